Background: an optimization exercise with open tools, aiming at small area, a short achievable clock period and few clock cycles per item. Do not read the settings as production practice.
At most, simulation tests tie the RTL to the original design; equivalence was not proved.
Runs are listed by start time; runs that overlapped did not see each other's results, and the first one shown may already differ from the original design.
Not every run is shown, and edits may drop behaviour that the tests do not exercise.
No functional check of the RTL was part of runs 4, 5, 9, 11 to 13, 16 to 22, 25 and 37.
Power figures rest on the tool's default switching activity, not on a simulated workload.

===== run.sh =====
#!/bin/bash
# synth_recipe.tcl (not shown) runs the flow's synth.tcl, then flattens the netlist and writes it again
# the make line also repeats each setting of config.mk as NAME=value (left out here)
make -C /OpenROAD-flow-scripts/flow DESIGN_CONFIG=/design/flow/config.mk WORK_HOME=/design/flow/orfs CLKGATE_MAP_FILE= SYNTH_SCRIPT=/design/flow/synth_recipe.tcl finish

===== design.v =====
module varint_unit (
  input             clk,
  input             rst,
  input             cmd_valid,
  output            cmd_ready,
  input      [7:0]  cmd_op,
  input      [63:0] cmd_arg,
  output            snk_valid,
  output     [7:0]  snk_data,
  input             snk_ready,
  input      [1:0]  snk_resp,
  output            src_req,
  input             src_ready,
  input      [7:0]  src_data,
  input      [1:0]  src_resp,
  output reg        rsp_valid,
  output reg [3:0]  rsp_status,
  output reg [63:0] rsp_res,
  output reg [79:0] rsp_buf
);
  localparam OP_VENC  = 8'h00;
  localparam OP_VENCB = 8'h01;
  localparam OP_VCNT  = 8'h02;
  localparam OP_VDEC  = 8'h10;
  localparam ST_OK      = 4'd0;
  localparam ST_EOS     = 4'd1;
  localparam ST_OVF     = 4'd2;
  localparam ST_IOERR   = 4'd6;
  localparam ST_ILLEGAL = 4'd7;
  localparam S_IDLE = 2'd0;
  localparam S_CALC = 2'd1;
  localparam S_ENC  = 2'd2;
  localparam S_DEC  = 2'd3;
  reg [1:0]  state;
  reg [7:0]  op;
  reg [63:0] val;      
  reg [63:0] acc;      
  reg [3:0]  nbytes;   
  function [3:0] varint_len(input [63:0] v);
    integer i;
    begin
      varint_len = 4'd1;
      for (i = 1; i < 10; i = i + 1)
        if ((v >> (7 * i)) != 64'd0)
          varint_len = i + 1;
    end
  endfunction
  function [79:0] varint_bytes(input [63:0] v);
    integer i;
    reg [63:0] rest;
    begin
      varint_bytes = 80'd0;
      rest = v;
      for (i = 0; i < 10; i = i + 1) begin
        if (i == 0 || rest != 64'd0) begin
          varint_bytes[8*i +: 7] = rest[6:0];
          varint_bytes[8*i + 7]  = (rest >> 7) != 64'd0;
        end
        rest = rest >> 7;
      end
    end
  endfunction
  assign cmd_ready = (state == S_IDLE);
  wire more_bytes = (val[63:7] != 57'd0);
  assign snk_valid = (state == S_ENC);
  assign snk_data  = {more_bytes, val[6:0]};
  assign src_req = (state == S_DEC);
  wire [63:0] acc_next = acc | ({57'd0, src_data[6:0]} << (7 * nbytes));
  always @(posedge clk) begin
    if (rst) begin
      state     <= S_IDLE;
      rsp_valid <= 1'b0;
    end else begin
      rsp_valid <= 1'b0;
      case (state)
        S_IDLE: begin
          if (cmd_valid) begin
            op     <= cmd_op;
            val    <= cmd_arg;
            acc    <= 64'd0;
            nbytes <= 4'd0;
            case (cmd_op)
              OP_VENC: state <= S_ENC;
              OP_VDEC: state <= S_DEC;
              default: state <= S_CALC;
            endcase
          end
        end
        S_CALC: begin
          rsp_valid <= 1'b1;
          state     <= S_IDLE;
          case (op)
            OP_VENCB: begin
              rsp_status <= ST_OK;
              rsp_res    <= {60'd0, varint_len(val)};
              rsp_buf    <= varint_bytes(val);
            end
            OP_VCNT: begin
              rsp_status <= ST_OK;
              rsp_res    <= {60'd0, varint_len(val)};
            end
            default: rsp_status <= ST_ILLEGAL;
          endcase
        end
        S_ENC: begin
          if (snk_ready) begin
            if (snk_resp != 2'd0) begin
              rsp_valid  <= 1'b1;
              rsp_status <= snk_resp[1] ? ST_IOERR : ST_EOS;
              state      <= S_IDLE;
            end else begin
              nbytes <= nbytes + 4'd1;
              val    <= val >> 7;
              if (!more_bytes) begin
                rsp_valid  <= 1'b1;
                rsp_status <= ST_OK;
                rsp_res    <= {60'd0, nbytes + 4'd1};
                state      <= S_IDLE;
              end
            end
          end
        end
        S_DEC: begin
          if (src_ready) begin
            if (src_resp != 2'd0) begin
              rsp_valid  <= 1'b1;
              rsp_status <= src_resp[1] ? ST_IOERR : ST_EOS;
              state      <= S_IDLE;
            end else begin
              acc    <= acc_next;
              nbytes <= nbytes + 4'd1;
              if (!src_data[7]) begin
                rsp_valid  <= 1'b1;
                rsp_status <= ST_OK;
                rsp_res    <= acc_next;
                state      <= S_IDLE;
              end else if (nbytes == 4'd9) begin
                rsp_valid  <= 1'b1;
                rsp_status <= ST_OVF;
                state      <= S_IDLE;
              end
            end
          end
        end
      endcase
    end
  end
endmodule

===== config.mk =====
export PLATFORM = sky130hd
export DESIGN_NAME = varint_unit
export DESIGN_NICKNAME = varint_unit
export VERILOG_FILES = /design/flow/design.v
export SDC_FILE = /design/flow/constraint.sdc
export NUM_CORES = 4
export LEC_CHECK = 0
export CAP_MARGIN = 20
export CORE_MARGIN = 2
export CORE_UTILIZATION = 40
export SLEW_MARGIN = 20

===== constraint.sdc =====
create_clock -name core_clock -period 5.0 [get_ports {clk}]
set_input_delay 1.0000 -clock core_clock [delete_from_list [all_inputs] [get_ports {clk}]]
set_output_delay 1.0000 -clock core_clock [all_outputs]
set_load 0.01 [all_outputs]

==> results of run 1 <==
-- cells in the mapped netlist, drive strengths merged, types with 2 or more instances --
library cell,n
ha,7
nor3,14
nand2,20
a31oi,2
nor4,14
a221o,3
mux2i,2
nand4,4
dfxtp,3
a21oi,65
a221oi,4
edfxtp,280
inv,9
o21ai,6
xor2,2
nor2b,10
nand3,4
nor2,141
clkbuf,85
mux2,57
buf,22
nand2b,6
and2,3
-- worst max-delay path, stage by stage, from the launching register on --
cell,delay [ns]
edfxtp_1,0.41
nor4_1,0.57
nand4_1,0.30
nor4_4,0.57
inv_2,0.13
clkdlybuf4s50_1,0.52
-- sequential cells by signal, indices dropped and copies added, names as in the netlist, 2 cells and up --
register    flops
nbytes          4
val            64
rsp_buf        73
state           2
acc            64
rsp_res        64
rsp_status      3
op              8
-- routing by layer --
layer,global-route usage,up-vias
met2,0.298,205
met5,0,-
met3,0.0330,31
met1,0.227,3324
met4,0.0384,0
li1,-,3136
-- final cells by class --
type                       count  share of cell area
timing repair buffer         246               0.166
multi-input combinational    389               0.166
clock buffer                  38              0.0515
tap                          378              0.0321
sequential                   283               0.574
clock inverter                11             0.00696
inverter                      10             0.00263
-- per-stage QoR --
stage / utilization / setup WS, ns / hold slack (ns) / cells
global route: 0.529 / 0.743 / 0.459 / 1355
CTS: 0.529 / 0.895 / 0.455 / 1355
floorplan: - / 0.170 / 0.428 / 790
global placement: 0.498 / 1.51 / 0.435 / 1306
detailed placement: 0.498 / 1.47 / 0.442 / 1306
finish: 0.529 / 0.975 / 0.451 / 1355
-- final timing paths --
path | start | cells past startpoint | end | slack (ns)
max | val[30] | 5 | snk_data[7] | 0.97
min | val[4] | 0 | rsp_buf[4] | 0.45
max reg2reg | val[30] | 6 | rsp_res[47] | 1.59
min reg2reg | val[4] | 0 | rsp_buf[4] | 0.45
-- power groups by stage --
stage          Sequential [uW]  Combinational, uW  Clock, uW
2_1_floorplan             3080                328          0
4_1_cts                   3010                685       2050
6_report                  3010                677       2000
3_5_place_dp              3060                680          0
3_3_place_gp              3050                684          0
5_1_grt                   3030                736       2150
-- cells by family after synthesis --
group / synth area share
AOI/OAI and AO/OA: 0.0483
xor gates and xnor gates: 0.00154
adders and majority gates: 0.00771
muxes: 0.0583
DFF: 0.746
buffers and inverters: 0.0457
and+or+nand+nor: 0.0924
other: 0.000330
==> impl_metrics.toml, run 1 <==
[synthesis]
synth.avg_cell_area_sq_um = 14.5
synth_enable_flop_cells = 280
ys_warn_count = 1
yosysTopAreaCellShare = 0.740
synth_area_leaders = "edfxtp_1 (74%), mux2_2 (5.7%), nor2_1 (4.7%)"
synth_seq_cells = 283
synth_flop_cell = "edfxtp_1"
synth_cells = 783
async_reset_ff_frac = 0
seq_area_frac_synth = 0.746
synthesis.area_sq_um = 11400
synth.distinct_cells = 52
synth_area_leader_cell = "edfxtp_1"

[final_layout]
drive_above_1_share = 0.122
layout_common_cells = "edfxtp_1 (280), clkdlybuf4s50_1 (240), nor2_1 (141)"
area_growth_pct = 29.8
fin_nets = 1055
multi_input_area_sq_um = 2450
register_area_sq_um = 8470
diodes = 0
final_cell_area_sq_um = 14700
mostFrequentLayoutCell = "edfxtp_1"
fillers = 2351

[status]
status = "no timing/DRC/antenna violations"

[cts]
cts_sinks = 283
cts_hold_buffers = 0
clk_pin_slew_ns = 0.06
ctsLongestPathBuffers = 3
htreeDepth = 1
cts.repair.resized = 0
cts_buffers = 29
insertion_delay_ns = 0.53
tritoncts = "done"
cts_setup_buffers = 0
root_buffer = "clkbuf_16"

[routing]
wl_per_cell_um = 19.2
drt-met1-wl_um = 10800
firstDrtPassIters = 7
via_per_inst = 4.94
wl_met3_um = 1840
drtIter0Drc = 411
highest_layer = "met4"
totalWireLength_um = 26100
wl_met2_um = 13000
drc = 0
ant_nets = 0
vias = 6696

[power]
p_clk_frac = 0.352
peakVddDrop_uv = 264
p_comb_frac = 0.119
seqPwrFrac = 0.529
leakage_uw = 0.00485
power.density_nw_per_um2 = 386
p_switching_uw = 1330
internal_power_uw = 4360
finalPower_uw = 5690
p_sw_frac = 0.234

[worst_hold_path]
hold_path_class = "register to register"

[place]
post_dp_cell_area_sq_um = 13900
dp_hpwl_um = 17600
port_buffers = 240
globalplace.congestion = 0.768

[sta]
rsz0062_at_grt = "no"
hold_viol_final = 0
fin_setup_tns_ns = 0
finalSetupViolCount = 0
final_max_slew_viol_count = 0
skew_ns = 0.0141
tightest_slew_ns = 0.973
max_freq_mhz = 248
max_slew_margin = 0.351
fin_crit_sh = 0.805
period_minus_slack_ns = 4.03

[floorplan]
initial_utilization = 0.408
rows = 61
ios = 249
die_x_um = 172
die_h_um = 172
die_area_sq_um = 29800
core-area_sq_um = 27900

[worst_setup_path]
endpoint_kind = "output pin"
critPathRequiredTime_ns = 4.00
start_kind = "register"
crit_type = "register to output pin"
path_max_fanout = 4
critPathArrivalTime_ns = 3.03

[grt]
grtUsageTotal = 0.172
grt_pass1_vias = 6743
grt_first_pass_wirelength_um = 38900
grt_max_degree = 73
antenna_found_initial = 1
grt-ovfl-total = 0

[run]
cap_violations = 0
Testbench counts, summed over its fixed seeds: cycles 23,574, items 4,800.
==> run 2, diff against run 1 <==
==> design.v (replaced) <==
module varint_unit (
  input             clk,
  input             rst,
  input             cmd_valid,
  output            cmd_ready,
  input      [7:0]  cmd_op,
  input      [63:0] cmd_arg,
  output            snk_valid,
  output     [7:0]  snk_data,
  input             snk_ready,
  input      [1:0]  snk_resp,
  output            src_req,
  input             src_ready,
  input      [7:0]  src_data,
  input      [1:0]  src_resp,
  output            rsp_valid,
  output     [3:0]  rsp_status,
  output     [63:0] rsp_res,
  output     [79:0] rsp_buf
);
  reg        st_enc;    
  reg        st_dec;    
  reg [3:0]  k;         
  reg [3:0]  lm1;       
  reg [62:0] val;       
  wire idle = ~st_enc & ~st_dec;
  wire is_e = (cmd_op == 8'h00);
  wire is_b = (cmd_op == 8'h01);
  wire is_c = (cmd_op == 8'h02);
  wire is_d = (cmd_op == 8'h10);
  wire [9:0] nz;
  genvar g;
  generate
    for (g = 0; g < 9; g = g + 1) begin : g_nz
      assign nz[g] = |cmd_arg[7*g +: 7];
    end
  endgenerate
  assign nz[9] = cmd_arg[63];
  wire [8:0] cont;
  assign cont[8] = nz[9];
  generate
    for (g = 7; g >= 0; g = g - 1) begin : g_cont
      assign cont[g] = cont[g+1] | nz[g+1];
    end
  endgenerate
  wire [3:0] alen_m1 = nz[9] ? 4'd9 : nz[8] ? 4'd8 : nz[7] ? 4'd7 : nz[6] ? 4'd6 :
                       nz[5] ? 4'd5 : nz[4] ? 4'd4 : nz[3] ? 4'd3 : nz[2] ? 4'd2 :
                       nz[1] ? 4'd1 : 4'd0;
  wire [3:0] alen = alen_m1 + 4'd1;
  generate
    for (g = 0; g < 9; g = g + 1) begin : g_buf
      assign rsp_buf[8*g +: 7] = cmd_arg[7*g +: 7];
      assign rsp_buf[8*g + 7]  = cont[g];
    end
  endgenerate
  assign rsp_buf[79:72] = {7'd0, cmd_arg[63]};
  wire e_act = st_enc | (idle & cmd_valid & is_e);
  wire d_act = st_dec | (idle & cmd_valid & is_d);
  wire o_act = idle & cmd_valid & ~is_e & ~is_d;    
  assign cmd_ready = idle & (is_e ? snk_ready : is_d ? src_ready : 1'b1);
  wire [6:0] val_grp = (k == 4'd1) ? val[6:0]   : (k == 4'd2) ? val[13:7]  :
                       (k == 4'd3) ? val[20:14] : (k == 4'd4) ? val[27:21] :
                       (k == 4'd5) ? val[34:28] : (k == 4'd6) ? val[41:35] :
                       (k == 4'd7) ? val[48:42] : (k == 4'd8) ? val[55:49] :
                       {6'd0, val[56]};
  wire e_more = st_enc ? (k != lm1) : cont[0];
  assign snk_valid = e_act;
  assign snk_data  = st_enc ? {e_more, val_grp} : {cont[0], cmd_arg[6:0]};
  wire e_step = e_act & snk_ready;
  wire e_err  = snk_resp != 2'd0;
  wire e_done = e_step & (e_err | ~e_more);
  assign src_req = d_act;
  wire d_step = d_act & src_ready;
  wire d_err  = src_resp != 2'd0;
  wire d_ovf  = src_data[7] & (k == 4'd9);
  wire d_done = d_step & (d_err | ~src_data[7] | (k == 4'd9));
  wire illegal = o_act & ~is_b & ~is_c;
  wire err  = d_act ? d_err : e_err;
  wire err1 = d_act ? src_resp[1] : snk_resp[1];
  wire err_now = (d_act | e_act) & err;
  assign rsp_valid  = o_act | e_done | d_done;
  assign rsp_status = {1'b0,
                       illegal | (err_now & err1),
                       illegal | (err_now & err1) | (d_act & ~err & d_ovf),
                       illegal | (err_now & ~err1)};
  wire [63:0] dec;
  generate
    for (g = 0; g < 9; g = g + 1) begin : g_dec
      wire lt = st_dec & (k > g);
      wire eq = d_act & (k == g);
      assign dec[7*g +: 7] = ({7{lt}} & val[7*g +: 7]) | ({7{eq}} & src_data[6:0]);
    end
  endgenerate
  assign dec[63] = st_dec & (k == 4'd9) & src_data[0];
  wire [3:0] cnt = st_enc ? (k + 4'd1) : alen;
  assign rsp_res = d_act ? dec : {60'd0, cnt};
  always @(posedge clk) begin
    if (rst) begin
      st_enc <= 1'b0;
      st_dec <= 1'b0;
      k      <= 4'd0;
    end else if (e_done | d_done) begin
      st_enc <= 1'b0;
      st_dec <= 1'b0;
      k      <= 4'd0;
    end else if (e_step) begin
      st_enc <= 1'b1;
      k      <= k + 4'd1;
    end else if (d_step) begin
      st_dec <= 1'b1;
      k      <= k + 4'd1;
    end
  end
  always @(posedge clk) begin
    if (idle) lm1 <= alen_m1;
  end
  integer i;
  always @(posedge clk) begin
    if (idle) begin
      val[62:7] <= cmd_arg[63:14];
      val[6:0]  <= is_d ? src_data[6:0] : cmd_arg[13:7];
    end else if (st_dec & src_ready) begin
      for (i = 1; i < 9; i = i + 1)
        if (k == i) val[7*i +: 7] <= src_data[6:0];
    end
  end
endmodule
==> impl_metrics.toml, run 2 <==
[routing]
vias = 6205
wl_met2_um = 11300
drt-met1-wl_um = 10200
drc = 0
via_per_inst = 6.00
wl_per_cell_um = 23.6
wl_met3_um = 2200
ant_nets = 0
highest_layer = "met4"
firstDrtPassIters = 5
totalWireLength_um = 24400
drtIter0Drc = 744

[cts]
ctsLongestPathBuffers = 2
cts_setup_buffers = 0
htreeDepth = 3
tritoncts = "done"
cts_buffers = 9
cts_sinks = 73
clk_pin_slew_ns = 0.06
cts_hold_buffers = 0
insertion_delay_ns = 0.36
root_buffer = "clkbuf_16"

[synthesis]
synth_area_leader_cell = "edfxtp_1"
synth_enable_flop_cells = 61
synth.avg_cell_area_sq_um = 8.56
synth_area_leaders = "edfxtp_1 (31%), buf_4 (9.4%), a21o_1 (6.4%)"
synth_seq_cells = 73
yosysTopAreaCellShare = 0.311
async_reset_ff_frac = 0
yosysMostFrequentCell = "buf_4"
synth.distinct_cells = 67
ys_warn_count = 1
seq_area_frac_synth = 0.352
synthesis.area_sq_um = 5880
synth_flop_cell = "edfxtp_1"
synth.top_cells.by_count = "buf_4 (74), nor2_1 (65), edfxtp_1 (61)"
synth_cells = 687

[worst_setup_path]
r2r_slack_ns = 2.33
reg2reg_depth = 4
reg2reg_from = "k[2]"
critPathArrivalTime_ns = 3.78
path_cells = "clkdlybuf4s50_1 -> or4_1 -> o211ai_1 -> a21oi_1 -> o221ai_2 -> nand2b_1 -> ha_1 -> mux2i_1 -> a21oi_1 -> clkdlybuf4s50_1"
critPathRequiredTime_ns = 4.00
endpoint_kind = "output pin"
crit_type = "input pin to output pin"
cp_slowest_cell = "or4_1"
slowest_delay_ns = 0.59
crit_path_start = "cmd_arg[8]"
cp_top_family = "buffers and inverters"
r2r_end = "val[28]"
path_max_fanout = 3
worstPathBufferInverterCount = 2
crit_cells = 10
start_kind = "input pin"

[floorplan]
die_area_sq_um = 15700
rows = 44
ios = 249
core-area_sq_um = 14400
initial_utilization = 0.408
die_h_um = 125
die_x_um = 125

[sta]
max_slew_margin = 0.256
rsz0062_at_grt = "no"
skew_ns = 0.00503
holdWs_ns = 0.487
max_freq_mhz = 209
period_minus_slack_ns = 4.78
hold_viol_final = 0
fin_crit_sh = 0.956
setup_slack_ns = 0.222
final_max_slew_viol_count = 0
fin_setup_tns_ns = 0
tightest_slew_ns = 1.11
finalSetupViolCount = 0

[place]
globalplace.congestion = 0.981
dp_slack_ns = 0.0349
dp_hpwl_um = 18300
port_buffers = 240

[worst_hold_path]
hold_path_class = "register to register"
hold_end = "val[57]"
min_path_cells = 2
hp-start = "val[57]"

[grt]
grt_pass1_vias = 6032
antenna_found_initial = 0
grt_first_pass_wirelength_um = 35900
grt_max_degree = 68
grt-ovfl-total = 0
grtUsageTotal = 0.300

[final_layout]
largest_registers = "val x63, k x4, lm1 x4"
layout_common_cells = "clkdlybuf4s50_1 (239), nor2_1 (65), edfxtp_1 (61)"
fin_nets = 940
top_register = "val"
diodes = 0
area_growth_pct = 42.6
drive_above_1_share = 0.0976
mostFrequentLayoutCell = "clkdlybuf4s50_1"
largest_reg_flops = 63

[power]
leakage_uw = 0.00305
peakVddDrop_uv = 173
power.density_nw_per_um2 = 205

[status]
status = "no timing/DRC/antenna violations"

[run]
cap_violations = 0
run 2: cell count changes in the layout (fill, tap and decap cells not counted), sizes merged, moves of 31 or more:
cell    change
edfxtp    -219
nor2       -75
a21o       +50
mux2       -50
a22oi      +44
a21oi      -32
buf        +31
run 2: cells by family after synthesis:
kind of cell,Yosys count,synth area share
buffers and inverters,157,0.149
other,1,0.000637
DFF,73,0.352
xor gates and xnor gates,6,0.00893
adders and majority gates,7,0.0145
AOI/OAI and AO/OA,213,0.258
and+or+nand+nor,218,0.195
muxes,12,0.0219
run 2: what timing repair did:
item	4_1_cts	5_1_grt
endpoints found under the setup margin	0	2
resized for setup	0	4
hold endpoints to repair	0	0
run 2: worst max-delay path by stage:
stage | end | slack, ns
floorplan | rsp_res[2] | 1.23
global placement | rsp_res[2] | 0.11
detailed placement | rsp_res[2] | 0.03
CTS | rsp_res[2] | 0.01
global route | rsp_res[1] | 0.12
finish | rsp_res[1] | 0.22
run 2: area by class of cell:
cell class	count	area, sq um
clock buffer	12	289
timing repair buffer	277	2680
fill	1263	6030
clock inverter	4	52.6
tap	184	230
inverter	20	78.8
sequential	73	2070
multi-input combinational	464	2990
run 2: where the power goes:
| part | total [uW] | internal [uW] | switching, uW | leakage, uW |
|---|---|---|---|---|
| logic | 272 | 153 | 118 | 0.00214 |
| registers | 708 | 687 | 20.8 | 0.000743 |
| clock network | 738 | 462 | 276 | 0.000169 |
| total | 1720 | 1300 | 415 | 0.00305 |
run 2: metal layers:
metal | up-vias | global-route usage
li1 | 2776 | -
met1 | 2995 | 0.410
met2 | 388 | 0.477
met3 | 46 | 0.0573
met4 | 0 | 0.104
met5 | - | 0
run 2: through the flow:
step | utilization | total power (uW) | area (sq um) | instances
finish | 0.582 | 1720 | 8390 | 1034
global route | 0.582 | 1760 | 8390 | 1034
CTS | 0.580 | 1720 | 8370 | 1034
detailed placement | 0.557 | 987 | 8030 | 1018
global placement | 0.556 | 985 | 8020 | 1018
floorplan | - | 829 | 5910 | 694
run 2: tightest hold or removal path: cells and delay by family (launching register included):
family | cells | cell delay (ns)
AOI/OAI and AO/OA | 2 | 0.13
DFF | 1 | 0.31
Testbench counts for the RTL of run 2, summed over its fixed seeds: cycles 18,766, items 4,800.
==> run 3, diff against run 2 <==
==> flow/run.sh (new file) <==
#!/bin/bash
# Standard layout, but the port buffers are the small, fast buf_1 (instead of
# the default pick, a clkdlybuf4s50_1 delay cell).
set -euo pipefail
bash standard.sh "BUFFER_PORTS_ARGS=-buffer_cell sky130_fd_sc_hd__buf_1" finish > standard_flow.log 2>&1
==> standard.sh (new file) <==
#!/bin/bash
# synth_recipe.tcl (not shown) runs the flow's synth.tcl, then flattens the netlist and writes it again
# the make line also repeats each setting of config.mk as NAME=value (left out here)
make -C /OpenROAD-flow-scripts/flow DESIGN_CONFIG=/design/flow/config.mk WORK_HOME=/design/flow/orfs CLKGATE_MAP_FILE= SYNTH_SCRIPT=/design/flow/synth_recipe.tcl "${@:-finish}"
removed: run.sh
==> impl_metrics.toml, run 3 <==
[grt]
grt-ovfl-total = 0
antenna_found_initial = 0
grt_pass1_vias = 5407
grt_max_degree = 62
grtUsageTotal = 0.262
grt_first_pass_wirelength_um = 31500

[final_layout]
fin_nets = 915
fin_util = 0.460
layout_common_cells = "buf_1 (240), nor2_1 (65), edfxtp_1 (61)"
drive_above_1_share = 0.0642
fillers = 1524
diodes = 0
largest_registers = "val x63, k x4, lm1 x4"
top_register = "val"
area_growth_pct = 12.8
register_area_sq_um = 2070
multi_input_area_sq_um = 2970
largest_reg_flops = 63
mostFrequentLayoutCell = "buf_1"

[sta]
rsz0062_at_grt = "no"
fin_setup_tns_ns = 0
fin_crit_sh = 0.893
tightest_slew_ns = 1.07
max_freq_mhz = 224
max_slew_margin = 0.284
holdWs_ns = 0.480
hold_viol_final = 0
finalSetupViolCount = 0
skew_ns = 0.00673
period_minus_slack_ns = 4.46
final_max_slew_viol_count = 0

[routing]
totalWireLength_um = 21400
via_per_inst = 5.79
vias = 5840
drtIter0Drc = 605
wl_per_cell_um = 21.2
drc = 0
firstDrtPassIters = 7
ant_nets = 0

[worst_setup_path]
critPathRequiredTime_ns = 4.00
slowest_delay_ns = 0.57
start_kind = "input pin"
endpoint_kind = "output pin"
cpMostUsedCell = "buf_1"
path_max_fanout = 3
cp_top_family = "simple AND/OR/NAND/NOR gates"
cp_slowest_cell = "or4_4"
critPathArrivalTime_ns = 3.46
path_cells = "buf_1 -> or4_4 -> nor4_1 -> o221ai_1 -> nand2b_1 -> ha_1 -> nor2b_1 -> mux2i_1 -> a31oi_1 -> buf_1"
crit_type = "input pin to output pin"
worstPathBufferInverterCount = 2

[cts]
cts_buffers = 9
tritoncts = "done"
cts.repair.resized = 0
cts_setup_buffers = 0
root_buffer = "clkbuf_16"
htreeDepth = 3
clk_pin_slew_ns = 0.06
cts_hold_buffers = 0
insertion_delay_ns = 0.35
ctsLongestPathBuffers = 2
cts_sinks = 73

[floorplan]
ios = 249
die_x_um = 125
rows = 44
die_h_um = 125
initial_utilization = 0.408
die_area_sq_um = 15700
core-area_sq_um = 14400

[power]
power.density_nw_per_um2 = 231
leakage_uw = 0.00226
peakVddDrop_uv = 151

[synthesis]
synth_seq_cells = 73
ys_warn_count = 1
synth_area_leaders = "edfxtp_1 (31%), buf_4 (9.4%), a21o_1 (6.4%)"
synthesis.area_sq_um = 5880
async_reset_ff_frac = 0
synth.avg_cell_area_sq_um = 8.56
synth_enable_flop_cells = 61
synth_flop_cell = "edfxtp_1"
seq_area_frac_synth = 0.352
yosysMostFrequentCell = "buf_4"
synth.distinct_cells = 67
yosysTopAreaCellShare = 0.311
synth_area_leader_cell = "edfxtp_1"
synth.top_cells.by_count = "buf_4 (74), nor2_1 (65), edfxtp_1 (61)"
synth_cells = 687

[run]
cap_violations = 0

[status]
status = "no timing/DRC/antenna violations"

[place]
port_buffers = 240
globalplace.congestion = 0.950
dp_hpwl_um = 15900

[worst_hold_path]
hold_path_class = "register to register"
==> run 3: path summary, 6_finish.rpt <==
path                    start    endpoint  slack [ns]  depth (start not counted)
setup / recovery  cmd_arg[58]  rsp_res[2]        0.54                         10
hold / removal        val[62]     val[62]        0.48                          2
setup reg to reg       st_enc        k[3]        2.33                          7
hold reg to reg       val[62]     val[62]        0.48                          2
==> run 3: final cells by class <==
type | count | share of cell area
Timing Repair Buffer | 252 | 0.149
Multi-Input combinational cell | 464 | 0.447
Inverter | 20 | 0.0115
Clock inverter | 3 | 0.00622
Tap cell | 184 | 0.0347
Sequential cell | 73 | 0.312
Clock buffer | 13 | 0.0392
==> run 3: stage by stage <==
| step | std cells | cell area, sq um | worst slack (ns) | total power [uW] |
|---|---|---|---|---|
| 2_1_floorplan | 694 | 5910 | 1.23 | 829 |
| 3_3_place_gp | 993 | 6330 | 0.644 | 884 |
| 3_5_place_dp | 993 | 6330 | 0.618 | 884 |
| 4_1_cts | 1009 | 6630 | 0.607 | 1540 |
| 5_1_grt | 1009 | 6640 | 0.350 | 1580 |
| 6_report | 1009 | 6640 | 0.535 | 1540 |
==> run 3: cells by family after synthesis <==
group | synth area share
compound gates | 0.258
xor+xnor | 0.00893
fa+ha+maj | 0.0145
buf+inv | 0.149
flops | 0.352
mux | 0.0219
other cells | 0.000637
simple gates | 0.195
==> run 3: worst min-delay path, cell delays in order, from the launching register on <==
cell and delay [ns]:
dfxtp_1 0.30, o21ai_0 0.07, a21oi_1 0.06
==> run 3: metal layers <==
metal | wire, um | vias to the layer above | global-route usage
met3 | 1890 | 30 | 0.0526
met5 | 0 | - | 0
met1 | 9040 | 2767 | 0.358
li1 | - | 2713 | -
met4 | 348 | 0 | 0.0732
met2 | 10200 | 330 | 0.422
==> run 3: where the power goes <==
part | internal (uW) | leakage [uW] | switching [uW]
sequential | 688 | 0.000743 | 19.2
clock | 412 | 0.000143 | 250
combinational | 59.8 | 0.00137 | 108
==> run 4, diff against run 3 <==
--- a/design.v
+++ b/design.v
@@ -46,7 +46,9 @@
   wire [3:0] alen_m1 = nz[9] ? 4'd9 : nz[8] ? 4'd8 : nz[7] ? 4'd7 : nz[6] ? 4'd6 :
                        nz[5] ? 4'd5 : nz[4] ? 4'd4 : nz[3] ? 4'd3 : nz[2] ? 4'd2 :
                        nz[1] ? 4'd1 : 4'd0;
-  wire [3:0] alen = alen_m1 + 4'd1;
+  wire [3:0] alen    = nz[9] ? 4'd10 : nz[8] ? 4'd9 : nz[7] ? 4'd8 : nz[6] ? 4'd7 :
+                       nz[5] ? 4'd6 : nz[4] ? 4'd5 : nz[3] ? 4'd4 : nz[2] ? 4'd3 :
+                       nz[1] ? 4'd2 : 4'd1;
   generate
     for (g = 0; g < 9; g = g + 1) begin : g_buf
       assign rsp_buf[8*g +: 7] = cmd_arg[7*g +: 7];
@@ -84,16 +86,18 @@
                        illegal | (err_now & err1) | (d_act & ~err & d_ovf),
                        illegal | (err_now & ~err1)};
   wire [63:0] dec;
+  assign dec[6:0] = st_dec ? val[6:0] : ({7{idle & cmd_valid & is_d}} & src_data[6:0]);
   generate
-    for (g = 0; g < 9; g = g + 1) begin : g_dec
+    for (g = 1; g < 9; g = g + 1) begin : g_dec
       wire lt = st_dec & (k > g);
-      wire eq = d_act & (k == g);
+      wire eq = st_dec & (k == g);
       assign dec[7*g +: 7] = ({7{lt}} & val[7*g +: 7]) | ({7{eq}} & src_data[6:0]);
     end
   endgenerate
   assign dec[63] = st_dec & (k == 4'd9) & src_data[0];
   wire [3:0] cnt = st_enc ? (k + 4'd1) : alen;
-  assign rsp_res = d_act ? dec : {60'd0, cnt};
+  assign rsp_res[63:4] = dec[63:4];
+  assign rsp_res[3:0]  = d_act ? dec[3:0] : cnt;
   always @(posedge clk) begin
     if (rst) begin
       st_enc <= 1'b0;
--- a/config.mk
+++ b/config.mk
@@ -8,4 +8,5 @@
 export CAP_MARGIN = 20
 export CORE_MARGIN = 2
 export CORE_UTILIZATION = 40
+export SETUP_SLACK_MARGIN = 2.6
 export SLEW_MARGIN = 20
==> impl_metrics.toml, run 4 <==
[synthesis]
synth_comb_area_leader = "compound AO/OA/AOI/OAI gates"
synth.top_cells.by_count = "buf_4 (73), nor2_1 (66), nand2_1 (64)"
synthAdderAreaFrac = 0.0127
synth_flop_cell = "edfxtp_1"
synth_enable_flop_cells = 61
synth_area_leader_cell = "edfxtp_1"
synth_seq_cells = 73
seq_area_frac_synth = 0.361
synth_compound_area_frac = 0.268
synth.avg_cell_area_sq_um = 8.43
synth_cells = 680
synth.distinct_cells = 63
synth_mux_area_frac = 0.0190
yosysMostFrequentCell = "buf_4"
async_reset_ff_frac = 0
ys_warn_count = 1
synth_xor_area_frac = 0.0122
yosysTopAreaCellShare = 0.320
synthesis.area_sq_um = 5730
synth-simple-area-share = 0.185
synth_area_leaders = "edfxtp_1 (32%), buf_4 (9.6%), a21o_1 (6.7%)"

[routing]
drtIter0Drc = 617
wl_per_cell_um = 21.7
via_per_inst = 5.87
firstDrtPassIters = 5
vias = 6490
ant_nets = 0
drc = 0
totalWireLength_um = 24000

[cts]
ctsLongestPathBuffers = 2
cts_sinks = 73
htreeDepth = 3
clk_pin_slew_ns = 0.06
tritoncts = "done"
insertion_delay_ns = 0.35
root_buffer = "clkbuf_16"
cts_buffers = 9

[run]
cap_violations = 0

[worst_setup_path]
critPathRequiredTime_ns = 4.00
critPathArrivalTime_ns = 2.72
path_cells = "buf_6 -> or4_4 -> nand4b_4 -> buf_12 -> nor2_4 -> o31ai_2 -> mux2i_1 -> o21ai_1 -> buf_2"
r2r_end = "val[34]"
reg2reg_depth = 7
crit_path_start = "cmd_arg[47]"
r2r_slack_ns = 2.69
start_kind = "input pin"
path_max_fanout = 4
cp_slowest_cell = "or4_4"
reg2reg_from = "st_enc"
crit_type = "input pin to output pin"
slowest_delay_ns = 0.54
timing.critical_path.to = "rsp_res[2]"
endpoint_kind = "output pin"

[sta]
finalSetupViolCount = 0
max_freq_mhz = 269
fin_setup_tns_ns = 0
period_minus_slack_ns = 3.72
tightest_slew_ns = 0.874
max_slew_margin = 0.416
final_max_slew_viol_count = 0
hold_viol_final = 0
setup_slack_ns = 1.28
rsz0062_at_grt = "yes"
holdWs_ns = 0.474
fin_crit_sh = 0.744
skew_ns = 0.0103

[floorplan]
core-area_sq_um = 13900
initial_utilization = 0.411
die_area_sq_um = 15300
rows = 43
die_x_um = 124
die_h_um = 124
ios = 249

[power]
p_clk_frac = 0.393
peakVddDrop_uv = 145
power.density_nw_per_um2 = 169
internal_power_uw = 1100
p_sw_frac = 0.266
leakage_uw = 0.00354
seqPwrFrac = 0.474
p_switching_uw = 397
p_comb_frac = 0.133

[final_layout]
mostFrequentLayoutCell = "buf_1"
top_register = "val"
diodes = 0
area_growth_pct = 54.0
fin_nets = 1015
largest_reg_flops = 63
drive_above_1_share = 0.462
largest_registers = "val x63, k x4, lm1 x4"
stdcell_count = 1106
fin_util = 0.634
fillers = 1192
layout_common_cells = "buf_1 (130), buf_2 (76), buf_4 (63)"

[place]
dp_cells = 990
dp_slack_ns = 0.915
port_buffers = 240
dp_hpwl_um = 15800
globalplace.congestion = 0.939

[worst_hold_path]
hp-start = "val[61]"
hold_path_class = "register to register"

[grt]
antenna_found_initial = 0
grt-ovfl-total = 0
grt_pass1_vias = 5981
grt_first_pass_wirelength_um = 33800
grt_max_degree = 55
grtUsageTotal = 0.302

[status]
status = "no timing/DRC/antenna violations"
run 4: cell types whose count changed in the layout (fill, tap and decap cells not counted), moves of 12 or more:
| cell | previous run | this run |
|---|---|---|
| buf_1 | 240 | 130 |
| buf_2 | 0 | 76 |
| buf_4 | 12 | 63 |
| buf_6 | 0 | 48 |
| a22oi_1 | 43 | 6 |
| a22oi_2 | 1 | 26 |
| a21oi_2 | 0 | 22 |
| a22o_1 | 0 | 18 |
| o21ai_0 | 25 | 8 |
| o21ai_2 | 0 | 17 |
| a21oi_1 | 33 | 19 |
| nor3_1 | 17 | 4 |
| clkbuf_2 | 0 | 12 |
| nand2_1 | 38 | 50 |
run 4: worst min-delay path by stage:
stage,end,slack [ns],cells past startpoint
4_1_cts,val[59],0.48,2
3_3_place_gp,val[59],0.46,2
2_1_floorplan,val[57],0.45,2
6_report,val[61],0.47,2
3_5_place_dp,val[59],0.47,2
5_1_grt,val[59],0.50,2
run 4: power by group through the flow:
stage / clock network (uW) / registers, uW / logic [uW]
6_report: 587 / 708 / 199
4_1_cts: 582 / 704 / 190
3_5_place_dp: 0 / 716 / 163
5_1_grt: 611 / 709 / 213
3_3_place_gp: 0 / 715 / 161
2_1_floorplan: 0 / 707 / 124
run 4: cell families (layout without fill, tap and decap cells):
group           after synthesis  count (layout)
other cells                   1               8
xor+xnor                      8               8
simple gates                219             221
buf+inv                     141             378
flops                        73              73
fa+ha+maj                     6               6
compound gates              222             222
mux                          10              10
run 4: worst max-delay path: cells and delay by family:
| kind | cells | cell delay (ns) |
|---|---|---|
| AND/OR/NAND/NOR | 3 | 0.93 |
| AO/OA/AOI/OAI | 2 | 0.18 |
| buffers and inverters | 3 | 0.46 |
| multiplexers | 1 | 0.15 |
run 4: final cells by class:
class                   count  area [sq um]  area share
multi-input cells         475          3950       0.447
repair buffers            346          2230       0.252
flip-flops and latches     73          2090       0.237
clock buffers              12           236      0.0268
well taps                 180           225      0.0255
inverters                  16          78.8     0.00893
clock inverters             4          20.0     0.00227
run 4: metrics by stage:
step / total power [uW] / cell area (sq um)
after global placement: 876 / 6490
after CTS: 1480 / 8280
after global routing: 1530 / 8830
after detailed placement: 879 / 6490
after floorplan: 831 / 6180
final: 1490 / 8830
run 4: timing repair:
action / in CTS / in global routing
hold buffers: 0 / 0
setup buffers: 70 / 28
pin swaps: 81 / 56
gates cloned: 1 / 1
gates resized for setup: 334 / 80
setup endpoints to repair: 212 / 116
run 4: metal layers:
layer | track usage | wire [um] | vias up
met2 | 0.482 | 11600 | 381
li1 | - | - | 2892
met1 | 0.397 | 9430 | 3153
met3 | 0.0563 | 2030 | 64
met4 | 0.141 | 981 | 0
met5 | 0 | 0 | -
==> run 5, diff against run 4 <==
--- a/config.mk
+++ b/config.mk
@@ -8,5 +8,4 @@
 export CAP_MARGIN = 20
 export CORE_MARGIN = 2
 export CORE_UTILIZATION = 40
-export SETUP_SLACK_MARGIN = 2.6
 export SLEW_MARGIN = 20
==> impl_metrics.toml, run 5 <==
[grt]
grtUsageTotal = 0.268
grt_first_pass_wirelength_um = 30100
grt_pass1_vias = 5132
grt_max_degree = 49
antenna_found_initial = 0
grt-ovfl-total = 0

[synthesis]
synth_comb_area_leader = "compound AO/OA/AOI/OAI gates"
synth.distinct_cells = 63
async_reset_ff_frac = 0
synth_area_leader_cell = "edfxtp_1"
synth_mux_area_frac = 0.0190
synthAdderAreaFrac = 0.0127
synth_xor_area_frac = 0.0122
synth_compound_area_frac = 0.268
synth_area_leaders = "edfxtp_1 (32%), buf_4 (9.6%), a21o_1 (6.7%)"
synth_cells = 680
synth_enable_flop_cells = 61
synthesis.area_sq_um = 5730
synth-simple-area-share = 0.185
synth_seq_cells = 73
synth.top_cells.by_count = "buf_4 (73), nor2_1 (66), nand2_1 (64)"
yosysTopAreaCellShare = 0.320
synth.avg_cell_area_sq_um = 8.43
seq_area_frac_synth = 0.361
synth_flop_cell = "edfxtp_1"
ys_warn_count = 1
yosysMostFrequentCell = "buf_4"

[cts]
cts_setup_buffers = 0
insertion_delay_ns = 0.34
cts.repair.resized = 0
tritoncts = "done"
ctsLongestPathBuffers = 2
htreeDepth = 3
cts_hold_buffers = 0
cts_buffers = 9
cts_sinks = 73
root_buffer = "clkbuf_16"
clk_pin_slew_ns = 0.06

[sta]
period_minus_slack_ns = 4.27
holdWs_ns = 0.480
rsz0062_at_grt = "no"
tightest_slew_ns = 1.17
fin_setup_tns_ns = 0
hold_viol_final = 0
finalSetupViolCount = 0
final_max_slew_viol_count = 0
skew_ns = 0.00449
fin_crit_sh = 0.853
max_freq_mhz = 234
setup_slack_ns = 0.734
max_slew_margin = 0.219

[power]
power.density_nw_per_um2 = 230
leakage_uw = 0.00227
finalPower_uw = 1490
peakVddDrop_uv = 131

[floorplan]
initial_utilization = 0.411
die_area_sq_um = 15300
die_h_um = 124
rows = 43
die_x_um = 124
core-area_sq_um = 13900
ios = 249

[routing]
via_per_inst = 5.75
drtIter0Drc = 466
firstDrtPassIters = 5
vias = 5797
totalWireLength_um = 21000
drc = 0
wl_per_cell_um = 20.8
ant_nets = 0

[worst_setup_path]
endpoint_kind = "output pin"
cp_slowest_cell = "nor2_1"
cp_top_family = "simple AND/OR/NAND/NOR gates"
crit_type = "register to output pin"
critPathRequiredTime_ns = 4.00
path_max_fanout = 26
slowest_delay_ns = 0.89
critPathArrivalTime_ns = 3.27
path_cells = "nor2_1 -> and2_0 -> a211o_1 -> a21oi_1 -> o31ai_1 -> o2bb2ai_1 -> buf_1"
worstPathBufferInverterCount = 1
start_kind = "register"

[place]
post_dp_cell_area_sq_um = 6200
dp_slack_ns = 0.925
port_buffers = 240
globalplace.congestion = 0.892
dp_hpwl_um = 15300

[run]
cap_violations = 0

[final_layout]
top_register = "val"
area_growth_pct = 13.1
drive_above_1_share = 0.0531
diodes = 0
layout_common_cells = "buf_1 (240), nor2_1 (66), nand2_1 (64)"
largest_registers = "val x63, k x4, lm1 x4"
mostFrequentLayoutCell = "buf_1"
fin_nets = 917
largest_reg_flops = 63
final_cell_area_sq_um = 6480

[status]
status = "no timing/DRC/antenna violations"

[worst_hold_path]
hold_path_class = "register to register"
==> run 5: stage by stage <==
stage | cells | util
after global routing | 1008 | 0.465
after detailed placement | 991 | 0.445
after global placement | 991 | 0.445
final | 1008 | 0.465
after floorplan | 687 | -
after CTS | 1007 | 0.465
==> run 5: cell type report <==
class                   instances  area (sq um)
clock buffers                  11           233
clock inverters                 5          46.3
fillers                      1431          7450
inverters                      16          60.1
multi-input cells             473          2870
flip-flops and latches         73          2070
well taps                     180           225
repair buffers                250           973
==> run 5: cells by family after synthesis <==
kind of cell,Yosys count
other cells,1
xor+xnor,8
buf+inv,141
fa+ha+maj,6
simple gates,219
flops,73
mux,10
compound gates,222
==> run 5: final timing paths <==
check | start | to | slack [ns] | cells past startpoint
worst min-delay path | val[58] | val[58] | 0.48 | 2
worst min register to register | val[58] | val[58] | 0.48 | 2
worst max-delay path | k[3] | snk_data[0] | 0.73 | 7
worst max register to register | k[3] | val[8] | 1.80 | 3
==> run 5: routing by layer <==
layer,share of wire,global-route usage,wire length [um]
met1,0.42,0.367,8730
met2,0.47,0.436,9950
met3,0.088,0.0449,1840
met4,0.021,0.0788,434
met5,0,0,0
==> run 5: power breakdown <==
group,total [uW],switching (uW),leakage (uW),internal (uW)
logic,153,98.0,0.00139,55.3
clock network,635,254,0.000136,381
registers,704,18.4,0.000743,686
==> run 5: worst register-to-register path, cell delays in order (launching register included) <==
cell and delay [ns]:
dfxtp_1 0.62, nor2_1 0.89, nand2_1 0.35, o21ai_0 0.96
==> run 6, diff against run 5 <==
==> design.v (replaced) <==
module varint_unit (
  input             clk,
  input             rst,
  input             cmd_valid,
  output            cmd_ready,
  input      [7:0]  cmd_op,
  input      [63:0] cmd_arg,
  output            snk_valid,
  output     [7:0]  snk_data,
  input             snk_ready,
  input      [1:0]  snk_resp,
  output            src_req,
  input             src_ready,
  input      [7:0]  src_data,
  input      [1:0]  src_resp,
  output            rsp_valid,
  output     [3:0]  rsp_status,
  output     [63:0] rsp_res,
  output     [79:0] rsp_buf
);
  reg        st_enc;    
  reg        st_dec;    
  reg [9:1]  p;         
  reg [62:0] val;       
  wire idle = ~st_enc & ~st_dec;
  wire is_e = (cmd_op == 8'h00);
  wire is_b = (cmd_op == 8'h01);
  wire is_c = (cmd_op == 8'h02);
  wire is_d = (cmd_op == 8'h10);
  genvar g;
  wire [9:0] nz;    
  generate
    for (g = 0; g < 9; g = g + 1) begin : g_nz
      assign nz[g] = |cmd_arg[7*g +: 7];
    end
  endgenerate
  assign nz[9] = cmd_arg[63];
  wire [8:0] cont;
  assign cont[8] = nz[9];
  generate
    for (g = 7; g >= 0; g = g - 1) begin : g_cont
      assign cont[g] = cont[g+1] | nz[g+1];
    end
  endgenerate
  wire [3:0] alen = nz[9] ? 4'd10 : nz[8] ? 4'd9 : nz[7] ? 4'd8 : nz[6] ? 4'd7 :
                    nz[5] ? 4'd6  : nz[4] ? 4'd5 : nz[3] ? 4'd4 : nz[2] ? 4'd3 :
                    nz[1] ? 4'd2  : 4'd1;
  generate
    for (g = 0; g < 9; g = g + 1) begin : g_buf
      assign rsp_buf[8*g +: 7] = cmd_arg[7*g +: 7];
      assign rsp_buf[8*g + 7]  = cont[g];
    end
  endgenerate
  assign rsp_buf[79:72] = {7'd0, cmd_arg[63]};
  wire e_act = st_enc | (idle & cmd_valid & is_e);
  wire d_act = st_dec | (idle & cmd_valid & is_d);
  wire o_act = idle & cmd_valid & ~is_e & ~is_d;    
  assign cmd_ready = idle & (is_e ? snk_ready : is_d ? src_ready : 1'b1);
  wire [9:1] cv;
  assign cv[9] = 1'b0;
  generate
    for (g = 8; g >= 1; g = g - 1) begin : g_cv
      assign cv[g] = cv[g+1] | (|val[7*g +: 7]);
    end
  endgenerate
  reg [6:0] val_grp;
  integer i;
  always @(*) begin
    val_grp = 7'd0;
    for (i = 1; i <= 9; i = i + 1)
      val_grp = val_grp | ({7{p[i]}} & val[7*(i-1) +: 7]);
  end
  wire e_more = st_enc ? |(p & cv) : cont[0];
  assign snk_valid = e_act;
  assign snk_data  = st_enc ? {e_more, val_grp} : {cont[0], cmd_arg[6:0]};
  wire e_step = e_act & snk_ready;
  wire e_err  = snk_resp != 2'd0;
  wire e_done = e_step & (e_err | ~e_more);
  assign src_req = d_act;
  wire d_step = d_act & src_ready;
  wire d_err  = src_resp != 2'd0;
  wire d_last = st_dec & p[9];      
  wire d_done = d_step & (d_err | ~src_data[7] | d_last);
  wire illegal = o_act & ~is_b & ~is_c;
  wire err  = d_act ? d_err : e_err;
  wire err1 = d_act ? src_resp[1] : snk_resp[1];
  wire err_now = (d_act | e_act) & err;
  assign rsp_valid  = o_act | e_done | d_done;
  assign rsp_status = {1'b0,
                       illegal | (err_now & err1),
                       illegal | (err_now & err1) | (d_last & ~err & src_data[7]),
                       illegal | (err_now & ~err1)};
  wire [63:0] dec;
  assign dec[6:0] = st_dec ? val[6:0] : ({7{idle & cmd_valid & is_d}} & src_data[6:0]);
  generate
    for (g = 1; g < 9; g = g + 1) begin : g_dec
      wire lt = st_dec & (|p[9:g+1]);
      wire eq = st_dec & p[g];
      assign dec[7*g +: 7] = ({7{lt}} & val[7*g +: 7]) | ({7{eq}} & src_data[6:0]);
    end
  endgenerate
  assign dec[63] = d_last & src_data[0];
  wire [3:0] ecnt = {p[7] | p[8] | p[9],
                     p[3] | p[4] | p[5] | p[6],
                     p[1] | p[2] | p[5] | p[6] | p[9],
                     p[2] | p[4] | p[6] | p[8]};
  wire [3:0] cnt = st_enc ? ecnt : alen;
  assign rsp_res[63:4] = dec[63:4];
  assign rsp_res[3:0]  = d_act ? dec[3:0] : cnt;
  always @(posedge clk) begin
    if (rst) begin
      st_enc <= 1'b0;
      st_dec <= 1'b0;
    end else if (e_done | d_done) begin
      st_enc <= 1'b0;
      st_dec <= 1'b0;
    end else if (e_step) begin
      st_enc <= 1'b1;
    end else if (d_step) begin
      st_dec <= 1'b1;
    end
  end
  always @(posedge clk) begin
    if (idle) p <= 9'd1;
    else if (e_step | d_step) p <= {p[8:1], 1'b0};
  end
  always @(posedge clk) begin
    if (idle) begin
      val[62:7] <= {6'd0, cmd_arg[63:14]};
      val[6:0]  <= is_d ? src_data[6:0] : cmd_arg[13:7];
    end else if (st_dec & src_ready) begin
      for (i = 1; i < 9; i = i + 1)
        if (p[i]) val[7*i +: 7] <= src_data[6:0];
    end
  end
endmodule
==> impl_metrics.toml, run 6 <==
[status]
status = "no timing/DRC/antenna violations"

[grt]
antenna_found_initial = 0
grt-ovfl-total = 0
grt_pass1_vias = 5178
grt_max_degree = 54
grtUsageTotal = 0.289
grt_first_pass_wirelength_um = 31000

[cts]
cts_hold_buffers = 0
cts.repair.resized = 0
ctsLongestPathBuffers = 2
cts_sinks = 74
root_buffer = "clkbuf_16"
htreeDepth = 3
cts_buffers = 9
insertion_delay_ns = 0.34
tritoncts = "done"
clk_pin_slew_ns = 0.06
cts_setup_buffers = 0

[sta]
fin_crit_sh = 0.866
max_freq_mhz = 231
max_slew_margin = 0.164
setup_slack_ns = 0.671
tightest_slew_ns = 1.25
final_max_slew_viol_count = 0
hold_viol_final = 0
finalSetupViolCount = 0
rsz0062_at_grt = "no"
fin_setup_tns_ns = 0
skew_ns = 0.00868
period_minus_slack_ns = 4.33

[worst_setup_path]
path_cells = "buf_1 -> or4_1 -> nand4b_1 -> nor4_2 -> a2111oi_1 -> o31ai_1 -> o2bb2ai_1 -> buf_1"
endpoint_kind = "output pin"
start_kind = "input pin"
cp_slowest_cell = "nor4_2"
critPathArrivalTime_ns = 3.33
slowest_delay_ns = 0.69
crit_type = "input pin to output pin"
worstPathBufferInverterCount = 2
critPathRequiredTime_ns = 4.00
path_max_fanout = 5
cp_top_family = "simple AND/OR/NAND/NOR gates"
cpMostUsedCell = "buf_1"

[routing]
totalWireLength_um = 21900
drtIter0Drc = 658
drc = 0
vias = 5515
via_per_inst = 6.06
ant_nets = 0
firstDrtPassIters = 9
wl_per_cell_um = 24.1

[floorplan]
core-area_sq_um = 13300
die_h_um = 121
die_area_sq_um = 14700
initial_utilization = 0.413
rows = 42
die_x_um = 121
ios = 249

[place]
dp_slack_ns = 0.693
globalplace.congestion = 0.991
dp_hpwl_um = 16300
port_buffers = 240

[final_layout]
mostFrequentLayoutCell = "buf_1"
top_register = "val"
fin_nets = 819
layout_common_cells = "buf_1 (240), a21o_1 (58), edfxtp_1 (57)"
drive_above_1_share = 0.0545
largest_registers = "val x63, p x9"
area_growth_pct = 12.8
largest_reg_flops = 63
fillers = 1362
diodes = 0

[synthesis]
synthesis.area_sq_um = 5510
synth_flop_cell = "edfxtp_1"
synth_compound_area_frac = 0.274
synth.distinct_cells = 57
synth-simple-area-share = 0.170
synth_area_leader_cell = "edfxtp_1"
synth_seq_cells = 74
synth.avg_cell_area_sq_um = 9.27
synthAdderAreaFrac = 0.00182
synth.top_cells.by_count = "buf_4 (73), a21o_1 (58), edfxtp_1 (57)"
synth_comb_area_leader = "compound AO/OA/AOI/OAI gates"
synth_mux_area_frac = 0.0345
seq_area_frac_synth = 0.372
yosysTopAreaCellShare = 0.310
synth_enable_flop_cells = 57
yosysMostFrequentCell = "buf_4"
ys_warn_count = 1
synth_area_leaders = "edfxtp_1 (31%), buf_4 (9.9%), a21o_1 (7.9%)"
synth_cells = 595
synth_xor_area_frac = 0
async_reset_ff_frac = 0

[power]
leakage_uw = 0.00226
power.density_nw_per_um2 = 242
peakVddDrop_uv = 218

[worst_hold_path]
hold_path_class = "register to register"

[run]
cap_violations = 0
[run 6: changes by cell type after synthesis, moves of 9 or more]
cell      before  now
nor2b_1       10   21
nand3_1       26   16
o21ai_0       34    8
inv_1         14    4
a21oi_1       44   17
nand2_1       64   28
nor2_1        66   23
clkbuf_1      38   47
a22o_1        18   45
[run 6: report_power, final]
part | leakage, uW | internal [uW] | total [uW] | switching, uW
clock | 0.000130 | 382 | 622 | 240
sequential | 0.000740 | 690 | 722 | 31.8
combinational | 0.00138 | 59.1 | 161 | 102
total | 0.00226 | 1130 | 1500 | 374
[run 6: cell type report]
cell class	count	area (sq um)	area share
well taps	176	220	0.0354
clock buffers	12	236	0.0380
flip-flops and latches	74	2050	0.330
multi-input cells	392	2690	0.433
clock inverters	3	41.3	0.00664
inverters	5	18.8	0.00302
repair buffers	248	961	0.154
[run 6: worst min-delay path, stage by stage (launching register included)]
cell and delay [ns]:
dfxtp_1 0.33, nand2_1 0.06, a21oi_1 0.06
[run 6: kinds of logic after synthesis]
group / after synthesis
AOI/OAI and AO/OA: 195
and+or+nand+nor: 170
buffers and inverters: 136
DFF: 74
muxes: 18
adders and majority gates: 1
other: 1
[run 6: per-stage QoR]
step	utilization	cell area (sq um)	hold slack (ns)	cells	total power (uW)
global route	0.466	6220	0.515	910	1550
floorplan	-	5540	0.460	602	833
global placement	0.445	5940	0.466	895	889
detailed placement	0.445	5940	0.481	895	890
finish	0.466	6220	0.498	910	1500
CTS	0.466	6220	0.489	910	1510
[run 6: worst paths after layout]
| kind | endpoint | slack (ns) | startpoint | depth (start not counted) |
|---|---|---|---|---|
| setup reg to reg | p[7] | 1.84 | st_dec | 9 |
| hold / removal | val[60] | 0.50 | val[60] | 2 |
| setup / recovery | rsp_valid | 0.67 | cmd_arg[44] | 8 |
| hold reg to reg | val[60] | 0.50 | val[60] | 2 |
[run 6: routing by layer]
metal,GRT usage,up-vias,part of all wire
li1,-,2458,-
met1,0.382,2607,0.41
met2,0.463,385,0.46
met3,0.0498,65,0.090
met4,0.130,0,0.040
met5,0,-,0
Testbench counts for the RTL of run 6, summed over its fixed seeds: cycles 18,766, items 4,800.
==> run 7, diff against run 6 <==
==> flow/run.sh (replaced) <==
#!/bin/bash
# Standard layout, but the port buffers are the small, fast buf_1 (instead of
# the default pick, a clkdlybuf4s50_1 delay cell), and timing repair only
# sizes and swaps gates (no new buffers).
set -euo pipefail
bash standard.sh "BUFFER_PORTS_ARGS=-buffer_cell sky130_fd_sc_hd__buf_1" \
  "SETUP_MOVE_SEQUENCE=unbuffer,sizeup,swap" finish > standard_flow.log 2>&1
--- a/config.mk
+++ b/config.mk
@@ -8,4 +8,5 @@
 export CAP_MARGIN = 20
 export CORE_MARGIN = 2
 export CORE_UTILIZATION = 40
+export SETUP_SLACK_MARGIN = 2.0
 export SLEW_MARGIN = 20
==> impl_metrics.toml, run 7 <==
[synthesis]
synth_area_leaders = "edfxtp_1 (31%), buf_4 (9.9%), a21o_1 (7.9%)"
synth_area_leader_cell = "edfxtp_1"
yosysMostFrequentCell = "buf_4"
synth_cells = 595
synth.distinct_cells = 57
synth.avg_cell_area_sq_um = 9.27
synth_enable_flop_cells = 57
yosysTopAreaCellShare = 0.310
synth_flop_cell = "edfxtp_1"
ys_warn_count = 1
synthesis.area_sq_um = 5510
async_reset_ff_frac = 0
seq_area_frac_synth = 0.372
synth_seq_cells = 74
synth.top_cells.by_count = "buf_4 (73), a21o_1 (58), edfxtp_1 (57)"

[routing]
drc = 0
vias = 5527
firstDrtPassIters = 7
drtIter0Drc = 687
totalWireLength_um = 22300
ant_nets = 0
via_per_inst = 6.10
wl_per_cell_um = 24.6

[floorplan]
rows = 42
initial_utilization = 0.413
die_h_um = 121
core-area_sq_um = 13300
die_x_um = 121
ios = 249
die_area_sq_um = 14700

[worst_setup_path]
start_kind = "input pin"
path_max_fanout = 5
critPathArrivalTime_ns = 3.03
reg2reg_depth = 4
reg2reg_from = "st_dec"
crit_path_start = "cmd_arg[47]"
endpoint_kind = "output pin"
r2r_slack_ns = 2.47
crit_type = "input pin to output pin"
r2r_end = "val[46]"
critPathRequiredTime_ns = 4.00

[worst_hold_path]
hold_end = "val[60]"
hp-start = "val[60]"
hold_path_class = "register to register"
min_path_cells = 2

[sta]
fin_setup_tns_ns = 0
finalSetupViolCount = 0
max_slew_margin = 0.197
fin_crit_sh = 0.805
max_freq_mhz = 248
period_minus_slack_ns = 4.03
tightest_slew_ns = 1.20
final_max_slew_viol_count = 0
rsz0062_at_grt = "yes"
setup_slack_ns = 0.974
skew_ns = 0.00294
hold_viol_final = 0

[power]
peakVddDrop_uv = 152
power.density_nw_per_um2 = 228
leakage_uw = 0.00249
finalPower_uw = 1490

[final_layout]
drive_above_1_share = 0.175
fin_util = 0.490
top_register = "val"
mostFrequentLayoutCell = "buf_1"
largest_registers = "val x63, p x9"
fin_nets = 815
fillers = 1304
diodes = 0
area_growth_pct = 18.7
final_cell_area_sq_um = 6540
largest_reg_flops = 63
layout_common_cells = "buf_1 (191), a21o_1 (58), edfxtp_1 (57)"

[grt]
antenna_found_initial = 0
grt_first_pass_wirelength_um = 32000
grt_max_degree = 54
grt_pass1_vias = 5262
grt-ovfl-total = 0
grtUsageTotal = 0.295

[place]
globalplace.congestion = 0.923
port_buffers = 240
dp_hpwl_um = 16400
post_dp_cell_area_sq_um = 5980
dp_slack_ns = 0.633

[cts]
cts_hold_buffers = 0
ctsLongestPathBuffers = 2
cts_buffers = 9
root_buffer = "clkbuf_16"
clk_pin_slew_ns = 0.06
insertion_delay_ns = 0.34
cts_sinks = 74
tritoncts = "done"
htreeDepth = 3
cts_setup_buffers = 0

[run]
cap_violations = 0

[status]
status = "no timing/DRC/antenna violations"
[run 7: final cells by class]
cell class	count	area, sq um	share of cell area
Timing Repair Buffer	244	1070	0.163
Clock inverter	6	45.0	0.00688
Tap cell	176	220	0.0337
Inverter	5	18.8	0.00287
Sequential cell	74	2080	0.317
Multi-Input combinational cell	392	2890	0.442
Clock buffer	9	225	0.0344
[run 7: how the worst max path moves through the flow]
stage                     slack, ns         end
after global routing           0.86   rsp_valid
after detailed placement       0.63   rsp_valid
final                          0.97   rsp_valid
after global placement         0.68   rsp_valid
after CTS                      0.90   rsp_valid
after floorplan                1.48  rsp_res[1]
[run 7: where the power goes]
group / internal [uW] / total (uW) / switching, uW
registers: 687 / 720 / 32.7
logic: 67.8 / 178 / 110
clock network: 333 / 595 / 261
total: 1090 / 1490 / 404
[run 7: routing by layer]
metal / GRT usage / part of all wire / vias up
li1: - / - / 2437
met1: 0.387 / 0.41 / 2682
met2: 0.473 / 0.46 / 350
met3: 0.0550 / 0.087 / 58
met4: 0.135 / 0.041 / 0
met5: 0 / 0 / -
[run 7: critical path, stage by stage]
cell	delay, ns
clkbuf_2	0.11
or4_4	0.52
nand4b_1	0.42
nor4_4	0.43
a2111oi_2	0.14
o31ai_2	0.11
o2bb2ai_1	0.15
buf_2	0.14
[run 7: stage by stage]
stage	std cells	hold slack (ns)
4_1_cts	906	0.502
5_1_grt	906	0.551
2_1_floorplan	602	0.460
6_report	906	0.499
3_5_place_dp	891	0.494
3_3_place_gp	891	0.474
[run 7: logic make-up after synthesis]
family / count (synthesis) / share of synthesized area
and+or+nand+nor: 170 / 0.170
adders and majority gates: 1 / 0.00182
AOI/OAI and AO/OA: 195 / 0.274
other: 1 / 0.000680
DFF: 74 / 0.372
muxes: 18 / 0.0345
buffers and inverters: 136 / 0.147
[run 7: timing repair]
action / in CTS / in global routing
setup endpoints to repair: 92 / 58
gates resized for setup: 71 / 40
pin swaps: 20 / 20
==> run 8, diff against run 7 <==
==> flow/run.sh (replaced) <==
#!/bin/bash
# Standard synthesis and layout, with two changes:
#  - the combinational logic of the standard synthesis netlist is re-mapped
#    by ABC with a delay-driven script (flip-flops untouched), see remap.sh;
#  - the port buffers are the small, fast buf_1 (instead of the default pick,
#    a clkdlybuf4s50_1 delay cell).
set -euo pipefail
BUF="BUFFER_PORTS_ARGS=-buffer_cell sky130_fd_sc_hd__buf_1"
R=orfs/results/$FLOW_PLATFORM/varint_unit/base
bash standard.sh "$BUF" synth > 1_standard_synth.log 2>&1
cp $R/1_2_yosys.v 1_2_yosys.standard.v
export DONT_USE_CELLS="$(awk '/^export DONT_USE_CELLS/{f=1} f{print} f&&!/\\$/{exit}' $FLOW_HOME/platforms/$FLOW_PLATFORM/config.mk | grep -oE 'sky130_fd_sc_hd__[A-Za-z0-9_]+' | tr '\n' ' ')"
bash flow/remap.sh $PWD/1_2_yosys.standard.v $PWD/1_2_yosys.remap.v $PWD/flow/abc_delay.script > 2_remap.log 2>&1
cp 1_2_yosys.remap.v $R/1_2_yosys.v
rm -f $R/1_synth.odb $R/1_synth.sdc
bash standard.sh "$BUF" finish > 3_standard_finish.log 2>&1
==> flow/abc_delay.script (new file) <==
strash
dch -f
map -D 900
topo
buffer -p
upsize -D 900
dnsize -D 900
==> flow/remap.sh (new file) <==
#!/bin/bash
# Re-map the combinational logic of the standard synthesis netlist with a
# delay-driven ABC script. Flip-flops (and their instance names and cell
# types) are left exactly as the standard synthesis made them.
# usage: remap.sh IN.v OUT.v ABC_SCRIPT
set -euo pipefail
in=$1; out=$2; scr=$3
LIB=$FLOW_HOME/platforms/sky130hd/lib/sky130_fd_sc_hd__tt_025C_1v80.lib
seq=$(grep -oE 'sky130_fd_sc_hd__[a-z0-9_]+' "$in" | sort -u | grep -E '__(e?s?df|dl|sdf|edf|conb)' | tr '\n' ' ')
dontuse=""
for c in $DONT_USE_CELLS; do dontuse="$dontuse -dont_use $c"; done
printf 'set_driving_cell sky130_fd_sc_hd__buf_1\nset_load 5\n' > remap_abc.constr
cat > remap.ys <<EOT
read_liberty -ignore_miss_func $LIB
blackbox $seq
read_verilog $in
hierarchy -top $FLOW_TOP
flatten
opt_clean
techmap
opt -fast
abc -script $scr -liberty $LIB $dontuse -constr remap_abc.constr
opt_clean -purge
hilomap -singleton -hicell sky130_fd_sc_hd__conb_1 HI -locell sky130_fd_sc_hd__conb_1 LO
splitnets
rename -hide w:*.*
opt_clean -purge
stat -liberty $LIB
write_verilog -noattr -noexpr -nohex -nodec $out
EOT
yosys -s remap.ys
--- a/config.mk
+++ b/config.mk
@@ -8,5 +8,4 @@
 export CAP_MARGIN = 20
 export CORE_MARGIN = 2
 export CORE_UTILIZATION = 40
-export SETUP_SLACK_MARGIN = 2.0
 export SLEW_MARGIN = 20
==> impl_metrics.toml, run 8 <==
[status]
status = "no timing/DRC/antenna violations"

[worst_setup_path]
endpoint_kind = "output pin"
reg2reg_depth = 9
path_max_fanout = 43
path_cells = "inv_2 -> nand2_4 -> nor2_8 -> nand4_4 -> nand2_2 -> nand3_1 -> nand4_1 -> nand2_1 -> nand2_1 -> o2bb2ai_1 -> buf_1"
critPathArrivalTime_ns = 2.98
slowest_delay_ns = 0.47
cp_slowest_cell = "dfxtp_1"
r2r_end = "p[2]"
start_kind = "register"
reg2reg_from = "st_dec"
crit_path_start = "st_dec"
r2r_slack_ns = 2.18
cpMostUsedCell = "nand2_1"
crit_type = "register to output pin"
critPathRequiredTime_ns = 4.00

[synthesis]
ys_warn_count = 1
synth.avg_cell_area_sq_um = 7.63
synthesis.area_sq_um = 4830
synth_cells = 634

[routing]
ant_nets = 0
wl_per_cell_um = 21.6
via_per_inst = 5.81
drc = 0
firstDrtPassIters = 6
drtIter0Drc = 789
totalWireLength_um = 22200
vias = 5964

[final_layout]
mostFrequentLayoutCell = "buf_1"
diodes = 0
largest_reg_flops = 63
largest_registers = "val x63, p x9"
layout_common_cells = "buf_1 (240), nand2_1 (144), inv_1 (89)"
final_cell_area_sq_um = 6140
drive_above_1_share = 0.0387
stdcell_count = 1026
area_growth_pct = 27.1
top_register = "val"
fin_nets = 963

[sta]
fin_setup_tns_ns = 0
tightest_slew_ns = 1.07
final_max_slew_viol_count = 0
hold_viol_final = 0
fin_crit_sh = 0.797
period_minus_slack_ns = 3.98
rsz0062_at_grt = "no"
skew_ns = 0.00495
max_freq_mhz = 251
holdWs_ns = 0.518
finalSetupViolCount = 0
max_slew_margin = 0.281
setup_slack_ns = 1.02

[grt]
grt_pass1_vias = 5590
antenna_found_initial = 0
grt_max_degree = 48
grtUsageTotal = 0.333
grt_first_pass_wirelength_um = 32000
grt-ovfl-total = 0

[cts]
tritoncts = "done"
cts_buffers = 9
insertion_delay_ns = 0.34
htreeDepth = 3
cts_sinks = 74
clk_pin_slew_ns = 0.06
cts_hold_buffers = 0
cts.repair.resized = 0
ctsLongestPathBuffers = 2
cts_setup_buffers = 0
root_buffer = "clkbuf_16"

[run]
cap_violations = 0

[place]
dp_hpwl_um = 16900
post_dp_cell_area_sq_um = 5860
port_buffers = 240
globalplace.congestion = 1.04
dp_cells = 1010
dp_slack_ns = 1.39

[worst_hold_path]
min_path_cells = 2
hp-start = "val[61]"
hold_path_class = "register to register"
hold_end = "val[61]"

[floorplan]
initial_utilization = 0.406
die_area_sq_um = 13000
die_x_um = 114
die_h_um = 114
core-area_sq_um = 11900
ios = 249
rows = 40

[power]
peakVddDrop_uv = 174
leakage_uw = 0.00242
power.density_nw_per_um2 = 250
-- run 8: how the worst max path moves through the flow --
stage                              to  slack [ns]
after floorplan           snk_data[7]        1.71
after global placement      rsp_valid        1.39
after detailed placement    rsp_valid        1.39
after CTS                   rsp_valid        1.08
after global routing        rsp_valid        0.80
final                       rsp_valid        1.02
-- run 8: per-stage QoR --
stage,util,power (uW)
after global routing,0.516,1570
after detailed placement,0.492,893
after global placement,0.492,890
after CTS,0.516,1530
final,0.516,1530
after floorplan,-,777
-- run 8: cell type report --
class,count,area [sq um]
timing repair buffer,242,916
multi-input combinational,452,2350
inverter,95,357
clock buffer,12,236
fill,1246,5770
tap,147,184
sequential,74,2050
clock inverter,4,46.3
-- run 8: per-layer routing --
metal / GRT usage / part of all wire / routed length [um] / up-vias
li1: - / - / - / 2729
met1: 0.434 / 0.39 / 8620 / 2769
met2: 0.519 / 0.46 / 10100 / 401
met3: 0.0728 / 0.11 / 2410 / 65
met4: 0.179 / 0.045 / 1010 / 0
met5: 0 / 0 / 0 / -
-- run 8: where the power goes --
| group | internal, uW | switching (uW) |
|---|---|---|
| logic | 54.0 | 124 |
| registers | 688 | 17.1 |
| clock network | 385 | 265 |
| total | 1130 | 406 |
-- run 8: critical path, delay by kind of cell, from the launching register on --
kind	cells	cell delay, ns
AND/OR/NAND/NOR	8	1.39
buffers and inverters	2	0.64
flip-flops	1	0.47
AO/OA/AOI/OAI	1	0.12
==> run 9, diff against run 8 <==
--- a/design.v
+++ b/design.v
@@ -20,7 +20,7 @@
 );
   reg        st_enc;    
   reg        st_dec;    
-  reg [9:1]  p;         
+  reg [9:1]  t;         
   reg [62:0] val;       
   wire idle = ~st_enc & ~st_dec;
   wire is_e = (cmd_op == 8'h00);
@@ -36,10 +36,9 @@
   endgenerate
   assign nz[9] = cmd_arg[63];
   wire [8:0] cont;
-  assign cont[8] = nz[9];
   generate
-    for (g = 7; g >= 0; g = g - 1) begin : g_cont
-      assign cont[g] = cont[g+1] | nz[g+1];
+    for (g = 0; g < 9; g = g + 1) begin : g_cont
+      assign cont[g] = |cmd_arg[63:7*g+7];
     end
   endgenerate
   wire [3:0] alen = nz[9] ? 4'd10 : nz[8] ? 4'd9 : nz[7] ? 4'd8 : nz[6] ? 4'd7 :
@@ -56,30 +55,17 @@
   wire d_act = st_dec | (idle & cmd_valid & is_d);
   wire o_act = idle & cmd_valid & ~is_e & ~is_d;    
   assign cmd_ready = idle & (is_e ? snk_ready : is_d ? src_ready : 1'b1);
-  wire [9:1] cv;
-  assign cv[9] = 1'b0;
-  generate
-    for (g = 8; g >= 1; g = g - 1) begin : g_cv
-      assign cv[g] = cv[g+1] | (|val[7*g +: 7]);
-    end
-  endgenerate
-  reg [6:0] val_grp;
   integer i;
-  always @(*) begin
-    val_grp = 7'd0;
-    for (i = 1; i <= 9; i = i + 1)
-      val_grp = val_grp | ({7{p[i]}} & val[7*(i-1) +: 7]);
-  end
-  wire e_more = st_enc ? |(p & cv) : cont[0];
+  wire e_more = st_enc ? |val[62:7] : cont[0];
   assign snk_valid = e_act;
-  assign snk_data  = st_enc ? {e_more, val_grp} : {cont[0], cmd_arg[6:0]};
+  assign snk_data  = st_enc ? {e_more, val[6:0]} : {cont[0], cmd_arg[6:0]};
   wire e_step = e_act & snk_ready;
   wire e_err  = snk_resp != 2'd0;
   wire e_done = e_step & (e_err | ~e_more);
   assign src_req = d_act;
   wire d_step = d_act & src_ready;
   wire d_err  = src_resp != 2'd0;
-  wire d_last = st_dec & p[9];      
+  wire d_last = st_dec & t[9];      
   wire d_done = d_step & (d_err | ~src_data[7] | d_last);
   wire illegal = o_act & ~is_b & ~is_c;
   wire err  = d_act ? d_err : e_err;
@@ -94,16 +80,16 @@
   assign dec[6:0] = st_dec ? val[6:0] : ({7{idle & cmd_valid & is_d}} & src_data[6:0]);
   generate
     for (g = 1; g < 9; g = g + 1) begin : g_dec
-      wire lt = st_dec & (|p[9:g+1]);
-      wire eq = st_dec & p[g];
+      wire lt = st_dec & t[g+1];
+      wire eq = st_dec & t[g] & ~t[g+1];
       assign dec[7*g +: 7] = ({7{lt}} & val[7*g +: 7]) | ({7{eq}} & src_data[6:0]);
     end
   endgenerate
   assign dec[63] = d_last & src_data[0];
-  wire [3:0] ecnt = {p[7] | p[8] | p[9],
-                     p[3] | p[4] | p[5] | p[6],
-                     p[1] | p[2] | p[5] | p[6] | p[9],
-                     p[2] | p[4] | p[6] | p[8]};
+  wire [3:0] ecnt = {t[7],
+                     t[3] & ~t[7],
+                     (t[1] & ~t[3]) | (t[5] & ~t[7]) | t[9],
+                     (t[2] & ~t[3]) | (t[4] & ~t[5]) | (t[6] & ~t[7]) | (t[8] & ~t[9])};
   wire [3:0] cnt = st_enc ? ecnt : alen;
   assign rsp_res[63:4] = dec[63:4];
   assign rsp_res[3:0]  = d_act ? dec[3:0] : cnt;
@@ -121,16 +107,18 @@
     end
   end
   always @(posedge clk) begin
-    if (idle) p <= 9'd1;
-    else if (e_step | d_step) p <= {p[8:1], 1'b0};
+    if (idle) t <= 9'd1;
+    else if (e_step | d_step) t <= {t[8:1], 1'b1};
   end
   always @(posedge clk) begin
     if (idle) begin
       val[62:7] <= {6'd0, cmd_arg[63:14]};
       val[6:0]  <= is_d ? src_data[6:0] : cmd_arg[13:7];
+    end else if (st_enc & snk_ready) begin
+      val <= {7'd0, val[62:7]};
     end else if (st_dec & src_ready) begin
       for (i = 1; i < 9; i = i + 1)
-        if (p[i]) val[7*i +: 7] <= src_data[6:0];
+        if (t[i] & ~t[i+1]) val[7*i +: 7] <= src_data[6:0];
     end
   end
 endmodule
--- a/flow/run.sh
+++ b/flow/run.sh
@@ -6,6 +6,7 @@
 #    a clkdlybuf4s50_1 delay cell).
 set -euo pipefail
 BUF="BUFFER_PORTS_ARGS=-buffer_cell sky130_fd_sc_hd__buf_1"
+SEQ="SETUP_MOVE_SEQUENCE=unbuffer,sizeup,swap"
 R=orfs/results/$FLOW_PLATFORM/varint_unit/base
 bash standard.sh "$BUF" synth > 1_standard_synth.log 2>&1
 cp $R/1_2_yosys.v 1_2_yosys.standard.v
@@ -13,4 +14,4 @@
 bash flow/remap.sh $PWD/1_2_yosys.standard.v $PWD/1_2_yosys.remap.v $PWD/flow/abc_delay.script > 2_remap.log 2>&1
 cp 1_2_yosys.remap.v $R/1_2_yosys.v
 rm -f $R/1_synth.odb $R/1_synth.sdc
-bash standard.sh "$BUF" finish > 3_standard_finish.log 2>&1
+bash standard.sh "$BUF" "$SEQ" finish > 3_standard_finish.log 2>&1
==> flow/abc_delay.script (replaced) <==
strash
dch -f
map -D 1000
topo
buffer -p
upsize -D 1000
dnsize -D 1000
--- a/config.mk
+++ b/config.mk
@@ -7,5 +7,7 @@
 export LEC_CHECK = 0
 export CAP_MARGIN = 20
 export CORE_MARGIN = 2
-export CORE_UTILIZATION = 40
+export CORE_UTILIZATION = 45
+export CTS_BUF_LIST = sky130_fd_sc_hd__clkbuf_8
+export SETUP_SLACK_MARGIN = 1.0
 export SLEW_MARGIN = 20
==> impl_metrics.toml, run 9 <==
[status]
status = "no timing/DRC/antenna violations"

[final_layout]
layout_common_cells = "buf_1 (240), o21ai_0 (122), nand2_1 (102)"
drive_above_1_share = 0.0577
mostFrequentLayoutCell = "buf_1"
register_area_sq_um = 2030
diodes = 0
area_growth_pct = 25.3
multi_input_area_sq_um = 2350
largest_registers = "val x63, t x8"
top_register = "val"
largest_reg_flops = 63
fin_nets = 951
fillers = 1060

[routing]
vias = 5843
wl_met3_um = 1930
drc = 0
highest_layer = "met4"
drtIter0Drc = 557
wl_met2_um = 9560
firstDrtPassIters = 5
via_per_inst = 5.83
wl_per_cell_um = 19.8
ant_nets = 0
drt-met1-wl_um = 7780
totalWireLength_um = 19800

[synthesis]
ys_warn_count = 1
synthesis.area_sq_um = 4780
synth.avg_cell_area_sq_um = 7.66
synth_cells = 624

[sta]
period_minus_slack_ns = 3.89
skew_ns = 0.0125
tightest_slew_ns = 1.06
fin_crit_sh = 0.778
final_max_slew_viol_count = 0
max_freq_mhz = 257
hold_viol_final = 0
finalSetupViolCount = 0
rsz0062_at_grt = "no"
setup_slack_ns = 1.11
holdWs_ns = 0.537
max_slew_margin = 0.284
fin_setup_tns_ns = 0

[grt]
grt-ovfl-total = 0
antenna_found_initial = 0
grt_first_pass_wirelength_um = 29100
grt_pass1_vias = 5355
grt_max_degree = 54
grtUsageTotal = 0.338

[worst_setup_path]
slowest_delay_ns = 0.56
critPathRequiredTime_ns = 4.00
start_kind = "input pin"
cp_slowest_cell = "nor4_2"
path_cells = "buf_1 -> inv_1 -> nand4_1 -> nor4_2 -> nand3_2 -> inv_1 -> nand2_1 -> a21oi_1 -> a31oi_1 -> a21oi_1 -> buf_1"
endpoint_kind = "output pin"
crit_type = "input pin to output pin"
path_max_fanout = 3
critPathArrivalTime_ns = 2.89

[cts]
insertion_delay_ns = 0.36
htreeDepth = 3
clk_pin_slew_ns = 0.08
cts_setup_buffers = 0
ctsLongestPathBuffers = 2
cts_hold_buffers = 0
tritoncts = "done"
cts_buffers = 9
root_buffer = "clkbuf_8"
cts_sinks = 73

[place]
dp_slack_ns = 1.07
globalplace.congestion = 0.926
dp_hpwl_um = 15100
port_buffers = 240

[power]
peakVddDrop_uv = 135
p_comb_frac = 0.120
internal_power_uw = 905
p_sw_frac = 0.288
leakage_uw = 0.00222
power.density_nw_per_um2 = 212
p_clk_frac = 0.331
p_switching_uw = 366
seqPwrFrac = 0.549

[worst_hold_path]
hold_path_class = "register to register"

[floorplan]
die_area_sq_um = 11500
die_h_um = 107
die_x_um = 107
rows = 37
initial_utilization = 0.463
core-area_sq_um = 10300
ios = 249

[run]
cap_violations = 0
==> run 9: path summary, 6_finish.rpt <==
path | from | to | slack [ns] | cells past startpoint
worst max register to register | st_enc | val[55] | 1.87 | 4
worst min register to register | val[61] | val[61] | 0.54 | 2
worst min-delay path | val[61] | val[61] | 0.54 | 2
worst max-delay path | cmd_arg[55] | rsp_res[2] | 1.11 | 11
==> run 9: power groups by stage <==
stage | Combinational (uW) | Clock [uW] | Sequential (uW)
5_1_grt | 169 | 439 | 700
3_5_place_dp | 150 | 0 | 711
6_report | 152 | 421 | 698
2_1_floorplan | 55.6 | 0 | 702
4_1_cts | 150 | 413 | 697
3_3_place_gp | 148 | 0 | 711
==> run 9: through the flow <==
stage / power [uW] / instance area, sq um / instances / utilization
6_report: 1270 / 5990 / 1003 / 0.580
3_5_place_dp: 860 / 5810 / 987 / 0.563
5_1_grt: 1310 / 5990 / 1003 / 0.580
2_1_floorplan: 757 / 4810 / 631 / -
4_1_cts: 1260 / 5970 / 1003 / 0.579
3_3_place_gp: 859 / 5810 / 987 / 0.563
==> run 9: critical path: cells and delay by family <==
kind | cells | cell delay [ns]
and+or+nand+nor | 4 | 1.02
AOI/OAI and AO/OA | 3 | 0.39
buffers and inverters | 4 | 0.49
==> run 9: per-layer routing <==
metal / track usage / up-vias
li1: - / 2694
met1: 0.436 / 2705
met2: 0.562 / 403
met3: 0.0578 / 41
met4: 0.136 / 0
met5: 0 / -
==> run 9: area by class of cell <==
cell class                      count  area share
Clock buffer                        9      0.0207
Sequential cell                    73       0.339
Multi-Input combinational cell    443       0.392
Timing Repair Buffer              245       0.157
Clock inverter                      7     0.00669
Inverter                           90      0.0564
Tap cell                          136      0.0284
==> run 9: timing repair <==
action                     CTS  global route
gates resized for setup      0             2
hold endpoints to repair     0             0
setup endpoints to repair    0             1
==> run 10, diff against run 9 <==
==> design.v: back to that of run 6 <==
--- a/flow/run.sh
+++ b/flow/run.sh
@@ -6,7 +6,6 @@
 #    a clkdlybuf4s50_1 delay cell).
 set -euo pipefail
 BUF="BUFFER_PORTS_ARGS=-buffer_cell sky130_fd_sc_hd__buf_1"
-SEQ="SETUP_MOVE_SEQUENCE=unbuffer,sizeup,swap"
 R=orfs/results/$FLOW_PLATFORM/varint_unit/base
 bash standard.sh "$BUF" synth > 1_standard_synth.log 2>&1
 cp $R/1_2_yosys.v 1_2_yosys.standard.v
@@ -14,4 +13,4 @@
 bash flow/remap.sh $PWD/1_2_yosys.standard.v $PWD/1_2_yosys.remap.v $PWD/flow/abc_delay.script > 2_remap.log 2>&1
 cp 1_2_yosys.remap.v $R/1_2_yosys.v
 rm -f $R/1_synth.odb $R/1_synth.sdc
-bash standard.sh "$BUF" "$SEQ" finish > 3_standard_finish.log 2>&1
+bash standard.sh "$BUF" finish > 3_standard_finish.log 2>&1
--- a/config.mk
+++ b/config.mk
@@ -7,7 +7,5 @@
 export LEC_CHECK = 0
 export CAP_MARGIN = 20
 export CORE_MARGIN = 2
-export CORE_UTILIZATION = 45
-export CTS_BUF_LIST = sky130_fd_sc_hd__clkbuf_8
-export SETUP_SLACK_MARGIN = 1.0
+export CORE_UTILIZATION = 40
 export SLEW_MARGIN = 20
==> impl_metrics.toml, run 10 <==
[routing]
wl_per_cell_um = 21.2
vias = 6001
via_per_inst = 5.88
drc = 0
totalWireLength_um = 21600
ant_nets = 0
drtIter0Drc = 575
firstDrtPassIters = 7

[worst_hold_path]
min_path_cells = 2
hold_path_class = "register to register"
hp-start = "val[62]"
hold_end = "val[62]"

[floorplan]
rows = 39
die_h_um = 113
initial_utilization = 0.415
core-area_sq_um = 11600
die_x_um = 113
die_area_sq_um = 12900
ios = 249

[worst_setup_path]
cp_top_family = "simple AND/OR/NAND/NOR gates"
path_max_fanout = 3
slowest_delay_ns = 0.34
reg2reg_from = "st_enc"
crit_type = "input pin to output pin"
critPathRequiredTime_ns = 4.00
reg2reg_depth = 7
path_cells = "buf_1 -> nor4_1 -> nand3_1 -> nor2_1 -> nand2_1 -> nor2_1 -> nand3_1 -> nand4_1 -> nand2_1 -> o21ai_0 -> buf_1"
r2r_end = "val[26]"
endpoint_kind = "output pin"
cp_slowest_cell = "nor4_1"
start_kind = "input pin"
r2r_slack_ns = 2.50
worstPathBufferInverterCount = 2
critPathArrivalTime_ns = 2.91

[power]
p_switching_uw = 392
p_comb_frac = 0.114
power.density_nw_per_um2 = 248
leakage_uw = 0.00235
p_sw_frac = 0.258
p_clk_frac = 0.420
peakVddDrop_uv = 153
internal_power_uw = 1130
seqPwrFrac = 0.467

[grt]
grt-ovfl-total = 0
grt_pass1_vias = 5644
grtUsageTotal = 0.330
grt_max_degree = 54
antenna_found_initial = 0
grt_first_pass_wirelength_um = 31700

[final_layout]
layout_common_cells = "buf_1 (240), nand2_1 (117), inv_1 (105)"
drive_above_1_share = 0.0421
largest_registers = "val x63, p x9"
area_growth_pct = 28.2
diodes = 0
largest_reg_flops = 63
fin_nets = 962
mostFrequentLayoutCell = "buf_1"
top_register = "val"

[sta]
setup_slack_ns = 1.09
max_slew_margin = 0.286
finalSetupViolCount = 0
final_max_slew_viol_count = 0
rsz0062_at_grt = "no"
tightest_slew_ns = 1.06
skew_ns = 0.00662
period_minus_slack_ns = 3.91
max_freq_mhz = 256
fin_setup_tns_ns = 0
hold_viol_final = 0
fin_crit_sh = 0.781

[cts]
insertion_delay_ns = 0.35
cts_hold_buffers = 0
cts_sinks = 74
htreeDepth = 3
cts.repair.resized = 0
cts_buffers = 9
tritoncts = "done"
cts_setup_buffers = 0
root_buffer = "clkbuf_16"
clk_pin_slew_ns = 0.05
ctsLongestPathBuffers = 2

[place]
port_buffers = 240
globalplace.congestion = 0.985
dp_hpwl_um = 16400
dp_slack_ns = 1.19

[synthesis]
ys_warn_count = 1
synth.avg_cell_area_sq_um = 7.64
synthesis.area_sq_um = 4800
synth_cells = 628

[run]
cap_violations = 0

[status]
status = "no timing/DRC/antenna violations"
==> run 10: worst reg2reg max path, delay by kind of cell (launching register included) <==
family	cells	cell delay, ns
AO/OA/AOI/OAI	1	0.19
buffers and inverters	4	1.03
flip-flops	1	0.32
AND/OR/NAND/NOR	2	0.67
==> run 10: routing by layer <==
layer,routed length [um],global-route usage,share of wire,up-vias
li1,-,-,-,2721
met1,8470,0.416,0.39,2765
met2,9790,0.533,0.45,432
met3,2120,0.0765,0.098,83
met4,1230,0.167,0.057,0
met5,0,0,0,-
==> run 10: power groups by stage <==
stage	logic, uW	clock network, uW	registers, uW
detailed placement	170	0	722
finish	173	639	711
global route	189	672	713
floorplan	64.7	0	713
CTS	171	642	710
global placement	168	0	722
==> run 10: stage by stage <==
step / power (uW) / cells / utilization / hold slack (ns) / area (sq um)
after floorplan: 778 / 635 / - / 0.460 / 4820
after global placement: 890 / 1005 / 0.507 / 0.480 / 5870
after detailed placement: 893 / 1005 / 0.507 / 0.489 / 5870
after CTS: 1520 / 1021 / 0.532 / 0.498 / 6150
after global routing: 1570 / 1021 / 0.532 / 0.539 / 6150
final: 1520 / 1021 / 0.532 / 0.498 / 6150
==> run 10: worst max-delay path by stage <==
stage                startpoint        end  slack (ns)  cells after the start
floorplan           cmd_arg[61]  rsp_valid        1.61                      9
global placement    cmd_arg[61]  rsp_valid        1.22                     11
detailed placement  cmd_arg[61]  rsp_valid        1.19                     11
CTS                 cmd_arg[61]  rsp_valid        1.19                     11
global route        cmd_arg[46]  rsp_valid        0.88                     11
finish              cmd_arg[61]  rsp_valid        1.09                     11
==> run 10: area by class of cell <==
| cell class | count | area [sq um] |
|---|---|---|
| clock buffer | 13 | 240 |
| clock inverter | 3 | 41.3 |
| fill | 1219 | 5420 |
| inverter | 112 | 423 |
| multi-input combinational | 429 | 2260 |
| sequential | 74 | 2050 |
| tap | 143 | 179 |
| timing repair buffer | 247 | 953 |
Testbench counts for the RTL of run 10, summed over its fixed seeds: cycles 18,766, items 4,800.
==> run 11, diff against run 10 <==
==> design.v (replaced) <==
module varint_unit (
  input             clk,
  input             rst,
  input             cmd_valid,
  output            cmd_ready,
  input      [7:0]  cmd_op,
  input      [63:0] cmd_arg,
  output            snk_valid,
  output     [7:0]  snk_data,
  input             snk_ready,
  input      [1:0]  snk_resp,
  output            src_req,
  input             src_ready,
  input      [7:0]  src_data,
  input      [1:0]  src_resp,
  output            rsp_valid,
  output     [3:0]  rsp_status,
  output     [63:0] rsp_res,
  output     [79:0] rsp_buf
);
  reg        st_enc;    
  reg        st_dec;    
  reg [9:1]  t;         
  reg [62:0] val;       
  wire idle = ~st_enc & ~st_dec;
  wire is_e = (cmd_op == 8'h00);
  wire is_b = (cmd_op == 8'h01);
  wire is_c = (cmd_op == 8'h02);
  wire is_d = (cmd_op == 8'h10);
  genvar g;
  wire [9:0] nz;    
  generate
    for (g = 0; g < 9; g = g + 1) begin : g_nz
      assign nz[g] = |cmd_arg[7*g +: 7];
    end
  endgenerate
  assign nz[9] = cmd_arg[63];
  wire [8:0] cont;
  generate
    for (g = 0; g < 9; g = g + 1) begin : g_cont
      assign cont[g] = |cmd_arg[63:7*g+7];
    end
  endgenerate
  wire [3:0] alen = nz[9] ? 4'd10 : nz[8] ? 4'd9 : nz[7] ? 4'd8 : nz[6] ? 4'd7 :
                    nz[5] ? 4'd6  : nz[4] ? 4'd5 : nz[3] ? 4'd4 : nz[2] ? 4'd3 :
                    nz[1] ? 4'd2  : 4'd1;
  generate
    for (g = 0; g < 9; g = g + 1) begin : g_buf
      assign rsp_buf[8*g +: 7] = cmd_arg[7*g +: 7];
      assign rsp_buf[8*g + 7]  = cont[g];
    end
  endgenerate
  assign rsp_buf[79:72] = {7'd0, cmd_arg[63]};
  wire e_act = st_enc | (idle & cmd_valid & is_e);
  wire d_act = st_dec | (idle & cmd_valid & is_d);
  wire o_act = idle & cmd_valid & ~is_e & ~is_d;    
  assign cmd_ready = idle & (is_e ? snk_ready : is_d ? src_ready : 1'b1);
  integer i;
  wire e_more = st_enc ? |val[62:7] : cont[0];
  assign snk_valid = e_act;
  assign snk_data  = st_enc ? {e_more, val[6:0]} : {cont[0], cmd_arg[6:0]};
  wire e_step = e_act & snk_ready;
  wire e_err  = snk_resp != 2'd0;
  wire e_done = e_step & (e_err | ~e_more);
  assign src_req = d_act;
  wire d_step = d_act & src_ready;
  wire d_err  = src_resp != 2'd0;
  wire d_last = st_dec & t[9];      
  wire d_done = d_step & (d_err | ~src_data[7] | d_last);
  wire sel_e = st_enc | (idle & is_e);
  wire sel_d = st_dec | (idle & is_d);
  wire illegal = idle & ~is_e & ~is_d & ~is_b & ~is_c;
  wire ioerr = (sel_e & snk_resp[1]) | (sel_d & src_resp[1]);
  wire eos   = (sel_e & ~snk_resp[1] & snk_resp[0]) | (sel_d & ~src_resp[1] & src_resp[0]);
  wire ovf   = d_last & ~d_err & src_data[7];
  assign rsp_valid  = o_act | e_done | d_done;
  assign rsp_status = {1'b0, illegal | ioerr, illegal | ioerr | ovf, illegal | eos};
  wire [63:0] dec;
  assign dec[6:0] = st_dec ? val[6:0] : ({7{idle & is_d}} & src_data[6:0]);
  generate
    for (g = 1; g < 9; g = g + 1) begin : g_dec
      wire lt = st_dec & t[g+1];
      wire eq = st_dec & t[g] & ~t[g+1];
      assign dec[7*g +: 7] = ({7{lt}} & val[7*g +: 7]) | ({7{eq}} & src_data[6:0]);
    end
  endgenerate
  assign dec[63] = d_last & src_data[0];
  wire [3:0] ecnt = {t[7],
                     t[3] & ~t[7],
                     (t[1] & ~t[3]) | (t[5] & ~t[7]) | t[9],
                     (t[2] & ~t[3]) | (t[4] & ~t[5]) | (t[6] & ~t[7]) | (t[8] & ~t[9])};
  wire [3:0] cnt = st_enc ? ecnt : alen;
  assign rsp_res[63:4] = dec[63:4];
  assign rsp_res[3:0]  = sel_d ? dec[3:0] : cnt;
  always @(posedge clk) begin
    if (rst) begin
      st_enc <= 1'b0;
      st_dec <= 1'b0;
    end else if (e_done | d_done) begin
      st_enc <= 1'b0;
      st_dec <= 1'b0;
    end else if (e_step) begin
      st_enc <= 1'b1;
    end else if (d_step) begin
      st_dec <= 1'b1;
    end
  end
  always @(posedge clk) begin
    if (idle) t <= 9'd1;
    else if (e_step | d_step) t <= {t[8:1], 1'b1};
  end
  always @(posedge clk) begin
    if (idle) begin
      val[62:7] <= {6'd0, cmd_arg[63:14]};
      val[6:0]  <= is_d ? src_data[6:0] : cmd_arg[13:7];
    end else if (st_enc & snk_ready) begin
      val <= {7'd0, val[62:7]};
    end else if (st_dec & src_ready) begin
      for (i = 1; i < 9; i = i + 1)
        if (t[i] & ~t[i+1]) val[7*i +: 7] <= src_data[6:0];
    end
  end
endmodule
--- a/config.mk
+++ b/config.mk
@@ -7,5 +7,6 @@
 export LEC_CHECK = 0
 export CAP_MARGIN = 20
 export CORE_MARGIN = 2
-export CORE_UTILIZATION = 40
+export CORE_UTILIZATION = 50
+export CTS_BUF_LIST = sky130_fd_sc_hd__clkbuf_8
 export SLEW_MARGIN = 20
==> impl_metrics.toml, run 11 <==
[status]
status = "no timing/DRC/antenna violations"

[worst_setup_path]
path_cells = "buf_1 -> inv_1 -> nand4_1 -> nor4_1 -> nand2_1 -> nor2_1 -> nand2_1 -> inv_1 -> nand4_1 -> o211ai_1 -> buf_1"
path_max_fanout = 3
reg2reg_from = "st_enc"
critPathArrivalTime_ns = 2.93
r2r_end = "val[53]"
crit_type = "input pin to output pin"
r2r_slack_ns = 1.33
start_kind = "input pin"
worstPathBufferInverterCount = 4
cp_slowest_cell = "nor4_1"
critPathRequiredTime_ns = 4.00
crit_path_start = "cmd_arg[35]"
slowest_delay_ns = 0.46
cp_top_family = "simple AND/OR/NAND/NOR gates"
reg2reg_depth = 6
endpoint_kind = "output pin"

[grt]
grt_first_pass_wirelength_um = 28400
grt-ovfl-total = 0
grt_pass1_vias = 5280
grt_max_degree = 53
antenna_found_initial = 0
grtUsageTotal = 0.369

[routing]
firstDrtPassIters = 8
ant_nets = 0
via_per_inst = 5.88
vias = 5907
wl_per_cell_um = 19.4
totalWireLength_um = 19500
drc = 0
drtIter0Drc = 647

[cts]
tritoncts = "done"
cts_sinks = 73
insertion_delay_ns = 0.36
ctsLongestPathBuffers = 2
cts_hold_buffers = 0
htreeDepth = 3
root_buffer = "clkbuf_8"
clk_pin_slew_ns = 0.09
cts.repair.resized = 0
cts_setup_buffers = 0
cts_buffers = 9

[place]
port_buffers = 240
globalplace.congestion = 0.960
dp_hpwl_um = 15000
dp_cells = 988

[sta]
max_freq_mhz = 254
finalSetupViolCount = 0
period_minus_slack_ns = 3.93
skew_ns = 0.00898
fin_setup_tns_ns = 0
final_max_slew_viol_count = 0
max_slew_margin = 0.235
fin_crit_sh = 0.786
hold_viol_final = 0
tightest_slew_ns = 1.13
rsz0062_at_grt = "no"
holdWs_ns = 0.557

[final_layout]
layout_common_cells = "buf_1 (240), inv_1 (116), o21ai_0 (99)"
largest_reg_flops = 63
drive_above_1_share = 0.0446
mostFrequentLayoutCell = "buf_1"
top_register = "val"
diodes = 0
largest_registers = "val x63, t x8"
stdcell_count = 1004
fin_nets = 959
fin_util = 0.643
area_growth_pct = 25.1

[run]
cap_violations = 0

[worst_hold_path]
hp-start = "val[22]"
hold_end = "val[15]"
min_path_cells = 2
hold_path_class = "register to register"

[floorplan]
die_area_sq_um = 10300
die_h_um = 102
core-area_sq_um = 9240
rows = 35
initial_utilization = 0.514
ios = 249
die_x_um = 102

[power]
peakVddDrop_uv = 124
leakage_uw = 0.00229
power.density_nw_per_um2 = 217

[synthesis]
ys_warn_count = 1
synth.avg_cell_area_sq_um = 7.54
synth_cells = 630
synthesis.area_sq_um = 4750
-- run 11: cell types whose count changed in the layout (fill, tap and decap cells not counted), sizes merged, moves of 6 or more --
cell    delta
inv       +15
a221oi     -7
o21ai     +15
o221ai     +9
nor4       -6
nand2     -22
-- run 11: stage by stage --
stage	setup WS, ns	total power, uW	instance area [sq um]
3_5_place_dp	1.09	869	5780
5_1_grt	0.830	1330	5940
4_1_cts	1.07	1280	5940
3_3_place_gp	1.15	866	5780
6_report	1.07	1290	5940
2_1_floorplan	1.74	767	4780
-- run 11: power breakdown --
| part | internal, uW | switching [uW] | total (uW) |
|---|---|---|---|
| sequential | 682 | 15.7 | 698 |
| clock | 179 | 250 | 429 |
| combinational | 51.7 | 109 | 161 |
| total | 913 | 375 | 1290 |
-- run 11: tightest hold or removal path, stage by stage, from the launching register on --
cell	delay (ns)
edfxtp_1	0.35
o21ai_1	0.07
nand2_1	0.05
-- run 11: area by class of cell --
| type | instances | area, sq um |
|---|---|---|
| Clock buffer | 9 | 124 |
| Clock inverter | 7 | 45.0 |
| Fill cell | 852 | 3300 |
| Inverter | 122 | 458 |
| Multi-Input combinational cell | 419 | 2190 |
| Sequential cell | 73 | 2030 |
| Tap cell | 129 | 161 |
| Timing Repair Buffer | 245 | 938 |
-- run 11: routing by layer --
metal,up-vias,track usage,share of wire
li1,2701,-,-
met1,2688,0.491,0.38
met2,468,0.592,0.47
met3,50,0.0635,0.12
met4,0,0.165,0.036
met5,-,0,0
-- run 11: worst max path at each step --
stage,endpoint,slack [ns],cells past startpoint
6_report,rsp_valid,1.07,11
4_1_cts,rsp_valid,1.07,11
2_1_floorplan,rsp_valid,1.74,9
5_1_grt,rsp_valid,0.83,11
3_5_place_dp,rsp_valid,1.09,11
3_3_place_gp,rsp_valid,1.15,11
==> run 12, diff against run 11 <==
==> design.v (replaced) <==
module varint_unit (
  input             clk,
  input             rst,
  input             cmd_valid,
  output            cmd_ready,
  input      [7:0]  cmd_op,
  input      [63:0] cmd_arg,
  output            snk_valid,
  output     [7:0]  snk_data,
  input             snk_ready,
  input      [1:0]  snk_resp,
  output            src_req,
  input             src_ready,
  input      [7:0]  src_data,
  input      [1:0]  src_resp,
  output            rsp_valid,
  output     [3:0]  rsp_status,
  output     [63:0] rsp_res,
  output     [79:0] rsp_buf
);
  genvar g;
  integer i;
  reg        rdy;       
  reg        pv;        
  reg        cls_e, cls_d, cls_b, cls_c;    
  reg [63:0] val;       
  reg        ex_e;      
  reg        ex_d;      
  reg        ex_i;      
  reg [7:0]  sd;        
  reg [3:0]  k;         
  reg        rv;        
  reg [2:0]  rst_st;    
  reg [63:0] res;       
  reg [72:0] rbuf;      
  assign cmd_ready  = rdy;
  assign snk_valid  = ex_e;
  assign snk_data   = sd;
  assign src_req    = ex_d;
  assign rsp_valid  = rv;
  assign rsp_status = {1'b0, rst_st};
  assign rsp_res    = res;
  assign rsp_buf    = {7'd0, rbuf};
  wire c_e = (cmd_op == 8'h00);
  wire c_b = (cmd_op == 8'h01);
  wire c_c = (cmd_op == 8'h02);
  wire c_d = (cmd_op == 8'h10);
  wire acc = cmd_valid & rdy;
  wire e_err  = snk_resp != 2'd0;
  wire e_step = ex_e & snk_ready;
  wire e_adv  = e_step & ~e_err & sd[7];           
  wire e_fin  = e_step & (e_err | ~sd[7]);
  wire d_err  = src_resp != 2'd0;
  wire d_pull = ex_d & src_ready;
  wire d_last = (k == 4'd9);
  wire d_fin  = d_pull & (d_err | ~src_data[7] | d_last);
  wire fin    = e_fin | d_fin | ex_i;
  wire exfree = fin | ~(ex_e | ex_d | ex_i);
  wire st_pend = exfree & pv;
  wire st_cmd  = exfree & ~pv & acc;
  wire s_e     = pv ? cls_e : c_e;
  wire s_d     = pv ? cls_d : c_d;
  wire [63:0] s_arg = pv ? val : cmd_arg;
  wire start_e = (st_pend | st_cmd) & s_e;
  wire start_d = (st_pend | st_cmd) & s_d;
  wire start_i = (st_pend | st_cmd) & ~s_e & ~s_d;
  wire s_more   = |s_arg[63:7];     
  wire val_more = |val[63:7];       
  wire [9:0] nz;
  generate
    for (g = 0; g < 9; g = g + 1) begin : g_nz
      assign nz[g] = |val[7*g +: 7];
    end
  endgenerate
  assign nz[9] = val[63];
  wire [3:0] vlen = nz[9] ? 4'd10 : nz[8] ? 4'd9 : nz[7] ? 4'd8 : nz[6] ? 4'd7 :
                    nz[5] ? 4'd6  : nz[4] ? 4'd5 : nz[3] ? 4'd4 : nz[2] ? 4'd3 :
                    nz[1] ? 4'd2  : 4'd1;
  wire [72:0] vbytes;
  generate
    for (g = 0; g < 9; g = g + 1) begin : g_bytes
      assign vbytes[8*g +: 7] = val[7*g +: 7];
      assign vbytes[8*g + 7]  = |val[63:7*g+7];
    end
  endgenerate
  assign vbytes[72] = val[63];
  wire pv_next   = (acc & ~exfree) | (pv & ~exfree);
  wire more_next = exfree ? (start_e & s_more) : (ex_e & (e_adv ? val_more : sd[7]));
  always @(posedge clk) begin
    if (rst) begin
      rdy  <= 1'b1;
      pv   <= 1'b0;
      ex_e <= 1'b0;
      ex_d <= 1'b0;
      ex_i <= 1'b0;
      rv   <= 1'b0;
    end else begin
      rdy  <= ~pv_next & ~more_next;
      pv   <= pv_next;
      if (exfree) begin
        ex_e <= start_e;
        ex_d <= start_d;
        ex_i <= start_i;
      end
      rv   <= fin;
    end
  end
  always @(posedge clk) begin
    if (exfree) k <= 4'd0;
    else if (e_adv | d_pull) k <= k + 4'd1;
  end
  always @(posedge clk) begin
    if (acc) begin
      cls_e <= c_e;
      cls_d <= c_d;
      cls_b <= c_b;
      cls_c <= c_c;
    end
  end
  always @(posedge clk) begin
    if (acc)
      val <= (st_cmd & c_e) ? {7'd0, cmd_arg[63:7]} : cmd_arg;
    else if ((st_pend & cls_e) | e_adv)
      val <= {7'd0, val[63:7]};
  end
  always @(posedge clk) begin
    if (start_e)
      sd <= {s_more, s_arg[6:0]};
    else if (e_adv)
      sd <= {val_more, val[6:0]};
  end
  always @(posedge clk) begin
    if (e_fin)
      rst_st <= ~e_err ? 3'd0 : snk_resp[1] ? 3'd6 : 3'd1;
    else if (d_fin)
      rst_st <= d_err ? (src_resp[1] ? 3'd6 : 3'd1) : (src_data[7] ? 3'd2 : 3'd0);
    else if (ex_i)
      rst_st <= (cls_b | cls_c) ? 3'd0 : 3'd7;
  end
  always @(posedge clk) begin
    if (e_fin)
      res <= {60'd0, k + 4'd1};
    else if (ex_i)
      res <= {60'd0, vlen};
    else if (d_pull) begin
      for (i = 0; i < 9; i = i + 1)
        if (k == i)
          res[7*i +: 7] <= src_data[6:0];
        else if (k == 4'd0)
          res[7*i +: 7] <= 7'd0;
      res[63] <= d_last & src_data[0];
    end
  end
  always @(posedge clk) begin
    rbuf <= vbytes;
  end
endmodule
--- a/config.mk
+++ b/config.mk
@@ -7,6 +7,6 @@
 export LEC_CHECK = 0
 export CAP_MARGIN = 20
 export CORE_MARGIN = 2
-export CORE_UTILIZATION = 50
+export CORE_UTILIZATION = 45
 export CTS_BUF_LIST = sky130_fd_sc_hd__clkbuf_8
 export SLEW_MARGIN = 20
==> impl_metrics.toml, run 12 <==
[worst_setup_path]
cp_slowest_cell = "a21oi_4"
reg2reg_from = "sd[7]"
crit_path_start = "snk_resp[0]"
endpoint_kind = "register"
r2r_slack_ns = 1.77
critPathRequiredTime_ns = 5.24
crit_type = "input pin to register"
path_cells = "buf_1 -> inv_4 -> nand2_4 -> o21ai_4 -> nand2_4 -> a21oi_2 -> nand2_2 -> a21oi_4 -> inv_4 -> o22ai_1 -> a21oi_1"
worstPathBufferInverterCount = 3
cp_top_family = "compound AO/OA/AOI/OAI gates"
start_kind = "input pin"
slowest_delay_ns = 0.58
path_max_fanout = 55
critPathArrivalTime_ns = 3.64

[cts]
cts_sinks = 225
htreeDepth = 2
cts_setup_buffers = 0
insertion_delay_ns = 0.53
cts_hold_buffers = 0
clk_pin_slew_ns = 0.06
ctsLongestPathBuffers = 3
cts.repair.resized = 0
cts_buffers = 38
tritoncts = "done"
root_buffer = "clkbuf_8"

[routing]
drtIter0Drc = 681
totalWireLength_um = 24300
ant_nets = 0
vias = 7185
via_per_inst = 5.33
wl_per_cell_um = 18.1
drc = 0
firstDrtPassIters = 5

[grt]
grt_pass1_vias = 6706
grt_max_degree = 65
grt_first_pass_wirelength_um = 37000
antenna_found_initial = 0
grtUsageTotal = 0.239
grt-ovfl-total = 0

[place]
port_buffers = 240
dp_slack_ns = 1.07
globalplace.congestion = 0.859
dp_hpwl_um = 17300

[status]
status = "no timing/DRC/antenna violations"

[final_layout]
largest_reg_flops = 72
top_register = "rbuf"
fin_nets = 1179
largest_registers = "rbuf x72, res x64, val x64"
mostFrequentLayoutCell = "buf_1"
layout_common_cells = "buf_1 (240), nor2_1 (176), dfxtp_1 (142)"
drive_above_1_share = 0.0769
multi_input_area_sq_um = 2690
diodes = 0
area_growth_pct = 22.6
fillers = 1668
register_area_sq_um = 5340

[power]
power.density_nw_per_um2 = 385
peakVddDrop_uv = 203
leakage_uw = 0.00376

[sta]
skew_ns = 0.0283
period_minus_slack_ns = 3.40
tightest_slew_ns = 1.08
holdWs_ns = 0.372
rsz0062_at_grt = "no"
finalSetupViolCount = 0
fin_crit_sh = 0.680
final_max_slew_viol_count = 0
hold_viol_final = 0
max_freq_mhz = 294
max_slew_margin = 0.276
setup_slack_ns = 1.60

[run]
cap_violations = 0

[floorplan]
die_x_um = 140
core-area_sq_um = 18100
initial_utilization = 0.463
ios = 249
rows = 49
die_h_um = 140
die_area_sq_um = 19700

[synthesis]
synth_cells = 832
synthesis.area_sq_um = 8370
synth.avg_cell_area_sq_um = 10.1
ys_warn_count = 1

[worst_hold_path]
hp-start = "val[5]"
hold_path_class = "register to register"
==> run 12: where the power goes <==
group          switching (uW)  internal, uW  total (uW)
Clock                     708           966        1670
Combinational             168          72.8         240
Sequential               45.6          1990        2040
Total                     921          3030        3950
==> run 12: final timing paths <==
path,depth (start not counted),to
max,11,val[7]
min,0,rbuf[5]
max reg2reg,9,val[7]
min reg2reg,0,rbuf[5]
==> run 12: cell type report <==
class,instances,share of cell area
clock buffer,55,0.0738
multi-input combinational,526,0.262
sequential,225,0.520
clock inverter,13,0.00488
inverter,55,0.0208
tap,229,0.0279
timing repair buffer,244,0.0907
==> run 12: routing by layer <==
metal / wire length [um] / up-vias / track usage
met3: 1750 / 32 / 0.0434
met4: 389 / 0 / 0.0622
met2: 11600 / 304 / 0.388
met1: 10600 / 3391 / 0.333
li1: - / 3458 / -
met5: 0 / - / 0
==> run 12: through the flow <==
stage	cells	TNS (ns)	util	power, uW	cell area (sq um)
3_3_place_gp	1279	0	0.523	2310	9460
5_1_grt	1347	0	0.567	4090	10300
6_report	1347	0	0.567	3950	10300
4_1_cts	1347	0	0.567	3980	10300
3_5_place_dp	1279	0	0.523	2310	9460
2_1_floorplan	839	-13.55	-	2190	8430
==> run 13, diff against run 12 <==
--- a/design.v
+++ b/design.v
@@ -32,7 +32,7 @@
   reg        rv;        
   reg [2:0]  rst_st;    
   reg [63:0] res;       
-  reg [72:0] rbuf;      
+  reg [8:0]  rcont;     
   assign cmd_ready  = rdy;
   assign snk_valid  = ex_e;
   assign snk_data   = sd;
@@ -40,7 +40,13 @@
   assign rsp_valid  = rv;
   assign rsp_status = {1'b0, rst_st};
   assign rsp_res    = res;
-  assign rsp_buf    = {7'd0, rbuf};
+  generate
+    for (g = 0; g < 9; g = g + 1) begin : g_buf
+      assign rsp_buf[8*g +: 7] = val[7*g +: 7];
+      assign rsp_buf[8*g + 7]  = rcont[g];
+    end
+  endgenerate
+  assign rsp_buf[79:72] = {7'd0, val[63]};
   wire c_e = (cmd_op == 8'h00);
   wire c_b = (cmd_op == 8'h01);
   wire c_c = (cmd_op == 8'h02);
@@ -60,6 +66,7 @@
   wire st_cmd  = exfree & ~pv & acc;
   wire s_e     = pv ? cls_e : c_e;
   wire s_d     = pv ? cls_d : c_d;
+  wire s_b     = pv ? cls_b : c_b;
   wire [63:0] s_arg = pv ? val : cmd_arg;
   wire start_e = (st_pend | st_cmd) & s_e;
   wire start_d = (st_pend | st_cmd) & s_d;
@@ -76,14 +83,12 @@
   wire [3:0] vlen = nz[9] ? 4'd10 : nz[8] ? 4'd9 : nz[7] ? 4'd8 : nz[6] ? 4'd7 :
                     nz[5] ? 4'd6  : nz[4] ? 4'd5 : nz[3] ? 4'd4 : nz[2] ? 4'd3 :
                     nz[1] ? 4'd2  : 4'd1;
-  wire [72:0] vbytes;
+  wire [8:0] vcont;
   generate
-    for (g = 0; g < 9; g = g + 1) begin : g_bytes
-      assign vbytes[8*g +: 7] = val[7*g +: 7];
-      assign vbytes[8*g + 7]  = |val[63:7*g+7];
+    for (g = 0; g < 9; g = g + 1) begin : g_cont
+      assign vcont[g] = |val[63:7*g+7];
     end
   endgenerate
-  assign vbytes[72] = val[63];
   wire pv_next   = (acc & ~exfree) | (pv & ~exfree);
   wire more_next = exfree ? (start_e & s_more) : (ex_e & (e_adv ? val_more : sd[7]));
   always @(posedge clk) begin
@@ -95,7 +100,7 @@
       ex_i <= 1'b0;
       rv   <= 1'b0;
     end else begin
-      rdy  <= ~pv_next & ~more_next;
+      rdy  <= ~pv_next & ~more_next & ~(start_i & s_b);    
       pv   <= pv_next;
       if (exfree) begin
         ex_e <= start_e;
@@ -152,6 +157,6 @@
     end
   end
   always @(posedge clk) begin
-    rbuf <= vbytes;
+    rcont <= vcont;
   end
 endmodule
==> impl_metrics.toml, run 13 <==
[final_layout]
layout_common_cells = "buf_1 (240), nor2_1 (145), edfxtp_1 (83)"
diodes = 0
largest_registers = "res x64, val x64, rcont x9"
fin_nets = 1106
mostFrequentLayoutCell = "buf_1"
area_growth_pct = 20.6
drive_above_1_share = 0.0534

[floorplan]
core-area_sq_um = 15300
die_x_um = 129
die_area_sq_um = 16700
die_h_um = 129
initial_utilization = 0.463
ios = 249
rows = 45

[place]
dp_hpwl_um = 17000
globalplace.congestion = 0.893
port_buffers = 240

[routing]
via_per_inst = 5.49
ant_nets = 0
totalWireLength_um = 22600
wl_per_cell_um = 18.3
firstDrtPassIters = 6
drc = 0
vias = 6808
drtIter0Drc = 855

[worst_setup_path]
start_kind = "input pin"
crit_type = "input pin to register"
critPathRequiredTime_ns = 5.20
critPathArrivalTime_ns = 3.62
endpoint_kind = "register"
path_max_fanout = 21

[synthesis]
synthesis.area_sq_um = 7060
ys_warn_count = 1
synth_cells = 774
synth.avg_cell_area_sq_um = 9.12

[cts]
cts_hold_buffers = 0
htreeDepth = 4
tritoncts = "done"
clk_pin_slew_ns = 0.08
insertion_delay_ns = 0.44
cts_buffers = 17
cts_sinks = 162
ctsLongestPathBuffers = 2
cts_setup_buffers = 0
cts.repair.resized = 0
root_buffer = "clkbuf_8"

[grt]
antenna_found_initial = 0
use_met2 = 0.411
top_usage_layer = "met2"
grt_pass1_vias = 6173
grtUsageTotal = 0.272
grt_util_met3 = 0.0648
grt_first_pass_wirelength_um = 34300
grt_max_degree = 73
grt-ovfl-total = 0
grt_use_met1 = 0.387

[sta]
finalSetupViolCount = 0
rsz0062_at_grt = "no"
fin_crit_sh = 0.684
skew_ns = 0.0128
tightest_slew_ns = 1.05
period_minus_slack_ns = 3.42
fin_setup_tns_ns = 0
final_max_slew_viol_count = 0
hold_viol_final = 0
max_slew_margin = 0.299
max_freq_mhz = 293

[power]
power.density_nw_per_um2 = 311
finalPower_uw = 2650
leakage_uw = 0.00305
peakVddDrop_uv = 238

[worst_hold_path]
hold_path_class = "register to register"

[status]
status = "no timing/DRC/antenna violations"

[run]
cap_violations = 0
-- run 13: path summary, 6_finish.rpt --
path                    start       to  slack (ns)  cells past startpoint
setup / recovery  snk_resp[1]  val[55]        1.58                     12
hold / removal        res[48]  res[48]        0.47                      2
setup reg to reg         ex_e  val[55]        1.89                     11
hold reg to reg       res[48]  res[48]        0.47                      2
-- run 13: per-stage QoR --
| step | hold WS (ns) | area (sq um) | util | std cells | worst slack, ns |
|---|---|---|---|---|---|
| after floorplan | 0.466 | 7090 | - | 781 | 0.856 |
| after global placement | 0.451 | 8160 | 0.535 | 1209 | 1.28 |
| after detailed placement | 0.463 | 8160 | 0.535 | 1209 | 1.14 |
| after CTS | 0.474 | 8520 | 0.558 | 1240 | 1.63 |
| after global routing | 0.497 | 8520 | 0.558 | 1240 | 1.37 |
| final | 0.470 | 8520 | 0.558 | 1240 | 1.58 |
-- run 13: per-layer routing --
metal,vias to the layer above,share of wire
li1,3227,-
met5,-,0
met4,0,0.027
met2,376,0.45
met3,53,0.089
met1,3152,0.44
-- run 13: worst max-delay path, cell delays in order --
cell and delay [ns]:
buf_1 0.10, nor2_1 0.14, nand2_1 0.06, nand2_1 0.19, nand2_1 0.48, nor2_2 0.38
o21ai_4 0.15, nand3_4 0.08, nand2_1 0.40, buf_4 0.41, nor2_1 0.14, nor2_1 0.05
-- run 13: cell type report --
class,count,area (sq um)
clock buffers,17,234
clock inverters,14,123
fillers,1496,6740
inverters,66,248
multi-input cells,524,2630
flip-flops and latches,162,4070
well taps,211,264
repair buffers,246,946
-- run 13: power by group --
group | leakage (uW) | total, uW | switching (uW) | internal (uW)
sequential | 0.00143 | 1490 | 40.4 | 1450
clock | 0.000205 | 906 | 474 | 432
combinational | 0.00142 | 251 | 174 | 76.6
==> run 14, diff against run 13 <==
--- a/design.v
+++ b/design.v
@@ -72,7 +72,7 @@
   wire start_d = (st_pend | st_cmd) & s_d;
   wire start_i = (st_pend | st_cmd) & ~s_e & ~s_d;
   wire s_more   = |s_arg[63:7];     
-  wire val_more = |val[63:7];       
+  wire val_more = |val[63:14];      
   wire [9:0] nz;
   generate
     for (g = 0; g < 9; g = g + 1) begin : g_nz
@@ -124,15 +124,15 @@
   end
   always @(posedge clk) begin
     if (acc)
-      val <= (st_cmd & c_e) ? {7'd0, cmd_arg[63:7]} : cmd_arg;
-    else if ((st_pend & cls_e) | e_adv)
+      val <= cmd_arg;
+    else if (e_adv)
       val <= {7'd0, val[63:7]};
   end
   always @(posedge clk) begin
     if (start_e)
       sd <= {s_more, s_arg[6:0]};
     else if (e_adv)
-      sd <= {val_more, val[6:0]};
+      sd <= {val_more, val[13:7]};
   end
   always @(posedge clk) begin
     if (e_fin)
--- a/config.mk
+++ b/config.mk
@@ -9,4 +9,5 @@
 export CORE_MARGIN = 2
 export CORE_UTILIZATION = 45
 export CTS_BUF_LIST = sky130_fd_sc_hd__clkbuf_8
+export SETUP_SLACK_MARGIN = 2.5
 export SLEW_MARGIN = 20
==> impl_metrics.toml, run 14 <==
[final_layout]
drive_above_1_share = 0.0668
layout_common_cells = "buf_1 (239), nand2_1 (147), inv_1 (85)"
area_growth_pct = 22.7
largest_registers = "res x64, val x64, rcont x9"
diodes = 0
stdcell_count = 1206
mostFrequentLayoutCell = "buf_1"
fin_nets = 1094

[cts]
insertion_delay_ns = 0.45
root_buffer = "clkbuf_8"
tritoncts = "done"
htreeDepth = 4
cts_buffers = 17
cts_sinks = 162
ctsLongestPathBuffers = 2
clk_pin_slew_ns = 0.09

[worst_hold_path]
hold_path_class = "register to register"
hp-start = "res[49]"

[power]
p_switching_uw = 687
seqPwrFrac = 0.546
peakVddDrop_uv = 165
p_comb_frac = 0.083
power.density_nw_per_um2 = 322
leakage_uw = 0.00324
p_sw_frac = 0.252
internal_power_uw = 2040
p_clk_frac = 0.371

[sta]
hold_viol_final = 0
rsz0062_at_grt = "no"
max_freq_mhz = 435
period_minus_slack_ns = 2.30
fin_setup_tns_ns = 0
skew_ns = 0.0122
fin_crit_sh = 0.460
finalSetupViolCount = 0
final_max_slew_viol_count = 0
tightest_slew_ns = 0.839
max_slew_margin = 0.440

[synthesis]
synthesis.area_sq_um = 6890
synth.avg_cell_area_sq_um = 9.07
ys_warn_count = 1
synth_cells = 760

[grt]
grt_pass1_vias = 5631
grt_max_degree = 106
grt_first_pass_wirelength_um = 29700
grt-ovfl-total = 0
antenna_found_initial = 0
grtUsageTotal = 0.237

[floorplan]
initial_utilization = 0.457
die_area_sq_um = 16300
die_h_um = 128
ios = 249
core-area_sq_um = 15100
rows = 45
die_x_um = 128

[routing]
drtIter0Drc = 447
vias = 6292
via_per_inst = 5.22
drc = 0
wl_per_cell_um = 16.6
firstDrtPassIters = 5
totalWireLength_um = 20000
ant_nets = 0

[place]
dp_cells = 1172
dp_hpwl_um = 14400
port_buffers = 240
globalplace.congestion = 0.839

[status]
status = "no timing/DRC/antenna violations"

[worst_setup_path]
reg2reg_from = "val[61]"
start_kind = "register"
cp_top_family = "flip-flops"
slowest_delay_ns = 0.65
path_cells = "buf_1"
crit_path_start = "rdy"
path_max_fanout = 4
critPathArrivalTime_ns = 1.30
crit_type = "register to output pin"
critPathRequiredTime_ns = 4.00
cp_slowest_cell = "dfxtp_1"
worstPathBufferInverterCount = 1
endpoint_kind = "output pin"

[run]
cap_violations = 0
[run 14: metal layers]
layer	track usage	vias up	part of all wire
met5	0	-	0
met4	0.0873	0	0.017
met3	0.0513	24	0.068
met2	0.372	255	0.47
met1	0.326	2936	0.45
li1	-	3077	-
[run 14: timing repair]
action / in CTS / in global routing
hold endpoints to repair: 0 / 0
cloned: 0 / 2
resized for setup: 3 / 3
pin swaps: 0 / 1
endpoints found under the setup margin: 70 / 21
setup buffers: 0 / 0
hold buffers: 0 / 0
[run 14: cell type report]
cell class                      count  area, sq um
Timing Repair Buffer              240          902
Sequential cell                   162         4070
Inverter                           92          348
Multi-Input combinational cell    492         2480
Fill cell                        1497         6630
Clock buffer                       19          262
Tap cell                          188          235
Clock inverter                     13          159
[run 14: path summary, 6_finish.rpt]
path	endpoint	slack, ns	cells after the start
max reg2reg	sd[7]	2.78	7
max	cmd_ready	2.70	1
min reg2reg	res[49]	0.49	2
min	res[49]	0.49	2
[run 14: metrics by stage]
step | area (sq um) | setup slack, ns | hold slack (ns) | power [uW] | utilization
floorplan | 6930 | 2.56 | 0.478 | 1640 | -
global placement | 7990 | 1.81 | 0.470 | 1740 | 0.529
detailed placement | 7990 | 1.73 | 0.476 | 1740 | 0.529
CTS | 8420 | 2.58 | 0.490 | 2740 | 0.558
global route | 8460 | 2.55 | 0.511 | 2830 | 0.560
finish | 8460 | 2.70 | 0.488 | 2730 | 0.560
[run 14: power groups by stage]
stage | clock network (uW) | registers, uW | logic (uW)
final | 1010 | 1490 | 225
after CTS | 1030 | 1490 | 222
after floorplan | 0 | 1530 | 105
after detailed placement | 0 | 1520 | 220
after global routing | 1080 | 1500 | 252
after global placement | 0 | 1520 | 219
Testbench counts for the RTL of run 14, summed over its fixed seeds: cycles 19,478, items 4,800.
==> run 15, diff against run 14 <==
--- a/config.mk
+++ b/config.mk
@@ -9,5 +9,5 @@
 export CORE_MARGIN = 2
 export CORE_UTILIZATION = 45
 export CTS_BUF_LIST = sky130_fd_sc_hd__clkbuf_8
-export SETUP_SLACK_MARGIN = 2.5
+export SETUP_SLACK_MARGIN = 3.0
 export SLEW_MARGIN = 20
==> impl_metrics.toml, run 15 <==
[routing]
wl_per_cell_um = 16.1
vias = 6588
drtIter0Drc = 472
totalWireLength_um = 20500
ant_nets = 0
firstDrtPassIters = 5
drc = 0
via_per_inst = 5.17

[worst_setup_path]
path_cells = "clkbuf_2"
slowest_delay_ns = 0.46
cp_slowest_cell = "edfxtp_1"
critPathRequiredTime_ns = 4.00
endpoint_kind = "output pin"
cp_top_family = "flip-flops"
worstPathBufferInverterCount = 1
crit_type = "register to output pin"
critPathArrivalTime_ns = 1.08
start_kind = "register"
path_max_fanout = 4

[sta]
max_freq_mhz = 481
skew_ns = 0.0100
tightest_slew_ns = 0.898
hold_viol_final = 0
period_minus_slack_ns = 2.08
fin_crit_sh = 0.416
fin_setup_tns_ns = 0
holdWs_ns = 0.471
final_max_slew_viol_count = 0
rsz0062_at_grt = "yes"
finalSetupViolCount = 0
max_slew_margin = 0.401

[worst_hold_path]
hold_path_class = "register to register"

[final_layout]
largest_registers = "res x64, val x64, rcont x9"
fin_nets = 1163
multi_input_area_sq_um = 2700
diodes = 0
register_area_sq_um = 4100
layout_common_cells = "nand2_1 (137), buf_1 (118), clkbuf_2 (86)"
drive_above_1_share = 0.289
fillers = 1351
area_growth_pct = 37.1
mostFrequentLayoutCell = "nand2_1"

[place]
dp_hpwl_um = 14300
port_buffers = 240
globalplace.congestion = 0.824

[power]
internal_power_uw = 2080
peakVddDrop_uv = 170
p_clk_frac = 0.367
p_switching_uw = 728
p_comb_frac = 0.106
p_sw_frac = 0.259
leakage_uw = 0.00406
power.density_nw_per_um2 = 297
seqPwrFrac = 0.528

[cts]
cts_buffers = 17
clk_pin_slew_ns = 0.09
root_buffer = "clkbuf_8"
tritoncts = "done"
insertion_delay_ns = 0.46
htreeDepth = 4
ctsLongestPathBuffers = 2
cts_hold_buffers = 0
cts_sinks = 162

[floorplan]
die_h_um = 128
initial_utilization = 0.457
ios = 249
die_x_um = 128
core-area_sq_um = 15100
die_area_sq_um = 16300
rows = 45

[grt]
grt_pass1_vias = 6036
grt_first_pass_wirelength_um = 31000
grt-ovfl-total = 0
grtUsageTotal = 0.246
grt_max_degree = 102
antenna_found_initial = 0

[synthesis]
synthesis.area_sq_um = 6890
synth.avg_cell_area_sq_um = 9.07
synth_cells = 760
ys_warn_count = 1

[run]
cap_violations = 0

[status]
status = "no timing/DRC/antenna violations"
run 15: timing repair:
action                     4_1_cts  5_1_grt
resized for setup               53      138
setup buffers                   50       19
cloned                           1        0
pin swaps                        5       13
setup endpoints to repair      173      220
run 15: metrics by stage:
stage | instance area (sq um) | instances | power (uW) | setup slack [ns] | util
after floorplan | 7060 | 767 | 1640 | 2.77 | -
after global placement | 8090 | 1173 | 1740 | 2.11 | 0.536
after detailed placement | 8090 | 1173 | 1740 | 2.04 | 0.536
after CTS | 9030 | 1256 | 2790 | 2.89 | 0.598
after global routing | 9450 | 1275 | 2910 | 2.80 | 0.626
final | 9450 | 1275 | 2810 | 2.92 | 0.626
run 15: final timing paths:
| check | from | to | slack [ns] | cells after the start |
|---|---|---|---|---|
| worst max register to register | val[29] | sd[7] | 2.96 | 8 |
| worst min-delay path | res[57] | res[57] | 0.47 | 1 |
| worst max-delay path | val[10] | rsp_buf[11] | 2.92 | 1 |
| worst min register to register | res[57] | res[57] | 0.47 | 1 |
run 15: final cells by class:
cell class | instances | area share
flip-flops and latches | 162 | 0.434
multi-input cells | 491 | 0.286
repair buffers | 310 | 0.172
inverters | 92 | 0.0381
clock buffers | 18 | 0.0262
well taps | 188 | 0.0249
clock inverters | 14 | 0.0188
run 15: layer usage:
layer,vias up,global-route usage,share of wire
met5,-,0,0
met4,0,0.0970,0.022
met3,40,0.0584,0.066
met2,268,0.392,0.47
met1,3061,0.327,0.44
li1,3219,-,-
run 15: power by group through the flow:
stage,Combinational (uW),Sequential (uW),Clock (uW)
floorplan,110,1530,0
global route,326,1490,1090
detailed placement,222,1520,0
CTS,270,1480,1040
global placement,222,1520,0
finish,297,1480,1030
==> run 16, diff against run 15 <==
--- a/design.v
+++ b/design.v
@@ -31,7 +31,8 @@
   reg [3:0]  k;         
   reg        rv;        
   reg [2:0]  rst_st;    
-  reg [63:0] res;       
+  reg        rdec;      
+  reg [3:0]  cnt;       
   reg [8:0]  rcont;     
   assign cmd_ready  = rdy;
   assign snk_valid  = ex_e;
@@ -39,7 +40,7 @@
   assign src_req    = ex_d;
   assign rsp_valid  = rv;
   assign rsp_status = {1'b0, rst_st};
-  assign rsp_res    = res;
+  assign rsp_res    = {val[63:4] & {60{rdec}}, rdec ? val[3:0] : cnt};
   generate
     for (g = 0; g < 9; g = g + 1) begin : g_buf
       assign rsp_buf[8*g +: 7] = val[7*g +: 7];
@@ -90,6 +91,7 @@
     end
   endgenerate
   wire pv_next   = (acc & ~exfree) | (pv & ~exfree);
+  wire d_next    = exfree ? start_d : ex_d;
   wire more_next = exfree ? (start_e & s_more) : (ex_e & (e_adv ? val_more : sd[7]));
   always @(posedge clk) begin
     if (rst) begin
@@ -100,7 +102,7 @@
       ex_i <= 1'b0;
       rv   <= 1'b0;
     end else begin
-      rdy  <= ~pv_next & ~more_next & ~(start_i & s_b);    
+      rdy  <= ~pv_next & ~more_next & ~d_next & ~(start_i & s_b);
       pv   <= pv_next;
       if (exfree) begin
         ex_e <= start_e;
@@ -127,6 +129,14 @@
       val <= cmd_arg;
     else if (e_adv)
       val <= {7'd0, val[63:7]};
+    else if (d_pull) begin
+      for (i = 0; i < 9; i = i + 1)
+        if (k == i)
+          val[7*i +: 7] <= src_data[6:0];
+        else if (k == 4'd0)
+          val[7*i +: 7] <= 7'd0;
+      val[63] <= d_last & src_data[0];
+    end
   end
   always @(posedge clk) begin
     if (start_e)
@@ -143,18 +153,8 @@
       rst_st <= (cls_b | cls_c) ? 3'd0 : 3'd7;
   end
   always @(posedge clk) begin
-    if (e_fin)
-      res <= {60'd0, k + 4'd1};
-    else if (ex_i)
-      res <= {60'd0, vlen};
-    else if (d_pull) begin
-      for (i = 0; i < 9; i = i + 1)
-        if (k == i)
-          res[7*i +: 7] <= src_data[6:0];
-        else if (k == 4'd0)
-          res[7*i +: 7] <= 7'd0;
-      res[63] <= d_last & src_data[0];
-    end
+    rdec <= d_fin;
+    cnt  <= e_fin ? k + 4'd1 : vlen;
   end
   always @(posedge clk) begin
     rcont <= vcont;
--- a/config.mk
+++ b/config.mk
@@ -9,5 +9,5 @@
 export CORE_MARGIN = 2
 export CORE_UTILIZATION = 45
 export CTS_BUF_LIST = sky130_fd_sc_hd__clkbuf_8
-export SETUP_SLACK_MARGIN = 3.0
+export SETUP_SLACK_MARGIN = 2.5
 export SLEW_MARGIN = 20
==> impl_metrics.toml, run 16 <==
[final_layout]
layout_common_cells = "buf_1 (239), nor2_1 (140), nand2_1 (118)"
largest_registers = "val x64, rcont x9, sd x8"
top_register = "val"
drive_above_1_share = 0.0672
final_cell_area_sq_um = 7220
diodes = 0
mostFrequentLayoutCell = "buf_1"
fin_util = 0.575
area_growth_pct = 25.0
register_area_sq_um = 2860
stdcell_count = 1154
multi_input_area_sq_um = 2560
fin_nets = 1066
fillers = 1235
largest_reg_flops = 64

[floorplan]
ios = 249
die_h_um = 117
core-area_sq_um = 12600
initial_utilization = 0.460
die_x_um = 117
die_area_sq_um = 13800
rows = 41

[routing]
firstDrtPassIters = 5
via_per_inst = 5.30
drc = 0
wl_per_cell_um = 18.4
ant_nets = 0
totalWireLength_um = 21200
vias = 6118
drtIter0Drc = 600

[cts]
htreeDepth = 3
root_buffer = "clkbuf_8"
cts_buffers = 9
cts_hold_buffers = 0
tritoncts = "done"
cts_sinks = 103
insertion_delay_ns = 0.39
clk_pin_slew_ns = 0.10
ctsLongestPathBuffers = 2

[sta]
setup_slack_ns = 2.55
skew_ns = 0.00794
period_minus_slack_ns = 2.45
fin_setup_tns_ns = 0
fin_crit_sh = 0.489
tightest_slew_ns = 0.725
max_freq_mhz = 409
hold_viol_final = 0
final_max_slew_viol_count = 0
max_slew_margin = 0.513
finalSetupViolCount = 0
rsz0062_at_grt = "no"

[grt]
grtUsageTotal = 0.304
grt_pass1_vias = 5762
grt_max_degree = 82
grt_first_pass_wirelength_um = 32100
grt-ovfl-total = 0
antenna_found_initial = 0

[worst_setup_path]
endpoint_kind = "register"
crit_type = "input pin to register"
critPathRequiredTime_ns = 5.06
path_max_fanout = 24
start_kind = "input pin"
critPathArrivalTime_ns = 2.51

[place]
dp_cells = 1134
port_buffers = 240
globalplace.congestion = 0.909
post_dp_cell_area_sq_um = 6860
dp_hpwl_um = 16100
dp_slack_ns = 1.66

[synthesis]
synth.avg_cell_area_sq_um = 7.82
synthesis.area_sq_um = 5780
ys_warn_count = 1
synth_cells = 739

[status]
status = "no timing/DRC/antenna violations"

[run]
cap_violations = 0

[power]
power.density_nw_per_um2 = 243
peakVddDrop_uv = 120
leakage_uw = 0.00270

[worst_hold_path]
hold_path_class = "register to register"
## run 16: final cells by class
cell class	instances	area share
timing repair inverter	1	0.000866
timing repair buffer	247	0.136
inverter	105	0.0577
multi-input combinational	510	0.354
sequential	103	0.395
clock inverter	7	0.00883
tap	172	0.0298
clock buffer	9	0.0171
## run 16: final timing paths
path,end,slack (ns),start,cells past startpoint
max,val[10],2.55,snk_resp[1],9
min,rcont[8],0.49,val[63],0
max reg2reg,sd[7],2.57,val[52],8
min reg2reg,rcont[8],0.49,val[63],0
## run 16: repair_timing
| action | CTS | global route |
|---|---|---|
| gates cloned | 1 | 0 |
| pin swaps | 0 | 1 |
| resized for setup | 15 | 20 |
| setup buffers | 1 | 2 |
| setup endpoints to repair | 196 | 83 |
## run 16: per-layer routing
layer | vias up | share of wire | GRT usage
met1 | 2817 | 0.42 | 0.406
met4 | 0 | 0.022 | 0.101
met3 | 33 | 0.080 | 0.0520
met5 | - | 0 | 0
met2 | 322 | 0.48 | 0.501
li1 | 2946 | - | -
## run 16: worst max-delay path, stage by stage
cell,delay (ns)
buf_1,0.11
nor3_2,0.24
nand3_1,0.10
buf_4,0.25
inv_6,0.16
nor2_2,0.09
o21ai_4,0.18
inv_4,0.17
o21ai_2,0.19
## run 16: stage by stage
| stage | power (uW) | hold slack [ns] |
|---|---|---|
| after floorplan | 1130 | 0.456 |
| after global placement | 1240 | 0.451 |
| after detailed placement | 1240 | 0.467 |
| after CTS | 1750 | 0.489 |
| after global routing | 1820 | 0.513 |
| final | 1750 | 0.489 |
## run 16: power breakdown
group	internal [uW]	total, uW	switching, uW
logic	66.8	225	158
registers	967	1000	37.1
clock network	228	526	298
==> run 17, diff against run 16 <==
--- a/design.v
+++ b/design.v
@@ -55,7 +55,7 @@
   wire acc = cmd_valid & rdy;
   wire e_err  = snk_resp != 2'd0;
   wire e_step = ex_e & snk_ready;
-  wire e_adv  = e_step & ~e_err & sd[7];           
+  wire e_adv  = e_step & sd[7];
   wire e_fin  = e_step & (e_err | ~sd[7]);
   wire d_err  = src_resp != 2'd0;
   wire d_pull = ex_d & src_ready;
--- a/config.mk
+++ b/config.mk
@@ -8,6 +8,5 @@
 export CAP_MARGIN = 20
 export CORE_MARGIN = 2
 export CORE_UTILIZATION = 45
-export CTS_BUF_LIST = sky130_fd_sc_hd__clkbuf_8
-export SETUP_SLACK_MARGIN = 2.5
+export SETUP_SLACK_MARGIN = 2.8
 export SLEW_MARGIN = 20
==> impl_metrics.toml, run 17 <==
[cts]
tritoncts = "done"
insertion_delay_ns = 0.35
clk_pin_slew_ns = 0.07
cts_buffers = 9
htreeDepth = 3
cts_sinks = 103
cts_hold_buffers = 0
root_buffer = "clkbuf_16"
ctsLongestPathBuffers = 2

[floorplan]
rows = 41
die_x_um = 118
die_area_sq_um = 13900
ios = 249
core-area_sq_um = 12700
die_h_um = 118
initial_utilization = 0.462

[final_layout]
largest_registers = "val x64, rcont x9, sd x8"
largest_reg_flops = 64
area_growth_pct = 40.5
fillers = 1174
drive_above_1_share = 0.199
mostFrequentLayoutCell = "buf_1"
top_register = "val"
stdcell_count = 1191
layout_common_cells = "buf_1 (192), nor2_1 (111), inv_1 (104)"
fin_nets = 1103
diodes = 0

[power]
peakVddDrop_uv = 146
leakage_uw = 0.00321
seqPwrFrac = 0.504
internal_power_uw = 1460
p_comb_frac = 0.132
p_sw_frac = 0.275
p_switching_uw = 554
power.density_nw_per_um2 = 245
p_clk_frac = 0.364

[routing]
ant_nets = 0
vias = 6611
drc = 0
wl_met3_um = 2100
wl_per_cell_um = 18.9
firstDrtPassIters = 6
wl_met2_um = 10900
drtIter0Drc = 789
via_per_inst = 5.55
drt-met1-wl_um = 8910
highest_layer = "met4"
totalWireLength_um = 22600

[place]
dp_cells = 1139
port_buffers = 240
dp_slack_ns = 1.82
globalplace.congestion = 0.923
dp_hpwl_um = 15700

[sta]
max_freq_mhz = 442
max_slew_margin = 0.491
rsz0062_at_grt = "yes"
fin_crit_sh = 0.452
final_max_slew_viol_count = 0
setup_slack_ns = 2.74
hold_viol_final = 0
skew_ns = 0.00907
finalSetupViolCount = 0
fin_setup_tns_ns = 0
period_minus_slack_ns = 2.26
tightest_slew_ns = 0.763

[grt]
antenna_found_initial = 0
grt_first_pass_wirelength_um = 33800
grt_pass1_vias = 6162
grt_max_degree = 62
grt-ovfl-total = 0
grtUsageTotal = 0.313

[worst_setup_path]
critPathArrivalTime_ns = 1.26
crit_type = "register to output pin"
path_max_fanout = 8
r2r_end = "sd[7]"
critPathRequiredTime_ns = 4.00
reg2reg_from = "val[57]"
start_kind = "register"
r2r_slack_ns = 2.81
endpoint_kind = "output pin"
reg2reg_depth = 7

[status]
status = "no timing/DRC/antenna violations"

[worst_hold_path]
hold_path_class = "register to register"
hold_end = "k[1]"
min_path_cells = 2
hp-start = "k[1]"

[synthesis]
synth.avg_cell_area_sq_um = 7.83
synth_cells = 748
ys_warn_count = 1
synthesis.area_sq_um = 5850

[run]
cap_violations = 0
-- run 17: cell types whose count changed in the layout (fill, tap and decap cells not counted), moves of 10 or more --
cell,before,now
buf_4,4,29
buf_2,0,15
nor2_2,5,17
nand2_1,118,90
o21ai_0,69,23
clkbuf_2,1,15
nor2_4,2,25
buf_6,0,22
a21oi_1,61,93
a22oi_1,1,11
buf_1,239,192
nor2_1,140,111
-- run 17: area by class of cell --
class / count / area (sq um) / area share
tap: 172 / 215 / 0.0262
clock buffer: 10 / 239 / 0.0291
timing repair buffer: 274 / 1360 / 0.165
clock inverter: 6 / 67.6 / 0.00822
sequential: 103 / 2860 / 0.347
inverter: 117 / 469 / 0.0571
multi-input combinational: 505 / 2950 / 0.359
timing repair inverter: 4 / 68.8 / 0.00837
-- run 17: worst max-delay path by stage --
stage	from	endpoint	slack, ns	cells after the start
2_1_floorplan	cmd_valid	val[10]	2.67	6
3_3_place_gp	snk_ready	val[24]	1.90	7
3_5_place_dp	snk_ready	val[25]	1.82	7
4_1_cts	rdec	rsp_res[1]	2.70	5
5_1_grt	val[57]	sd[7]	2.71	7
6_report	rdec	rsp_res[2]	2.74	5
-- run 17: power by group through the flow --
stage / clock, uW / combinational [uW] / sequential (uW)
final: 734 / 267 / 1020
after global routing: 776 / 289 / 1020
after CTS: 740 / 249 / 1020
after floorplan: 0 / 116 / 1040
after detailed placement: 0 / 234 / 1030
after global placement: 0 / 232 / 1030
-- run 17: metal layers --
layer / GRT usage / up-vias
met3: 0.0591 / 54
met1: 0.403 / 3114
met2: 0.524 / 400
met4: 0.115 / 0
met5: 0 / -
li1: - / 3043
-- run 17: through the flow --
step / hold slack (ns) / area [sq um] / power [uW] / utilization
2_1_floorplan: 0.476 / 5990 / 1150 / -
3_3_place_gp: 0.520 / 6990 / 1260 / 0.552
3_5_place_dp: 0.526 / 6990 / 1270 / 0.552
4_1_cts: 0.551 / 7870 / 2000 / 0.621
5_1_grt: 0.574 / 8220 / 2090 / 0.649
6_report: 0.549 / 8220 / 2020 / 0.649
-- run 17: timing repair --
| action | 4_1_cts | 5_1_grt |
|---|---|---|
| cloned | 6 | 0 |
| gates resized for setup | 118 | 72 |
| setup buffers | 15 | 15 |
| endpoints found under the setup margin | 210 | 160 |
| pin swaps | 22 | 11 |
-- run 17: worst max-delay path: stages, from the launching register on --
cell and delay (ns):
dfxtp_4 0.41, buf_12 0.19, inv_16 0.07, nand2_4 0.05
nand2_1 0.05, buf_2 0.13
==> run 18, diff against run 17 <==
--- a/config.mk
+++ b/config.mk
@@ -8,5 +8,6 @@
 export CAP_MARGIN = 20
 export CORE_MARGIN = 2
 export CORE_UTILIZATION = 45
+export CTS_BUF_LIST = sky130_fd_sc_hd__clkbuf_8
 export SETUP_SLACK_MARGIN = 2.8
 export SLEW_MARGIN = 20
==> impl_metrics.toml, run 18 <==
[status]
status = "no timing/DRC/antenna violations"

[worst_setup_path]
slowest_delay_ns = 0.39
critPathRequiredTime_ns = 4.00
path_cells = "buf_12 -> inv_16 -> nor2_1 -> buf_2"
critPathArrivalTime_ns = 1.29
reg2reg_from = "val[52]"
crit_type = "register to output pin"
cp_top_family = "flip-flops"
worstPathBufferInverterCount = 3
endpoint_kind = "output pin"
cp_slowest_cell = "dfxtp_4"
start_kind = "register"
path_max_fanout = 31
crit_path_start = "rdec"

[grt]
grt_pass1_vias = 6147
antenna_found_initial = 0
grt_max_degree = 62
grt_first_pass_wirelength_um = 33700
grt-ovfl-total = 0
grtUsageTotal = 0.314

[floorplan]
core-area_sq_um = 12700
ios = 249
rows = 41
initial_utilization = 0.462
die_x_um = 118
die_h_um = 118
die_area_sq_um = 13900

[final_layout]
largest_reg_flops = 64
mostFrequentLayoutCell = "buf_1"
top_register = "val"
diodes = 0
fillers = 1178
area_growth_pct = 40.9
drive_above_1_share = 0.245
largest_registers = "val x64, rcont x9, sd x8"
fin_nets = 1116
layout_common_cells = "buf_1 (174), inv_1 (104), nor2_1 (97)"

[cts]
cts_buffers = 9
root_buffer = "clkbuf_8"
ctsLongestPathBuffers = 2
clk_pin_slew_ns = 0.10
tritoncts = "done"
htreeDepth = 3
insertion_delay_ns = 0.39
cts_sinks = 103

[sta]
period_minus_slack_ns = 2.29
hold_viol_final = 0
tightest_slew_ns = 0.767
fin_crit_sh = 0.458
skew_ns = 0.0134
max_slew_margin = 0.489
final_max_slew_viol_count = 0
fin_setup_tns_ns = 0
holdWs_ns = 0.555
rsz0062_at_grt = "yes"
max_freq_mhz = 437
finalSetupViolCount = 0

[place]
port_buffers = 240
dp_hpwl_um = 15700
globalplace.congestion = 0.923

[worst_hold_path]
hold_path_class = "register to register"
hp-start = "k[1]"

[routing]
drtIter0Drc = 663
via_per_inst = 5.59
firstDrtPassIters = 6
ant_nets = 0
totalWireLength_um = 23000
wl_per_cell_um = 19.1
vias = 6729
drc = 0

[power]
power.density_nw_per_um2 = 225
leakage_uw = 0.00333
peakVddDrop_uv = 135

[synthesis]
synth_cells = 748
synthesis.area_sq_um = 5850
synth.avg_cell_area_sq_um = 7.83
ys_warn_count = 1

[run]
cap_violations = 0
[run 18: worst paths after layout]
| check | endpoint | slack [ns] | depth (start not counted) |
|---|---|---|---|
| worst min-delay path | k[1] | 0.56 | 2 |
| worst min register to register | k[1] | 0.56 | 2 |
| worst max register to register | sd[7] | 2.87 | 6 |
| worst max-delay path | rsp_res[58] | 2.71 | 4 |
[run 18: layer usage]
layer  GRT usage  wire length [um]  up-vias
met5           0                 0        -
met4       0.128               702        0
met3      0.0567              2030       59
met2       0.517             11000      412
met1       0.407              9240     3187
li1            -                 -     3071
[run 18: where the power goes]
group	leakage (uW)	total [uW]	internal (uW)	switching, uW
registers	0.000982	1020	971	46.2
clock network	0.0000993	567	248	319
logic	0.00225	275	92.5	182
total	0.00333	1860	1310	547
[run 18: stage by stage]
stage                     utilization  cell area (sq um)  instances  total power [uW]  setup WS, ns
final                           0.651               8250       1204              1860          2.71
after global routing            0.651               8250       1204              1920          2.65
after floorplan                     -               5990        755              1150          2.67
after detailed placement        0.552               6990       1139              1270          1.82
after global placement          0.552               6990       1139              1260          1.90
after CTS                       0.607               7690       1172              1830          2.71
[run 18: final cells by class]
class,instances,area [sq um],share of cell area
Tap cell,172,215,0.0261
Clock buffer,10,138,0.0167
Timing Repair Buffer,287,1440,0.175
Sequential cell,103,2860,0.346
Clock inverter,6,67.6,0.00819
Inverter,117,483,0.0586
Multi-Input combinational cell,505,2980,0.362
Timing Repair inverter,4,58.8,0.00713
[run 18: worst min-delay path, delay by kind of cell, from the launching register on]
family           cells  cell delay, ns
DFF                  1            0.36
and+or+nand+nor      2            0.16
[run 18: repair_timing]
| action | CTS | global route |
|---|---|---|
| cloned | 6 | 0 |
| resized for setup | 130 | 86 |
| hold buffers | 0 | 0 |
| endpoints found under the setup margin | 207 | 157 |
| endpoints found under the hold margin | 0 | 0 |
| pin swaps | 12 | 14 |
| setup buffers | 11 | 32 |
==> run 19, diff against run 18 <==
==> flow/run.sh (replaced) <==
#!/bin/bash
# Standard synthesis and layout; the only change is that the port buffers are
# the small, fast buf_1 (instead of the default pick, a clkdlybuf4s50_1 delay
# cell).
set -euo pipefail
bash standard.sh "BUFFER_PORTS_ARGS=-buffer_cell sky130_fd_sc_hd__buf_1" finish > standard_flow.log 2>&1
--- a/config.mk
+++ b/config.mk
@@ -9,5 +9,5 @@
 export CORE_MARGIN = 2
 export CORE_UTILIZATION = 45
 export CTS_BUF_LIST = sky130_fd_sc_hd__clkbuf_8
-export SETUP_SLACK_MARGIN = 2.8
+export SETUP_SLACK_MARGIN = 2.5
 export SLEW_MARGIN = 20
removed: flow/abc_delay.script
removed: flow/remap.sh
==> impl_metrics.toml, run 19 <==
[floorplan]
die_h_um = 119
ios = 249
die_x_um = 119
rows = 41
initial_utilization = 0.465
core-area_sq_um = 12700
die_area_sq_um = 14100

[worst_setup_path]
critPathArrivalTime_ns = 2.62
timing.critical_path.to = "sd[7]"
start_kind = "input pin"
reg2reg_depth = 8
crit_path_start = "cmd_arg[26]"
r2r_slack_ns = 2.57
crit_type = "input pin to register"
path_max_fanout = 2
r2r_end = "sd[7]"
critPathRequiredTime_ns = 5.14
endpoint_kind = "register"
reg2reg_from = "val[58]"

[cts]
ctsLongestPathBuffers = 2
insertion_delay_ns = 0.38
cts_buffers = 9
cts_sinks = 103
clk_pin_slew_ns = 0.10
tritoncts = "done"
cts_hold_buffers = 0
root_buffer = "clkbuf_8"
htreeDepth = 3

[routing]
drc = 0
totalWireLength_um = 19500
firstDrtPassIters = 5
ant_nets = 0
via_per_inst = 5.64
wl_per_cell_um = 19.1
vias = 5781
drtIter0Drc = 457

[synthesis]
synth_flop_cell = "edfxtp_1"
synthesis.area_sq_um = 5920
yosysMostFrequentCell = "nor2_1"
async_reset_ff_frac = 0
synth_seq_cells = 103
synth.avg_cell_area_sq_um = 9.29
seq_area_frac_synth = 0.482
synth_cells = 637
synth_enable_flop_cells = 79
synth_area_leader_cell = "edfxtp_1"
synth_area_leaders = "edfxtp_1 (40%), nor2_1 (8.6%), dfxtp_1 (8.1%)"
yosysTopAreaCellShare = 0.401
synth.distinct_cells = 57
ys_warn_count = 1
synth.top_cells.by_count = "nor2_1 (135), edfxtp_1 (79), and2_1 (65)"

[grt]
grt_max_degree = 67
grt-ovfl-total = 0
antenna_found_initial = 0
grt_pass1_vias = 5332
grtUsageTotal = 0.270
grt_first_pass_wirelength_um = 29500

[power]
power.density_nw_per_um2 = 241
internal_power_uw = 1230
p_sw_frac = 0.290
peakVddDrop_uv = 140
p_clk_frac = 0.286
seqPwrFrac = 0.587
leakage_uw = 0.00251
p_switching_uw = 504
p_comb_frac = 0.127

[sta]
max_freq_mhz = 403
max_slew_margin = 0.519
fin_setup_tns_ns = 0
hold_viol_final = 0
finalSetupViolCount = 0
fin_crit_sh = 0.496
final_max_slew_viol_count = 0
rsz0062_at_grt = "yes"
period_minus_slack_ns = 2.48
tightest_slew_ns = 0.722
skew_ns = 0.00979

[final_layout]
multi_input_area_sq_um = 2860
largest_registers = "val x64, rcont x9, sd x8"
fin_nets = 940
largest_reg_flops = 64
top_register = "val"
layout_common_cells = "buf_1 (240), nor2_1 (134), edfxtp_1 (79)"
mostFrequentLayoutCell = "buf_1"
register_area_sq_um = 2860
fillers = 1218
area_growth_pct = 21.8
drive_above_1_share = 0.0810
final_cell_area_sq_um = 7200

[place]
dp_hpwl_um = 14100
globalplace.congestion = 0.874
post_dp_cell_area_sq_um = 6860
port_buffers = 240

[status]
status = "no timing/DRC/antenna violations"

[worst_hold_path]
hold_path_class = "register to register"

[run]
cap_violations = 0
run 19: cell families after synthesis:
family / synth area share
compound gates: 0.154
xor+xnor: 0.00592
fa+ha+maj: 0.00846
buf+inv: 0.0565
flops: 0.482
mux: 0.0212
other cells: 0.000634
simple gates: 0.271
run 19: area by class of cell:
type | count | share of cell area
repair buffers | 253 | 0.143
clock inverters | 7 | 0.00764
clock buffers | 9 | 0.0172
well taps | 172 | 0.0299
diodes | 1 | 0.000347
multi-input cells | 466 | 0.397
flip-flops and latches | 103 | 0.396
inverters | 14 | 0.00764
run 19: critical path: stages:
cell and delay, ns:
buf_1 0.09, nor4_1 0.37, nand4_1 0.13, or4_1 0.46, a2bb2o_1 0.36, nor2_1 0.12
mux2i_1 0.08
run 19: stage by stage:
step	setup slack, ns	utilization	power (uW)	hold slack (ns)	cells
2_1_floorplan	2.48	-	1150	0.474	644
3_3_place_gp	1.73	0.539	1250	0.501	999
3_5_place_dp	1.64	0.539	1250	0.516	999
4_1_cts	2.51	0.561	1730	0.529	1021
5_1_grt	2.44	0.566	1800	0.556	1024
6_report	2.52	0.566	1740	0.529	1025
run 19: power groups by stage:
stage          Sequential [uW]  Clock (uW)  Combinational, uW
2_1_floorplan             1040           0                108
3_3_place_gp              1040           0                209
3_5_place_dp              1040           0                211
4_1_cts                   1020         493                218
5_1_grt                   1030         530                243
6_report                  1020         498                220
run 19: layer usage:
metal | track usage | vias up | share of wire
li1 | - | 2722 | -
met3 | 0.0444 | 22 | 0.074
met1 | 0.372 | 2766 | 0.43
met4 | 0.0670 | 0 | 0.017
met2 | 0.445 | 271 | 0.48
met5 | 0 | - | 0
run 19: repair_timing:
item,in CTS,in global routing
setup endpoints to repair,149,109
setup buffers,6,3
resized for setup,11,7
pin swaps,1,1
run 19: how the worst min path moves through the flow:
stage / from / end / cells after the start
after CTS: ex_d / ex_d / 2
final: ex_d / ex_d / 2
after global routing: ex_d / ex_d / 2
after detailed placement: ex_d / ex_d / 2
after floorplan: k[1] / k[1] / 2
after global placement: k[1] / k[1] / 2
==> run 20, diff against run 19 <==
--- a/design.v
+++ b/design.v
@@ -31,7 +31,7 @@
   reg [3:0]  k;         
   reg        rv;        
   reg [2:0]  rst_st;    
-  reg        rdec;      
+  reg [9:0]  rdec;      
   reg [3:0]  cnt;       
   reg [8:0]  rcont;     
   assign cmd_ready  = rdy;
@@ -40,7 +40,14 @@
   assign src_req    = ex_d;
   assign rsp_valid  = rv;
   assign rsp_status = {1'b0, rst_st};
-  assign rsp_res    = {val[63:4] & {60{rdec}}, rdec ? val[3:0] : cnt};
+  wire [63:0] rmask;
+  generate
+    for (g = 0; g < 9; g = g + 1) begin : g_rmask
+      assign rmask[7*g +: 7] = {7{rdec[g]}};
+    end
+  endgenerate
+  assign rmask[63] = rdec[9];
+  assign rsp_res    = {val[63:4] & rmask[63:4], rdec[0] ? val[3:0] : cnt};
   generate
     for (g = 0; g < 9; g = g + 1) begin : g_buf
       assign rsp_buf[8*g +: 7] = val[7*g +: 7];
@@ -153,7 +160,8 @@
       rst_st <= (cls_b | cls_c) ? 3'd0 : 3'd7;
   end
   always @(posedge clk) begin
-    rdec <= d_fin;
+    for (i = 0; i < 10; i = i + 1)
+      rdec[i] <= d_fin & (k >= i);
     cnt  <= e_fin ? k + 4'd1 : vlen;
   end
   always @(posedge clk) begin
==> flow/run.sh (replaced) <==
#!/bin/bash
# Standard synthesis and layout, with two changes:
#  - the combinational logic of the standard synthesis netlist is re-mapped
#    by ABC with a delay-driven script (flip-flops untouched), see remap.sh;
#  - the port buffers are the small, fast buf_1 (instead of the default pick,
#    a clkdlybuf4s50_1 delay cell).
set -euo pipefail
BUF="BUFFER_PORTS_ARGS=-buffer_cell sky130_fd_sc_hd__buf_1"
R=orfs/results/$FLOW_PLATFORM/varint_unit/base
bash standard.sh "$BUF" synth > 1_standard_synth.log 2>&1
cp $R/1_2_yosys.v 1_2_yosys.standard.v
export DONT_USE_CELLS="$(awk '/^export DONT_USE_CELLS/{f=1} f{print} f&&!/\\$/{exit}' $FLOW_HOME/platforms/$FLOW_PLATFORM/config.mk | grep -oE 'sky130_fd_sc_hd__[A-Za-z0-9_]+' | tr '\n' ' ')"
bash flow/remap.sh $PWD/1_2_yosys.standard.v $PWD/1_2_yosys.remap.v $PWD/flow/abc_delay.script > 2_remap.log 2>&1
cp 1_2_yosys.remap.v $R/1_2_yosys.v
rm -f $R/1_synth.odb $R/1_synth.sdc
bash standard.sh "$BUF" finish > 3_standard_finish.log 2>&1
==> flow/abc_delay.script (new file) <==
strash
dch -f
map -D 1000
topo
buffer -p
upsize -D 1000
dnsize -D 1000
==> flow/remap.sh (new file) <==
#!/bin/bash
# Re-map the combinational logic of the standard synthesis netlist with a
# delay-driven ABC script. Flip-flops (and their instance names and cell
# types) are left exactly as the standard synthesis made them.
# usage: remap.sh IN.v OUT.v ABC_SCRIPT
set -euo pipefail
in=$1; out=$2; scr=$3
LIB=$FLOW_HOME/platforms/sky130hd/lib/sky130_fd_sc_hd__tt_025C_1v80.lib
seq=$(grep -oE 'sky130_fd_sc_hd__[a-z0-9_]+' "$in" | sort -u | grep -E '__(e?s?df|dl|sdf|edf|conb)' | tr '\n' ' ')
dontuse=""
for c in $DONT_USE_CELLS; do dontuse="$dontuse -dont_use $c"; done
printf 'set_driving_cell sky130_fd_sc_hd__buf_1\nset_load 5\n' > remap_abc.constr
cat > remap.ys <<EOT
read_liberty -ignore_miss_func $LIB
blackbox $seq
read_verilog $in
hierarchy -top $FLOW_TOP
flatten
opt_clean
techmap
opt -fast
abc -script $scr -liberty $LIB $dontuse -constr remap_abc.constr
opt_clean -purge
hilomap -singleton -hicell sky130_fd_sc_hd__conb_1 HI -locell sky130_fd_sc_hd__conb_1 LO
splitnets
rename -hide w:*.*
opt_clean -purge
stat -liberty $LIB
write_verilog -noattr -noexpr -nohex -nodec $out
EOT
yosys -s remap.ys
==> impl_metrics.toml, run 20 <==
[cts]
root_buffer = "clkbuf_8"
ctsLongestPathBuffers = 2
cts_sinks = 112
clk_pin_slew_ns = 0.10
cts_buffers = 9
tritoncts = "done"
insertion_delay_ns = 0.39
htreeDepth = 3

[floorplan]
rows = 42
initial_utilization = 0.463
die_h_um = 121
die_area_sq_um = 14600
die_x_um = 121
core-area_sq_um = 13300
ios = 249

[sta]
holdWs_ns = 0.548
max_freq_mhz = 397
period_minus_slack_ns = 2.52
finalSetupViolCount = 0
fin_crit_sh = 0.504
hold_viol_final = 0
tightest_slew_ns = 0.845
max_slew_margin = 0.432
final_max_slew_viol_count = 0
skew_ns = 0.0117
fin_setup_tns_ns = 0
rsz0062_at_grt = "yes"

[power]
internal_power_uw = 1340
p_comb_frac = 0.138
p_clk_frac = 0.286
p_sw_frac = 0.288
p_switching_uw = 543
peakVddDrop_uv = 170
power.density_nw_per_um2 = 251
leakage_uw = 0.00282
seqPwrFrac = 0.577

[final_layout]
area_growth_pct = 21.9
largest_reg_flops = 64
drive_above_1_share = 0.0714
mostFrequentLayoutCell = "buf_1"
fin_nets = 1078
diodes = 0
top_register = "val"
final_cell_area_sq_um = 7510
layout_common_cells = "buf_1 (240), nor2_1 (156), inv_1 (117)"
largest_registers = "val x64, rdec x10, rcont x9"

[grt]
grt_max_degree = 82
top_usage_layer = "met2"
grt_pass1_vias = 6044
use_met2 = 0.502
grt_first_pass_wirelength_um = 34700
grtUsageTotal = 0.316
antenna_found_initial = 1
grt_use_met1 = 0.423
grt_util_met3 = 0.0592
grt-ovfl-total = 0

[place]
dp_hpwl_um = 18400
globalplace.congestion = 0.930
post_dp_cell_area_sq_um = 7230
port_buffers = 240

[synthesis]
synth_cells = 748
synthesis.area_sq_um = 6160
ys_warn_count = 1
synth.avg_cell_area_sq_um = 8.24

[worst_setup_path]
crit_type = "input pin to register"
endpoint_kind = "register"
path_max_fanout = 12
critPathArrivalTime_ns = 2.58
start_kind = "input pin"
slowest_delay_ns = 0.39
cp_slowest_cell = "a31oi_4"
critPathRequiredTime_ns = 5.06
worstPathBufferInverterCount = 2
path_cells = "buf_1 -> nand2_2 -> nor2_8 -> nor2_4 -> inv_2 -> a31oi_4 -> o21ai_1"
cp_top_family = "compound AO/OA/AOI/OAI gates"

[run]
cap_violations = 0

[routing]
drc = 0
wl_per_cell_um = 20.0
vias = 6554
totalWireLength_um = 23400
firstDrtPassIters = 5
via_per_inst = 5.60
ant_nets = 0
drtIter0Drc = 593

[status]
status = "no timing/DRC/antenna violations"

[worst_hold_path]
hold_path_class = "register to register"
==> run 20: power by group through the flow <==
| stage | logic (uW) | registers, uW | clock network (uW) |
|---|---|---|---|
| floorplan | 119 | 1110 | 0 |
| global placement | 250 | 1110 | 0 |
| detailed placement | 252 | 1110 | 0 |
| CTS | 255 | 1090 | 536 |
| global route | 285 | 1090 | 575 |
| finish | 260 | 1090 | 539 |
==> run 20: path summary, 6_finish.rpt <==
| check | start | endpoint | slack (ns) | cells after the start |
|---|---|---|---|---|
| setup / recovery | snk_ready | val[56] | 2.48 | 7 |
| hold / removal | k[3] | k[3] | 0.55 | 1 |
| setup reg to reg | val[20] | sd[7] | 2.64 | 8 |
| hold reg to reg | k[3] | k[3] | 0.55 | 1 |
==> run 20: layout make-up <==
class,count,area (sq um)
fillers,1298,5780
flip-flops and latches,112,3030
multi-input cells,499,2660
repair buffers,246,958
inverters,121,458
well taps,176,220
clock buffers,9,124
clock inverters,7,57.6
==> run 20: repair_timing <==
item                       4_1_cts  5_1_grt
setup buffers                    2        1
setup endpoints to repair       76       81
hold buffers                     0        0
gates resized for setup         13       10
pin swaps                        0        1
cloned                           0        0
==> run 20: metal layers <==
layer  share of wire  vias to the layer above
li1                -                     3029
met1            0.40                     3042
met2            0.46                      431
met3            0.10                       52
met4           0.032                        0
met5               0                        -
==> run 20: metrics by stage <==
stage               instances  setup WS (ns)  power, uW  utilization
CTS                      1169           2.53       1880        0.561
detailed placement       1151           1.73       1360        0.544
global placement         1151           1.79       1360        0.544
floorplan                 755           2.44       1230            -
finish                   1170           2.48       1890        0.565
global route             1170           2.39       1950        0.565
==> run 21, diff against run 20 <==
--- a/design.v
+++ b/design.v
@@ -79,7 +79,6 @@
   wire start_e = (st_pend | st_cmd) & s_e;
   wire start_d = (st_pend | st_cmd) & s_d;
   wire start_i = (st_pend | st_cmd) & ~s_e & ~s_d;
-  wire s_more   = |s_arg[63:7];     
   wire val_more = |val[63:14];      
   wire [9:0] nz;
   generate
@@ -97,6 +96,7 @@
       assign vcont[g] = |val[63:7*g+7];
     end
   endgenerate
+  wire s_more = pv ? vcont[0] : |cmd_arg[63:7];
   wire pv_next   = (acc & ~exfree) | (pv & ~exfree);
   wire d_next    = exfree ? start_d : ex_d;
   wire more_next = exfree ? (start_e & s_more) : (ex_e & (e_adv ? val_more : sd[7]));
@@ -140,9 +140,8 @@
       for (i = 0; i < 9; i = i + 1)
         if (k == i)
           val[7*i +: 7] <= src_data[6:0];
-        else if (k == 4'd0)
-          val[7*i +: 7] <= 7'd0;
-      val[63] <= d_last & src_data[0];
+      if (d_last)
+        val[63] <= src_data[0];
     end
   end
   always @(posedge clk) begin
==> flow/run.sh (replaced) <==
#!/bin/bash
# Standard synthesis and layout; the only change is that the port buffers are
# the small, fast buf_1 (instead of the default pick, a clkdlybuf4s50_1 delay
# cell).
set -euo pipefail
bash standard.sh "BUFFER_PORTS_ARGS=-buffer_cell sky130_fd_sc_hd__buf_1" finish > standard_flow.log 2>&1
--- a/config.mk
+++ b/config.mk
@@ -8,6 +8,5 @@
 export CAP_MARGIN = 20
 export CORE_MARGIN = 2
 export CORE_UTILIZATION = 45
-export CTS_BUF_LIST = sky130_fd_sc_hd__clkbuf_8
 export SETUP_SLACK_MARGIN = 2.5
 export SLEW_MARGIN = 20
removed: flow/abc_delay.script
removed: flow/remap.sh
==> impl_metrics.toml, run 21 <==
[floorplan]
initial_utilization = 0.463
ios = 249
rows = 41
die_area_sq_um = 14000
die_h_um = 118
die_x_um = 118
core-area_sq_um = 12700

[grt]
top_usage_layer = "met2"
grt_util_met3 = 0.0444
grtUsageTotal = 0.277
grt_max_degree = 116
use_met2 = 0.460
grt-ovfl-total = 0
antenna_found_initial = 0
grt_use_met1 = 0.368
grt_pass1_vias = 5404
grt_first_pass_wirelength_um = 29900

[power]
p_clk_frac = 0.363
p_switching_uw = 529
power.density_nw_per_um2 = 281
p_comb_frac = 0.102
peakVddDrop_uv = 131
internal_power_uw = 1520
seqPwrFrac = 0.535
p_sw_frac = 0.258
leakage_uw = 0.00250

[sta]
max_freq_mhz = 404
fin_setup_tns_ns = 0
skew_ns = 0.0107
final_max_slew_viol_count = 0
hold_viol_final = 0
max_slew_margin = 0.424
tightest_slew_ns = 0.863
rsz0062_at_grt = "yes"
fin_crit_sh = 0.495
finalSetupViolCount = 0
period_minus_slack_ns = 2.47

[final_layout]
fin_nets = 935
fin_util = 0.573
diodes = 0
layout_common_cells = "buf_1 (240), nand2_1 (95), edfxtp_1 (79)"
largest_registers = "val x64, rdec x10, rcont x9"
largest_reg_flops = 64
stdcell_count = 1019
final_cell_area_sq_um = 7290
mostFrequentLayoutCell = "buf_1"
area_growth_pct = 23.8
top_register = "val"
drive_above_1_share = 0.0720

[worst_setup_path]
reg2reg_from = "k[1]"
crit_type = "input pin to register"
cp_top_family = "simple AND/OR/NAND/NOR gates"
critPathRequiredTime_ns = 5.12
reg2reg_depth = 8
path_max_fanout = 2
crit_cells = 6
path_cells = "buf_1 -> nor4_1 -> nand4_1 -> nor4_4 -> a311oi_2 -> a21o_2"
start_kind = "input pin"
critPathArrivalTime_ns = 2.59
r2r_end = "sd[7]"
cp_slowest_cell = "nor4_4"
timing.critical_path.to = "sd[7]"
worstPathBufferInverterCount = 1
slowest_delay_ns = 0.44
crit_path_start = "cmd_arg[25]"
r2r_slack_ns = 2.61
endpoint_kind = "register"

[status]
status = "no timing/DRC/antenna violations"

[synthesis]
synth_enable_flop_cells = 79
synth_seq_cells = 112
synthesis.area_sq_um = 5890
synth.distinct_cells = 55
synth_area_leaders = "edfxtp_1 (40%), dfxtp_1 (11%), and2_1 (7.4%)"
seq_area_frac_synth = 0.515
synth.avg_cell_area_sq_um = 9.47
async_reset_ff_frac = 0
yosysMostFrequentCell = "nand2_1"
ys_warn_count = 1
yosysTopAreaCellShare = 0.403
synth_cells = 622
synth_flop_cell = "edfxtp_1"
synth.top_cells.by_count = "nand2_1 (96), edfxtp_1 (79), and2_1 (70), o21ai_0 (70), a21oi_1 (68)"
synth_area_leader_cell = "edfxtp_1"

[cts]
htreeDepth = 3
cts_sinks = 112
clk_pin_slew_ns = 0.08
cts_hold_buffers = 0
cts_buffers = 9
tritoncts = "done"
ctsLongestPathBuffers = 2
root_buffer = "clkbuf_16"
insertion_delay_ns = 0.36

[place]
port_buffers = 240
post_dp_cell_area_sq_um = 6880
globalplace.congestion = 0.925
dp_cells = 998
dp_hpwl_um = 14800

[routing]
drc = 0
firstDrtPassIters = 5
wl_per_cell_um = 19.4
totalWireLength_um = 19700
via_per_inst = 5.60
ant_nets = 0
vias = 5703
drtIter0Drc = 526

[run]
cap_violations = 0

[worst_hold_path]
hold_path_class = "register to register"
## run 21: logic make-up after synthesis
| kind of cell | count (synthesis) | share of synthesized area |
|---|---|---|
| AO/OA/AOI/OAI | 159 | 0.153 |
| flip-flops | 112 | 0.515 |
| AND/OR/NAND/NOR | 266 | 0.237 |
| adder cells (fa/ha/maj) | 4 | 0.00849 |
| buffers and inverters | 55 | 0.0425 |
| multiplexers | 21 | 0.0382 |
| other | 1 | 0.000636 |
| XOR/XNOR | 4 | 0.00595 |
## run 21: area by class of cell
cell class,count,area (sq um)
Clock buffer,10,239
Clock inverter,6,67.6
Timing Repair Buffer,248,977
Sequential cell,112,3030
Tap cell,172,215
Multi-Input combinational cell,462,2730
Fill cell,1224,5430
Inverter,9,33.8
## run 21: how the worst min path moves through the flow
stage	start	to	depth (start not counted)
floorplan	val[63]	rcont[8]	0
global placement	ex_i	rv	2
detailed placement	ex_i	rv	2
CTS	ex_i	rv	2
global route	ex_i	rv	2
finish	ex_i	rv	2
## run 21: repair_timing
| item | 4_1_cts | 5_1_grt |
|---|---|---|
| setup buffers | 2 | 3 |
| hold endpoints to repair | 0 | 0 |
| endpoints found under the setup margin | 18 | 36 |
| resized for setup | 4 | 6 |
| pin swaps | 1 | 2 |
## run 21: per-stage QoR
step	hold slack, ns	power (uW)	setup WS, ns
6_report	0.561	2050	2.53
5_1_grt	0.586	2120	2.49
4_1_cts	0.559	2050	2.50
3_5_place_dp	0.549	1320	1.73
3_3_place_gp	0.533	1320	1.77
2_1_floorplan	0.463	1210	2.40
## run 21: worst reg2reg max path, delay by kind of cell (launching register included)
family | cells | cell delay, ns
compound gates | 4 | 0.94
fa+ha+maj | 1 | 0.30
buf+inv | 3 | 0.42
flops | 1 | 0.50
## run 21: layer usage
metal,wire (um),vias to the layer above
li1,-,2654
met1,8420,2692
met2,9310,320
met3,1470,37
met4,532,0
met5,0,-
## run 21: power by group through the flow
| stage | Combinational, uW | Sequential, uW | Clock (uW) |
|---|---|---|---|
| 4_1_cts | 207 | 1090 | 748 |
| 3_5_place_dp | 206 | 1120 | 0 |
| 6_report | 209 | 1100 | 744 |
| 2_1_floorplan | 97.3 | 1110 | 0 |
| 3_3_place_gp | 204 | 1110 | 0 |
| 5_1_grt | 231 | 1100 | 785 |
==> run 22, diff against run 21 <==
==> flow/run.sh (replaced) <==
#!/bin/bash
# Standard synthesis and layout, with two changes:
#  - the combinational logic of the standard synthesis netlist is re-mapped
#    by ABC with a delay-driven script (flip-flops untouched), see remap.sh;
#  - the port buffers are the small, fast buf_1 (instead of the default pick,
#    a clkdlybuf4s50_1 delay cell).
set -euo pipefail
BUF="BUFFER_PORTS_ARGS=-buffer_cell sky130_fd_sc_hd__buf_1"
R=orfs/results/$FLOW_PLATFORM/varint_unit/base
bash standard.sh "$BUF" synth > 1_standard_synth.log 2>&1
cp $R/1_2_yosys.v 1_2_yosys.standard.v
export DONT_USE_CELLS="$(awk '/^export DONT_USE_CELLS/{f=1} f{print} f&&!/\\$/{exit}' $FLOW_HOME/platforms/$FLOW_PLATFORM/config.mk | grep -oE 'sky130_fd_sc_hd__[A-Za-z0-9_]+' | tr '\n' ' ')"
bash flow/remap.sh $PWD/1_2_yosys.standard.v $PWD/1_2_yosys.remap.v $PWD/flow/abc_delay.script > 2_remap.log 2>&1
cp 1_2_yosys.remap.v $R/1_2_yosys.v
rm -f $R/1_synth.odb $R/1_synth.sdc
bash standard.sh "$BUF" finish > 3_standard_finish.log 2>&1
==> flow/abc_delay.script (new file) <==
strash
dch -f
map -D 1000
topo
buffer -p
upsize -D 1000
dnsize -D 1000
==> flow/remap.sh (new file) <==
#!/bin/bash
# Re-map the combinational logic of the standard synthesis netlist with a
# delay-driven ABC script. Flip-flops (and their instance names and cell
# types) are left exactly as the standard synthesis made them.
# usage: remap.sh IN.v OUT.v ABC_SCRIPT
set -euo pipefail
in=$1; out=$2; scr=$3
LIB=$FLOW_HOME/platforms/sky130hd/lib/sky130_fd_sc_hd__tt_025C_1v80.lib
seq=$(grep -oE 'sky130_fd_sc_hd__[a-z0-9_]+' "$in" | sort -u | grep -E '__(e?s?df|dl|sdf|edf|conb)' | tr '\n' ' ')
dontuse=""
for c in $DONT_USE_CELLS; do dontuse="$dontuse -dont_use $c"; done
printf 'set_driving_cell sky130_fd_sc_hd__buf_1\nset_load 5\n' > remap_abc.constr
cat > remap.ys <<EOT
read_liberty -ignore_miss_func $LIB
blackbox $seq
read_verilog $in
hierarchy -top $FLOW_TOP
flatten
opt_clean
techmap
opt -fast
abc -script $scr -liberty $LIB $dontuse -constr remap_abc.constr
opt_clean -purge
hilomap -singleton -hicell sky130_fd_sc_hd__conb_1 HI -locell sky130_fd_sc_hd__conb_1 LO
splitnets
rename -hide w:*.*
opt_clean -purge
stat -liberty $LIB
write_verilog -noattr -noexpr -nohex -nodec $out
EOT
yosys -s remap.ys
==> impl_metrics.toml, run 22 <==
[place]
globalplace.congestion = 0.900
dp_slack_ns = 1.65
dp_cells = 1108
dp_hpwl_um = 15800
port_buffers = 240

[synthesis]
ys_warn_count = 1
synth.avg_cell_area_sq_um = 8.28
synthesis.area_sq_um = 5840
synth_cells = 705

[routing]
vias = 5956
drc = 0
wl_per_cell_um = 17.8
drtIter0Drc = 482
firstDrtPassIters = 5
ant_nets = 0
totalWireLength_um = 20200
via_per_inst = 5.27

[worst_setup_path]
r2r_end = "sd[7]"
r2r_slack_ns = 2.73
critPathRequiredTime_ns = 5.22
slowest_delay_ns = 0.50
critPathArrivalTime_ns = 2.75
path_max_fanout = 52
cpMostUsedCell = "nand2_1"
reg2reg_from = "val[53]"
cp_slowest_cell = "nor2_2"
crit_type = "input pin to register"
path_cells = "buf_1 -> nand2_1 -> buf_6 -> clkinv_1 -> buf_4 -> nor2_2 -> o21ai_0 -> nand2_1"
endpoint_kind = "register"
start_kind = "input pin"
reg2reg_depth = 6

[worst_hold_path]
hold_end = "rcont[8]"
hp-start = "val[63]"
hold_path_class = "register to register"
min_path_cells = 0

[grt]
grt_pass1_vias = 5669
grt_use_met1 = 0.365
grt_max_degree = 53
top_usage_layer = "met2"
use_met2 = 0.475
grtUsageTotal = 0.285
grt_first_pass_wirelength_um = 30600
grt-ovfl-total = 0
antenna_found_initial = 0
grt_util_met3 = 0.0591

[cts]
cts_buffers = 9
insertion_delay_ns = 0.35
ctsLongestPathBuffers = 2
cts_hold_buffers = 0
root_buffer = "clkbuf_16"
clk_pin_slew_ns = 0.07
cts_sinks = 112
tritoncts = "done"
htreeDepth = 3

[sta]
finalSetupViolCount = 0
fin_setup_tns_ns = 0
fin_crit_sh = 0.505
max_freq_mhz = 396
tightest_slew_ns = 0.760
skew_ns = 0.00473
max_slew_margin = 0.489
period_minus_slack_ns = 2.53
hold_viol_final = 0
final_max_slew_viol_count = 0
setup_slack_ns = 2.47
rsz0062_at_grt = "yes"

[status]
status = "no timing/DRC/antenna violations"

[power]
leakage_uw = 0.00294
finalPower_uw = 2000
peakVddDrop_uv = 154
power.density_nw_per_um2 = 273

[floorplan]
initial_utilization = 0.463
ios = 249
die_x_um = 118
core-area_sq_um = 12600
die_h_um = 118
rows = 41
die_area_sq_um = 13900

[final_layout]
diodes = 0
top_register = "val"
fillers = 1233
layout_common_cells = "buf_1 (240), inv_1 (153), o21ai_0 (113)"
area_growth_pct = 25.5
mostFrequentLayoutCell = "buf_1"
drive_above_1_share = 0.0626
stdcell_count = 1131
fin_nets = 1043
fin_util = 0.581
largest_reg_flops = 64
largest_registers = "val x64, rdec x10, rcont x9"

[run]
cap_violations = 0
run 22: cell count changes in the layout (fill, tap and decap cells not counted), moves of 12 or more:
cell,change
o21ai_1,+16
and2_1,-69
nor2_1,+70
inv_1,+144
a21oi_1,-55
mux2_2,-12
nand2_1,-15
o21ai_0,+43
nand4_1,+14
run 22: worst max-delay path, delay by kind of cell:
kind                   cells  cell delay (ns)
and+or+nand+nor            3             0.66
buffers and inverters      4             0.83
AOI/OAI and AO/OA          1             0.20
run 22: area by class of cell:
class                      count  area (sq um)  area share
inverter                     157           593      0.0809
timing repair buffer         249           997       0.136
timing repair inverter         1          5.00    0.000683
clock inverter                 6          35.0     0.00478
tap                          172           215      0.0294
multi-input combinational    424          2210       0.302
clock buffer                  10           239      0.0326
sequential                   112          3030       0.414
run 22: timing repair:
action,4_1_cts,5_1_grt
endpoints found under the setup margin,142,120
setup buffers,3,3
cloned,1,0
resized for setup,23,3
pin swaps,1,1
run 22: through the flow:
stage          instance area, sq um  hold WS [ns]
6_report                       7330         0.544
5_1_grt                        7330         0.570
4_1_cts                        7280         0.545
3_5_place_dp                   6920         0.520
3_3_place_gp                   6920         0.526
2_1_floorplan                  5870         0.472
run 22: power by group:
part	internal [uW]	switching [uW]	leakage, uW
Combinational	69.8	156	0.00176
Clock	349	328	0.000134
Sequential	1050	47.7	0.00105
Total	1470	532	0.00294
run 22: how the worst max path moves through the flow:
| stage | start | endpoint | slack [ns] | cells after the start |
|---|---|---|---|---|
| 5_1_grt | cmd_valid | val[31] | 2.38 | 8 |
| 3_3_place_gp | snk_ready | sd[3] | 1.69 | 8 |
| 2_1_floorplan | src_ready | sd[0] | 2.51 | 10 |
| 6_report | cmd_valid | val[24] | 2.47 | 8 |
| 4_1_cts | cmd_valid | val[48] | 2.50 | 8 |
| 3_5_place_dp | snk_ready | sd[1] | 1.65 | 8 |
run 22: metal layers:
| layer | vias up | share of wire |
|---|---|---|
| li1 | 2817 | - |
| met1 | 2752 | 0.40 |
| met2 | 354 | 0.49 |
| met3 | 33 | 0.091 |
| met4 | 0 | 0.023 |
| met5 | - | 0 |
==> run 23, diff against run 22 <==
--- a/design.v
+++ b/design.v
@@ -131,18 +131,22 @@
       cls_c <= c_c;
     end
   end
+  wire [63:0] val_d;
+  wire [9:0]  val_we;
+  generate
+    for (g = 0; g < 9; g = g + 1) begin : g_val
+      wire [6:0] shr7 = (g < 8) ? val[7*g+7 +: 7] : {6'd0, val[63]};
+      assign val_d[7*g +: 7] = rdy ? cmd_arg[7*g +: 7] : ex_e ? shr7 : src_data[6:0];
+    end
+    for (g = 0; g < 10; g = g + 1) begin : g_we
+      assign val_we[g] = acc | e_adv | (d_pull & (k == g));
+    end
+  endgenerate
+  assign val_d[63] = rdy ? cmd_arg[63] : ~ex_e & src_data[0];
   always @(posedge clk) begin
-    if (acc)
-      val <= cmd_arg;
-    else if (e_adv)
-      val <= {7'd0, val[63:7]};
-    else if (d_pull) begin
-      for (i = 0; i < 9; i = i + 1)
-        if (k == i)
-          val[7*i +: 7] <= src_data[6:0];
-      if (d_last)
-        val[63] <= src_data[0];
-    end
+    for (i = 0; i < 9; i = i + 1)
+      if (val_we[i]) val[7*i +: 7] <= val_d[7*i +: 7];
+    if (val_we[9]) val[63] <= val_d[63];
   end
   always @(posedge clk) begin
     if (start_e)
==> flow/run.sh (replaced) <==
#!/bin/bash
# Standard synthesis and layout; the only change is that the port buffers are
# the small, fast buf_1 (instead of the default pick, a clkdlybuf4s50_1 delay
# cell).
set -euo pipefail
bash standard.sh "BUFFER_PORTS_ARGS=-buffer_cell sky130_fd_sc_hd__buf_1" finish > standard_flow.log 2>&1
removed: flow/abc_delay.script
removed: flow/remap.sh
==> impl_metrics.toml, run 23 <==
[status]
status = "no timing/DRC/antenna violations"

[cts]
cts_hold_buffers = 0
insertion_delay_ns = 0.35
cts_buffers = 9
clk_pin_slew_ns = 0.07
htreeDepth = 3
root_buffer = "clkbuf_16"
ctsLongestPathBuffers = 2
cts_sinks = 112
tritoncts = "done"

[synthesis]
synth_area_leader_cell = "edfxtp_1"
synth_enable_flop_cells = 79
synth.top_cells.by_count = "nand2_1 (99), edfxtp_1 (79), o21ai_0 (71)"
synth_cells = 631
ys_warn_count = 1
synthesis.area_sq_um = 6020
synth_seq_cells = 112
yosysMostFrequentCell = "nand2_1"
synth.distinct_cells = 55
async_reset_ff_frac = 0
synth.avg_cell_area_sq_um = 9.55
synth_flop_cell = "edfxtp_1"
synth_area_leaders = "edfxtp_1 (39%), dfxtp_1 (11%), and2_1 (6.6%)"
yosysTopAreaCellShare = 0.394
seq_area_frac_synth = 0.504

[sta]
max_slew_margin = 0.256
fin_setup_tns_ns = 0
setup_slack_ns = 2.55
rsz0062_at_grt = "yes"
finalSetupViolCount = 0
final_max_slew_viol_count = 0
fin_crit_sh = 0.490
period_minus_slack_ns = 2.45
skew_ns = 0.00572
tightest_slew_ns = 1.11
max_freq_mhz = 408
hold_viol_final = 0

[worst_setup_path]
endpoint_kind = "output pin"
path_max_fanout = 41
cp_top_family = "flip-flops"
cp_slowest_cell = "dfxtp_4"
start_kind = "register"
worstPathBufferInverterCount = 2
critPathArrivalTime_ns = 1.45
critPathRequiredTime_ns = 4.00
crit_type = "register to output pin"
slowest_delay_ns = 0.57
path_cells = "buf_8 -> buf_1"

[grt]
grt_first_pass_wirelength_um = 29800
grtUsageTotal = 0.271
grt_max_degree = 64
grt_pass1_vias = 5369
antenna_found_initial = 0
grt-ovfl-total = 0

[floorplan]
initial_utilization = 0.458
die_h_um = 120
ios = 249
die_x_um = 120
die_area_sq_um = 14300
core-area_sq_um = 13100
rows = 42

[routing]
totalWireLength_um = 19800
ant_nets = 0
drtIter0Drc = 552
drc = 0
wl_per_cell_um = 19.2
via_per_inst = 5.60
vias = 5781
firstDrtPassIters = 5

[place]
dp_hpwl_um = 14600
dp_slack_ns = 2.08
port_buffers = 240
globalplace.congestion = 0.880

[worst_hold_path]
hold_path_class = "register to register"

[final_layout]
diodes = 0
mostFrequentLayoutCell = "buf_1"
area_growth_pct = 23.2
fillers = 1248
top_register = "val"
drive_above_1_share = 0.0688
largest_reg_flops = 64
layout_common_cells = "buf_1 (240), nand2_1 (98), edfxtp_1 (79)"
fin_nets = 946
largest_registers = "val x64, rdec x10, rcont x9"

[power]
power.density_nw_per_um2 = 270
leakage_uw = 0.00263
peakVddDrop_uv = 190

[run]
cap_violations = 0
[run 23: changes by cell type in the layout (fill, tap and decap cells not counted), sizes merged, moves of 9 or more]
cell and delta:
nor2 -80, inv -141, mux2 +11, nand2 +17, nor2b +9, nor4 +14, a21oi +54, o21ai -60
nand4 -13, and2 +65, nand3 -12, mux2i +9
[run 23: timing repair]
item	4_1_cts	5_1_grt
endpoints found under the setup margin	82	24
setup buffers	1	1
resized for setup	2	7
cloned	0	0
pin swaps	0	1
[run 23: tightest hold or removal path, stage by stage, from the launching register on]
cell and delay [ns]:
edfxtp_1 0.34, nand2_1 0.09, o31ai_4 0.08, nor4b_1 0.05
[run 23: layer usage]
layer	track usage	wire length, um	vias up
met4	0.0853	321	0
li1	-	-	2695
met3	0.0394	1750	23
met1	0.364	8160	2735
met2	0.454	9550	328
met5	0	0	-
[run 23: cell families after synthesis]
kind of cell,Yosys count,synth area share
compound gates,165,0.156
xor+xnor,4,0.00582
fa+ha+maj,5,0.0104
buf+inv,55,0.0403
flops,112,0.504
mux,20,0.0355
other cells,1,0.000623
simple gates,269,0.248
[run 23: power breakdown]
group          internal [uW]  switching (uW)  leakage [uW]
Combinational           63.3             118       0.00146
Clock                    405             342      0.000150
Sequential              1030            42.6       0.00103
[run 23: metrics by stage]
stage	std cells	util	instance area [sq um]	total power, uW	hold slack (ns)
floorplan	638	-	6060	1180	0.495
CTS	1032	0.560	7350	2010	0.605
detailed placement	1015	0.534	7010	1270	0.591
finish	1033	0.565	7420	2000	0.596
global route	1033	0.565	7420	2060	0.643
global placement	1015	0.533	7010	1270	0.586
[run 23: worst paths after layout]
check | to | startpoint | cells past startpoint | slack (ns)
max | snk_valid | ex_e | 2 | 2.55
min | ex_i | cls_e | 3 | 0.60
max reg2reg | rdy | k[1] | 7 | 2.68
min reg2reg | ex_i | cls_e | 3 | 0.60
[run 23: cell type report]
cell class              count  area (sq um)  share of cell area
well taps                 176           220              0.0297
repair buffers            244           971               0.131
flip-flops and latches    112          3040               0.410
inverters                  14          52.6             0.00708
clock inverters             6          68.8             0.00927
clock buffers              10           239              0.0322
multi-input cells         471          2830               0.381
Testbench counts for the RTL of run 23, summed over its fixed seeds: cycles 21,216, items 4,800.
==> run 24, diff against run 23 <==
==> flow/run.sh (replaced) <==
#!/bin/bash
# Standard synthesis and layout, with two changes:
#  - the combinational logic of the standard synthesis netlist is re-mapped
#    by ABC with a delay-driven script (flip-flops untouched), see remap.sh;
#  - the port buffers are the small, fast buf_1 (instead of the default pick,
#    a clkdlybuf4s50_1 delay cell).
set -euo pipefail
BUF="BUFFER_PORTS_ARGS=-buffer_cell sky130_fd_sc_hd__buf_1"
R=orfs/results/$FLOW_PLATFORM/varint_unit/base
bash standard.sh "$BUF" synth > 1_standard_synth.log 2>&1
cp $R/1_2_yosys.v 1_2_yosys.standard.v
export DONT_USE_CELLS="$(awk '/^export DONT_USE_CELLS/{f=1} f{print} f&&!/\\$/{exit}' $FLOW_HOME/platforms/$FLOW_PLATFORM/config.mk | grep -oE 'sky130_fd_sc_hd__[A-Za-z0-9_]+' | tr '\n' ' ')"
bash flow/remap.sh $PWD/1_2_yosys.standard.v $PWD/1_2_yosys.remap.v $PWD/flow/abc_delay.script > 2_remap.log 2>&1
cp 1_2_yosys.remap.v $R/1_2_yosys.v
rm -f $R/1_synth.odb $R/1_synth.sdc
bash standard.sh "$BUF" finish > 3_standard_finish.log 2>&1
==> flow/abc_delay.script (new file) <==
strash
dch -f
map -D 1000
topo
buffer -p
upsize -D 1000
dnsize -D 1000
==> flow/remap.sh (new file) <==
#!/bin/bash
# Re-map the combinational logic of the standard synthesis netlist with a
# delay-driven ABC script. Flip-flops (and their instance names and cell
# types) are left exactly as the standard synthesis made them.
# usage: remap.sh IN.v OUT.v ABC_SCRIPT
set -euo pipefail
in=$1; out=$2; scr=$3
LIB=$FLOW_HOME/platforms/sky130hd/lib/sky130_fd_sc_hd__tt_025C_1v80.lib
seq=$(grep -oE 'sky130_fd_sc_hd__[a-z0-9_]+' "$in" | sort -u | grep -E '__(e?s?df|dl|sdf|edf|conb)' | tr '\n' ' ')
dontuse=""
for c in $DONT_USE_CELLS; do dontuse="$dontuse -dont_use $c"; done
printf 'set_driving_cell sky130_fd_sc_hd__buf_1\nset_load 5\n' > remap_abc.constr
cat > remap.ys <<EOT
read_liberty -ignore_miss_func $LIB
blackbox $seq
read_verilog $in
hierarchy -top $FLOW_TOP
flatten
opt_clean
techmap
opt -fast
abc -script $scr -liberty $LIB $dontuse -constr remap_abc.constr
opt_clean -purge
hilomap -singleton -hicell sky130_fd_sc_hd__conb_1 HI -locell sky130_fd_sc_hd__conb_1 LO
splitnets
rename -hide w:*.*
opt_clean -purge
stat -liberty $LIB
write_verilog -noattr -noexpr -nohex -nodec $out
EOT
yosys -s remap.ys
==> impl_metrics.toml, run 24 <==
[status]
status = "no timing/DRC/antenna violations"

[worst_setup_path]
reg2reg_depth = 5
endpoint_kind = "register"
critPathRequiredTime_ns = 5.03
crit_type = "register to register"
r2r_end = "val[10]"
cp_slowest_cell = "o21ai_1"
slowest_delay_ns = 0.61
path_max_fanout = 42
start_kind = "register"
path_cells = "buf_4 -> inv_1 -> buf_4 -> o21ai_1 -> o22ai_1"
reg2reg_from = "rdy"
r2r_slack_ns = 2.63
cpMostUsedCell = "buf_4"
critPathArrivalTime_ns = 2.41

[synthesis]
ys_warn_count = 1
synth.avg_cell_area_sq_um = 8.24
synthesis.area_sq_um = 5790
synth_cells = 703

[worst_hold_path]
min_path_cells = 0
hold_end = "rcont[8]"
hp-start = "val[63]"
hold_path_class = "register to register"

[final_layout]
fillers = 1258
top_register = "val"
largest_reg_flops = 64
multi_input_area_sq_um = 2220
largest_registers = "val x64, rdec x10, rcont x9"
diodes = 0
stdcell_count = 1122
mostFrequentLayoutCell = "buf_1"
register_area_sq_um = 3030
layout_common_cells = "buf_1 (240), nor2_1 (149), inv_1 (124)"
drive_above_1_share = 0.0547
fin_nets = 1034
area_growth_pct = 23.8
final_cell_area_sq_um = 7170

[sta]
rsz0062_at_grt = "no"
tightest_slew_ns = 1.05
period_minus_slack_ns = 2.37
fin_crit_sh = 0.475
max_freq_mhz = 421
final_max_slew_viol_count = 0
finalSetupViolCount = 0
max_slew_margin = 0.297
hold_viol_final = 0
holdWs_ns = 0.532
skew_ns = 0.0101
fin_setup_tns_ns = 0

[grt]
grtUsageTotal = 0.280
antenna_found_initial = 0
grt-ovfl-total = 0
grt_max_degree = 65
grt_use_met1 = 0.371
grt_pass1_vias = 5545
top_usage_layer = "met2"
grt_first_pass_wirelength_um = 30100
use_met2 = 0.466
grt_util_met3 = 0.0511

[place]
post_dp_cell_area_sq_um = 6860
globalplace.congestion = 0.907
port_buffers = 240
dp_hpwl_um = 15400
dp_cells = 1103

[cts]
clk_pin_slew_ns = 0.08
root_buffer = "clkbuf_16"
cts_buffers = 9
insertion_delay_ns = 0.35
cts_sinks = 112
ctsLongestPathBuffers = 2
tritoncts = "done"
cts_hold_buffers = 0
htreeDepth = 3

[floorplan]
die_x_um = 117
die_h_um = 117
rows = 41
initial_utilization = 0.461
die_area_sq_um = 13800
ios = 249
core-area_sq_um = 12600

[routing]
drc = 0
firstDrtPassIters = 5
via_per_inst = 5.35
ant_nets = 0
totalWireLength_um = 20000
wl_per_cell_um = 17.8
vias = 5998
drtIter0Drc = 644

[run]
cap_violations = 0

[power]
peakVddDrop_uv = 151
power.density_nw_per_um2 = 266
leakage_uw = 0.00292
==> run 24: per-layer routing <==
layer | wire length [um] | vias to the layer above
met5 | 0 | -
met4 | 526 | 0
met3 | 1850 | 46
met2 | 9410 | 346
met1 | 8190 | 2792
li1 | - | 2814
==> run 24: worst max path at each step <==
stage | end | from | cells past startpoint
after CTS | val[47] | snk_ready | 5
after detailed placement | val[14] | snk_ready | 5
after floorplan | sd[0] | snk_resp[0] | 11
final | val[10] | rdy | 5
after global placement | val[14] | snk_ready | 5
after global routing | sd[5] | src_resp[1] | 13
==> run 24: where the power goes <==
group          switching, uW  internal (uW)  leakage (uW)
clock                    335            337      0.000115
sequential              33.4           1030       0.00104
combinational            115           55.9       0.00177
total                    484           1430       0.00292
==> run 24: metrics by stage <==
step                setup WS [ns]  power [uW]   util
floorplan                    2.66        1160      -
global placement             2.00        1250  0.546
detailed placement           1.97        1250  0.546
CTS                          2.39        1900  0.567
global route                 2.52        1960  0.570
finish                       2.63        1910  0.570
==> run 24: what timing repair did <==
action                                  4_1_cts  5_1_grt
endpoints found under the setup margin       74       80
pin swaps                                     0        1
hold endpoints to repair                      0        0
setup buffers                                 0        1
resized for setup                             2       10
==> run 24: layout make-up <==
class,instances,area share
inverter,131,0.0688
clock inverter,5,0.00471
clock buffer,11,0.0325
sequential,112,0.423
multi-input combinational,445,0.309
timing repair buffer,246,0.131
tap,172,0.0300
==> run 24: worst max-delay path: cells and delay by family, from the launching register on <==
kind,cells,cell delay [ns]
buf+inv,3,0.81
flops,1,0.36
compound gates,2,0.87
==> run 25, diff against run 24 <==
--- a/design.v
+++ b/design.v
@@ -28,6 +28,7 @@
   reg        ex_d;      
   reg        ex_i;      
   reg [7:0]  sd;        
+  reg        emore;     
   reg [3:0]  k;         
   reg        rv;        
   reg [2:0]  rst_st;    
@@ -62,7 +63,7 @@
   wire acc = cmd_valid & rdy;
   wire e_err  = snk_resp != 2'd0;
   wire e_step = ex_e & snk_ready;
-  wire e_adv  = e_step & sd[7];
+  wire e_adv  = snk_ready & emore;
   wire e_fin  = e_step & (e_err | ~sd[7]);
   wire d_err  = src_resp != 2'd0;
   wire d_pull = ex_d & src_ready;
@@ -108,7 +109,9 @@
       ex_d <= 1'b0;
       ex_i <= 1'b0;
       rv   <= 1'b0;
+      emore <= 1'b0;
     end else begin
+      emore <= more_next;
       rdy  <= ~pv_next & ~more_next & ~d_next & ~(start_i & s_b);
       pv   <= pv_next;
       if (exfree) begin
@@ -131,18 +134,19 @@
       cls_c <= c_c;
     end
   end
+  wire dsel = ex_d | pv;
   wire [63:0] val_d;
   wire [9:0]  val_we;
   generate
     for (g = 0; g < 9; g = g + 1) begin : g_val
       wire [6:0] shr7 = (g < 8) ? val[7*g+7 +: 7] : {6'd0, val[63]};
-      assign val_d[7*g +: 7] = rdy ? cmd_arg[7*g +: 7] : ex_e ? shr7 : src_data[6:0];
+      assign val_d[7*g +: 7] = emore ? shr7 : dsel ? src_data[6:0] : cmd_arg[7*g +: 7];
     end
     for (g = 0; g < 10; g = g + 1) begin : g_we
       assign val_we[g] = acc | e_adv | (d_pull & (k == g));
     end
   endgenerate
-  assign val_d[63] = rdy ? cmd_arg[63] : ~ex_e & src_data[0];
+  assign val_d[63] = ~emore & (dsel ? src_data[0] : cmd_arg[63]);
   always @(posedge clk) begin
     for (i = 0; i < 9; i = i + 1)
       if (val_we[i]) val[7*i +: 7] <= val_d[7*i +: 7];
==> impl_metrics.toml, run 25 <==
[routing]
via_per_inst = 5.36
ant_nets = 0
drtIter0Drc = 613
wl_per_cell_um = 18.1
vias = 5698
firstDrtPassIters = 5
drc = 0
totalWireLength_um = 19300

[final_layout]
largest_reg_flops = 64
fin_util = 0.605
fillers = 1132
mostFrequentLayoutCell = "buf_1"
layout_common_cells = "buf_1 (240), o21ai_0 (132), nor2_1 (119)"
register_area_sq_um = 3050
diodes = 0
multi_input_area_sq_um = 2060
largest_registers = "val x64, rdec x10, rcont x9"
fin_nets = 993
area_growth_pct = 31.3
drive_above_1_share = 0.0632
top_register = "val"

[worst_setup_path]
crit_type = "input pin to register"
start_kind = "input pin"
endpoint_kind = "register"
reg2reg_depth = 5
crit_path_start = "snk_ready"
r2r_end = "val[19]"
reg2reg_from = "pv"
r2r_slack_ns = 2.60
critPathArrivalTime_ns = 2.48
timing.critical_path.to = "val[29]"
path_max_fanout = 10
critPathRequiredTime_ns = 5.02

[sta]
hold_viol_final = 0
skew_ns = 0.00724
max_slew_margin = 0.274
finalSetupViolCount = 0
final_max_slew_viol_count = 0
fin_setup_tns_ns = 0
max_freq_mhz = 408
fin_crit_sh = 0.491
period_minus_slack_ns = 2.45
rsz0062_at_grt = "yes"
tightest_slew_ns = 1.09

[status]
status = "no timing/DRC/antenna violations"

[floorplan]
ios = 249
die_x_um = 115
core-area_sq_um = 12000
initial_utilization = 0.461
rows = 40
die_area_sq_um = 13200
die_h_um = 115

[cts]
cts_sinks = 113
cts_hold_buffers = 0
cts_buffers = 17
insertion_delay_ns = 0.41
ctsLongestPathBuffers = 2
root_buffer = "clkbuf_16"
clk_pin_slew_ns = 0.05
htreeDepth = 4
tritoncts = "done"

[grt]
grt_max_degree = 60
grt_pass1_vias = 5252
grt_first_pass_wirelength_um = 28300
grtUsageTotal = 0.289
grt-ovfl-total = 0
antenna_found_initial = 0

[worst_hold_path]
hold_path_class = "register to register"
hp-start = "val[63]"

[synthesis]
ys_warn_count = 1
synthesis.area_sq_um = 5540
synth_cells = 649
synth.avg_cell_area_sq_um = 8.53

[power]
leakage_uw = 0.00275
power.density_nw_per_um2 = 344
peakVddDrop_uv = 198

[place]
globalplace.congestion = 0.915
port_buffers = 240
dp_hpwl_um = 14700

[run]
cap_violations = 0
## run 25: final cells by class
type | instances | share of cell area
inverter | 107 | 0.0552
multi-input combinational | 420 | 0.284
timing repair buffer | 245 | 0.129
clock buffer | 26 | 0.0790
sequential | 113 | 0.420
clock inverter | 6 | 0.00809
tap | 147 | 0.0253
## run 25: worst min-delay path by stage
stage	to	slack, ns	cells past startpoint
floorplan	rcont[8]	0.46	0
global placement	rcont[8]	0.45	0
detailed placement	rcont[8]	0.46	0
CTS	rcont[8]	0.47	0
global route	rcont[8]	0.48	0
finish	rcont[8]	0.46	0
## run 25: power breakdown
part	switching (uW)	leakage [uW]	total [uW]	internal [uW]
Combinational	118	0.00140	173	55.1
Sequential	26.6	0.00104	1070	1050
Clock	414	0.000313	1250	840
## run 25: metal layers
| layer | global-route usage | routed length, um | vias up |
|---|---|---|---|
| met5 | 0 | 0 | - |
| met4 | 0.0988 | 352 | 0 |
| met3 | 0.0680 | 1480 | 30 |
| met2 | 0.468 | 9250 | 299 |
| met1 | 0.383 | 8200 | 2656 |
| li1 | - | - | 2713 |
## run 25: worst max-delay path: stages
cell	delay, ns
buf_1	0.10
nand2_1	0.15
inv_1	0.09
nor2_1	0.58
o21ai_0	0.56
## run 25: stage by stage
| stage | std cells | instance area, sq um | hold WS [ns] | setup WS, ns | power (uW) |
|---|---|---|---|---|---|
| 4_1_cts | 1062 | 7250 | 0.468 | 2.49 | 2510 |
| 3_5_place_dp | 1030 | 6620 | 0.456 | 2.12 | 1260 |
| 6_report | 1064 | 7270 | 0.459 | 2.55 | 2500 |
| 5_1_grt | 1064 | 7270 | 0.482 | 2.45 | 2570 |
| 3_3_place_gp | 1030 | 6610 | 0.448 | 2.08 | 1260 |
| 2_1_floorplan | 656 | 5580 | 0.456 | 2.56 | 1170 |
## run 25: what timing repair did
action	4_1_cts	5_1_grt
setup buffers	0	2
gates resized for setup	2	6
setup endpoints to repair	4	94
pin swaps	0	1
endpoints found under the hold margin	0	0
==> run 26, diff against run 25 <==
--- a/design.v
+++ b/design.v
@@ -28,7 +28,6 @@
   reg        ex_d;      
   reg        ex_i;      
   reg [7:0]  sd;        
-  reg        emore;     
   reg [3:0]  k;         
   reg        rv;        
   reg [2:0]  rst_st;    
@@ -63,7 +62,7 @@
   wire acc = cmd_valid & rdy;
   wire e_err  = snk_resp != 2'd0;
   wire e_step = ex_e & snk_ready;
-  wire e_adv  = snk_ready & emore;
+  wire e_adv  = e_step & sd[7];
   wire e_fin  = e_step & (e_err | ~sd[7]);
   wire d_err  = src_resp != 2'd0;
   wire d_pull = ex_d & src_ready;
@@ -109,9 +108,7 @@
       ex_d <= 1'b0;
       ex_i <= 1'b0;
       rv   <= 1'b0;
-      emore <= 1'b0;
     end else begin
-      emore <= more_next;
       rdy  <= ~pv_next & ~more_next & ~d_next & ~(start_i & s_b);
       pv   <= pv_next;
       if (exfree) begin
@@ -134,19 +131,18 @@
       cls_c <= c_c;
     end
   end
-  wire dsel = ex_d | pv;
   wire [63:0] val_d;
   wire [9:0]  val_we;
   generate
     for (g = 0; g < 9; g = g + 1) begin : g_val
       wire [6:0] shr7 = (g < 8) ? val[7*g+7 +: 7] : {6'd0, val[63]};
-      assign val_d[7*g +: 7] = emore ? shr7 : dsel ? src_data[6:0] : cmd_arg[7*g +: 7];
+      assign val_d[7*g +: 7] = rdy ? cmd_arg[7*g +: 7] : ex_e ? shr7 : src_data[6:0];
     end
     for (g = 0; g < 10; g = g + 1) begin : g_we
       assign val_we[g] = acc | e_adv | (d_pull & (k == g));
     end
   endgenerate
-  assign val_d[63] = ~emore & (dsel ? src_data[0] : cmd_arg[63]);
+  assign val_d[63] = rdy ? cmd_arg[63] : ~ex_e & src_data[0];
   always @(posedge clk) begin
     for (i = 0; i < 9; i = i + 1)
       if (val_we[i]) val[7*i +: 7] <= val_d[7*i +: 7];
--- a/config.mk
+++ b/config.mk
@@ -8,5 +8,5 @@
 export CAP_MARGIN = 20
 export CORE_MARGIN = 2
 export CORE_UTILIZATION = 45
-export SETUP_SLACK_MARGIN = 2.5
+export SETUP_SLACK_MARGIN = 3.0
 export SLEW_MARGIN = 20
==> impl_metrics.toml, run 26 <==
[status]
status = "no timing/DRC/antenna violations"

[cts]
tritoncts = "done"
insertion_delay_ns = 0.35
htreeDepth = 3
cts_hold_buffers = 0
cts_sinks = 112
clk_pin_slew_ns = 0.07
ctsLongestPathBuffers = 2
cts_buffers = 9
root_buffer = "clkbuf_16"

[floorplan]
die_area_sq_um = 13800
initial_utilization = 0.461
rows = 41
die_x_um = 117
die_h_um = 117
ios = 249
core-area_sq_um = 12600

[grt]
grtUsageTotal = 0.301
grt_max_degree = 65
grt_pass1_vias = 6187
grt-ovfl-total = 0
grt_first_pass_wirelength_um = 32600
antenna_found_initial = 0

[worst_setup_path]
r2r_end = "sd[7]"
critPathRequiredTime_ns = 4.00
timing.critical_path.to = "rsp_res[1]"
cp_slowest_cell = "dfxtp_4"
crit_path_start = "rdec[0]"
start_kind = "register"
endpoint_kind = "output pin"
path_max_fanout = 4
reg2reg_depth = 8
crit_type = "register to output pin"
reg2reg_from = "val[60]"
critPathArrivalTime_ns = 1.17
slowest_delay_ns = 0.39
path_cells = "buf_6 -> nor2_4 -> a21oi_2 -> buf_2"
r2r_slack_ns = 2.95

[run]
cap_violations = 0

[sta]
tightest_slew_ns = 0.682
finalSetupViolCount = 0
skew_ns = 0.00863
holdWs_ns = 0.588
max_freq_mhz = 461
max_slew_margin = 0.546
rsz0062_at_grt = "yes"
setup_slack_ns = 2.83
fin_setup_tns_ns = 0
period_minus_slack_ns = 2.17
hold_viol_final = 0
fin_crit_sh = 0.434
final_max_slew_viol_count = 0

[final_layout]
largest_registers = "val x64, rdec x10, rcont x9"
mostFrequentLayoutCell = "buf_1"
fin_util = 0.743
drive_above_1_share = 0.389
multi_input_area_sq_um = 2650
final_cell_area_sq_um = 9340
layout_common_cells = "buf_1 (145), buf_4 (138), nor2_1 (116)"
largest_reg_flops = 64
fin_nets = 1197
area_growth_pct = 61.3
fillers = 946
register_area_sq_um = 3050
diodes = 0
top_register = "val"

[place]
dp_slack_ns = 2.20
globalplace.congestion = 0.951
dp_hpwl_um = 15400
post_dp_cell_area_sq_um = 6950
port_buffers = 240

[power]
peakVddDrop_uv = 141
power.density_nw_per_um2 = 220
leakage_uw = 0.00419

[synthesis]
synth.avg_cell_area_sq_um = 8.24
synth_cells = 703
ys_warn_count = 1
synthesis.area_sq_um = 5790

[worst_hold_path]
hold_path_class = "register to register"

[routing]
ant_nets = 0
wl_per_cell_um = 18.2
vias = 6956
firstDrtPassIters = 5
via_per_inst = 5.41
drtIter0Drc = 665
totalWireLength_um = 23300
drc = 0
==> run 26: layout make-up <==
class,count,area share
tap,172,0.0230
clock buffer,13,0.0257
timing repair buffer,409,0.283
multi-input combinational,445,0.284
inverter,131,0.0559
sequential,112,0.327
clock inverter,3,0.00201
==> run 26: worst max-delay path: cells and delay by family (launching register included) <==
| kind | cells | cell delay, ns |
|---|---|---|
| AND/OR/NAND/NOR | 1 | 0.04 |
| flip-flops | 1 | 0.39 |
| AO/OA/AOI/OAI | 1 | 0.11 |
| buffers and inverters | 2 | 0.28 |
==> run 26: through the flow <==
step / total power [uW] / instances
after global routing: 2110 / 1285
final: 2060 / 1285
after detailed placement: 1260 / 1103
after CTS: 1970 / 1217
after global placement: 1250 / 1103
after floorplan: 1170 / 710
==> run 26: per-layer routing <==
layer | global-route usage | vias up | part of all wire
li1 | - | 3149 | -
met1 | 0.398 | 3287 | 0.39
met2 | 0.494 | 439 | 0.50
met3 | 0.0457 | 81 | 0.077
met4 | 0.130 | 0 | 0.039
met5 | 0 | - | 0
==> run 26: power breakdown <==
| group | total, uW | internal, uW | switching [uW] |
|---|---|---|---|
| Sequential | 1060 | 1030 | 33.7 |
| Clock | 671 | 340 | 332 |
| Combinational | 319 | 155 | 164 |
==> run 26: worst min path at each step <==
stage / start / cells after the start / endpoint / slack (ns)
finish: ex_d / 2 / ex_d / 0.59
CTS: ex_d / 2 / ex_d / 0.57
floorplan: val[63] / 0 / rcont[8] / 0.48
global placement: val[63] / 0 / rcont[8] / 0.53
detailed placement: val[63] / 0 / rcont[8] / 0.53
global route: k[1] / 2 / k[1] / 0.59
==> run 26: timing repair <==
item	CTS	global route
pin swaps	78	44
resized for setup	169	164
hold endpoints to repair	0	0
gates cloned	1	0
setup buffers	97	68
endpoints found under the setup margin	194	201
Testbench counts for the RTL of run 26, summed over its fixed seeds: cycles 21,216, items 4,800.
==> run 27, diff against run 26 <==
--- a/config.mk
+++ b/config.mk
@@ -7,6 +7,6 @@
 export LEC_CHECK = 0
 export CAP_MARGIN = 20
 export CORE_MARGIN = 2
-export CORE_UTILIZATION = 45
-export SETUP_SLACK_MARGIN = 3.0
+export CORE_UTILIZATION = 55
+export SETUP_SLACK_MARGIN = 2.8
 export SLEW_MARGIN = 20
==> impl_metrics.toml, run 27 <==
[status]
status = "no timing/DRC/antenna violations"

[floorplan]
die_h_um = 107
initial_utilization = 0.563
die_area_sq_um = 11400
core-area_sq_um = 10300
ios = 249
die_x_um = 107
rows = 37

[routing]
drtIter0Drc = 534
via_per_inst = 5.55
firstDrtPassIters = 5
wl_per_cell_um = 17.5
vias = 6168
totalWireLength_um = 19400
ant_nets = 0
drc = 0

[cts]
cts_sinks = 112
cts_buffers = 9
insertion_delay_ns = 0.37
clk_pin_slew_ns = 0.09
ctsLongestPathBuffers = 2
tritoncts = "done"
root_buffer = "clkbuf_8"
htreeDepth = 3

[final_layout]
area_growth_pct = 28.3
largest_reg_flops = 64
largest_registers = "val x64, rdec x10, rcont x9"
drive_above_1_share = 0.123
final_cell_area_sq_um = 7430
top_register = "val"
layout_common_cells = "buf_1 (230), nor2_1 (145), inv_1 (120)"
mostFrequentLayoutCell = "buf_1"
diodes = 0
fin_nets = 1060
fin_util = 0.723
stdcell_count = 1112

[place]
dp_hpwl_um = 14800
post_dp_cell_area_sq_um = 6850
dp_cells = 1066
port_buffers = 240
globalplace.congestion = 0.916

[power]
leakage_uw = 0.00306
finalPower_uw = 1750
power.density_nw_per_um2 = 235
peakVddDrop_uv = 166

[sta]
skew_ns = 0.0122
rsz0062_at_grt = "yes"
fin_setup_tns_ns = 0
tightest_slew_ns = 0.711
fin_crit_sh = 0.447
finalSetupViolCount = 0
hold_viol_final = 0
max_freq_mhz = 448
period_minus_slack_ns = 2.23
final_max_slew_viol_count = 0
max_slew_margin = 0.523

[synthesis]
synthesis.area_sq_um = 5790
synth_cells = 703
synth.avg_cell_area_sq_um = 8.24
ys_warn_count = 1

[grt]
grt_pass1_vias = 5464
grt-ovfl-total = 0
grt_first_pass_wirelength_um = 28200
antenna_found_initial = 0
grt_max_degree = 65
grtUsageTotal = 0.325

[worst_setup_path]
r2r_slack_ns = 2.93
endpoint_kind = "register"
path_max_fanout = 7
critPathArrivalTime_ns = 2.23
critPathRequiredTime_ns = 5.00
start_kind = "input pin"
r2r_end = "sd[7]"
reg2reg_depth = 6
crit_type = "input pin to register"
reg2reg_from = "val[36]"

[worst_hold_path]
hold_path_class = "register to register"
hp-start = "val[63]"
hold_end = "rcont[8]"
min_path_cells = 1

[run]
cap_violations = 0
[run 27: worst max-delay path by stage]
stage / startpoint / end / slack, ns / cells past startpoint
3_5_place_dp: src_resp[1] / sd[1] / 2.04 / 13
6_report: src_ready / val[37] / 2.77 / 5
3_3_place_gp: src_resp[1] / sd[6] / 2.11 / 13
2_1_floorplan: src_ready / val[49] / 2.68 / 4
4_1_cts: rdy / val[45] / 2.81 / 3
5_1_grt: src_ready / val[51] / 2.71 / 5
[run 27: routing by layer]
metal	global-route usage	up-vias	wire length, um
li1	-	2860	-
met1	0.426	2843	7320
met2	0.540	426	9390
met3	0.0638	39	2270
met4	0.119	0	436
met5	0	-	0
[run 27: report_power, final]
| part | total (uW) | internal (uW) | switching, uW |
|---|---|---|---|
| clock network | 487 | 183 | 303 |
| registers | 1060 | 1030 | 33.3 |
| logic | 195 | 68.8 | 126 |
| total | 1750 | 1280 | 463 |
[run 27: area by class of cell]
cell class | instances | area [sq um]
sequential | 112 | 3040
fill | 884 | 2850
multi-input combinational | 445 | 2370
timing repair buffer | 271 | 1160
inverter | 131 | 510
tap | 136 | 170
clock buffer | 12 | 135
clock inverter | 4 | 31.3
timing repair inverter | 1 | 7.51
[run 27: metrics by stage]
| stage | worst slack, ns | hold WS, ns |
|---|---|---|
| floorplan | 2.68 | 0.476 |
| global placement | 2.11 | 0.482 |
| detailed placement | 2.04 | 0.475 |
| CTS | 2.81 | 0.533 |
| global route | 2.71 | 0.567 |
| finish | 2.77 | 0.533 |
[run 27: critical path, stage by stage]
cell     delay [ns]
buf_1          0.10
inv_1          0.07
nor2_4         0.23
nand3_1        0.21
o21ai_1        0.62
[run 27: repair_timing]
action,in CTS,in global routing
setup buffers,8,21
hold buffers,0,0
setup endpoints to repair,164,130
gates cloned,1,0
hold endpoints to repair,0,0
pin swaps,2,6
gates resized for setup,24,32
==> run 28, diff against run 27 <==
==> flow/abc_delay.script (replaced) <==
strash
dch -f
amap
topo
--- a/config.mk
+++ b/config.mk
@@ -7,6 +7,6 @@
 export LEC_CHECK = 0
 export CAP_MARGIN = 20
 export CORE_MARGIN = 2
-export CORE_UTILIZATION = 55
+export CORE_UTILIZATION = 45
 export SETUP_SLACK_MARGIN = 2.8
 export SLEW_MARGIN = 20
==> impl_metrics.toml, run 28 <==
[grt]
antenna_found_initial = 0
grt-ovfl-total = 0
grt_pass1_vias = 5377
grtUsageTotal = 0.303
grt_max_degree = 65
grt_first_pass_wirelength_um = 29800

[floorplan]
rows = 40
die_x_um = 115
ios = 249
core-area_sq_um = 12000
initial_utilization = 0.461
die_area_sq_um = 13200
die_h_um = 115

[worst_setup_path]
endpoint_kind = "register"
path_max_fanout = 8
slowest_delay_ns = 0.39
critPathArrivalTime_ns = 2.73
crit_path_start = "cmd_op[3]"
r2r_slack_ns = 2.54
cp_slowest_cell = "or3_4"
path_cells = "buf_1 -> or2_1 -> or3_4 -> nor3_4 -> o22ai_2 -> nor2_4 -> clkinv_4 -> nor2_2 -> o21ai_2 -> a21o_1"
start_kind = "input pin"
r2r_end = "sd[7]"
timing.critical_path.to = "rdy"
critPathRequiredTime_ns = 5.27
crit_type = "input pin to register"
reg2reg_depth = 9
reg2reg_from = "val[55]"

[power]
leakage_uw = 0.00265
p_comb_frac = 0.104
p_switching_uw = 536
power.density_nw_per_um2 = 253
peakVddDrop_uv = 162
p_sw_frac = 0.267
seqPwrFrac = 0.531
p_clk_frac = 0.365
internal_power_uw = 1470

[sta]
fin_crit_sh = 0.493
final_max_slew_viol_count = 0
holdWs_ns = 0.563
max_slew_margin = 0.492
tightest_slew_ns = 0.761
rsz0062_at_grt = "yes"
skew_ns = 0.00944
period_minus_slack_ns = 2.46
finalSetupViolCount = 0
fin_setup_tns_ns = 0
max_freq_mhz = 406
hold_viol_final = 0

[final_layout]
drive_above_1_share = 0.203
area_growth_pct = 43.6
fin_nets = 1021
largest_registers = "val x64, rdec x10, rcont x9"
diodes = 0
largest_reg_flops = 64
top_register = "val"
mostFrequentLayoutCell = "buf_1"
layout_common_cells = "buf_1 (221), o21ai_0 (119), clkinv_1 (92)"

[synthesis]
synth_cells = 618
ys_warn_count = 1
synth.avg_cell_area_sq_um = 8.92
synthesis.area_sq_um = 5510

[routing]
vias = 5995
wl_per_cell_um = 18.9
drc = 0
drtIter0Drc = 559
totalWireLength_um = 20500
via_per_inst = 5.53
ant_nets = 0
firstDrtPassIters = 5

[place]
globalplace.congestion = 0.949
port_buffers = 240
dp_hpwl_um = 14800

[run]
cap_violations = 0

[cts]
ctsLongestPathBuffers = 2
tritoncts = "done"
clk_pin_slew_ns = 0.08
htreeDepth = 3
cts_buffers = 9
root_buffer = "clkbuf_16"
cts_sinks = 112
insertion_delay_ns = 0.37

[status]
status = "no timing/DRC/antenna violations"

[worst_hold_path]
hold_path_class = "register to register"
min_path_cells = 2
## run 28: worst min path at each step
stage / startpoint / end
6_report: k[1] / k[1]
5_1_grt: k[1] / k[1]
4_1_cts: k[1] / k[1]
3_5_place_dp: k[3] / k[3]
3_3_place_gp: k[3] / k[3]
2_1_floorplan: k[1] / rdec[6]
## run 28: power by group through the flow
| stage | clock network (uW) | logic (uW) | registers, uW |
|---|---|---|---|
| floorplan | 0 | 66.5 | 1090 |
| CTS | 737 | 183 | 1070 |
| global placement | 0 | 162 | 1090 |
| detailed placement | 0 | 163 | 1090 |
| global route | 776 | 228 | 1070 |
| finish | 732 | 209 | 1070 |
## run 28: per-layer routing
metal  GRT usage  share of wire  vias to the layer above
met2       0.482           0.47                      310
met3      0.0704          0.081                       26
li1            -              -                     2784
met5           0              0                        -
met1       0.422           0.43                     2875
met4      0.0707          0.016                        0
## run 28: critical path: cells and delay by family
kind / cells / cell delay [ns]
AOI/OAI and AO/OA: 3 / 0.36
and+or+nand+nor: 5 / 1.16
buffers and inverters: 2 / 0.22
## run 28: timing repair
item,4_1_cts,5_1_grt
setup buffers,22,32
setup endpoints to repair,150,92
hold buffers,0,0
resized for setup,82,58
pin swaps,12,16
## run 28: area by class of cell
class                           instances  area (sq um)
Inverter                              120           504
Tap cell                              147           184
Multi-Input combinational cell        393          2480
Sequential cell                       112          3040
Fill cell                            1054          4040
Timing Repair Buffer                  296          1410
Clock buffer                            9           225
Clock inverter                          7          67.6
## run 28: stage by stage
stage | total power, uW | setup WS (ns) | utilization | cells | area (sq um)
3_5_place_dp | 1250 | 1.76 | 0.564 | 1014 | 6750
5_1_grt | 2070 | 2.45 | 0.662 | 1084 | 7920
6_report | 2010 | 2.54 | 0.662 | 1084 | 7920
3_3_place_gp | 1250 | 1.86 | 0.564 | 1014 | 6750
2_1_floorplan | 1160 | 2.34 | - | 625 | 5650
4_1_cts | 1980 | 2.54 | 0.627 | 1052 | 7500
==> run 29, diff against run 28 <==
==> flow/abc_delay.script (replaced) <==
strash
dch -f
map -D 1500
topo
dnsize -D 1500
==> impl_metrics.toml, run 29 <==
[final_layout]
largest_registers = "val x64, rdec x10, rcont x9"
layout_common_cells = "buf_1 (221), nor2_1 (146), clkinv_1 (98)"
fin_nets = 1098
diodes = 0
register_area_sq_um = 3040
top_register = "val"
fillers = 1084
multi_input_area_sq_um = 2400
largest_reg_flops = 64
mostFrequentLayoutCell = "buf_1"
fin_util = 0.675
area_growth_pct = 46.6
drive_above_1_share = 0.190

[worst_setup_path]
crit_type = "register to register"
reg2reg_depth = 10
r2r_slack_ns = 2.61
critPathArrivalTime_ns = 2.69
start_kind = "register"
r2r_end = "rdy"
endpoint_kind = "register"
reg2reg_from = "val[57]"
critPathRequiredTime_ns = 5.30
path_max_fanout = 3

[cts]
cts_sinks = 112
clk_pin_slew_ns = 0.07
cts_hold_buffers = 0
insertion_delay_ns = 0.35
ctsLongestPathBuffers = 2
tritoncts = "done"
htreeDepth = 3
root_buffer = "clkbuf_16"
cts_buffers = 9

[floorplan]
core-area_sq_um = 12000
die_h_um = 115
rows = 40
ios = 249
die_area_sq_um = 13100
initial_utilization = 0.461
die_x_um = 115

[sta]
fin_setup_tns_ns = 0
finalSetupViolCount = 0
rsz0062_at_grt = "yes"
final_max_slew_viol_count = 0
max_freq_mhz = 418
fin_crit_sh = 0.478
period_minus_slack_ns = 2.39
tightest_slew_ns = 0.708
hold_viol_final = 0
skew_ns = 0.00603
max_slew_margin = 0.525

[synthesis]
synthesis.area_sq_um = 5510
ys_warn_count = 1
synth.avg_cell_area_sq_um = 8.16
synth_cells = 675

[power]
peakVddDrop_uv = 135
power.density_nw_per_um2 = 261
leakage_uw = 0.00305

[worst_hold_path]
hp-start = "k[0]"
hold_path_class = "register to register"
hold_end = "cnt[0]"
min_path_cells = 1

[grt]
grt_use_met1 = 0.425
grt_max_degree = 34
antenna_found_initial = 0
grt_util_met3 = 0.0482
top_usage_layer = "met2"
grt_first_pass_wirelength_um = 30300
grt-ovfl-total = 0
grt_pass1_vias = 5613
use_met2 = 0.505
grtUsageTotal = 0.310

[routing]
via_per_inst = 5.41
ant_nets = 0
firstDrtPassIters = 5
totalWireLength_um = 21200
drtIter0Drc = 588
drc = 0
wl_per_cell_um = 18.3
vias = 6280

[place]
globalplace.congestion = 0.925
dp_hpwl_um = 14900
port_buffers = 240

[status]
status = "no timing/DRC/antenna violations"

[run]
cap_violations = 0
[run 29: changes by cell type in the layout (fill, tap and decap cells not counted), sizes merged, moves of 14 or more]
| cell | change |
|---|---|
| nand2 | +73 |
| nor2 | +64 |
| o21ai | -54 |
| nor2b | -37 |
| buf | +19 |
| a21oi | +14 |
| nand3 | +14 |
[run 29: where the power goes]
part / total [uW] / switching [uW] / internal (uW)
Combinational: 220 / 135 / 85.2
Clock: 821 / 333 / 489
Sequential: 1070 / 34.9 / 1030
Total: 2110 / 503 / 1610
[run 29: worst max-delay path by stage]
stage / startpoint / end / slack [ns] / depth (start not counted)
6_report: val[57] / rdy / 2.61 / 10
5_1_grt: val[57] / rdy / 2.53 / 10
4_1_cts: src_ready / val[16] / 2.66 / 5
3_5_place_dp: snk_ready / rdy / 1.85 / 15
3_3_place_gp: snk_ready / rdy / 1.93 / 15
2_1_floorplan: snk_ready / rdy / 2.38 / 14
[run 29: cell type report]
cell class                 instances  share of cell area
clock buffer                      10              0.0284
clock inverter                     6              0.0133
inverter                         123              0.0623
multi-input combinational        447               0.298
sequential                       112               0.377
tap                              147              0.0228
timing repair buffer             315               0.197
timing repair inverter             1             0.00108
[run 29: per-stage QoR]
| stage | worst slack [ns] | total power, uW | instances | instance area, sq um | hold slack [ns] |
|---|---|---|---|---|---|
| floorplan | 2.38 | 1160 | 682 | 5650 | 0.476 |
| global placement | 1.93 | 1260 | 1074 | 6770 | 0.530 |
| detailed placement | 1.85 | 1260 | 1074 | 6770 | 0.538 |
| CTS | 2.66 | 2080 | 1121 | 7560 | 0.561 |
| global route | 2.53 | 2170 | 1161 | 8080 | 0.577 |
| finish | 2.61 | 2110 | 1161 | 8080 | 0.547 |
[run 29: worst max-delay path: stages (launching register included)]
cell and delay, ns:
edfxtp_1 0.43, nor4_1 0.28, nand4_1 0.26, or2_4 0.32
nor2_4 0.12, nand3_2 0.10, nor2_4 0.12, buf_4 0.14
clkinv_1 0.09, o2111ai_1 0.25, a41o_2 0.22
[run 29: metal layers]
layer	vias to the layer above	wire, um
met5	-	0
met4	0	428
met3	36	2100
met2	418	10100
met1	2885	8630
li1	2941	-
[run 29: repair_timing]
| item | 4_1_cts | 5_1_grt |
|---|---|---|
| setup buffers | 29 | 39 |
| hold endpoints to repair | 0 | 0 |
| setup endpoints to repair | 175 | 145 |
| pin swaps | 21 | 13 |
| resized for setup | 55 | 64 |
| cloned | 2 | 1 |
==> run 30, diff against run 29 <==
==> flow/abc_delay.script (replaced) <==
strash
dch -f
map -D 1000
topo
buffer -p
upsize -D 1000
dnsize -D 1000
==> impl_metrics.toml, run 30 <==
[synthesis]
ys_warn_count = 1
synthesis.area_sq_um = 5790
synth.avg_cell_area_sq_um = 8.24
synth_cells = 703

[cts]
ctsLongestPathBuffers = 2
cts_sinks = 112
tritoncts = "done"
cts_buffers = 9
clk_pin_slew_ns = 0.07
htreeDepth = 3
cts_hold_buffers = 0
insertion_delay_ns = 0.35
root_buffer = "clkbuf_16"

[sta]
fin_setup_tns_ns = 0
finalSetupViolCount = 0
fin_crit_sh = 0.433
tightest_slew_ns = 0.935
final_max_slew_viol_count = 0
rsz0062_at_grt = "yes"
skew_ns = 0.00542
hold_viol_final = 0
max_slew_margin = 0.373
period_minus_slack_ns = 2.16
max_freq_mhz = 462

[worst_setup_path]
critPathArrivalTime_ns = 2.15
path_cells = "buf_1 -> inv_1 -> nor2_4 -> nand2_1 -> o21ai_1"
crit_type = "input pin to register"
path_max_fanout = 7
endpoint_kind = "register"
cp_slowest_cell = "o21ai_1"
slowest_delay_ns = 0.55
start_kind = "input pin"
critPathRequiredTime_ns = 4.99

[routing]
ant_nets = 0
drtIter0Drc = 657
via_per_inst = 5.28
drc = 0
wl_per_cell_um = 18.3
vias = 6056
firstDrtPassIters = 6
totalWireLength_um = 21000

[power]
power.density_nw_per_um2 = 267
peakVddDrop_uv = 164
finalPower_uw = 2050
leakage_uw = 0.00316

[grt]
grt-ovfl-total = 0
antenna_found_initial = 0
grtUsageTotal = 0.290
grt_first_pass_wirelength_um = 31000
grt_max_degree = 66
grt_pass1_vias = 5599

[final_layout]
register_area_sq_um = 3040
stdcell_count = 1148
top_register = "val"
largest_registers = "val x64, rdec x10, rcont x9"
drive_above_1_share = 0.116
area_growth_pct = 32.4
fin_nets = 1060
largest_reg_flops = 64
diodes = 0
multi_input_area_sq_um = 2360
fillers = 1214
mostFrequentLayoutCell = "buf_1"
layout_common_cells = "buf_1 (236), nor2_1 (144), inv_1 (123)"

[floorplan]
die_area_sq_um = 13800
die_h_um = 117
initial_utilization = 0.461
core-area_sq_um = 12600
rows = 41
ios = 249
die_x_um = 117

[place]
port_buffers = 240
globalplace.congestion = 0.923
dp_hpwl_um = 15700
dp_cells = 1103

[run]
cap_violations = 0

[worst_hold_path]
hold_path_class = "register to register"

[status]
status = "no timing/DRC/antenna violations"
## run 30: changes by cell type in the layout (fill, tap and decap cells not counted), moves of 6 or more
cell      previous run  this run
inv_1                0       123
clkinv_1            98         1
buf_4               68        27
o21ai_0             56        38
o22ai_1              9        25
buf_1              221       236
clkbuf_2            15         2
nand2_1             85        75
o21ai_4             10         0
clkinv_2            10         1
nand3_1             14        22
o21ai_2              3        11
inv_2               13         6
nor4_1              15         9
## run 30: timing repair
item                       in CTS  in global routing
setup buffers                   4                 23
pin swaps                       2                  7
setup endpoints to repair     139                 65
gates resized for setup        27                 24
gates cloned                    0                  2
## run 30: power by group
part           switching, uW  internal, uW  leakage, uW
combinational            125          67.3      0.00196
sequential              33.5          1030      0.00104
clock                    338           450     0.000161
## run 30: final timing paths
kind              slack (ns)  cells after the start       from      end
setup / recovery        2.84                      5  src_ready  val[12]
hold reg to reg         0.57                      2       ex_d     ex_d
hold / removal          0.57                      2       ex_d     ex_d
setup reg to reg        2.93                      6       ex_e    sd[5]
## run 30: per-stage QoR
stage / hold slack [ns] / setup WS (ns) / area [sq um] / util
after floorplan: 0.476 / 2.68 / 5860 / -
after global placement: 0.529 / 2.05 / 6900 / 0.549
after detailed placement: 0.533 / 1.96 / 6900 / 0.549
after CTS: 0.557 / 2.81 / 7360 / 0.585
after global routing: 0.591 / 2.75 / 7660 / 0.610
final: 0.569 / 2.84 / 7660 / 0.610
## run 30: worst max-delay path: cells and delay by family
kind                   cells  cell delay (ns)
AND/OR/NAND/NOR            2             0.41
buffers and inverters      2             0.19
AO/OA/AOI/OAI              1             0.55
## run 30: final cells by class
class,instances,area share
timing repair buffer,272,0.159
multi-input combinational,445,0.308
clock buffer,12,0.0364
clock inverter,4,0.00621
inverter,131,0.0661
sequential,112,0.397
tap,172,0.0281
## run 30: routing by layer
metal / GRT usage / wire length, um / vias up
met2: 0.490 / 10100 / 318
met4: 0.0806 / 449 / 0
met5: 0 / 0 / -
met1: 0.386 / 8740 / 2845
li1: - / - / 2858
met3: 0.0496 / 1660 / 35
==> run 31, diff against run 30 <==
--- a/config.mk
+++ b/config.mk
@@ -7,6 +7,6 @@
 export LEC_CHECK = 0
 export CAP_MARGIN = 20
 export CORE_MARGIN = 2
-export CORE_UTILIZATION = 45
-export SETUP_SLACK_MARGIN = 2.8
+export CORE_UTILIZATION = 50
+export SETUP_SLACK_MARGIN = 2.7
 export SLEW_MARGIN = 20
==> impl_metrics.toml, run 31 <==
[power]
finalPower_uw = 1920
power.density_nw_per_um2 = 261
leakage_uw = 0.00300
peakVddDrop_uv = 163

[place]
port_buffers = 240
dp_cells = 1073
globalplace.congestion = 0.963
dp_hpwl_um = 14900
post_dp_cell_area_sq_um = 6830

[routing]
vias = 6041
drc = 0
ant_nets = 0
totalWireLength_um = 19700
drtIter0Drc = 517
wl_per_cell_um = 17.8
firstDrtPassIters = 5
via_per_inst = 5.48

[cts]
cts_hold_buffers = 0
ctsLongestPathBuffers = 2
insertion_delay_ns = 0.35
clk_pin_slew_ns = 0.07
htreeDepth = 3
cts_buffers = 9
tritoncts = "done"
cts_sinks = 112
root_buffer = "clkbuf_16"

[final_layout]
diodes = 0
fillers = 1045
fin_nets = 1043
stdcell_count = 1102
layout_common_cells = "buf_1 (239), nor2_1 (147), inv_1 (122)"
final_cell_area_sq_um = 7370
largest_reg_flops = 64
area_growth_pct = 27.2
top_register = "val"
largest_registers = "val x64, rdec x10, rcont x9"
drive_above_1_share = 0.0928
mostFrequentLayoutCell = "buf_1"
fin_util = 0.648

[worst_setup_path]
cp_slowest_cell = "o21ai_1"
crit_type = "input pin to register"
cp_top_family = "compound AO/OA/AOI/OAI gates"
endpoint_kind = "register"
start_kind = "input pin"
critPathRequiredTime_ns = 4.98
critPathArrivalTime_ns = 2.27
worstPathBufferInverterCount = 2
slowest_delay_ns = 0.55
path_cells = "buf_1 -> inv_1 -> nor2_4 -> nand3_1 -> o21ai_1"
path_max_fanout = 7

[sta]
fin_setup_tns_ns = 0
rsz0062_at_grt = "yes"
final_max_slew_viol_count = 0
finalSetupViolCount = 0
period_minus_slack_ns = 2.28
skew_ns = 0.0126
max_freq_mhz = 438
max_slew_margin = 0.484
hold_viol_final = 0
fin_crit_sh = 0.457
tightest_slew_ns = 0.769

[grt]
grt_max_degree = 65
grt_pass1_vias = 5628
grt_use_met1 = 0.410
top_usage_layer = "met2"
grt_util_met3 = 0.0528
grt_first_pass_wirelength_um = 30100
antenna_found_initial = 0
use_met2 = 0.509
grt-ovfl-total = 0
grtUsageTotal = 0.309

[run]
cap_violations = 0

[floorplan]
die_x_um = 112
initial_utilization = 0.509
rows = 39
die_h_um = 112
die_area_sq_um = 12500
ios = 249
core-area_sq_um = 11400

[synthesis]
ys_warn_count = 1
synthesis.area_sq_um = 5790
synth.avg_cell_area_sq_um = 8.24
synth_cells = 703

[status]
status = "no timing/DRC/antenna violations"

[worst_hold_path]
hold_path_class = "register to register"
[run 31: worst reg2reg max path, delay by kind of cell, from the launching register on]
kind                   cells  cell delay, ns
AND/OR/NAND/NOR            5            1.05
flip-flops                 1            0.45
AO/OA/AOI/OAI              2            0.35
buffers and inverters      1            0.10
[run 31: path summary, 6_finish.rpt]
path | startpoint | end | slack, ns | cells past startpoint
max reg2reg | val[56] | sd[7] | 2.79 | 8
max | src_ready | val[44] | 2.72 | 5
min reg2reg | ex_d | ex_d | 0.57 | 2
min | ex_d | ex_d | 0.57 | 2
[run 31: per-layer routing]
layer,vias to the layer above,routed length [um]
met4,0,539
li1,2838,-
met1,2819,7710
met5,-,0
met2,347,9550
met3,37,1850
[run 31: final cells by class]
| class | count | area (sq um) | area share |
|---|---|---|---|
| sequential | 112 | 3040 | 0.412 |
| multi-input combinational | 445 | 2340 | 0.317 |
| timing repair buffer | 254 | 1020 | 0.139 |
| inverter | 131 | 509 | 0.0691 |
| clock buffer | 10 | 229 | 0.0311 |
| tap | 143 | 179 | 0.0243 |
| clock inverter | 6 | 43.8 | 0.00595 |
| timing repair inverter | 1 | 7.51 | 0.00102 |
[run 31: timing repair]
item,4_1_cts,5_1_grt
pin swaps,2,2
endpoints found under the hold margin,0,0
setup buffers,6,6
setup endpoints to repair,139,75
resized for setup,26,19
gates cloned,1,0
[run 31: power by group]
| group | internal (uW) | switching (uW) | total [uW] |
|---|---|---|---|
| Combinational | 59.7 | 121 | 181 |
| Sequential | 1030 | 33.2 | 1070 |
| Clock | 342 | 336 | 677 |
[run 31: per-stage QoR]
stage	hold WS (ns)	setup WS (ns)
after floorplan	0.476	2.68
after global placement	0.502	1.90
after detailed placement	0.510	1.87
after CTS	0.526	2.72
after global routing	0.572	2.63
final	0.566	2.72
==> run 32, diff against run 31 <==
--- a/config.mk
+++ b/config.mk
@@ -7,6 +7,7 @@
 export LEC_CHECK = 0
 export CAP_MARGIN = 20
 export CORE_MARGIN = 2
-export CORE_UTILIZATION = 50
-export SETUP_SLACK_MARGIN = 2.7
+export CORE_UTILIZATION = 45
+export SETUP_SLACK_MARGIN = 2.8
 export SLEW_MARGIN = 20
+export TNS_END_PERCENT = 5
==> impl_metrics.toml, run 32 <==
[status]
status = "no timing/DRC/antenna violations"

[sta]
skew_ns = 0.0102
max_slew_margin = 0.387
max_freq_mhz = 426
hold_viol_final = 0
tightest_slew_ns = 0.914
holdWs_ns = 0.526
fin_crit_sh = 0.470
period_minus_slack_ns = 2.35
final_max_slew_viol_count = 0
rsz0062_at_grt = "yes"
fin_setup_tns_ns = 0
finalSetupViolCount = 0

[routing]
highest_layer = "met4"
vias = 5931
wl_per_cell_um = 17.5
drt-met1-wl_um = 8180
drtIter0Drc = 593
wl_met3_um = 1650
drc = 0
totalWireLength_um = 19600
via_per_inst = 5.27
wl_met2_um = 9330
firstDrtPassIters = 6
ant_nets = 0

[synthesis]
synth_cells = 703
ys_warn_count = 1
synthesis.area_sq_um = 5790
synth.avg_cell_area_sq_um = 8.24

[place]
port_buffers = 240
post_dp_cell_area_sq_um = 6880
globalplace.congestion = 0.894
dp_hpwl_um = 15400

[final_layout]
fin_nets = 1037
area_growth_pct = 25.8
mostFrequentLayoutCell = "buf_1"
fin_util = 0.580
largest_reg_flops = 64
diodes = 0
drive_above_1_share = 0.0703
final_cell_area_sq_um = 7290
layout_common_cells = "buf_1 (239), nor2_1 (147), inv_1 (123)"
largest_registers = "val x64, rdec x10, rcont x9"
top_register = "val"

[worst_setup_path]
endpoint_kind = "output pin"
crit_type = "register to output pin"
start_kind = "register"
r2r_slack_ns = 2.70
path_max_fanout = 42
critPathArrivalTime_ns = 1.35
critPathRequiredTime_ns = 4.00

[cts]
cts_buffers = 9
htreeDepth = 3
cts_sinks = 112
clk_pin_slew_ns = 0.07
tritoncts = "done"
cts_hold_buffers = 0
root_buffer = "clkbuf_16"
insertion_delay_ns = 0.34
ctsLongestPathBuffers = 2

[power]
peakVddDrop_uv = 129
leakage_uw = 0.00298
power.density_nw_per_um2 = 270
finalPower_uw = 1960

[run]
cap_violations = 0

[grt]
antenna_found_initial = 0
grt-ovfl-total = 0
grtUsageTotal = 0.276
grt_first_pass_wirelength_um = 29800
grt_max_degree = 65
grt_pass1_vias = 5543

[floorplan]
initial_utilization = 0.461
die_h_um = 117
core-area_sq_um = 12600
die_x_um = 117
ios = 249
rows = 41
die_area_sq_um = 13800

[worst_hold_path]
hold_path_class = "register to register"
==> run 32: metrics by stage <==
step | setup WS (ns) | std cells
final | 2.65 | 1125
after global routing | 2.58 | 1125
after CTS | 2.63 | 1119
after detailed placement | 1.89 | 1103
after global placement | 1.95 | 1103
after floorplan | 2.68 | 710
==> run 32: power breakdown <==
group	switching, uW	total (uW)	internal (uW)
clock network	321	725	404
registers	33.1	1070	1030
logic	116	173	56.8
==> run 32: what timing repair did <==
item                                    CTS  global route
setup buffers                             0             6
endpoints found under the setup margin  136           152
cloned                                    0             0
gates resized for setup                  15            14
pin swaps                                 0             3
==> run 32: cell type report <==
cell class,count,area (sq um)
clock inverter,4,51.3
clock buffer,12,246
timing repair buffer,249,985
sequential,112,3040
tap,172,215
multi-input combinational,445,2250
inverter,131,507
fill,1217,5280
==> run 32: critical path, stage by stage, from the launching register on <==
cell	delay, ns
dfxtp_1	0.37
buf_4	0.43
buf_1	0.20
==> run 32: metal layers <==
metal  track usage  vias up
met4        0.0919        0
li1              -     2823
met3        0.0404       36
met5             0        -
met2         0.465      315
met1         0.367     2757
==> run 32: path summary, 6_finish.rpt <==
kind	from	endpoint	depth (start not counted)
worst max-delay path	rdy	cmd_ready	2
worst min-delay path	ex_d	ex_d	2
worst min register to register	ex_d	ex_d	2
worst max register to register	rdy	val[8]	5
==> run 33, diff against run 32 <==
--- a/config.mk
+++ b/config.mk
@@ -5,9 +5,8 @@
 export SDC_FILE = /design/flow/constraint.sdc
 export NUM_CORES = 4
 export LEC_CHECK = 0
-export CAP_MARGIN = 20
+export CAP_MARGIN = 0
 export CORE_MARGIN = 2
 export CORE_UTILIZATION = 45
 export SETUP_SLACK_MARGIN = 2.8
-export SLEW_MARGIN = 20
-export TNS_END_PERCENT = 5
+export SLEW_MARGIN = 0
==> impl_metrics.toml, run 33 <==
[sta]
max_slew_margin = 0.373
holdWs_ns = 0.569
max_freq_mhz = 462
period_minus_slack_ns = 2.16
finalSetupViolCount = 0
final_max_slew_viol_count = 0
skew_ns = 0.00542
rsz0062_at_grt = "yes"
tightest_slew_ns = 0.935
hold_viol_final = 0
fin_setup_tns_ns = 0
fin_crit_sh = 0.433

[synthesis]
synthesis.area_sq_um = 5790
synth_cells = 703
ys_warn_count = 1
synth.avg_cell_area_sq_um = 8.24

[floorplan]
initial_utilization = 0.461
core-area_sq_um = 12600
die_x_um = 117
die_area_sq_um = 13800
rows = 41
die_h_um = 117
ios = 249

[cts]
cts_buffers = 9
clk_pin_slew_ns = 0.07
cts_sinks = 112
insertion_delay_ns = 0.35
htreeDepth = 3
cts_hold_buffers = 0
root_buffer = "clkbuf_16"
tritoncts = "done"
ctsLongestPathBuffers = 2

[power]
p_switching_uw = 497
leakage_uw = 0.00316
internal_power_uw = 1550
p_sw_frac = 0.243
peakVddDrop_uv = 164
p_clk_frac = 0.385
finalPower_uw = 2050
p_comb_frac = 0.094
power.density_nw_per_um2 = 267
seqPwrFrac = 0.521

[final_layout]
largest_registers = "val x64, rdec x10, rcont x9"
mostFrequentLayoutCell = "buf_1"
multi_input_area_sq_um = 2360
diodes = 0
register_area_sq_um = 3040
fillers = 1214
fin_nets = 1060
fin_util = 0.610
area_growth_pct = 32.4
drive_above_1_share = 0.116
final_cell_area_sq_um = 7660
layout_common_cells = "buf_1 (236), nor2_1 (144), inv_1 (123)"
top_register = "val"
largest_reg_flops = 64

[place]
globalplace.congestion = 0.923
post_dp_cell_area_sq_um = 6900
dp_hpwl_um = 15700
port_buffers = 240

[worst_setup_path]
r2r_end = "sd[5]"
reg2reg_depth = 6
path_max_fanout = 7
critPathArrivalTime_ns = 2.15
endpoint_kind = "register"
r2r_slack_ns = 2.93
critPathRequiredTime_ns = 4.99
crit_path_start = "src_ready"
reg2reg_from = "ex_e"
start_kind = "input pin"
crit_type = "input pin to register"

[grt]
antenna_found_initial = 0
grt_max_degree = 66
grt-ovfl-total = 0
grt_pass1_vias = 5599
grt_first_pass_wirelength_um = 31000
grtUsageTotal = 0.290

[routing]
drtIter0Drc = 657
drc = 0
ant_nets = 0
drt-met1-wl_um = 8740
vias = 6056
wl_met3_um = 1660
via_per_inst = 5.28
highest_layer = "met4"
wl_met2_um = 10100
totalWireLength_um = 21000
firstDrtPassIters = 6
wl_per_cell_um = 18.3

[run]
cap_violations = 0

[worst_hold_path]
hold_path_class = "register to register"
hold_end = "ex_d"
min_path_cells = 2
hp-start = "ex_d"

[status]
status = "no timing/DRC/antenna violations"
## run 33: timing repair
item | CTS | global route
setup endpoints to repair | 139 | 65
cloned | 0 | 2
pin swaps | 2 | 7
setup buffers | 4 | 23
resized for setup | 27 | 24
## run 33: routing by layer
layer,global-route usage,vias up
met2,0.490,318
met1,0.386,2845
met5,0,-
li1,-,2858
met4,0.0806,0
met3,0.0496,35
## run 33: how the worst max path moves through the flow
| stage | to | cells after the start |
|---|---|---|
| floorplan | val[49] | 4 |
| global placement | val[44] | 5 |
| detailed placement | val[42] | 5 |
| CTS | cmd_ready | 2 |
| global route | val[0] | 5 |
| finish | val[12] | 5 |
## run 33: area by class of cell
cell class | instances | share of cell area
Timing Repair Buffer | 272 | 0.159
Clock inverter | 4 | 0.00621
Multi-Input combinational cell | 445 | 0.308
Tap cell | 172 | 0.0281
Clock buffer | 12 | 0.0364
Sequential cell | 112 | 0.397
Inverter | 131 | 0.0661
## run 33: power groups by stage
stage	clock, uW	combinational (uW)	sequential (uW)
floorplan	0	74.0	1090
global placement	0	168	1090
detailed placement	0	171	1090
CTS	788	177	1060
global route	821	210	1070
finish	788	192	1070
## run 33: worst max-delay path, stage by stage
cell and delay (ns):
buf_1 0.11, inv_1 0.08, nor2_4 0.21, nand2_1 0.20, o21ai_1 0.55
## run 33: through the flow
step                setup slack (ns)  std cells
detailed placement              1.96       1103
global placement                2.05       1103
CTS                             2.81       1123
finish                          2.84       1148
floorplan                       2.68        710
global route                    2.75       1148
==> run 34, diff against run 33 <==
--- a/config.mk
+++ b/config.mk
@@ -5,8 +5,10 @@
 export SDC_FILE = /design/flow/constraint.sdc
 export NUM_CORES = 4
 export LEC_CHECK = 0
-export CAP_MARGIN = 0
+export CAP_MARGIN = 20
 export CORE_MARGIN = 2
 export CORE_UTILIZATION = 45
+export CTS_CLUSTER_DIAMETER = 200
+export CTS_CLUSTER_SIZE = 40
 export SETUP_SLACK_MARGIN = 2.8
-export SLEW_MARGIN = 0
+export SLEW_MARGIN = 20
==> impl_metrics.toml, run 34 <==
[power]
peakVddDrop_uv = 164
power.density_nw_per_um2 = 267
leakage_uw = 0.00316

[sta]
final_max_slew_viol_count = 0
fin_crit_sh = 0.433
finalSetupViolCount = 0
skew_ns = 0.00542
max_slew_margin = 0.373
hold_viol_final = 0
max_freq_mhz = 462
fin_setup_tns_ns = 0
period_minus_slack_ns = 2.16
tightest_slew_ns = 0.935
rsz0062_at_grt = "yes"

[place]
port_buffers = 240
dp_cells = 1103
globalplace.congestion = 0.923
dp_hpwl_um = 15700
post_dp_cell_area_sq_um = 6900

[routing]
via_per_inst = 5.28
vias = 6056
highest_layer = "met4"
wl_met2_um = 10100
wl_met3_um = 1660
drtIter0Drc = 657
firstDrtPassIters = 6
wl_per_cell_um = 18.3
drc = 0
totalWireLength_um = 21000
ant_nets = 0
drt-met1-wl_um = 8740

[final_layout]
area_growth_pct = 32.4
fin_nets = 1060
largest_registers = "val x64, rdec x10, rcont x9"
layout_common_cells = "buf_1 (236), nor2_1 (144), inv_1 (123)"
top_register = "val"
final_cell_area_sq_um = 7660
drive_above_1_share = 0.116
diodes = 0
stdcell_count = 1148
largest_reg_flops = 64
mostFrequentLayoutCell = "buf_1"

[worst_setup_path]
timing.critical_path.to = "val[12]"
r2r_slack_ns = 2.93
slowest_delay_ns = 0.55
endpoint_kind = "register"
path_max_fanout = 7
reg2reg_depth = 6
crit_cells = 5
critPathArrivalTime_ns = 2.15
worstPathBufferInverterCount = 2
reg2reg_from = "ex_e"
crit_type = "input pin to register"
critPathRequiredTime_ns = 4.99
start_kind = "input pin"
crit_path_start = "src_ready"
r2r_end = "sd[5]"
cp_slowest_cell = "o21ai_1"
path_cells = "buf_1 -> inv_1 -> nor2_4 -> nand2_1 -> o21ai_1"
cp_top_family = "compound AO/OA/AOI/OAI gates"

[floorplan]
ios = 249
core-area_sq_um = 12600
die_h_um = 117
initial_utilization = 0.461
die_x_um = 117
rows = 41
die_area_sq_um = 13800

[grt]
grt_pass1_vias = 5599
grt_first_pass_wirelength_um = 31000
grtUsageTotal = 0.290
antenna_found_initial = 0
grt_max_degree = 66
grt-ovfl-total = 0

[cts]
clk_pin_slew_ns = 0.07
root_buffer = "clkbuf_16"
tritoncts = "done"
cts_sinks = 112
insertion_delay_ns = 0.35
htreeDepth = 3
cts_buffers = 9
ctsLongestPathBuffers = 2

[run]
cap_violations = 0

[status]
status = "no timing/DRC/antenna violations"

[synthesis]
synth.avg_cell_area_sq_um = 8.24
synthesis.area_sq_um = 5790
synth_cells = 703
ys_warn_count = 1

[worst_hold_path]
hold_path_class = "register to register"
hp-start = "ex_d"
==> run 34: cell counts in the layout (fill, tap and decap cells not counted) <==
No cell type changed its count.
==> run 34: worst min path at each step <==
stage                to  slack, ns  depth (start not counted)
2_1_floorplan  rcont[8]       0.48                          0
3_3_place_gp   rcont[8]       0.53                          0
3_5_place_dp   rcont[8]       0.53                          0
4_1_cts        rcont[8]       0.56                          1
5_1_grt        rcont[8]       0.59                          1
6_report           ex_d       0.57                          2
==> run 34: power breakdown <==
part / total (uW) / switching (uW) / internal, uW
Combinational: 192 / 125 / 67.3
Sequential: 1070 / 33.5 / 1030
Clock: 788 / 338 / 450
==> run 34: cell type report <==
class / count / area [sq um]
multi-input combinational: 445 / 2360
sequential: 112 / 3040
clock buffer: 12 / 279
fill: 1214 / 4910
clock inverter: 4 / 47.5
tap: 172 / 215
timing repair buffer: 272 / 1220
inverter: 131 / 507
==> run 34: worst register-to-register path, stage by stage, from the launching register on <==
cell and delay [ns]:
dfxtp_2 0.44, inv_2 0.09, buf_6 0.40, nand2_1 0.26
a21oi_2 0.33, nand2_2 0.12, nand2_4 0.14
==> run 34: timing repair <==
action | in CTS | in global routing
gates cloned | 0 | 2
hold endpoints to repair | 0 | 0
setup buffers | 4 | 23
pin swaps | 2 | 7
hold buffers | 0 | 0
gates resized for setup | 27 | 24
setup endpoints to repair | 139 | 65
==> run 34: routing by layer <==
layer,vias to the layer above,track usage
li1,2858,-
met1,2845,0.386
met2,318,0.490
met3,35,0.0496
met4,0,0.0806
met5,-,0
==> run 34: metrics by stage <==
stage | utilization | hold slack (ns) | setup WS [ns] | power, uW
after floorplan | - | 0.476 | 2.68 | 1160
after global placement | 0.549 | 0.529 | 2.05 | 1250
after detailed placement | 0.549 | 0.533 | 1.96 | 1260
after CTS | 0.585 | 0.557 | 2.81 | 2030
after global routing | 0.610 | 0.591 | 2.75 | 2100
final | 0.610 | 0.569 | 2.84 | 2050
==> run 35, diff against run 34 <==
--- a/config.mk
+++ b/config.mk
@@ -8,7 +8,5 @@
 export CAP_MARGIN = 20
 export CORE_MARGIN = 2
 export CORE_UTILIZATION = 45
-export CTS_CLUSTER_DIAMETER = 200
-export CTS_CLUSTER_SIZE = 40
-export SETUP_SLACK_MARGIN = 2.8
+export SETUP_SLACK_MARGIN = 2.9
 export SLEW_MARGIN = 20
==> impl_metrics.toml, run 35 <==
[status]
status = "no timing/DRC/antenna violations"

[floorplan]
die_h_um = 117
core-area_sq_um = 12600
die_area_sq_um = 13800
die_x_um = 117
ios = 249
initial_utilization = 0.461
rows = 41

[final_layout]
multi_input_area_sq_um = 2510
largest_registers = "val x64, rdec x10, rcont x9"
mostFrequentLayoutCell = "buf_1"
final_cell_area_sq_um = 8160
top_register = "val"
register_area_sq_um = 3040
diodes = 0
fin_nets = 1107
layout_common_cells = "buf_1 (182), nor2_1 (133), inv_1 (97)"
area_growth_pct = 41.0
drive_above_1_share = 0.252
fillers = 1131
largest_reg_flops = 64

[sta]
max_slew_margin = 0.514
hold_viol_final = 0
finalSetupViolCount = 0
rsz0062_at_grt = "yes"
max_freq_mhz = 465
fin_crit_sh = 0.430
final_max_slew_viol_count = 0
period_minus_slack_ns = 2.15
skew_ns = 0.00422
tightest_slew_ns = 0.729
fin_setup_tns_ns = 0

[routing]
drtIter0Drc = 729
vias = 6263
totalWireLength_um = 20800
firstDrtPassIters = 6
via_per_inst = 5.24
drc = 0
wl_per_cell_um = 17.4
ant_nets = 0

[grt]
antenna_found_initial = 0
grtUsageTotal = 0.284
grt_first_pass_wirelength_um = 30700
grt_pass1_vias = 5599
grt-ovfl-total = 0
grt_max_degree = 65

[cts]
root_buffer = "clkbuf_16"
cts_buffers = 9
ctsLongestPathBuffers = 2
clk_pin_slew_ns = 0.07
cts_hold_buffers = 0
cts_sinks = 112
htreeDepth = 3
insertion_delay_ns = 0.35
tritoncts = "done"

[worst_setup_path]
path_max_fanout = 5
critPathRequiredTime_ns = 4.00
crit_type = "register to output pin"
r2r_end = "sd[7]"
endpoint_kind = "output pin"
start_kind = "register"
critPathArrivalTime_ns = 1.15
reg2reg_depth = 8
reg2reg_from = "val[62]"
r2r_slack_ns = 2.97

[power]
power.density_nw_per_um2 = 241
peakVddDrop_uv = 126
internal_power_uw = 1480
seqPwrFrac = 0.539
p_comb_frac = 0.119
p_sw_frac = 0.249
p_clk_frac = 0.342
leakage_uw = 0.00356
p_switching_uw = 491

[synthesis]
synth_cells = 703
synth.avg_cell_area_sq_um = 8.24
synthesis.area_sq_um = 5790
ys_warn_count = 1

[place]
globalplace.congestion = 0.927
port_buffers = 240
dp_hpwl_um = 15400
post_dp_cell_area_sq_um = 6950

[worst_hold_path]
hold_end = "rcont[8]"
min_path_cells = 1
hold_path_class = "register to register"
hp-start = "val[63]"

[run]
cap_violations = 0
run 35: cell types whose count changed in the layout (fill, tap and decap cells not counted), moves of 5 or more:
cell and delta:
buf_6 +8, inv_2 +26, nor2_1 -11, buf_2 +37, clkbuf_2 +13, o21ai_1 -5
inv_1 -26, nor2_4 +5, buf_4 +45, buf_1 -54, nor2_2 +7
run 35: power by group through the flow:
stage | combinational [uW] | sequential (uW) | clock (uW)
after floorplan | 75.9 | 1090 | 0
after global placement | 170 | 1080 | 0
after detailed placement | 172 | 1090 | 0
after CTS | 194 | 1060 | 676
after global routing | 255 | 1060 | 711
final | 235 | 1060 | 674
run 35: area by class of cell:
type,instances,area share
Clock buffer,13,0.0307
Clock inverter,3,0.00215
Inverter,131,0.0621
Multi-Input combinational cell,446,0.307
Sequential cell,112,0.373
Tap cell,172,0.0264
Timing Repair Buffer,318,0.199
run 35: timing repair:
item / 4_1_cts / 5_1_grt
endpoints found under the setup margin: 130 / 164
setup buffers: 25 / 50
pin swaps: 14 / 31
resized for setup: 66 / 109
cloned: 1 / 0
run 35: worst max path at each step:
| stage | start | to | slack [ns] | cells past startpoint |
|---|---|---|---|---|
| floorplan | src_resp[1] | sd[0] | 2.70 | 13 |
| global placement | src_resp[1] | sd[3] | 2.28 | 13 |
| detailed placement | src_resp[1] | sd[2] | 2.20 | 13 |
| CTS | rdy | val[11] | 2.67 | 5 |
| global route | cmd_arg[50] | sd[7] | 2.79 | 7 |
| finish | rdec[0] | rsp_res[1] | 2.85 | 4 |
run 35: metal layers:
metal	global-route usage	share of wire
met1	0.395	0.43
met2	0.455	0.47
met3	0.0486	0.083
met4	0.0904	0.020
met5	0	0
run 35: through the flow:
step	utilization	total power, uW	hold WS, ns	cells	setup slack [ns]
2_1_floorplan	-	1170	0.476	710	2.70
3_3_place_gp	0.553	1250	0.518	1103	2.28
3_5_place_dp	0.553	1260	0.518	1103	2.20
4_1_cts	0.603	1930	0.534	1145	2.67
5_1_grt	0.650	2030	0.582	1195	2.79
6_report	0.650	1970	0.555	1195	2.85
run 35: critical path, stage by stage, from the launching register on:
cell and delay [ns]:
dfxtp_4 0.37, buf_12 0.13, nor2_4 0.03, a21oi_2 0.12, buf_2 0.15
==> run 36, diff against run 35 <==
--- a/config.mk
+++ b/config.mk
@@ -8,5 +8,6 @@
 export CAP_MARGIN = 20
 export CORE_MARGIN = 2
 export CORE_UTILIZATION = 45
-export SETUP_SLACK_MARGIN = 2.9
+export GPL_TIMING_DRIVEN = 0
+export SETUP_SLACK_MARGIN = 2.8
 export SLEW_MARGIN = 20
==> impl_metrics.toml, run 36 <==
[grt]
grt_pass1_vias = 5762
grtUsageTotal = 0.298
grt_first_pass_wirelength_um = 31700
antenna_found_initial = 0
grt-ovfl-total = 0
grt_max_degree = 17

[sta]
max_freq_mhz = 447
skew_ns = 0.00713
fin_setup_tns_ns = 0
final_max_slew_viol_count = 0
tightest_slew_ns = 1.11
finalSetupViolCount = 0
period_minus_slack_ns = 2.24
fin_crit_sh = 0.448
max_slew_margin = 0.258
holdWs_ns = 0.564
rsz0062_at_grt = "yes"
hold_viol_final = 0

[cts]
cts_buffers = 9
insertion_delay_ns = 0.36
cts_hold_buffers = 0
cts_sinks = 112
clk_pin_slew_ns = 0.07
htreeDepth = 3
tritoncts = "done"
ctsLongestPathBuffers = 2
root_buffer = "clkbuf_16"

[worst_setup_path]
slowest_delay_ns = 0.21
cp_top_family = "simple AND/OR/NAND/NOR gates"
endpoint_kind = "register"
worstPathBufferInverterCount = 5
critPathArrivalTime_ns = 2.30
path_max_fanout = 8
path_cells = "buf_1 -> inv_1 -> nor2_4 -> nand2_2 -> inv_4 -> nor2_4 -> buf_4 -> buf_4 -> a21oi_4 -> nand2_2 -> nand2_4"
cp_slowest_cell = "a21oi_4"
crit_type = "input pin to register"
critPathRequiredTime_ns = 5.06
start_kind = "input pin"

[status]
status = "no timing/DRC/antenna violations"

[floorplan]
rows = 41
core-area_sq_um = 12600
initial_utilization = 0.461
ios = 249
die_x_um = 117
die_area_sq_um = 13800
die_h_um = 117

[final_layout]
diodes = 0
mostFrequentLayoutCell = "buf_1"
fin_util = 0.614
drive_above_1_share = 0.126
largest_registers = "val x64, rdec x10, rcont x9"
fin_nets = 1078
area_growth_pct = 33.2
top_register = "val"
layout_common_cells = "buf_1 (233), nor2_1 (143), inv_1 (124)"
largest_reg_flops = 64

[routing]
drt-met1-wl_um = 8840
wl_met3_um = 1950
wl_per_cell_um = 18.2
vias = 6243
drc = 0
firstDrtPassIters = 5
wl_met2_um = 9910
totalWireLength_um = 21200
ant_nets = 0
highest_layer = "met4"
via_per_inst = 5.35
drtIter0Drc = 607

[synthesis]
synth_cells = 703
synthesis.area_sq_um = 5790
ys_warn_count = 1
synth.avg_cell_area_sq_um = 8.24

[place]
dp_hpwl_um = 16500
port_buffers = 240
globalplace.congestion = 0.911

[run]
cap_violations = 0

[power]
leakage_uw = 0.00319
power.density_nw_per_um2 = 264
peakVddDrop_uv = 141

[worst_hold_path]
hold_path_class = "register to register"
run 36: cell types whose count changed in the layout (fill, tap and decap cells not counted), moves of 5 or more:
cell      delta
inv_1       +27
buf_2       -30
buf_6        -9
nor2_4       -6
nor2_1      +10
clkbuf_2     -9
inv_2       -27
buf_1       +51
buf_4       -44
clkbuf_1    +10
nor2_2       -5
o21ai_1      +5
run 36: cell type report:
type | instances | area (sq um)
repair buffers | 268 | 1120
flip-flops and latches | 112 | 3030
clock buffers | 14 | 284
multi-input cells | 445 | 2400
clock inverters | 2 | 35.0
fillers | 1234 | 4850
inverters | 131 | 507
well taps | 172 | 215
plain buffers | 22 | 113
run 36: layer usage:
| metal | vias up | GRT usage |
|---|---|---|
| li1 | 2897 | - |
| met1 | 2953 | 0.416 |
| met2 | 355 | 0.471 |
| met3 | 38 | 0.0501 |
| met4 | 0 | 0.107 |
| met5 | - | 0 |
run 36: metrics by stage:
step | worst slack [ns] | power, uW | instances | cell area (sq um)
after floorplan | 2.68 | 1160 | 710 | 5860
after global placement | 2.06 | 1260 | 1122 | 6980
after detailed placement | 2.02 | 1260 | 1122 | 6980
after CTS | 2.73 | 2020 | 1142 | 7430
after global routing | 2.67 | 2090 | 1166 | 7710
final | 2.76 | 2030 | 1166 | 7710
run 36: worst paths after layout:
check,slack (ns),endpoint,cells past startpoint,start
worst max register to register,2.84,val[10],5,rdy
worst min-delay path,0.56,ex_d,2,ex_d
worst max-delay path,2.76,sd[0],11,src_ready
worst min register to register,0.56,ex_d,2,ex_d
run 36: power breakdown:
part | internal, uW | switching (uW)
combinational | 68.3 | 129
sequential | 1030 | 33.8
clock | 443 | 327
run 36: worst register-to-register path, stage by stage (launching register included):
cell	delay (ns)
dfxtp_1	0.31
clkbuf_1	0.22
inv_1	0.12
clkbuf_1	0.51
buf_1	0.50
o22ai_1	0.21
run 36: timing repair:
action                     CTS  global route
gates resized for setup     32            32
hold endpoints to repair     0             0
cloned                       1             1
setup endpoints to repair   90            81
pin swaps                    2             6
setup buffers                3            23
==> run 37, diff against run 36 <==
--- a/design.v
+++ b/design.v
@@ -79,7 +79,6 @@
   wire start_e = (st_pend | st_cmd) & s_e;
   wire start_d = (st_pend | st_cmd) & s_d;
   wire start_i = (st_pend | st_cmd) & ~s_e & ~s_d;
-  wire val_more = |val[63:14];      
   wire [9:0] nz;
   generate
     for (g = 0; g < 9; g = g + 1) begin : g_nz
@@ -97,6 +96,17 @@
     end
   endgenerate
   wire s_more = pv ? vcont[0] : |cmd_arg[63:7];
+  reg [6:0] nxt_grp;
+  reg       val_more;
+  always @(*) begin
+    nxt_grp  = {6'd0, val[63]};
+    val_more = 1'b0;
+    for (i = 0; i < 8; i = i + 1)
+      if (k == i) begin
+        nxt_grp  = val[7*i+7 +: 7];
+        val_more = vcont[i+1];
+      end
+  end
   wire pv_next   = (acc & ~exfree) | (pv & ~exfree);
   wire d_next    = exfree ? start_d : ex_d;
   wire more_next = exfree ? (start_e & s_more) : (ex_e & (e_adv ? val_more : sd[7]));
@@ -135,14 +145,13 @@
   wire [9:0]  val_we;
   generate
     for (g = 0; g < 9; g = g + 1) begin : g_val
-      wire [6:0] shr7 = (g < 8) ? val[7*g+7 +: 7] : {6'd0, val[63]};
-      assign val_d[7*g +: 7] = rdy ? cmd_arg[7*g +: 7] : ex_e ? shr7 : src_data[6:0];
+      assign val_d[7*g +: 7] = rdy ? cmd_arg[7*g +: 7] : src_data[6:0];
     end
     for (g = 0; g < 10; g = g + 1) begin : g_we
-      assign val_we[g] = acc | e_adv | (d_pull & (k == g));
+      assign val_we[g] = acc | (d_pull & (k == g));
     end
   endgenerate
-  assign val_d[63] = rdy ? cmd_arg[63] : ~ex_e & src_data[0];
+  assign val_d[63] = rdy ? cmd_arg[63] : src_data[0];
   always @(posedge clk) begin
     for (i = 0; i < 9; i = i + 1)
       if (val_we[i]) val[7*i +: 7] <= val_d[7*i +: 7];
@@ -152,7 +161,7 @@
     if (start_e)
       sd <= {s_more, s_arg[6:0]};
     else if (e_adv)
-      sd <= {val_more, val[13:7]};
+      sd <= {val_more, nxt_grp};
   end
   always @(posedge clk) begin
     if (e_fin)
--- a/config.mk
+++ b/config.mk
@@ -8,6 +8,5 @@
 export CAP_MARGIN = 20
 export CORE_MARGIN = 2
 export CORE_UTILIZATION = 45
-export GPL_TIMING_DRIVEN = 0
 export SETUP_SLACK_MARGIN = 2.8
 export SLEW_MARGIN = 20
==> impl_metrics.toml, run 37 <==
[grt]
grtUsageTotal = 0.328
grt_pass1_vias = 6065
grt_first_pass_wirelength_um = 34500
grt_util_met3 = 0.0741
grt_use_met1 = 0.442
grt_max_degree = 63
grt-ovfl-total = 0
use_met2 = 0.534
antenna_found_initial = 0
top_usage_layer = "met2"

[floorplan]
die_area_sq_um = 13900
die_x_um = 118
die_h_um = 118
initial_utilization = 0.461
core-area_sq_um = 12700
rows = 41
ios = 249

[worst_hold_path]
hold_path_class = "register to register"
hp-start = "ex_e"

[worst_setup_path]
r2r_slack_ns = 2.74
reg2reg_from = "k[1]"
crit_type = "input pin to register"
reg2reg_depth = 8
critPathArrivalTime_ns = 2.44
r2r_end = "sd[5]"
endpoint_kind = "register"
critPathRequiredTime_ns = 5.12
crit_path_start = "cmd_arg[49]"
timing.critical_path.to = "sd[7]"
path_max_fanout = 3
start_kind = "input pin"

[power]
internal_power_uw = 1560
finalPower_uw = 2080
leakage_uw = 0.00335
p_comb_frac = 0.110
power.density_nw_per_um2 = 263
seqPwrFrac = 0.514
p_clk_frac = 0.376
p_sw_frac = 0.253
peakVddDrop_uv = 229
p_switching_uw = 526

[routing]
wl_per_cell_um = 20.2
firstDrtPassIters = 5
via_per_inst = 5.61
drc = 0
totalWireLength_um = 23900
ant_nets = 0
vias = 6623
drtIter0Drc = 744

[cts]
tritoncts = "done"
insertion_delay_ns = 0.36
htreeDepth = 3
root_buffer = "clkbuf_16"
ctsLongestPathBuffers = 2
clk_pin_slew_ns = 0.07
cts_buffers = 9
cts_sinks = 112

[final_layout]
largest_reg_flops = 64
area_growth_pct = 35.5
fin_util = 0.625
layout_common_cells = "buf_1 (215), nand2_1 (180), inv_1 (104)"
largest_registers = "val x64, rdec x10, rcont x9"
fin_nets = 1093
drive_above_1_share = 0.152
top_register = "val"
diodes = 0
mostFrequentLayoutCell = "buf_1"

[sta]
final_max_slew_viol_count = 0
max_freq_mhz = 431
tightest_slew_ns = 0.732
finalSetupViolCount = 0
hold_viol_final = 0
fin_crit_sh = 0.464
fin_setup_tns_ns = 0
rsz0062_at_grt = "yes"
setup_slack_ns = 2.68
skew_ns = 0.0122
max_slew_margin = 0.508
period_minus_slack_ns = 2.32

[status]
status = "no timing/DRC/antenna violations"

[synthesis]
synth.avg_cell_area_sq_um = 8.11
synth_cells = 721
ys_warn_count = 1
synthesis.area_sq_um = 5840

[place]
port_buffers = 240
globalplace.congestion = 0.959
dp_slack_ns = 2.08
dp_hpwl_um = 18200

[run]
cap_violations = 0
## run 37: layout make-up
cell class              instances  area, sq um
clock buffers                   9          225
clock inverters                 7         93.8
fillers                      1193         4750
inverters                     111          419
multi-input cells             489         2580
flip-flops and latches        112         3040
well taps                     172          215
repair buffers                281         1350
## run 37: routing by layer
layer,share of wire,routed length (um),up-vias
met2,0.47,11200,456
met1,0.41,9680,3156
li1,-,-,2971
met3,0.10,2510,40
met5,0,0,-
met4,0.020,475,0
## run 37: how the worst min path moves through the flow
stage,end,cells past startpoint
final,ex_e,2
after CTS,rv,2
after detailed placement,ex_e,2
after global placement,rv,2
after global routing,ex_e,2
after floorplan,rv,2
## run 37: metrics by stage
stage / instance area (sq um) / instances / hold WS (ns)
floorplan: 5900 / 728 / 0.472
global placement: 6960 / 1126 / 0.495
global route: 7920 / 1181 / 0.566
finish: 7920 / 1181 / 0.563
CTS: 7670 / 1163 / 0.549
detailed placement: 6960 / 1126 / 0.529
## run 37: power by group through the flow
stage          logic (uW)  registers [uW]  clock network (uW)
3_3_place_gp          185            1090                   0
5_1_grt               247            1070                 821
3_5_place_dp          187            1090                   0
2_1_floorplan        78.6            1090                   0
6_report              229            1070                 783
4_1_cts               211            1070                 788
## run 37: critical path: stages
cell	delay, ns
buf_6	0.10
nor4_4	0.28
nand4_1	0.34
nor3_2	0.29
nand4_1	0.20
nand3_2	0.17
nand2_1	0.05
## run 37: timing repair
action,in CTS,in global routing
setup buffers,21,17
hold buffers,0,0
endpoints found under the setup margin,97,74
pin swaps,16,5
resized for setup,54,43
cloned,0,1
endpoints found under the hold margin,0,0
==> run 38, diff against run 37 <==
--- a/design.v
+++ b/design.v
@@ -79,6 +79,7 @@
   wire start_e = (st_pend | st_cmd) & s_e;
   wire start_d = (st_pend | st_cmd) & s_d;
   wire start_i = (st_pend | st_cmd) & ~s_e & ~s_d;
+  wire val_more = |val[63:14];      
   wire [9:0] nz;
   generate
     for (g = 0; g < 9; g = g + 1) begin : g_nz
@@ -96,17 +97,6 @@
     end
   endgenerate
   wire s_more = pv ? vcont[0] : |cmd_arg[63:7];
-  reg [6:0] nxt_grp;
-  reg       val_more;
-  always @(*) begin
-    nxt_grp  = {6'd0, val[63]};
-    val_more = 1'b0;
-    for (i = 0; i < 8; i = i + 1)
-      if (k == i) begin
-        nxt_grp  = val[7*i+7 +: 7];
-        val_more = vcont[i+1];
-      end
-  end
   wire pv_next   = (acc & ~exfree) | (pv & ~exfree);
   wire d_next    = exfree ? start_d : ex_d;
   wire more_next = exfree ? (start_e & s_more) : (ex_e & (e_adv ? val_more : sd[7]));
@@ -145,13 +135,14 @@
   wire [9:0]  val_we;
   generate
     for (g = 0; g < 9; g = g + 1) begin : g_val
-      assign val_d[7*g +: 7] = rdy ? cmd_arg[7*g +: 7] : src_data[6:0];
+      wire [6:0] shr7 = (g < 8) ? val[7*g+7 +: 7] : {6'd0, val[63]};
+      assign val_d[7*g +: 7] = rdy ? cmd_arg[7*g +: 7] : ex_e ? shr7 : src_data[6:0];
     end
     for (g = 0; g < 10; g = g + 1) begin : g_we
-      assign val_we[g] = acc | (d_pull & (k == g));
+      assign val_we[g] = acc | e_adv | (d_pull & (k == g));
     end
   endgenerate
-  assign val_d[63] = rdy ? cmd_arg[63] : src_data[0];
+  assign val_d[63] = rdy ? cmd_arg[63] : ~ex_e & src_data[0];
   always @(posedge clk) begin
     for (i = 0; i < 9; i = i + 1)
       if (val_we[i]) val[7*i +: 7] <= val_d[7*i +: 7];
@@ -161,7 +152,7 @@
     if (start_e)
       sd <= {s_more, s_arg[6:0]};
     else if (e_adv)
-      sd <= {val_more, nxt_grp};
+      sd <= {val_more, val[13:7]};
   end
   always @(posedge clk) begin
     if (e_fin)
==> flow/abc_delay.script (replaced) <==
strash
dch -f
map -D 1500
topo
buffer -p
upsize -D 1500
dnsize -D 1500
==> impl_metrics.toml, run 38 <==
[status]
status = "no timing/DRC/antenna violations"

[grt]
antenna_found_initial = 0
grtUsageTotal = 0.286
grt_max_degree = 65
grt_pass1_vias = 5373
grt-ovfl-total = 0
grt_first_pass_wirelength_um = 28800

[synthesis]
ys_warn_count = 1
synth_cells = 695
synth.avg_cell_area_sq_um = 8.15
synthesis.area_sq_um = 5660

[final_layout]
largest_reg_flops = 64
fin_util = 0.638
layout_common_cells = "buf_1 (233), nor2_1 (149), inv_1 (114)"
fillers = 1116
fin_nets = 1069
top_register = "val"
drive_above_1_share = 0.133
diodes = 0
largest_registers = "val x64, rdec x10, rcont x9"
mostFrequentLayoutCell = "buf_1"
area_growth_pct = 37.1

[floorplan]
ios = 249
die_x_um = 116
die_area_sq_um = 13500
die_h_um = 116
rows = 40
core-area_sq_um = 12200
initial_utilization = 0.466

[power]
p_comb_frac = 0.094
peakVddDrop_uv = 150
internal_power_uw = 1530
p_switching_uw = 504
seqPwrFrac = 0.526
p_sw_frac = 0.248
p_clk_frac = 0.380
leakage_uw = 0.00317
power.density_nw_per_um2 = 262

[routing]
vias = 6083
firstDrtPassIters = 6
drc = 0
via_per_inst = 5.28
drtIter0Drc = 451
totalWireLength_um = 20400
wl_per_cell_um = 17.7
ant_nets = 0

[worst_setup_path]
critPathArrivalTime_ns = 2.48
start_kind = "input pin"
cpMostUsedCell = "nor2_4"
slowest_delay_ns = 0.20
path_cells = "buf_8 -> inv_12 -> nor2_4 -> inv_2 -> a21oi_2 -> a21oi_2 -> inv_2 -> nor2_1 -> inv_1 -> nor2_4 -> o21ai_4 -> nand2_4 -> nor2_4 -> buf_12 -> buf_16 -> o21ai_2"
cp_slowest_cell = "nor2_4"
path_max_fanout = 7
endpoint_kind = "register"
critPathRequiredTime_ns = 5.10
crit_type = "input pin to register"

[sta]
fin_setup_tns_ns = 0
final_max_slew_viol_count = 0
rsz0062_at_grt = "yes"
max_slew_margin = 0.213
finalSetupViolCount = 0
hold_viol_final = 0
fin_crit_sh = 0.475
skew_ns = 0.00889
max_freq_mhz = 421
tightest_slew_ns = 1.17
period_minus_slack_ns = 2.37

[cts]
clk_pin_slew_ns = 0.08
insertion_delay_ns = 0.35
cts_buffers = 9
root_buffer = "clkbuf_16"
cts_sinks = 112
tritoncts = "done"
htreeDepth = 3
ctsLongestPathBuffers = 2
cts_hold_buffers = 0

[run]
cap_violations = 0

[place]
port_buffers = 240
dp_hpwl_um = 15000
globalplace.congestion = 0.962

[worst_hold_path]
hold_path_class = "register to register"
==> run 38: worst max-delay path, delay by kind of cell <==
| kind | cells | cell delay, ns |
|---|---|---|
| compound gates | 4 | 0.33 |
| buf+inv | 7 | 0.60 |
| simple gates | 5 | 0.53 |
==> run 38: per-layer routing <==
metal / share of wire / vias to the layer above / global-route usage / wire (um)
met1: 0.42 / 2846 / 0.387 / 8560
met3: 0.080 / 25 / 0.0493 / 1630
met2: 0.48 / 341 / 0.481 / 9800
met4: 0.019 / 0 / 0.0770 / 386
met5: 0 / - / 0 / 0
li1: - / 2871 / - / -
==> run 38: power groups by stage <==
stage	Clock [uW]	Combinational, uW	Sequential, uW
after floorplan	0	67.2	1090
after global placement	0	161	1090
after detailed placement	0	163	1090
after CTS	769	177	1070
after global routing	808	210	1070
final	771	191	1070
==> run 38: worst paths after layout <==
kind | slack, ns | depth (start not counted) | start | end
setup / recovery | 2.63 | 16 | snk_ready | sd[4]
hold / removal | 0.53 | 1 | k[0] | cnt[0]
setup reg to reg | 2.74 | 9 | val[58] | sd[7]
hold reg to reg | 0.53 | 1 | k[0] | cnt[0]
==> run 38: final cells by class <==
cell class              instances  area, sq um  share of cell area
flip-flops and latches        112         3040               0.392
multi-input cells             447         2330               0.300
repair buffers                287         1380               0.178
inverters                     123          478              0.0616
clock buffers                  10          250              0.0322
well taps                     168          210              0.0271
clock inverters                 6         72.6             0.00935
==> run 38: stage by stage <==
stage               setup slack (ns)  instances  power, uW  hold slack (ns)  area (sq um)
floorplan                       2.48        702       1160            0.477          5730
global placement                1.95       1093       1250            0.528          6780
detailed placement              1.85       1093       1250            0.534          6780
CTS                             2.72       1139       2010            0.543          7510
global route                    2.52       1153       2090            0.539          7760
finish                          2.63       1153       2030            0.530          7760
==> run 38: timing repair <==
action | in CTS | in global routing
pin swaps | 15 | 15
setup buffers | 29 | 13
resized for setup | 40 | 38
endpoints found under the setup margin | 94 | 96
gates cloned | 1 | 1
Testbench counts for the RTL of run 38, summed over its fixed seeds: cycles 21,216, items 4,800.

==> separate check: timing with driven ports <==
The results above use ideal ports. As a check the final layouts listed here were re-extracted and re-timed, cells and wires unchanged. Step 1, drivers: a clkbuf_16 drives clk and a buf_2 each remaining input, both assumed. Step 2, shift: input delay + t, output delay - t, t = (earliest + latest rising clock arrival at the registers) / 2. This alone moves slack from input paths to output paths. Three values: ideal ports, drivers, drivers and shift; two values: the first two.
run	t (ns)	slack for setup (ns)	worst slew at a driven data input, ns
run 1	0.576	0.975 / 0.926 / 1.502	0.07
run 2	0.399	0.222 / 0.198 / 0.198	0.04
run 3	0.383	0.535 / 0.512 / 0.512	0.04
run 4	0.386	1.278 / 1.247 / 1.247	0.07
run 5	0.377	0.734 / 0.694 / 0.851	0.04
run 6	0.384	0.671 / 0.652 / 0.652	0.05
run 7	0.377	0.974 / 0.944 / 0.944	0.07
run 8	0.383	1.015 / 0.973 / 1.301	0.04
run 9	0.391	1.108 / 1.086 / 1.086	0.05
run 10	0.385	1.093 / 1.071 / 1.071	0.04
run 11	0.392	1.070 / 1.050 / 1.050	0.04
run 12	0.551	1.598 / 1.614 / 1.063	0.05
run 13	0.476	1.581 / 1.597 / 1.121	0.05
run 14	0.484	2.700 / 2.663 / 2.244	0.04
run 15	0.490	2.920 / 2.882 / 2.497	0.04
run 16	0.418	2.554 / 2.553 / 2.148	0.04
run 17	0.389	2.740 / 2.696 / 2.401	0.05
run 18	0.418	2.712 / 2.673 / 2.412	0.05
run 19	0.417	2.520 / 2.534 / 2.117	0.04
run 20	0.422	2.481 / 2.498 / 2.076	0.06
run 21	0.391	2.526 / 2.534 / 2.154	0.04
run 22	0.391	2.475 / 2.499 / 2.108	0.04
run 23	0.392	2.551 / 2.508 / 2.233	0.04
run 24	0.389	2.625 / 2.604 / 2.271	0.04
run 25	0.450	2.547 / 2.567 / 2.117	0.05
run 26	0.386	2.832 / 2.792 / 2.500	0.06
run 27	0.398	2.766 / 2.778 / 2.380	0.05
run 28	0.401	2.537 / 2.541 / 2.156	0.06
run 29	0.393	2.609 / 2.609 / 2.261	0.05
run 30	0.393	2.836 / 2.798 / 2.460	0.04
run 31	0.387	2.715 / 2.731 / 2.344	0.04
run 32	0.379	2.651 / 2.610 / 2.416	0.04
run 33	0.393	2.836 / 2.798 / 2.460	0.04
run 34	0.393	2.836 / 2.798 / 2.460	0.04
run 35	0.385	2.850 / 2.809 / 2.491	0.06
run 36	0.394	2.762 / 2.777 / 2.383	0.06
run 37	0.401	2.681 / 2.694 / 2.292	0.05
run 38	0.383	2.627 / 2.615 / 2.232	0.05
After both steps every run listed still meets setup and hold. The setup slack of run 12, which loses most, moves by +0.016 ns with the drivers and by -0.535 ns with both steps.
